This design comes from an exercise in tuning for small area, a short achievable clock period and few clock cycles on the open sky130 flow, not from production work.
RTL that was checked went through simulation tests only; none was proved equivalent to the original.
The runs stand in the order in which they began. Some may have run side by side, so a run need not build on the results above it, and the first need not be the original design.
Some runs may be left out. An edit can pass the tests and still lose a function that they never use.
Only the layout flow was run in runs 2 to 8, 16, 17 and 21; the RTL was not checked for function there.

$ cat run.sh
#!/bin/bash
# synth_recipe.tcl (not shown) runs the flow's synth.tcl, then flattens the netlist and writes it again
# the make line also repeats each setting of config.mk as NAME=value (left out here)
make -C /OpenROAD-flow-scripts/flow DESIGN_CONFIG=/design/flow/config.mk WORK_HOME=/design/flow/orfs CLKGATE_MAP_FILE= SYNTH_SCRIPT=/design/flow/synth_recipe.tcl finish
$ cat config.mk
export PLATFORM = sky130hd
export DESIGN_NAME = deco8_decode
export DESIGN_NICKNAME = deco8_decode
export VERILOG_FILES = /design/flow/design.v
export SDC_FILE = /design/flow/constraint.sdc
export NUM_CORES = 4
export LEC_CHECK = 0
export CAP_MARGIN = 20
export CORE_MARGIN = 2
export CORE_UTILIZATION = 40
export SLEW_MARGIN = 20
$ cat constraint.sdc
create_clock -name core_clock -period 10.0 [get_ports {clk}]
set_input_delay 2.0000 -clock core_clock [delete_from_list [all_inputs] [get_ports {clk}]]
set_output_delay 2.0000 -clock core_clock [all_outputs]
set_load 0.01 [all_outputs]
$ cat design.v
module deco8_decode (
    input  wire        clk,
    input  wire        rst,           
    input  wire        start,         
    input  wire        cartlen_ok,    
    output reg         cart_re,
    output reg  [14:0] cart_addr,
    input  wire [7:0]  cart_rdata,
    output reg         out_re,
    output reg  [17:0] out_raddr,
    input  wire [7:0]  out_rdata,
    output reg         out_we,
    output reg  [17:0] out_waddr,
    output reg  [7:0]  out_wdata,
    output reg         done,
    output reg  [15:0] status,
    output reg  [1:0]  version,
    output reg  [31:0] magic,
    output reg  [15:0] dlen,
    output reg  [15:0] hdr6,
    output reg  [17:0] textlen,
    output reg         text_valid,
    output reg         empty
);
    localparam [31:0] MAGIC_V1 = 32'h3A633A00;
    localparam [31:0] MAGIC_V2 = 32'h00707861;
    localparam [14:0] CODE_BASE = 15'h4300;
    localparam [14:0] BODY_BASE = 15'h4308;
    localparam [14:0] CODE_LEN  = 15'd15616;    
    localparam [13:0] V1_BODY_LEN = 14'd15608;  
    localparam [2:0] K_FORMAT = 3'd1, K_DECODE = 3'd2, K_UNSUP = 3'd3;
    localparam [7:0] C_SHORT_CART = 8'h01, C_UTF8 = 8'h02, C_V1_TRUNC = 8'h03,
                     C_V1_BREF_RANGE = 8'h04, C_V2_CLEN = 8'h05, C_V2_MTF = 8'h06,
                     C_V2_GRAMMAR = 8'h01;
    localparam [3:0] S_IDLE    = 4'd0,
                     S_HDR_RD  = 4'd1,
                     S_HDR_WT  = 4'd2,
                     S_CLASS   = 4'd3,
                     S_V0_RD   = 4'd4,
                     S_V0_WT   = 4'd5,
                     S_V1_CHK  = 4'd6,
                     S_V1_N    = 4'd7,
                     S_V1_M    = 4'd8,
                     S_CP_RD   = 4'd9,
                     S_CP_WT   = 4'd10,
                     S_V2_CHK  = 4'd11,
                     S_V2_RD   = 4'd12,
                     S_V2_WT   = 4'd13,
                     S_FIN     = 4'd14;
    reg [3:0]  state;
    reg [7:0]  hdr [0:7];
    reg [2:0]  hidx;
    reg [1:0]  ver;
    reg [13:0] pos;         
    reg [17:0] olen;        
    reg [7:0]  tok_n;       
    reg [17:0] src;         
    reg [4:0]  cnt;         
    reg [255:0] seen;       
    reg [1:0]  u_need;
    reg [7:0]  u_lo, u_hi;
    reg        u_bad;
    wire [31:0] hdr_magic = {hdr[0], hdr[1], hdr[2], hdr[3]};
    wire [15:0] hdr_dlen  = {hdr[4], hdr[5]};
    wire [15:0] hdr_clen  = {hdr[6], hdr[7]};
    function [7:0] lookup;
        input [5:0] i;
        begin
            case (i)
                6'd0:  lookup = 8'h0A;
                6'd1:  lookup = 8'h20;
                6'd38: lookup = "!";
                6'd39: lookup = "#";
                6'd40: lookup = "%";
                6'd41: lookup = "(";
                6'd42: lookup = ")";
                6'd43: lookup = "{";
                6'd44: lookup = "}";
                6'd45: lookup = "[";
                6'd46: lookup = "]";
                6'd47: lookup = "<";
                6'd48: lookup = ">";
                6'd49: lookup = "+";
                6'd50: lookup = "=";
                6'd51: lookup = "/";
                6'd52: lookup = "*";
                6'd53: lookup = ":";
                6'd54: lookup = ";";
                6'd55: lookup = ".";
                6'd56: lookup = ",";
                6'd57: lookup = "~";
                6'd58: lookup = "_";
                default: begin
                    if (i < 6'd12) lookup = 8'h30 + {2'b00, i} - 8'd2;
                    else           lookup = 8'h61 + {2'b00, i} - 8'd12;
                end
            endcase
        end
    endfunction
    reg        app_en;
    reg [7:0]  app_byte;
    wire [11:0] bref_dist = {tok_n - 8'h3C, 4'b0000} + {8'd0, cart_rdata[7:4]};
    wire [4:0]  bref_len  = {1'b0, cart_rdata[3:0]} + 5'd2;
    reg         fin;
    reg         fin_err;
    reg [2:0]   fin_kind;
    reg [7:0]   fin_cause;
    reg [3:0]   nstate;
    always @(*) begin
        cart_re   = 1'b0;
        cart_addr = 15'd0;
        out_re    = 1'b0;
        out_raddr = src;
        out_we    = 1'b0;
        out_waddr = olen;
        out_wdata = 8'd0;
        app_en    = 1'b0;
        app_byte  = 8'd0;
        fin       = 1'b0;
        fin_err   = 1'b0;
        fin_kind  = 3'd0;
        fin_cause = 8'd0;
        nstate    = state;
        case (state)
            S_IDLE: begin
                if (start) begin
                    if (!cartlen_ok) begin
                        fin = 1'b1; fin_err = 1'b1;
                        fin_kind = K_DECODE; fin_cause = C_SHORT_CART;
                    end else begin
                        nstate = S_HDR_RD;
                    end
                end
            end
            S_HDR_RD: begin
                cart_re   = 1'b1;
                cart_addr = CODE_BASE + {12'd0, hidx};
                nstate    = S_HDR_WT;
            end
            S_HDR_WT: begin
                nstate = (hidx == 3'd7) ? S_CLASS : S_HDR_RD;
            end
            S_CLASS: begin
                if (hdr_magic == MAGIC_V1)      nstate = S_V1_CHK;
                else if (hdr_magic == MAGIC_V2) nstate = S_V2_CHK;
                else                            nstate = S_V0_RD;
            end
            S_V0_RD: begin
                if ({1'b0, pos} == CODE_LEN) begin
                    nstate = S_FIN;
                end else begin
                    cart_re   = 1'b1;
                    cart_addr = CODE_BASE + {1'b0, pos};
                    nstate    = S_V0_WT;
                end
            end
            S_V0_WT: begin
                if (cart_rdata == 8'd0) begin
                    nstate = S_FIN;
                end else begin
                    out_we    = 1'b1;
                    out_wdata = cart_rdata;
                    app_en    = 1'b1;
                    app_byte  = cart_rdata;
                    nstate    = S_V0_RD;
                end
            end
            S_V1_CHK: begin
                if ({2'b00, pos} >= hdr_dlen) begin
                    nstate = S_FIN;
                end else if (pos >= V1_BODY_LEN) begin
                    fin = 1'b1; fin_err = 1'b1;
                    fin_kind = K_DECODE; fin_cause = C_V1_TRUNC;
                end else begin
                    cart_re   = 1'b1;
                    cart_addr = BODY_BASE + {1'b0, pos};
                    nstate    = S_V1_N;
                end
            end
            S_V1_N: begin
                if (cart_rdata != 8'd0 && cart_rdata <= 8'h3B) begin
                    out_we    = 1'b1;
                    out_wdata = lookup(cart_rdata[5:0] - 6'd1);
                    app_en    = 1'b1;
                    app_byte  = out_wdata;
                    nstate    = S_V1_CHK;
                end else if (pos + 14'd1 >= V1_BODY_LEN) begin
                    fin = 1'b1; fin_err = 1'b1;
                    fin_kind = K_DECODE; fin_cause = C_V1_TRUNC;
                end else begin
                    cart_re   = 1'b1;
                    cart_addr = BODY_BASE + {1'b0, pos} + 15'd1;
                    nstate    = S_V1_M;
                end
            end
            S_V1_M: begin
                if (tok_n == 8'd0) begin
                    out_we    = 1'b1;
                    out_wdata = cart_rdata;
                    app_en    = 1'b1;
                    app_byte  = cart_rdata;
                    nstate    = S_V1_CHK;
                end else if ({6'd0, bref_dist} > olen || {7'd0, bref_len} > bref_dist) begin
                    fin = 1'b1; fin_err = 1'b1;
                    fin_kind = K_DECODE; fin_cause = C_V1_BREF_RANGE;
                end else begin
                    nstate = S_CP_RD;
                end
            end
            S_CP_RD: begin
                out_re    = 1'b1;
                out_raddr = src;
                nstate    = S_CP_WT;
            end
            S_CP_WT: begin
                out_we    = 1'b1;
                out_wdata = out_rdata;
                app_en    = 1'b1;
                app_byte  = out_rdata;
                nstate    = (cnt == 5'd1) ? S_V1_CHK : S_CP_RD;
            end
            S_V2_CHK: begin
                if (hdr_clen < 16'd264 || hdr_clen > 16'd15616) begin
                    fin = 1'b1; fin_err = 1'b1;
                    fin_kind = K_FORMAT; fin_cause = C_V2_CLEN;
                end else begin
                    nstate = S_V2_RD;
                end
            end
            S_V2_RD: begin
                cart_re   = 1'b1;
                cart_addr = BODY_BASE + {1'b0, pos};
                nstate    = S_V2_WT;
            end
            S_V2_WT: begin
                if (seen[cart_rdata]) begin
                    fin = 1'b1; fin_err = 1'b1;
                    fin_kind = K_FORMAT; fin_cause = C_V2_MTF;
                end else if (pos == 14'd255) begin
                    if (hdr_dlen != 16'd0) begin
                        fin = 1'b1; fin_err = 1'b1;
                        fin_kind = K_UNSUP; fin_cause = C_V2_GRAMMAR;
                    end else begin
                        nstate = S_FIN;
                    end
                end else begin
                    nstate = S_V2_RD;
                end
            end
            S_FIN: begin
                fin = 1'b1;
                if (u_bad || u_need != 2'd0) begin
                    fin_err = 1'b1; fin_kind = K_DECODE; fin_cause = C_UTF8;
                end
            end
            default: nstate = S_IDLE;
        endcase
        if (fin) nstate = S_IDLE;
    end
    always @(posedge clk) begin
        if (rst) begin
            state      <= S_IDLE;
            done       <= 1'b0;
            status     <= 16'h0000;
            version    <= 2'd3;
            magic      <= 32'd0;
            dlen       <= 16'd0;
            hdr6       <= 16'd0;
            textlen    <= 18'd0;
            text_valid <= 1'b0;
            empty      <= 1'b0;
        end else begin
            state <= nstate;
            done  <= fin;
            if (fin) begin
                status <= {fin_cause, 3'b000, fin_kind, fin_err, 1'b1};
                if (!fin_err) begin
                    version    <= ver;
                    magic      <= hdr_magic;
                    dlen       <= hdr_dlen;
                    hdr6       <= hdr_clen;
                    textlen    <= olen;
                    text_valid <= 1'b1;
                    empty      <= (olen == 18'd0);
                end
            end
            case (state)
                S_IDLE: begin
                    hidx   <= 3'd0;
                    pos    <= 14'd0;
                    olen   <= 18'd0;
                    u_need <= 2'd0;
                    u_bad  <= 1'b0;
                    u_lo   <= 8'h80;
                    u_hi   <= 8'hBF;
                    seen   <= 256'd0;
                end
                S_HDR_WT: begin
                    hdr[hidx] <= cart_rdata;
                    hidx      <= hidx + 3'd1;
                end
                S_CLASS: begin
                    if (hdr_magic == MAGIC_V1)      ver <= 2'd1;
                    else if (hdr_magic == MAGIC_V2) ver <= 2'd2;
                    else                            ver <= 2'd0;
                end
                S_V0_WT: begin
                    pos <= pos + 14'd1;
                end
                S_V1_N: begin
                    tok_n <= cart_rdata;
                    if (cart_rdata != 8'd0 && cart_rdata <= 8'h3B)
                        pos <= pos + 14'd1;
                end
                S_V1_M: begin
                    pos <= pos + 14'd2;
                    src <= olen - {6'd0, bref_dist};
                    cnt <= bref_len;
                end
                S_CP_WT: begin
                    src <= src + 18'd1;
                    cnt <= cnt - 5'd1;
                end
                S_V2_WT: begin
                    seen[cart_rdata] <= 1'b1;
                    pos <= pos + 14'd1;
                end
                default: ;
            endcase
            if (out_we) olen <= olen + 18'd1;
            if (app_en) begin
                if (u_need == 2'd0) begin
                    u_lo <= 8'h80;
                    u_hi <= 8'hBF;
                    if (app_byte < 8'h80) begin
                        u_need <= 2'd0;
                    end else if (app_byte >= 8'hC2 && app_byte <= 8'hDF) begin
                        u_need <= 2'd1;
                    end else if (app_byte == 8'hE0) begin
                        u_need <= 2'd2; u_lo <= 8'hA0;
                    end else if (app_byte == 8'hED) begin
                        u_need <= 2'd2; u_hi <= 8'h9F;
                    end else if (app_byte >= 8'hE1 && app_byte <= 8'hEF) begin
                        u_need <= 2'd2;
                    end else if (app_byte == 8'hF0) begin
                        u_need <= 2'd3; u_lo <= 8'h90;
                    end else if (app_byte == 8'hF4) begin
                        u_need <= 2'd3; u_hi <= 8'h8F;
                    end else if (app_byte >= 8'hF1 && app_byte <= 8'hF3) begin
                        u_need <= 2'd3;
                    end else begin
                        u_bad <= 1'b1;
                    end
                end else begin
                    u_lo <= 8'h80;
                    u_hi <= 8'hBF;
                    if (app_byte >= u_lo && app_byte <= u_hi)
                        u_need <= u_need - 2'd1;
                    else
                        u_bad <= 1'b1;
                end
            end
        end
    end
endmodule
==> results_dict.tcl, run 1 <==
set metrics [dict create \
    outcome "timing/DRC/antenna clean" \
    syn_area_per_cell_um2 10.07 \
    antenna_found_initial 1 \
    clock_skew_ps 23.56 \
    async_flop_share_pct 0 \
    syn_area_mm2 0.02636 \
    criticalPathCategory "input pin to primary output" \
    grt_pass1_wl_mm 125.0 \
    wl_per_cell_um 22.55 \
    gr-usage-all-layers_pct 23.70 \
    final_cell_area_mm2 0.03087 \
    ys_seq_area_share_pct 52.45 \
    placed_cell_area_mm2 0.02896 \
    core.rowCount 94 \
    cts_resized 0 \
    first_global_vias 20550 \
    drive_above_1_share_pct 8.986 \
    cp_cell_sequence "clkdlybuf4s50_1 -> inv_1 -> xnor2_2 -> or3_1 -> a21oi_2 -> or3_1 -> or4_1 -> a21o_1 -> inv_2 -> clkdlybuf4s50_1" \
    max_cap_violations 0 \
    fillCellCount 6059 \
    cts_max_level 2 \
    tns_ps 0 \
    synth_compound_area_share_pct 14.91 \
    nets 2825 \
    synthAdderAreaFrac_pct 3.200 \
    syn_to_final_growth_pct 17.12 \
    max_stage_delay_ps 930 \
    hold_viol 0 \
    clk_pin_slew_worst_paths_ps 60 \
    max_slew.worst_pin.slew_ps 1276 \
    cp-start-kind "input pin" \
    cts_made_buffers 54 \
    core_area_mm2 0.06551 \
    drc 0 \
    period_needed_ps 8346 \
    cts.sinks 493 \
    synth_xor_area_share_pct 2.905 \
    synth_most_common_cell "a21oi_1" \
    yosys_register_bits 493 \
    synthCells 2618 \
    gp_congestion 0.9170 \
    crit_required_ps 8000 \
    slew_violations 0 \
    viasPerCell 5.886 \
    pin_count 185 \
    layout.cells.non_filler 3647 \
    wl_mm 82.24 \
    slew_headroom_pct 14.25 \
    slowest_stage "clkdlybuf4s50_1" \
    first_pass_iters 6 \
    setup_viol 0 \
    setup_slack_ps 1654 \
    grt-ovfl-total 0 \
    yosys.area_share.simple_pct 16.49 \
    synth_common_cells "a21oi_1, nor2_1, edfxtp_1, nand2_1, clkbuf_1" \
    yosysTopAreaCell "edfxtp_1" \
    die_y_um 260.7 \
    synth_cell_types 89 \
    ys_dominant_reg_cell "edfxtp_1" \
    finalCritPeriodShare_pct 83.46 \
    cp-end-kind "primary output" \
    yosys_warnings 1 \
    synth_top_area_share_pct 45.01 \
    drt_iter0_markers 2355 \
    synth_edf_count 395 \
    grt_max_degree 175 \
    dieArea_mm2 0.06796 \
    path_max_fanout 13 \
    muxShareOfSynthArea_pct 6.480 \
    cts_setup_buffers 0 \
    synth_comb_area_leader "simple AND/OR/NAND/NOR gates" \
    dp_slack_ps 1751 \
    hold_class "register to register" \
    clk_latency_ps 600 \
    max_freq_mhz 119.8 \
    rsz0062_at_grt "no" \
    yosys-top-cells-area "edfxtp_1, a21oi_1, dfxtp_1, nor2_1, mux4_2" \
    drtAntennaViolNets 0 \
    cts_tree "done" \
    clockRootBuffer "clkbuf_16" \
    clock_path_buffers 3 \
    dpl.cell_count 3545 \
    critPathArrivalTime_ps 6350 \
    die_w_um 260.7 \
    hpwl_mm 54.90 \
    io_buffers 175 \
    cts-hold-fix-buffers 0 \
    start_util_pct 40.23 \
    vias 21470 \
]
==> cell type report <==
cell class / instances / area (um^2) / area share [%]
antenna: 1 / 2.502 / 0.008107
clock buffer: 70 / 1494 / 4.840
clock inverter: 29 / 344.1 / 1.115
inverter: 66 / 247.7 / 0.8026
multi-input combinational: 1905 / 11760 / 38.11
sequential: 493 / 13820 / 44.78
tap: 864 / 1081 / 3.502
timing repair buffer: 219 / 2112 / 6.842
==> layout by cell type (no fill, tap or decap), drive strengths merged, types with 16 or more instances in the layout <==
| cell type | instances |
|---|---|
| a21oi | 412 |
| nor2 | 404 |
| edfxtp | 395 |
| nand2 | 279 |
| clkdlybuf4s50 | 171 |
| dfxtp | 98 |
| o21ai | 72 |
| clkbuf | 70 |
| inv | 69 |
| ha | 65 |
| nand3 | 54 |
| xnor2 | 49 |
| mux2i | 48 |
| buf | 48 |
| mux4 | 47 |
| nor3 | 44 |
| xor2 | 35 |
| and3 | 28 |
| nand4 | 25 |
| nand2b | 23 |
| nor4 | 23 |
| o221ai | 22 |
| a31oi | 20 |
| clkinv | 18 |
| nor2b | 17 |
| or3 | 17 |
| o211ai | 16 |
==> worst max-delay path, delay by kind of cell <==
family | cells | cell delay [ps]
and+or+nand+nor | 3 | 1160
AOI/OAI and AO/OA | 2 | 360
buffers and inverters | 4 | 2180
xor gates and xnor gates | 1 | 620
==> layer usage <==
metal,GRT usage [%],wire length [um]
met1,33.02,35380
met2,38.21,38250
met3,3.506,6259
met4,7.143,2339
met5,0,13
==> metrics by stage <==
stage / utilization (%) / hold WS [ps]
after CTS: 47.01 / 453.5
final: 47.12 / 448.4
after floorplan: - / 433.1
after detailed placement: 44.21 / 439.2
after global routing: 47.12 / 474.1
after global placement: 44.21 / 439.2
==> final timing paths <==
check                         start                endpoint  slack, ps  cells after the start
min          status[0]$_SDFFE_PP0P_  status[0]$_SDFFE_PP0P_        450                      2
max reg2reg   state[2]$_SDFFE_PP0P_     u_need[1]$_DFFE_PN_       5400                     13
max                   cart_rdata[4]            out_wdata[4]       1650                     10
min reg2reg  status[0]$_SDFFE_PP0P_  status[0]$_SDFFE_PP0P_        450                      2
==> kinds of logic after synthesis <==
kind of cell | after synthesis
flops | 493
xor+xnor | 84
simple gates | 971
fa+ha+maj | 67
mux | 110
buf+inv | 228
compound gates | 664
other cells | 1
==> flip-flops by register name (all words and copies together) (netlist names) <==
name	count
u_hi	2
state	4
hdr	64
magic	32
cnt	5
hidx	3
u_need	2
ver	2
done	1
text_valid	1
tok_n	8
version	2
empty	1
src	18
olen	18
hdr6	16
u_lo	2
status	7
u_bad	1
textlen	18
pos	14
seen	256
dlen	16
Testbench counts, summed over its fixed seeds: cycles 833,119.
Power of run 1 is not shown: the default activity estimate is doubtful for this run.
==> run 2, diff against run 1 <==
==> design.v (replaced) <==
module deco8_decode (
    input  wire        clk,
    input  wire        rst,           
    input  wire        start,         
    input  wire        cartlen_ok,    
    output reg         cart_re,
    output reg  [14:0] cart_addr,
    input  wire [7:0]  cart_rdata,
    output reg         out_re,
    output reg  [17:0] out_raddr,
    input  wire [7:0]  out_rdata,
    output reg         out_we,
    output reg  [17:0] out_waddr,
    output reg  [7:0]  out_wdata,
    output reg         done,
    output reg  [15:0] status,
    output reg  [1:0]  version,
    output reg  [31:0] magic,
    output reg  [15:0] dlen,
    output reg  [15:0] hdr6,
    output reg  [17:0] textlen,
    output reg         text_valid,
    output reg         empty
);
    localparam [31:0] MAGIC_V1 = 32'h3A633A00;
    localparam [31:0] MAGIC_V2 = 32'h00707861;
    localparam [14:0] CODE_BASE = 15'h4300;
    localparam [14:0] BODY_BASE = 15'h4308;
    localparam [3:0] S_IDLE  = 4'd0,
                     S_HDR   = 4'd1,
                     S_CLASS = 4'd2,
                     S_V0    = 4'd3,
                     S_V1    = 4'd4,
                     S_CP    = 4'd5,
                     S_V2A   = 4'd6,
                     S_V2W   = 4'd7,
                     S_V2B   = 4'd8,
                     S_FIN   = 4'd9,
                     S_ERR   = 4'd10;
    localparam [1:0] E_TRUNC = 2'd0, E_BREF = 2'd1;
    reg [3:0]  st;
    reg        start_r, ok_r;
    reg [63:0] hdr;
    reg [1:0]  ver;
    reg [13:0] c;           
    reg [17:0] olen;        
    reg [3:0]  cnt;         
    reg [1:0]  ecode;
    reg        mism;        
    reg        a_v;         
    reg [7:0]  fq0, fq1, fq2, fq3;
    reg [1:0]  wp, rp;
    reg [2:0]  fcnt;
    reg        r_v;         
    reg        r_cmp;       
    reg [7:0]  r_lit;
    reg        d_v, d_cp, d_cmp;    
    reg [7:0]  d_lit;
    reg        w_cmp;
    reg [1:0]  u_need;
    reg [2:0]  u_rng;       
    reg        u_bad;
    wire [31:0] hdr_magic = hdr[63:32];
    wire [15:0] hdr_dlen  = hdr[31:16];
    wire [15:0] hdr_clen  = hdr[15:0];
    wire        v2        = (ver == 2'd2);
    function [7:0] lookup;
        input [5:0] i;
        begin
            case (i)
                6'd0:  lookup = 8'h0A;
                6'd1:  lookup = 8'h20;
                6'd38: lookup = "!";
                6'd39: lookup = "#";
                6'd40: lookup = "%";
                6'd41: lookup = "(";
                6'd42: lookup = ")";
                6'd43: lookup = "{";
                6'd44: lookup = "}";
                6'd45: lookup = "[";
                6'd46: lookup = "]";
                6'd47: lookup = "<";
                6'd48: lookup = ">";
                6'd49: lookup = "+";
                6'd50: lookup = "=";
                6'd51: lookup = "/";
                6'd52: lookup = "*";
                6'd53: lookup = ":";
                6'd54: lookup = ";";
                6'd55: lookup = ".";
                6'd56: lookup = ",";
                6'd57: lookup = "~";
                6'd58: lookup = "_";
                default: begin
                    if (i < 6'd12) lookup = 8'h30 + {2'b00, i} - 8'd2;
                    else           lookup = 8'h61 + {2'b00, i} - 8'd12;
                end
            endcase
        end
    endfunction
    reg [7:0] q0, q1;
    always @(*) begin
        case (rp)
            2'd0: begin q0 = fq0; q1 = fq1; end
            2'd1: begin q0 = fq1; q1 = fq2; end
            2'd2: begin q0 = fq2; q1 = fq3; end
            default: begin q0 = fq3; q1 = fq0; end
        endcase
    end
    wire av0 = (fcnt != 3'd0);
    wire av1 = (fcnt[2] | fcnt[1]);
    wire        is_tab  = (q0 != 8'd0) && (q0 <= 8'h3B);
    wire [18:0] src_x   = {1'b0, olen} + 19'h3C0 - {7'd0, q0, q1[7:4]};
    wire [11:0] bdist    = {q0 - 8'h3C, q1[7:4]};
    wire [4:0]  blen    = {1'b0, q1[3:0]} + 5'd2;
    wire        bref_bad = src_x[18] || ({7'd0, blen} > bdist);
    wire c_lt_dlen = ({2'b00, c} < hdr_dlen);
    wire c_trunc0  = (c >= 14'd15608);
    wire c_trunc1  = (c == 14'd15607);
    reg [1:0]  pop;
    reg        emit;        
    reg        emit_cp;     
    reg        emit_cmp;    
    reg [1:0]  rsel;        
    reg        cnt_inc;     
    reg [3:0]  nst;
    reg        fin;
    reg [15:0] fin_status;
    reg        fin_ok;
    reg        restart;
    reg [14:0] restart_addr;
    reg        c_clr;
    reg        set_err;
    reg [1:0]  set_ecode;
    reg        wa_clr;
    always @(*) begin
        pop = 2'd0; emit = 1'b0; emit_cp = 1'b0; emit_cmp = 1'b0; rsel = 2'd0;
        cnt_inc = 1'b0; nst = st; fin = 1'b0; fin_status = 16'h0001; fin_ok = 1'b0;
        restart = 1'b0; restart_addr = CODE_BASE; c_clr = 1'b0;
        set_err = 1'b0; set_ecode = E_TRUNC; wa_clr = 1'b0;
        case (st)
            S_IDLE: begin
                if (start_r) begin
                    if (!ok_r) begin
                        fin = 1'b1; fin_status = 16'h010B;
                    end else begin
                        restart = 1'b1; nst = S_HDR;
                    end
                end
            end
            S_HDR: begin
                if (av0) begin
                    pop = 2'd1;
                    if (c[2:0] == 3'd7) nst = S_CLASS;
                end
            end
            S_CLASS: begin
                c_clr = 1'b1;
                if (hdr_magic == MAGIC_V1) begin
                    nst = S_V1;
                end else if (hdr_magic == MAGIC_V2) begin
                    if (hdr_clen < 16'd264 || hdr_clen > 16'd15616) begin
                        fin = 1'b1; fin_status = 16'h0507;
                    end else begin
                        nst = S_V2A;
                    end
                end else begin
                    restart = 1'b1; nst = S_V0;
                end
            end
            S_V0: begin
                if (c == 14'd15616) begin
                    nst = S_FIN;
                end else if (av0) begin
                    pop = 2'd1;
                    if (q0 == 8'd0) nst = S_FIN;
                    else begin emit = 1'b1; cnt_inc = 1'b1; end
                end
            end
            S_V1: begin
                if (!c_lt_dlen) begin
                    nst = S_FIN;
                end else if (c_trunc0) begin
                    set_err = 1'b1; set_ecode = E_TRUNC; nst = S_ERR;
                end else if (av0) begin
                    if (is_tab) begin
                        pop = 2'd1; emit = 1'b1; cnt_inc = 1'b1;
                    end else if (c_trunc1) begin
                        set_err = 1'b1; set_ecode = E_TRUNC; nst = S_ERR;
                    end else if (av1) begin
                        pop = 2'd2; emit = 1'b1; cnt_inc = 1'b1;
                        if (q0 != 8'd0) begin
                            emit_cp = 1'b1; rsel = 2'd0;
                            if (bdist == 12'd2 && r_v && d_v) begin
                                pop = 2'd0; emit = 1'b0; emit_cp = 1'b0; cnt_inc = 1'b0;
                            end else if (bref_bad) begin
                                set_err = 1'b1; set_ecode = E_BREF; nst = S_ERR;
                            end else begin
                                nst = S_CP;
                            end
                        end
                    end
                end
            end
            S_CP: begin
                emit = 1'b1; emit_cp = 1'b1; rsel = 2'd1; cnt_inc = 1'b1;
                if (cnt == 4'd0) nst = S_V1;
            end
            S_V2A: begin
                if (c[8]) begin
                    c_clr = 1'b1; restart = 1'b1; restart_addr = BODY_BASE; nst = S_V2W;
                end else if (av0) begin
                    pop = 2'd1; emit = 1'b1; rsel = 2'd2;
                end
            end
            S_V2W: begin
                if (!r_v && !d_v && !out_we) begin
                    wa_clr = 1'b1; nst = S_V2B;
                end
            end
            S_V2B: begin
                if (c[8]) begin
                    nst = S_FIN;
                end else if (av0) begin
                    pop = 2'd1; emit_cp = 1'b1; emit_cmp = 1'b1; rsel = 2'd2;
                end
            end
            S_FIN: begin
                if (!r_v && !d_v && !out_we && !r_cmp && !d_cmp && !w_cmp) begin
                    fin = 1'b1;
                    if (v2) begin
                        if (mism)                    fin_status = 16'h0607;
                        else if (hdr_dlen != 16'd0)  fin_status = 16'h010F;
                        else                         fin_ok = 1'b1;
                    end else begin
                        if (u_bad || u_need != 2'd0) fin_status = 16'h020B;
                        else                         fin_ok = 1'b1;
                    end
                end
            end
            S_ERR: begin
                fin = 1'b1;
                fin_status = (ecode == E_BREF) ? 16'h040B : 16'h030B;
            end
            default: nst = S_IDLE;
        endcase
        if (fin) nst = S_IDLE;
    end
    wire [2:0] occ_after = fcnt + {2'b00, a_v} + {2'b00, cart_re} - {1'b0, pop};
    wire       issue     = (st != S_IDLE) && !fin && (occ_after < 3'd4);
    always @(posedge clk) begin
        a_v <= cart_re && !restart;
        if (restart) begin
            cart_re   <= 1'b1;
            cart_addr <= restart_addr;
        end else begin
            cart_re   <= issue;
            cart_addr <= cart_addr + {14'd0, cart_re};
        end
        if (a_v) begin
            case (wp)
                2'd0: fq0 <= cart_rdata;
                2'd1: fq1 <= cart_rdata;
                2'd2: fq2 <= cart_rdata;
                default: fq3 <= cart_rdata;
            endcase
        end
        if (restart) begin
            wp   <= 2'd0;
            rp   <= 2'd0;
            fcnt <= 3'd0;
        end else begin
            wp   <= wp + {1'b0, a_v};
            rp   <= rp + pop;
            fcnt <= fcnt + {2'b00, a_v} - {1'b0, pop};
        end
        if (st == S_HDR && av0) hdr <= {hdr[55:0], q0};
        if (st == S_CLASS)
            ver <= (hdr_magic == MAGIC_V1) ? 2'd1 : (hdr_magic == MAGIC_V2) ? 2'd2 : 2'd0;
        if (restart && st == S_IDLE) begin
            c    <= 14'd0;
            olen <= 18'd0;
            mism <= 1'b0;
        end else begin
            if (c_clr) c <= 14'd0;
            else       c <= c + {12'd0, pop};
            if (wa_clr) olen <= 18'd0;
            else if (cnt_inc || (v2 && d_v)) olen <= olen + 18'd1;
        end
        if (st == S_CP) cnt <= cnt - 4'd1;
        else            cnt <= q1[3:0];
        if (set_err) ecode <= set_ecode;
        out_re <= emit_cp;
        case (rsel)
            2'd0: out_raddr <= src_x[17:0];
            2'd1: out_raddr <= out_raddr + 18'd1;
            default: out_raddr <= {10'd0, q0};
        endcase
        if (st == S_V0 || v2) r_lit <= q0;
        else if (is_tab)     r_lit <= lookup(q0[5:0] - 6'd1);
        else                 r_lit <= q1;
        d_cp  <= out_re;
        d_lit <= r_lit;
        out_wdata <= d_cp ? out_rdata : v2 ? olen[7:0] : d_lit;
        if (restart && st == S_IDLE)
            out_waddr <= 18'd0;
        else if (wa_clr)
            out_waddr <= 18'd0;
        else if (v2 && d_v)
            out_waddr <= {10'd0, d_lit};
        else
            out_waddr <= out_waddr + {17'd0, out_we | w_cmp};
        if (w_cmp && out_wdata != out_waddr[7:0]) mism <= 1'b1;
        if (restart && st == S_IDLE) begin
            u_need <= 2'd0;
            u_rng  <= 3'd0;
            u_bad  <= 1'b0;
        end else if (out_we && !v2) begin
            if (u_need == 2'd0) begin
                u_rng <= 3'd0;
                if (out_wdata < 8'h80) begin
                    u_need <= 2'd0;
                end else if (out_wdata >= 8'hC2 && out_wdata <= 8'hDF) begin
                    u_need <= 2'd1;
                end else if (out_wdata == 8'hE0) begin
                    u_need <= 2'd2; u_rng <= 3'd1;
                end else if (out_wdata == 8'hED) begin
                    u_need <= 2'd2; u_rng <= 3'd2;
                end else if (out_wdata >= 8'hE1 && out_wdata <= 8'hEF) begin
                    u_need <= 2'd2;
                end else if (out_wdata == 8'hF0) begin
                    u_need <= 2'd3; u_rng <= 3'd3;
                end else if (out_wdata == 8'hF4) begin
                    u_need <= 2'd3; u_rng <= 3'd4;
                end else if (out_wdata >= 8'hF1 && out_wdata <= 8'hF3) begin
                    u_need <= 2'd3;
                end else begin
                    u_bad <= 1'b1;
                end
            end else begin
                u_rng <= 3'd0;
                if (out_wdata[7:6] == 2'b10 &&
                    (u_rng == 3'd0 ||
                     (u_rng == 3'd1 &&  out_wdata[5]) ||
                     (u_rng == 3'd2 && !out_wdata[5]) ||
                     (u_rng == 3'd3 &&  (out_wdata[5] | out_wdata[4])) ||
                     (u_rng == 3'd4 && !(out_wdata[5] | out_wdata[4]))))
                    u_need <= u_need - 2'd1;
                else
                    u_bad <= 1'b1;
            end
        end
        if (rst) begin
            st         <= S_IDLE;
            start_r    <= 1'b0;
            r_v        <= 1'b0;
            r_cmp      <= 1'b0;
            d_v        <= 1'b0;
            d_cmp      <= 1'b0;
            out_we     <= 1'b0;
            w_cmp      <= 1'b0;
            done       <= 1'b0;
            status     <= 16'h0000;
            version    <= 2'd3;
            magic      <= 32'd0;
            dlen       <= 16'd0;
            hdr6       <= 16'd0;
            textlen    <= 18'd0;
            text_valid <= 1'b0;
            empty      <= 1'b0;
        end else begin
            st      <= nst;
            start_r <= start;
            ok_r    <= cartlen_ok;
            r_v     <= emit && !fin;
            r_cmp   <= emit_cmp;
            d_v     <= r_v;
            d_cmp   <= r_cmp;
            out_we  <= d_v;
            w_cmp   <= d_cmp;
            done    <= fin;
            if (fin) begin
                status <= fin_status;
                if (fin_ok) begin
                    version    <= ver;
                    magic      <= hdr_magic;
                    dlen       <= hdr_dlen;
                    hdr6       <= hdr_clen;
                    textlen    <= olen;
                    text_valid <= 1'b1;
                    empty      <= (olen == 18'd0);
                end
            end
        end
    end
endmodule
==> run 2 against run 1 <==
Clock-buffer cell count fell by 19. Global-route usage down 2.6 points. Register-to-register slack lost 460 ps. Cell area decreased by 37%. Critical path depth increased by 2. Sequential share of layout area decreased by 5.5 points. Fmax up 65%. Largest cell class is now multi-input combinational cells. Highest routed layer is now met4.
==> results_dict.tcl, run 2 <==
set metrics [dict create \
    layout_commonest_cell "nand2_1" \
    ys_dominant_reg_cell "dfxtp_1" \
    die_w_um 205.6 \
    hold-path-endpoint "d_lit[3]$_DFF_P_" \
    cts_setup_buffers 0 \
    cp-end-kind "register" \
    hold_class "register to register" \
    final_cell_mix "nand2_1, dfxtp_1, clkdlybuf4s50_1, a21oi_1, nor2_1" \
    clk_pin_slew_worst_paths_ps 60 \
    critical_path.top_delay_family "compound AO/OA/AOI/OAI gates" \
    die_y_um 205.6 \
    wl_mm 44.95 \
    criticalPathCategory "register to register" \
    core.rowCount 73 \
    timing.rr.end "olen[17]$_SDFFE_PP0P_" \
    yosys_register_bits 334 \
    holdPathStages 0 \
    outcome "timing/DRC/antenna clean" \
    wl_per_cell_um 18.52 \
    clockRootBuffer "clkbuf_16" \
    yosysTopAreaCell "dfxtp_1" \
    max_stage_delay_ps 810 \
    gr-usage-all-layers_pct 21.10 \
    viasPerCell 5.457 \
    path_max_fanout 19 \
    rr_startpoint "rp[1]$_SDFF_PP0_" \
    synth_cell_types 92 \
    max_cap_violations 0 \
    drive_above_1_share_pct 6.362 \
    diodes 0 \
    slowest_stage "dfxtp_1" \
    tns_ps 0 \
    drtAntennaViolNets 0 \
    cts.sinks 334 \
    first_pass_iters 6 \
    seqCellArea_mm2 0.007687 \
    finalCritPeriodShare_pct 50.57 \
    io_buffers 175 \
    antenna_found_initial 1 \
    dieArea_mm2 0.04227 \
    gp_congestion 0.8970 \
    slew_violations 0 \
    vias 13250 \
    max_freq_mhz 197.7 \
    reg2reg_depth 12 \
    largest_reg_flops 64 \
    yosys-top-cells-area "dfxtp_1, edfxtp_1, nand2_1, ha_1, a21oi_1" \
    syn_to_final_growth_pct 20.37 \
    cts_made_buffers 37 \
    syn_area_per_cell_um2 9.375 \
    crit_required_ps 10420 \
    min_from "r_lit[3]$_DFF_P_" \
    period_needed_ps 5057 \
    synth_edf_count 100 \
    first_global_vias 12770 \
    grt_max_degree 85 \
    pin_count 185 \
    clk_latency_ps 550 \
    slew_headroom_pct 24.48 \
    cp_cell_sequence "mux4_2 -> inv_1 -> ha_1 -> nand3_1 -> nor4b_1 -> a41oi_1 -> and2_1 -> a21o_1 -> a31oi_2 -> a2111oi_0 -> xnor2_1 -> nor2_1" \
    biggestRegsByFlops "hdr x64, magic x32" \
    grt-ovfl-total 0 \
    setup_viol 0 \
    grt_pass1_wl_mm 70.70 \
    fillCellCount 3764 \
    cts_tree "done" \
    synth_top_area_share_pct 28.82 \
    synthCells 1734 \
    cts_max_level 2 \
    hold_viol 0 \
    cts-hold-fix-buffers 0 \
    rsz0062_at_grt "no" \
    max_slew.worst_pin.slew_ps 1117 \
    clock_skew_ps 19.80 \
    nets 1976 \
    cts_resized 0 \
    critPathArrivalTime_ps 5480 \
    core_area_mm2 0.03991 \
    regMostFlops "hdr" \
    multiInputGateArea_mm2 0.007919 \
    syn_area_mm2 0.01626 \
    yosys_warnings 1 \
    cp-start-kind "register" \
    hpwl_mm 32.77 \
    clock_path_buffers 3 \
    synth_common_cells "nand2_1, dfxtp_1, a21oi_1, nor2_1, edfxtp_1" \
    async_flop_share_pct 0 \
    drc 0 \
    ys_seq_area_share_pct 47.29 \
    r2r_slack_ps 4940 \
    start_util_pct 40.73 \
    cp.buffers_inverters 1 \
    drt_iter0_markers 797 \
    synth_most_common_cell "nand2_1" \
]
-- run 2: changes by cell type in the layout (fill, tap and decap cells not counted), sizes merged, moves of 13 or more --
cell / previous run / this run
mux2i: 48 / 13
clkbuf: 70 / 51
mux4: 47 / 15
o221ai: 22 / 3
nor2: 404 / 144
o21ai: 72 / 53
a21oi: 412 / 144
dfxtp: 98 / 234
edfxtp: 395 / 100
xnor2: 49 / 63
ha: 65 / 79
mux2: 15 / 2
buf: 48 / 9
-- run 2: area by class of cell --
type / count / area share, %
clock buffers: 51 / 5.467
inverters: 75 / 1.439
well taps: 525 / 3.357
clock inverters: 16 / 0.7417
flip-flops and latches: 334 / 39.28
repair buffers: 183 / 9.246
multi-input cells: 1243 / 40.47
-- run 2: metrics by stage --
step	cells	area [um^2]	util [%]	hold WS [ps]	setup WS, ps
6_report	2427	19570	49.03	329.2	4943
5_1_grt	2427	19570	49.03	330.2	4533
4_1_cts	2427	19570	49.03	329.8	4929
3_5_place_dp	2360	18350	45.98	316.5	4950
3_3_place_gp	2360	18350	45.97	315.2	5124
2_1_floorplan	1742	16290	-	309.6	2433
-- run 2: cells by family after synthesis --
group	synth area share, %
AO/OA/AOI/OAI	13.80
buffers and inverters	4.310
XOR/XNOR	5.826
AND/OR/NAND/NOR	19.29
multiplexers	3.017
adder cells (fa/ha/maj)	6.450
flip-flops	47.29
other	0.02307
-- run 2: worst max path at each step --
stage	slack (ps)	endpoint	cells past startpoint	startpoint
final	4940	olen[17]$_SDFFE_PP0P_	12	rp[1]$_SDFF_PP0_
after global routing	4530	olen[11]$_SDFFE_PP0P_	12	rp[1]$_SDFF_PP0_
after CTS	4930	olen[17]$_SDFFE_PP0P_	12	rp[1]$_SDFF_PP0_
after detailed placement	4950	olen[17]$_SDFFE_PP0P_	12	rp[1]$_SDFF_PP0_
after global placement	5120	olen[15]$_SDFFE_PP0P_	12	rp[1]$_SDFF_PP0_
after floorplan	2430	hdr[0]$_DFFE_PP_	3	st[3]$_SDFFE_PP0P_
-- run 2: worst register-to-register path: cells and delay by family (launching register included) --
kind	cells	cell delay, ps
adder cells (fa/ha/maj)	1	760
multiplexers	1	780
buffers and inverters	1	280
flip-flops	1	810
XOR/XNOR	1	210
AO/OA/AOI/OAI	4	1390
AND/OR/NAND/NOR	4	710
-- run 2: metal layers --
| layer | up-vias | wire length, um | track usage (%) |
|---|---|---|---|
| met5 | - | 0 | 0 |
| met4 | 0 | 1108 | 6.475 |
| met3 | 75 | 2440 | 3.073 |
| met2 | 375 | 20410 | 33.24 |
| met1 | 6385 | 20990 | 29.87 |
| li1 | 6410 | - | - |
Power of run 2 is not shown: the default activity estimate is doubtful for this run.
==> run 3, diff against run 2 <==
==> design.v (replaced) <==
module deco8_decode (
    input  wire        clk,
    input  wire        rst,           
    input  wire        start,         
    input  wire        cartlen_ok,    
    output reg         cart_re,
    output reg  [14:0] cart_addr,
    input  wire [7:0]  cart_rdata,
    output reg         out_re,
    output reg  [17:0] out_raddr,
    input  wire [7:0]  out_rdata,
    output reg         out_we,
    output reg  [17:0] out_waddr,
    output reg  [7:0]  out_wdata,
    output reg         done,
    output reg  [15:0] status,
    output reg  [1:0]  version,
    output wire [31:0] magic,
    output wire [15:0] dlen,
    output wire [15:0] hdr6,
    output reg  [17:0] textlen,
    output reg         text_valid,
    output reg         empty
);
    localparam [31:0] MAGIC_V1 = 32'h3A633A00;
    localparam [31:0] MAGIC_V2 = 32'h00707861;
    localparam [14:0] CODE_BASE = 15'h4300;
    localparam [14:0] CLEN_BASE = 15'h4306;
    localparam [14:0] BODY_BASE = 15'h4308;
    localparam [3:0] S_IDLE  = 4'd0,
                     S_HDR   = 4'd1,
                     S_CLASS = 4'd2,
                     S_V0    = 4'd3,
                     S_V1    = 4'd4,
                     S_CP    = 4'd5,
                     S_V2H   = 4'd6,
                     S_V2C   = 4'd7,
                     S_V2A   = 4'd8,
                     S_V2B   = 4'd9,
                     S_DRAIN = 4'd10,
                     S_TAIL  = 4'd11,
                     S_ERR   = 4'd12;
    reg [3:0]  st;
    reg        start_r, ok_r;
    reg [1:0]  ver;
    reg        f1, f2;      
    reg [15:0] rc;          
    reg        g1;          
    reg        g2;          
    reg [2:0]  hidx;        
    reg [3:0]  cnt;         
    reg        ecode;       
    reg        mism;        
    reg [63:0] hdr_o;       
    reg        a_v;         
    reg [7:0]  fq0, fq1, fq2, fq3;
    reg [1:0]  wp, rp;
    reg [2:0]  fcnt;
    reg        r_v;         
    reg [7:0]  r_lit;
    reg        d_v, d_cp;
    reg [7:0]  d_lit;
    reg [1:0]  u_need;
    reg [2:0]  u_rng;       
    reg        u_bad;
    assign magic = hdr_o[63:32] & {32{text_valid}};
    assign dlen  = hdr_o[31:16] & {16{text_valid}};
    assign hdr6  = hdr_o[15:0]  & {16{text_valid}};
    wire v2 = (ver == 2'd2);
    function [7:0] lookup;
        input [5:0] i;
        begin
            case (i)
                6'd0:  lookup = 8'h0A;
                6'd1:  lookup = 8'h20;
                6'd38: lookup = "!";
                6'd39: lookup = "#";
                6'd40: lookup = "%";
                6'd41: lookup = "(";
                6'd42: lookup = ")";
                6'd43: lookup = "{";
                6'd44: lookup = "}";
                6'd45: lookup = "[";
                6'd46: lookup = "]";
                6'd47: lookup = "<";
                6'd48: lookup = ">";
                6'd49: lookup = "+";
                6'd50: lookup = "=";
                6'd51: lookup = "/";
                6'd52: lookup = "*";
                6'd53: lookup = ":";
                6'd54: lookup = ";";
                6'd55: lookup = ".";
                6'd56: lookup = ",";
                6'd57: lookup = "~";
                6'd58: lookup = "_";
                default: begin
                    if (i < 6'd12) lookup = 8'h30 + {2'b00, i} - 8'd2;
                    else           lookup = 8'h61 + {2'b00, i} - 8'd12;
                end
            endcase
        end
    endfunction
    reg [7:0] q0, q1;
    always @(*) begin
        case (rp)
            2'd0: begin q0 = fq0; q1 = fq1; end
            2'd1: begin q0 = fq1; q1 = fq2; end
            2'd2: begin q0 = fq2; q1 = fq3; end
            default: begin q0 = fq3; q1 = fq0; end
        endcase
    end
    wire av0 = (fcnt != 3'd0);
    wire av1 = (fcnt[2] | fcnt[1]);
    reg [7:0] mb1, mb2;
    always @(*) begin
        case (hidx[1:0])
            2'd0: begin mb1 = MAGIC_V1[31:24]; mb2 = MAGIC_V2[31:24]; end
            2'd1: begin mb1 = MAGIC_V1[23:16]; mb2 = MAGIC_V2[23:16]; end
            2'd2: begin mb1 = MAGIC_V1[15:8];  mb2 = MAGIC_V2[15:8];  end
            default: begin mb1 = MAGIC_V1[7:0]; mb2 = MAGIC_V2[7:0]; end
        endcase
    end
    wire [1:0]  inflight = {1'b0, r_v} + {1'b0, d_v} + {1'b0, out_we};
    wire        is_tab   = (q0 != 8'd0) && (q0 <= 8'h3B);
    wire [18:0] src_x    = {1'b0, out_waddr} + {17'd0, inflight} + 19'h3C0
                           - {7'd0, q0, q1[7:4]};
    wire [11:0] bdist    = {q0 - 8'h3C, q1[7:4]};
    wire [4:0]  blen     = {1'b0, q1[3:0]} + 5'd2;
    wire        bref_bad = src_x[18] || ({7'd0, blen} > bdist);
    wire rc_le0 = rc[15] || (rc == 16'd0);
    reg [1:0]  pop;
    reg        emit;        
    reg        emit_cp;     
    reg [1:0]  rsel;        
    reg        v2a_wr;      
    reg [3:0]  nst;
    reg        fin;
    reg [15:0] fin_status;
    reg        fin_ok;
    reg        restart;
    reg [14:0] restart_addr;
    reg        set_err;
    reg        set_ecode;
    reg        wa_clr;
    always @(*) begin
        pop = 2'd0; emit = 1'b0; emit_cp = 1'b0; rsel = 2'd0; v2a_wr = 1'b0;
        nst = st; fin = 1'b0; fin_status = 16'h0001; fin_ok = 1'b0;
        restart = 1'b0; restart_addr = CODE_BASE;
        set_err = 1'b0; set_ecode = 1'b0; wa_clr = 1'b0;
        case (st)
            S_IDLE: begin
                if (start_r) begin
                    if (!ok_r) begin
                        fin = 1'b1; fin_status = 16'h010B;
                    end else begin
                        restart = 1'b1; nst = S_HDR;
                    end
                end
            end
            S_HDR: begin
                if (av0) begin
                    pop = 2'd1;
                    if (hidx == 3'd7) nst = S_CLASS;
                end
            end
            S_CLASS: begin
                if (f1) begin
                    nst = S_V1;
                end else if (f2) begin
                    restart = 1'b1; restart_addr = CLEN_BASE; nst = S_V2H;
                end else begin
                    restart = 1'b1; nst = S_V0;
                end
            end
            S_V0: begin
                if (rc == 16'd0) begin
                    restart = 1'b1; nst = S_DRAIN;
                end else if (av0) begin
                    pop = 2'd1;
                    if (q0 == 8'd0) begin
                        restart = 1'b1; nst = S_DRAIN;
                    end else begin
                        emit = 1'b1;
                    end
                end
            end
            S_V1: begin
                if (rc_le0) begin
                    if (g2) begin
                        set_err = 1'b1; set_ecode = 1'b0; nst = S_ERR;
                    end else begin
                        restart = 1'b1; nst = S_DRAIN;
                    end
                end else if (av0) begin
                    if (is_tab) begin
                        pop = 2'd1; emit = 1'b1;
                    end else if (g1 && rc == 16'd1) begin
                        set_err = 1'b1; set_ecode = 1'b0; nst = S_ERR;
                    end else if (av1) begin
                        if (q0 == 8'd0) begin
                            pop = 2'd2; emit = 1'b1;
                        end else if (bdist == 12'd2 && r_v && d_v) begin
                        end else begin
                            pop = 2'd2; emit = 1'b1; emit_cp = 1'b1; rsel = 2'd0;
                            if (bref_bad) begin
                                set_err = 1'b1; set_ecode = 1'b1; nst = S_ERR;
                            end else begin
                                nst = S_CP;
                            end
                        end
                    end
                end
            end
            S_CP: begin
                emit = 1'b1; emit_cp = 1'b1; rsel = 2'd1;
                if (cnt == 4'd0) nst = S_V1;
            end
            S_V2H: begin
                if (av0) begin
                    pop = 2'd1;
                    if (hidx[0]) nst = S_V2C;
                end
            end
            S_V2C: begin
                if (rc < 16'd264 || rc > 16'd15616) begin
                    fin = 1'b1; fin_status = 16'h0507;
                end else begin
                    restart = 1'b1; restart_addr = BODY_BASE; nst = S_V2A;
                end
            end
            S_V2A: begin
                if (rc == 16'd0) begin
                    wa_clr = 1'b1; restart = 1'b1; restart_addr = BODY_BASE; nst = S_V2B;
                end else if (av0) begin
                    pop = 2'd1; v2a_wr = 1'b1;
                end
            end
            S_V2B: begin
                if (rc == 16'd0) begin
                    restart = 1'b1; nst = S_DRAIN;
                end else if (av0) begin
                    pop = 2'd1; emit_cp = 1'b1; rsel = 2'd2;
                end
            end
            S_DRAIN: begin
                if (!r_v && !d_v && !out_we && !out_re && !d_cp) begin
                    if (v2) begin
                        if (mism)     begin fin = 1'b1; fin_status = 16'h0607; end
                        else if (g1)  begin fin = 1'b1; fin_status = 16'h010F; end
                        else          nst = S_TAIL;
                    end else begin
                        if (u_bad || u_need != 2'd0) begin
                            fin = 1'b1; fin_status = 16'h020B;
                        end else begin
                            nst = S_TAIL;
                        end
                    end
                end
            end
            S_TAIL: begin
                if (av0) begin
                    pop = 2'd1;
                    if (hidx == 3'd7) begin
                        fin = 1'b1; fin_ok = 1'b1;
                    end
                end
            end
            S_ERR: begin
                fin = 1'b1;
                fin_status = ecode ? 16'h040B : 16'h030B;
            end
            default: nst = S_IDLE;
        endcase
        if (fin) nst = S_IDLE;
    end
    wire [2:0] occ_after = fcnt + {2'b00, a_v} + {2'b00, cart_re} - {1'b0, pop};
    wire       issue     = (st != S_IDLE) && !fin && (occ_after < 3'd4);
    always @(posedge clk) begin
        a_v <= cart_re && !restart;
        if (restart) begin
            cart_re   <= 1'b1;
            cart_addr <= restart_addr;
        end else begin
            cart_re   <= issue;
            cart_addr <= cart_addr + {14'd0, cart_re};
        end
        if (a_v) begin
            case (wp)
                2'd0: fq0 <= cart_rdata;
                2'd1: fq1 <= cart_rdata;
                2'd2: fq2 <= cart_rdata;
                default: fq3 <= cart_rdata;
            endcase
        end
        if (restart) begin
            wp   <= 2'd0;
            rp   <= 2'd0;
            fcnt <= 3'd0;
        end else begin
            wp   <= wp + {1'b0, a_v};
            rp   <= rp + pop;
            fcnt <= fcnt + {2'b00, a_v} - {1'b0, pop};
        end
        if (restart || st == S_DRAIN)
            hidx <= 3'd0;
        else if (pop != 2'd0 && (st == S_HDR || st == S_V2H || st == S_TAIL))
            hidx <= hidx + 3'd1;
        if (st == S_HDR && av0) begin
            if (hidx[2] == 1'b0) begin
                f1 <= (f1 || hidx == 3'd0) && (q0 == mb1);
                f2 <= (f2 || hidx == 3'd0) && (q0 == mb2);
            end
        end
        if (st == S_CLASS)
            ver <= f1 ? 2'd1 : f2 ? 2'd2 : 2'd0;
        if (st == S_CLASS) begin
            g1 <= f1 ? (rc >= 16'd15608) : (rc != 16'd0);
            g2 <= (rc > 16'd15608);
        end
        if (((st == S_HDR && hidx[2:1] == 2'b10) || st == S_V2H) && av0)
            rc <= {rc[7:0], q0};
        else if (st == S_CLASS)
            rc <= f1 ? ((rc >= 16'd15608) ? 16'd15608 : rc) : 16'd15616;
        else if (st == S_V2C || (st == S_V2A && rc == 16'd0))
            rc <= 16'd256;
        else if (st != S_HDR)
            rc <= rc - {14'd0, pop};
        if (st == S_CP) cnt <= cnt - 4'd1;
        else            cnt <= q1[3:0];
        if (set_err) ecode <= set_ecode;
        out_re <= emit_cp;
        case (rsel)
            2'd0: out_raddr <= src_x[17:0];
            2'd1: out_raddr <= out_raddr + 18'd1;
            default: out_raddr <= {10'd0, q0};
        endcase
        if (v2)               r_lit <= rc[7:0];
        else if (st == S_V0)  r_lit <= q0;
        else if (is_tab)      r_lit <= lookup(q0[5:0] - 6'd1);
        else                  r_lit <= q1;
        d_cp  <= out_re;
        d_lit <= r_lit;
        if (restart && st == S_IDLE)
            mism <= 1'b0;
        else if (v2 && d_cp && out_rdata != d_lit)
            mism <= 1'b1;
        if (d_cp)        out_wdata <= out_rdata;
        else if (v2a_wr) out_wdata <= rc[7:0];
        else             out_wdata <= d_lit;
        if ((restart && st == S_IDLE) || wa_clr)
            out_waddr <= 18'd0;
        else if (v2a_wr)
            out_waddr <= {10'd0, q0};
        else
            out_waddr <= out_waddr + {17'd0, out_we};
        if (st == S_TAIL && av0) hdr_o <= {hdr_o[55:0], q0};
        if (restart && st == S_IDLE) begin
            u_need <= 2'd0;
            u_rng  <= 3'd0;
            u_bad  <= 1'b0;
        end else if (out_we && !v2) begin
            if (u_need == 2'd0) begin
                u_rng <= 3'd0;
                if (out_wdata < 8'h80) begin
                    u_need <= 2'd0;
                end else if (out_wdata >= 8'hC2 && out_wdata <= 8'hDF) begin
                    u_need <= 2'd1;
                end else if (out_wdata == 8'hE0) begin
                    u_need <= 2'd2; u_rng <= 3'd1;
                end else if (out_wdata == 8'hED) begin
                    u_need <= 2'd2; u_rng <= 3'd2;
                end else if (out_wdata >= 8'hE1 && out_wdata <= 8'hEF) begin
                    u_need <= 2'd2;
                end else if (out_wdata == 8'hF0) begin
                    u_need <= 2'd3; u_rng <= 3'd3;
                end else if (out_wdata == 8'hF4) begin
                    u_need <= 2'd3; u_rng <= 3'd4;
                end else if (out_wdata >= 8'hF1 && out_wdata <= 8'hF3) begin
                    u_need <= 2'd3;
                end else begin
                    u_bad <= 1'b1;
                end
            end else begin
                u_rng <= 3'd0;
                if (out_wdata[7:6] == 2'b10 &&
                    (u_rng == 3'd0 ||
                     (u_rng == 3'd1 &&  out_wdata[5]) ||
                     (u_rng == 3'd2 && !out_wdata[5]) ||
                     (u_rng == 3'd3 &&  (out_wdata[5] | out_wdata[4])) ||
                     (u_rng == 3'd4 && !(out_wdata[5] | out_wdata[4]))))
                    u_need <= u_need - 2'd1;
                else
                    u_bad <= 1'b1;
            end
        end
        if (rst) begin
            st         <= S_IDLE;
            start_r    <= 1'b0;
            r_v        <= 1'b0;
            d_v        <= 1'b0;
            out_we     <= 1'b0;
            done       <= 1'b0;
            status     <= 16'h0000;
            version    <= 2'd3;
            textlen    <= 18'd0;
            text_valid <= 1'b0;
            empty      <= 1'b0;
        end else begin
            st      <= nst;
            start_r <= start;
            ok_r    <= cartlen_ok;
            r_v     <= emit && !fin;
            d_v     <= r_v;
            out_we  <= d_v || v2a_wr;
            done    <= fin;
            if (fin) begin
                status <= fin_status;
                if (fin_ok) begin
                    version    <= ver;
                    textlen    <= out_waddr;
                    text_valid <= 1'b1;
                    empty      <= (out_waddr == 18'd0);
                end
            end
        end
    end
endmodule
--- a/config.mk
+++ b/config.mk
@@ -6,4 +6,5 @@
 export NUM_CORES = 4
 export LEC_CHECK = 0
+export ABC_CLOCK_PERIOD_IN_PS = 2500
 export CAP_MARGIN = 20
 export CORE_MARGIN = 2
==> run 3 against run 2 <==
Cell area decreased by 9.4%. Synthesized cell count fell by 12%. Via count decreased by 10%. Sequential share of layout area fell by 3.4 points. Clock skew is 9.4 ps lower. Utilization is 0.37 points lower. Critical path depth grew 7. Still clean on timing, DRC and antenna. Fmax is 15% lower. Synthesized area fell by 9.6%. Worst setup slack worse by 890 ps. Flip-flop and latch count fell by 76. First-iteration DRC count shrank 2.0%. Critical path type unchanged.
==> results_dict.tcl, run 3 <==
set metrics [dict create \
    grt-ovfl-total 0 \
    synth_most_common_cell "nand2_1" \
    grt_max_degree 51 \
    slowest_stage "mux4_1" \
    syn_area_mm2 0.01470 \
    cp-endpoint "rc[12]$_DFFE_PP_" \
    path_max_fanout 16 \
    clock_path_buffers 3 \
    max_slew.worst_pin.slew_ps 1029 \
    cts_made_buffers 29 \
    cts_max_level 1 \
    ys_seq_area_share_pct 43.31 \
    pin_count 185 \
    die_w_um 195.7 \
    tns_ps 0 \
    start_util_pct 40.34 \
    gp_congestion 0.9143 \
    rsz0062_at_grt "no" \
    drive_above_1_share_pct 6.655 \
    timing.rr.end "rc[12]$_DFFE_PP_" \
    max_freq_mhz 168.1 \
    syn_to_final_growth_pct 20.61 \
    nets 1792 \
    layout_commonest_cell "clkdlybuf4s50_1" \
    async_flop_share_pct 0 \
    setup_viol 0 \
    core_area_mm2 0.03643 \
    reg2reg_depth 19 \
    wl_mm 41.12 \
    gr-usage-all-layers_pct 21.04 \
    critPathArrivalTime_ps 6270 \
    gr-usage-met2_pct 34.46 \
    hold_viol 0 \
    drc 0 \
    dieArea_mm2 0.03830 \
    viasPerCell 5.482 \
    cp-end-kind "register" \
    crit_required_ps 10320 \
    max_stage_delay_ps 830 \
    cp_cell_sequence "mux4_1 -> inv_1 -> ha_1 -> nand2_1 -> nor3_1 -> nor4_2 -> buf_4 -> a21oi_1 -> o32a_1 -> nor2_1 -> ha_1 -> inv_1 -> fa_1 -> or4_1 -> nor3_1 -> nand2_1 -> xor2_1 -> o21ai_0 -> mux2_2" \
    cts-hold-fix-buffers 0 \
    io_buffers 175 \
    first_pass_iters 5 \
    synthCells 1527 \
    yosys_register_bits 258 \
    period_needed_ps 5949 \
    r2r_slack_ps 4050 \
    crit_start "rp[0]$_SDFF_PP0_" \
    max_cap_violations 0 \
    clk_pin_slew_worst_paths_ps 60 \
    use_met1_pct 28.84 \
    yosys-top-cells-area "edfxtp_1, dfxtp_1, ha_1, nand2_1, xnor2_1" \
    use_met3_pct 3.644 \
    hold_class "register to register" \
    synth_top_area_share_pct 24.51 \
    cts.sinks 258 \
    regMostFlops "hdr_o" \
    grt-busiest-layer "met2" \
    cp.buffers_inverters 3 \
    hpwl_mm 30.71 \
    yosys_warnings 1 \
    core.rowCount 70 \
    first_global_vias 11390 \
    die_y_um 195.7 \
    wl_per_cell_um 18.98 \
    yosysTopAreaCell "edfxtp_1" \
    synth_common_cells "nand2_1, dfxtp_1, nor2_1, edfxtp_1, ha_1" \
    clockRootBuffer "clkbuf_16" \
    clk_latency_ps 570 \
    criticalPathCategory "register to register" \
    vias 11870 \
    slew_violations 0 \
    ys_dominant_reg_cell "dfxtp_1" \
    cp-start-kind "register" \
    synth_edf_count 120 \
    clock_skew_ps 10.36 \
    cts_tree "done" \
    diodes 0 \
    cts_setup_buffers 0 \
    drt_iter0_markers 781 \
    cts_resized 0 \
    critical_path.top_delay_family "simple AND/OR/NAND/NOR gates" \
    syn_area_per_cell_um2 9.626 \
    drtAntennaViolNets 0 \
    finalCritPeriodShare_pct 59.49 \
    rr_startpoint "rp[0]$_SDFF_PP0_" \
    cp.depth 19 \
    synth_cell_types 91 \
    final_cell_mix "clkdlybuf4s50_1, nand2_1, dfxtp_1, nor2_1, edfxtp_1" \
    grt_pass1_wl_mm 64.23 \
    slew_headroom_pct 31.14 \
    largest_reg_flops 64 \
    antenna_found_initial 0 \
    outcome "timing/DRC/antenna clean" \
]
run 3: area by class of cell:
cell class	count	area, um^2
Tap cell	468	585.6
Sequential cell	258	6366
Inverter	73	274.0
Timing Repair Buffer	192	1879
Fill cell	3461	18710
Multi-Input combinational cell	1121	7722
Clock buffer	42	794.5
Clock inverter	12	106.4
run 3: cells by family after synthesis:
| kind of cell | share of synthesized area, % |
|---|---|
| adders and majority gates | 8.461 |
| xor gates and xnor gates | 6.376 |
| muxes | 4.690 |
| other | 0.02551 |
| AOI/OAI and AO/OA | 13.64 |
| and+or+nand+nor | 19.02 |
| DFF | 43.31 |
| buffers and inverters | 4.477 |
run 3: stage by stage:
stage               instance area [um^2]  utilization (%)  cells  setup slack, ps  hold WS [ps]
CTS                                17730            48.66   2166             4108         322.8
detailed placement                 16830            46.18   2112             4125         315.0
global route                       17730            48.66   2166             3717         329.2
global placement                   16830            46.18   2112             4240         311.8
floorplan                          14730                -   1535             4413         309.6
finish                             17730            48.66   2166             4051         322.5
run 3: how the worst min path moves through the flow:
stage               cells past startpoint  slack, ps                to             start
global route                            0        330  d_lit[2]$_DFF_P_  r_lit[2]$_DFF_P_
floorplan                               0        310  d_lit[0]$_DFF_P_  r_lit[0]$_DFF_P_
finish                                  0        320  d_lit[7]$_DFF_P_  r_lit[7]$_DFF_P_
CTS                                     0        320  d_lit[7]$_DFF_P_  r_lit[7]$_DFF_P_
detailed placement                      0        310  d_lit[1]$_DFF_P_  r_lit[1]$_DFF_P_
global placement                        0        310  d_lit[4]$_DFF_P_  r_lit[4]$_DFF_P_
run 3: per-layer routing:
| metal | vias to the layer above | wire (um) |
|---|---|---|
| met5 | - | 0 |
| met4 | 0 | 1041 |
| met3 | 69 | 2492 |
| met2 | 375 | 18900 |
| met1 | 5685 | 18690 |
| li1 | 5744 | - |
Power of run 3 is not shown: the default activity estimate is doubtful for this run.
==> run 4, diff against run 3 <==
--- a/config.mk
+++ b/config.mk
@@ -6,5 +6,4 @@
 export NUM_CORES = 4
 export LEC_CHECK = 0
-export ABC_CLOCK_PERIOD_IN_PS = 2500
 export CAP_MARGIN = 20
 export CORE_MARGIN = 2
==> run 4 against run 3 <==
Routed wire length is the same. Cell area is the same. Via count is the same. Critical path depth is the same. Clock-buffer cell count is the same. Clock skew is the same. Cell count is the same. Hold slack is the same. Register-to-register slack is essentially flat. Utilization is the same. Fmax is the same. Largest cell class unchanged.
==> results_dict.tcl, run 4 <==
set metrics [dict create \
    outcome "timing/DRC/antenna clean" \
    clockRootBuffer "clkbuf_16" \
    wl_per_cell_um 18.98 \
    finalCritPeriodShare_pct 59.49 \
    grt_pass1_wl_mm 64.23 \
    clk_pin_slew_worst_paths_ps 60 \
    cts-hold-fix-buffers 0 \
    clock_skew_ps 10.36 \
    max_stage_delay_ps 830 \
    yosys_warnings 1 \
    largest_reg_flops 64 \
    reg2reg_depth 19 \
    core.rowCount 70 \
    use_met1_pct 28.84 \
    grt_max_degree 51 \
    timing.rr.end "rc[12]$_DFFE_PP_" \
    slew_headroom_pct 31.14 \
    max_freq_mhz 168.1 \
    ys_seq_area_share_pct 43.31 \
    drc 0 \
    start_util_pct 40.34 \
    setup_viol 0 \
    cp.buffers_inverters 3 \
    first_pass_iters 5 \
    critical_path.top_delay_family "simple AND/OR/NAND/NOR gates" \
    cts_resized 0 \
    io_buffers 175 \
    diodes 0 \
    use_met3_pct 3.644 \
    core_area_mm2 0.03643 \
    drt_iter0_markers 781 \
    max_slew.worst_pin.slew_ps 1029 \
    cts_tree "done" \
    syn_to_final_growth_pct 20.61 \
    holdPathStages 0 \
    slowest_stage "mux4_1" \
    cts_made_buffers 29 \
    syn_area_per_cell_um2 9.626 \
    tns_ps 0 \
    die_y_um 195.7 \
    grt-busiest-layer "met2" \
    die_w_um 195.7 \
    viasPerCell 5.482 \
    synth_edf_count 120 \
    gr-usage-met2_pct 34.46 \
    hpwl_mm 30.71 \
    path_max_fanout 16 \
    crit_required_ps 10320 \
    cts_max_level 1 \
    period_needed_ps 5949 \
    async_flop_share_pct 0 \
    gp_congestion 0.9143 \
    drtAntennaViolNets 0 \
    synth_most_common_cell "nand2_1" \
    pin_count 185 \
    antenna_found_initial 0 \
    syn_area_mm2 0.01470 \
    regMostFlops "hdr_o" \
    grt-ovfl-total 0 \
    wl_mm 41.12 \
    synth_cell_types 91 \
    min_from "r_lit[7]$_DFF_P_" \
    vias 11870 \
    yosysTopAreaCell "edfxtp_1" \
    multiInputGateArea_mm2 0.007722 \
    r2r_slack_ps 4050 \
    cp-start-kind "register" \
    clock_path_buffers 3 \
    dieArea_mm2 0.03830 \
    seqCellArea_mm2 0.006366 \
    whs_ps 322.5 \
    clk_latency_ps 570 \
    hold_class "register to register" \
    synth_common_cells "nand2_1, dfxtp_1, nor2_1, edfxtp_1, ha_1" \
    nets 1792 \
    fillCellCount 3461 \
    hold-path-endpoint "d_lit[7]$_DFF_P_" \
    cp_cell_sequence "mux4_1 -> inv_1 -> ha_1 -> nand2_1 -> nor3_1 -> nor4_2 -> buf_4 -> a21oi_1 -> o32a_1 -> nor2_1 -> ha_1 -> inv_1 -> fa_1 -> or4_1 -> nor3_1 -> nand2_1 -> xor2_1 -> o21ai_0 -> mux2_2" \
    final_cell_mix "clkdlybuf4s50_1, nand2_1, dfxtp_1, nor2_1, edfxtp_1" \
    yosys-top-cells-area "edfxtp_1, dfxtp_1, ha_1, nand2_1, xnor2_1" \
    hold_viol 0 \
    yosys_register_bits 258 \
    first_global_vias 11390 \
    rr_startpoint "rp[0]$_SDFF_PP0_" \
    ys_dominant_reg_cell "dfxtp_1" \
    setup_slack_ps 4051 \
    cp-end-kind "register" \
    gr-usage-all-layers_pct 21.04 \
    max_cap_violations 0 \
    slew_violations 0 \
    cts_setup_buffers 0 \
    fin_util_pct 48.66 \
    cts.sinks 258 \
    criticalPathCategory "register to register" \
    synthCells 1527 \
    rsz0062_at_grt "no" \
    critPathArrivalTime_ps 6270 \
    drive_above_1_share_pct 6.655 \
    layout_commonest_cell "clkdlybuf4s50_1" \
    dp_slack_ps 4125 \
    synth_top_area_share_pct 24.51 \
]
-- run 4: cell counts after synthesis --
No cell type changed its count.
-- run 4: area by class of cell --
| type | count | area share (%) |
|---|---|---|
| clock buffers | 42 | 4.482 |
| flip-flops and latches | 258 | 35.91 |
| repair buffers | 192 | 10.60 |
| clock inverters | 12 | 0.5999 |
| multi-input cells | 1121 | 43.56 |
| well taps | 468 | 3.303 |
| inverters | 73 | 1.546 |
-- run 4: worst max path at each step --
stage | endpoint | cells after the start | start
after CTS | rc[12]$_DFFE_PP_ | 19 | rp[0]$_SDFF_PP0_
after detailed placement | rc[12]$_DFFE_PP_ | 19 | rp[0]$_SDFF_PP0_
after floorplan | hdr_o[0]$_DFFE_PP_ | 3 | st[2]$_SDFFE_PP0P_
after global routing | rc[12]$_DFFE_PP_ | 19 | rp[0]$_SDFF_PP0_
after global placement | rc[12]$_DFFE_PP_ | 19 | rp[0]$_SDFF_PP0_
final | rc[12]$_DFFE_PP_ | 19 | rp[0]$_SDFF_PP0_
-- run 4: per-layer routing --
metal / part of all wire, % / vias up
met5: 0 / -
met4: 2.5 / 0
met3: 6.1 / 69
met2: 46 / 375
met1: 45 / 5685
li1: - / 5744
-- run 4: per-stage QoR --
step / instance area, um^2 / cells
after floorplan: 14730 / 1535
after global placement: 16830 / 2112
after detailed placement: 16830 / 2112
after CTS: 17730 / 2166
after global routing: 17730 / 2166
final: 17730 / 2166
-- run 4: kinds of logic after synthesis --
family          share of synthesized area (%)
buf+inv                                 4.477
simple gates                            19.02
xor+xnor                                6.376
mux                                     4.690
other cells                           0.02551
fa+ha+maj                               8.461
flops                                   43.31
compound gates                          13.64
Power of run 4 is not shown: the default activity estimate is doubtful for this run.
==> run 5, diff against run 4 <==
--- a/design.v
+++ b/design.v
@@ -50,10 +50,11 @@
     reg [2:0]  hidx;        
     reg [3:0]  cnt;         
+    reg [18:0] olen_c;      
     reg        ecode;       
+    reg        bb;          
     reg        mism;        
     reg [63:0] hdr_o;       
     reg        a_v;         
-    reg [7:0]  fq0, fq1, fq2, fq3;
-    reg [1:0]  wp, rp;
+    reg [7:0]  fq0, fq1, fq2, fq3;    
     reg [2:0]  fcnt;
     reg        r_v;         
@@ -102,13 +103,6 @@
         end
     endfunction
-    reg [7:0] q0, q1;
-    always @(*) begin
-        case (rp)
-            2'd0: begin q0 = fq0; q1 = fq1; end
-            2'd1: begin q0 = fq1; q1 = fq2; end
-            2'd2: begin q0 = fq2; q1 = fq3; end
-            default: begin q0 = fq3; q1 = fq0; end
-        endcase
-    end
+    wire [7:0] q0 = fq0;
+    wire [7:0] q1 = fq1;
     wire av0 = (fcnt != 3'd0);
     wire av1 = (fcnt[2] | fcnt[1]);
@@ -122,8 +116,6 @@
         endcase
     end
-    wire [1:0]  inflight = {1'b0, r_v} + {1'b0, d_v} + {1'b0, out_we};
     wire        is_tab   = (q0 != 8'd0) && (q0 <= 8'h3B);
-    wire [18:0] src_x    = {1'b0, out_waddr} + {17'd0, inflight} + 19'h3C0
-                           - {7'd0, q0, q1[7:4]};
+    wire [18:0] src_x    = olen_c - {7'd0, q0, q1[7:4]};
     wire [11:0] bdist    = {q0 - 8'h3C, q1[7:4]};
     wire [4:0]  blen     = {1'b0, q1[3:0]} + 5'd2;
@@ -201,12 +193,8 @@
                         if (q0 == 8'd0) begin
                             pop = 2'd2; emit = 1'b1;
-                        end else if (bdist == 12'd2 && r_v && d_v) begin
+                        end else if (q0 == 8'h3C && q1[7:4] == 4'd2 && r_v && d_v) begin
                         end else begin
                             pop = 2'd2; emit = 1'b1; emit_cp = 1'b1; rsel = 2'd0;
-                            if (bref_bad) begin
-                                set_err = 1'b1; set_ecode = 1'b1; nst = S_ERR;
-                            end else begin
-                                nst = S_CP;
-                            end
+                            nst = S_CP;
                         end
                     end
@@ -214,6 +202,10 @@
             end
             S_CP: begin
-                emit = 1'b1; emit_cp = 1'b1; rsel = 2'd1;
-                if (cnt == 4'd0) nst = S_V1;
+                if (bb) begin
+                    set_err = 1'b1; set_ecode = 1'b1; nst = S_ERR;
+                end else begin
+                    emit = 1'b1; emit_cp = 1'b1; rsel = 2'd1;
+                    if (cnt == 4'd0) nst = S_V1;
+                end
             end
             S_V2H: begin
@@ -275,6 +267,11 @@
         if (fin) nst = S_IDLE;
     end
-    wire [2:0] occ_after = fcnt + {2'b00, a_v} + {2'b00, cart_re} - {1'b0, pop};
-    wire       issue     = (st != S_IDLE) && !fin && (occ_after < 3'd4);
+    wire [2:0] occ   = fcnt + {2'b00, a_v} + {2'b00, cart_re};
+    wire       room  = (pop == 2'd2) ? (occ < 3'd6) :
+                       (pop == 2'd1) ? (occ < 3'd5) : (occ < 3'd4);
+    wire       issue = (st != S_IDLE) && !fin && room;
+    wire [2:0] fcnt_a = fcnt + {2'b00, a_v};
+    wire [15:0] rc_m1 = rc - 16'd1;
+    wire [15:0] rc_m2 = rc - 16'd2;
     always @(posedge clk) begin
         a_v <= cart_re && !restart;
@@ -286,21 +283,27 @@
             cart_addr <= cart_addr + {14'd0, cart_re};
         end
-        if (a_v) begin
-            case (wp)
-                2'd0: fq0 <= cart_rdata;
-                2'd1: fq1 <= cart_rdata;
-                2'd2: fq2 <= cart_rdata;
-                default: fq3 <= cart_rdata;
-            endcase
-        end
-        if (restart) begin
-            wp   <= 2'd0;
-            rp   <= 2'd0;
-            fcnt <= 3'd0;
-        end else begin
-            wp   <= wp + {1'b0, a_v};
-            rp   <= rp + pop;
-            fcnt <= fcnt + {2'b00, a_v} - {1'b0, pop};
-        end
+        case (pop)
+            2'd1: begin
+                fq0 <= (fcnt > 3'd1) ? fq1 : cart_rdata;
+                fq1 <= (fcnt > 3'd2) ? fq2 : cart_rdata;
+                fq2 <= (fcnt > 3'd3) ? fq3 : cart_rdata;
+                fq3 <= cart_rdata;
+            end
+            2'd2: begin
+                fq0 <= (fcnt > 3'd2) ? fq2 : cart_rdata;
+                fq1 <= (fcnt > 3'd3) ? fq3 : cart_rdata;
+                fq2 <= cart_rdata;
+                fq3 <= cart_rdata;
+            end
+            default: begin
+                fq0 <= (fcnt > 3'd0) ? fq0 : cart_rdata;
+                fq1 <= (fcnt > 3'd1) ? fq1 : cart_rdata;
+                fq2 <= (fcnt > 3'd2) ? fq2 : cart_rdata;
+                fq3 <= (fcnt > 3'd3) ? fq3 : cart_rdata;
+            end
+        endcase
+        if (restart) fcnt <= 3'd0;
+        else         fcnt <= (pop == 2'd2) ? fcnt_a - 3'd2 :
+                             (pop == 2'd1) ? fcnt_a - 3'd1 : fcnt_a;
         if (restart || st == S_DRAIN)
             hidx <= 3'd0;
@@ -326,8 +329,13 @@
             rc <= 16'd256;
         else if (st != S_HDR)
-            rc <= rc - {14'd0, pop};
+            rc <= (pop == 2'd2) ? rc_m2 : (pop == 2'd1) ? rc_m1 : rc;
+        if (st == S_CLASS)
+            olen_c <= 19'h3C0;
+        else if (emit)
+            olen_c <= olen_c + 19'd1;
         if (st == S_CP) cnt <= cnt - 4'd1;
         else            cnt <= q1[3:0];
         if (set_err) ecode <= set_ecode;
+        bb <= bref_bad && (st == S_V1);
         out_re <= emit_cp;
         case (rsel)
==> run 5 against run 4 <==
Still clean. Synthesized cell count rose by 9.3%. Synthesized area rose by 2.1%. Critical path depth fell by 3. Non-clock buffer count fell by 3. Via count rose by 8.5%. Flip-flop and latch count rose by 16. Sequential share of layout area fell by 0.40 points. Routed wire length rose by 3.6%. Hold slack improved by 2.1 ps. Cell area rose by 2.4%. Critical endpoint is now rc[10]$_DFFE_PP_.
==> results_dict.tcl, run 5 <==
set metrics [dict create \
    slew_headroom_pct 26.59 \
    cts_max_level 1 \
    synthCells 1669 \
    holdPathStages 0 \
    final_cell_mix "dfxtp_1, clkdlybuf4s50_1, nand2_1, nor2_1, a21oi_1" \
    slew_violations 0 \
    drive_above_1_share_pct 6.743 \
    cts_tree "done" \
    dpl.cell_count 2235 \
    syn_to_final_growth_pct 20.91 \
    finalCritPeriodShare_pct 51.43 \
    biggestRegsByFlops "hdr_o x64, olen_c x19" \
    gr-usage-all-layers_pct 21.57 \
    crit_required_ps 10310 \
    hpwl_mm 31.16 \
    layout.cells.non_filler 2293 \
    tns_ps 0 \
    r2r_slack_ps 4860 \
    vias 12880 \
    yosys-top-cells-area "dfxtp_1, edfxtp_1, ha_1, nand2_1, nor2_1" \
    largest_reg_flops 64 \
    yosysTopAreaCell "dfxtp_1" \
    max_slew.worst_pin.slew_ps 1099 \
    viasPerCell 5.618 \
    ys_seq_area_share_pct 42.94 \
    cts_made_buffers 31 \
    fillCellCount 3526 \
    grt-ovfl-total 0 \
    die_y_um 197.7 \
    first_global_vias 12180 \
    gp_congestion 0.8980 \
    outcome "timing/DRC/antenna clean" \
    rsz0062_at_grt "no" \
    hold_class "register to register" \
    criticalPathCategory "register to register" \
    path_max_fanout 31 \
    clock_path_buffers 3 \
    yosys_register_bits 274 \
    grt_pass1_wl_mm 68.05 \
    wl_mm 42.62 \
    ys_dominant_reg_cell "dfxtp_1" \
    cp-end-kind "register" \
    cts-hold-fix-buffers 0 \
    synth_cell_types 96 \
    rr_startpoint "fq0[0]$_DFFE_PP_" \
    setup_viol 0 \
    drc 0 \
    layout_commonest_cell "dfxtp_1" \
    max_freq_mhz 194.4 \
    cts.sinks 274 \
    first_pass_iters 7 \
    grt_max_degree 67 \
    cts_resized 0 \
    nets 1874 \
    syn_area_per_cell_um2 8.995 \
    max_cap_violations 0 \
    synth_edf_count 96 \
    antenna_found_initial 0 \
    drtAntennaViolNets 0 \
    yosys_warnings 1 \
    synth_most_common_cell "dfxtp_1" \
    final_cell_area_mm2 0.01815 \
    drt_iter0_markers 869 \
    regMostFlops "hdr_o" \
    synth_common_cells "dfxtp_1, nand2_1, nor2_1, a21oi_1, edfxtp_1" \
    dieArea_mm2 0.03910 \
    min_from "r_lit[0]$_DFF_P_" \
    timing.rr.end "rc[10]$_DFFE_PP_" \
    clk_latency_ps 570 \
    clk_pin_slew_worst_paths_ps 70 \
    placed_cell_area_mm2 0.01705 \
    pin_count 185 \
    cts_setup_buffers 0 \
    clockRootBuffer "clkbuf_16" \
    critPathArrivalTime_ps 5460 \
    hold-path-endpoint "d_lit[0]$_DFF_P_" \
    async_flop_share_pct 0 \
    period_needed_ps 5143 \
    syn_area_mm2 0.01501 \
    core_area_mm2 0.03679 \
    die_w_um 197.7 \
    core.rowCount 70 \
    hold_viol 0 \
    io_buffers 175 \
    reg2reg_depth 16 \
    clock_skew_ps 15.00 \
    cp-start-kind "register" \
    start_util_pct 40.81 \
    wl_per_cell_um 18.59 \
    synth_top_area_share_pct 23.74 \
]
[run 5: cell types whose count changed in the layout (fill, tap and decap cells not counted), sizes merged, moves of 17 or more]
cell	change
xnor2	-17
inv	-26
a22oi	+23
edfxtp	-24
a21oi	+26
mux2	+18
ha	-40
o21ai	+37
dfxtp	+40
nand2	+26
[run 5: worst max path at each step]
stage | slack [ps] | cells after the start | startpoint | end
final | 4860 | 16 | fq0[0]$_DFFE_PP_ | rc[10]$_DFFE_PP_
after floorplan | 3600 | 8 | st[3]$_SDFFE_PP0P_ | textlen[7]$_SDFFE_PP0P_
after CTS | 4910 | 16 | fq0[0]$_DFFE_PP_ | rc[10]$_DFFE_PP_
after detailed placement | 4930 | 16 | fq0[0]$_DFFE_PP_ | rc[10]$_DFFE_PP_
after global routing | 4560 | 16 | fq0[0]$_DFFE_PP_ | rc[10]$_DFFE_PP_
after global placement | 5070 | 16 | fq0[0]$_DFFE_PP_ | rc[10]$_DFFE_PP_
[run 5: cell type report]
cell class                      count  area (um^2)  share of cell area [%]
Clock inverter                     12        217.7                   1.199
Antenna cell                        1        2.502                 0.01379
Clock buffer                       45        879.6                   4.846
Multi-Input combinational cell   1255         7979                   43.96
Tap cell                          468        585.6                   3.226
Sequential cell                   274         6446                   35.51
Timing Repair Buffer              189         1857                   10.23
Inverter                           49        183.9                   1.013
[run 5: cells by family (layout without fill, tap and decap cells)]
group	Yosys count	in the layout	synth area share (%)
muxes	42	42	3.034
and+or+nand+nor	649	649	22.01
DFF	274	274	42.94
xor gates and xnor gates	95	95	5.543
adders and majority gates	56	56	4.684
other	1	10	0.02498
buffers and inverters	148	295	4.142
AOI/OAI and AO/OA	404	404	17.62
[run 5: through the flow]
stage,setup WS (ps),util (%),hold slack [ps]
2_1_floorplan,3603,-,309.6
3_3_place_gp,5073,46.35,312.4
3_5_place_dp,4928,46.35,312.1
4_1_cts,4911,49.34,325.8
5_1_grt,4564,49.34,334.6
6_report,4857,49.34,324.7
[run 5: routing by layer]
metal,track usage (%),part of all wire (%),vias to the layer above
li1,-,-,6271
met5,0,0,-
met3,3.117,5.8,74
met1,30.69,46,6129
met4,6.377,2.6,0
met2,33.96,45,408
[run 5: worst max-delay path, cell delays in order (launching register included)]
cell	delay [ps]
edfxtp_1	640
inv_1	400
ha_1	200
or3b_4	410
or3_4	420
and2_1	290
or4_1	630
inv_1	90
ha_1	210
buf_4	350
nand2b_1	140
a211o_1	330
nor2_1	220
nand2_1	110
xnor2_1	140
a211oi_1	250
a21oi_1	60
Power of run 5 is not shown: the default activity estimate is doubtful for this run.
==> run 6, diff against run 5 <==
--- a/design.v
+++ b/design.v
@@ -50,5 +50,4 @@
     reg [2:0]  hidx;        
     reg [3:0]  cnt;         
-    reg [18:0] olen_c;      
     reg        ecode;       
     reg        bb;          
@@ -116,6 +115,8 @@
         endcase
     end
+    wire [1:0]  inflight = {1'b0, r_v} + {1'b0, d_v} + {1'b0, out_we};
     wire        is_tab   = (q0 != 8'd0) && (q0 <= 8'h3B);
-    wire [18:0] src_x    = olen_c - {7'd0, q0, q1[7:4]};
+    wire [18:0] src_x    = {1'b0, out_waddr} + {17'd0, inflight} + 19'h3C0
+                           - {7'd0, q0, q1[7:4]};
     wire [11:0] bdist    = {q0 - 8'h3C, q1[7:4]};
     wire [4:0]  blen     = {1'b0, q1[3:0]} + 5'd2;
@@ -267,11 +268,6 @@
         if (fin) nst = S_IDLE;
     end
-    wire [2:0] occ   = fcnt + {2'b00, a_v} + {2'b00, cart_re};
-    wire       room  = (pop == 2'd2) ? (occ < 3'd6) :
-                       (pop == 2'd1) ? (occ < 3'd5) : (occ < 3'd4);
-    wire       issue = (st != S_IDLE) && !fin && room;
-    wire [2:0] fcnt_a = fcnt + {2'b00, a_v};
-    wire [15:0] rc_m1 = rc - 16'd1;
-    wire [15:0] rc_m2 = rc - 16'd2;
+    wire [2:0] occ_after = fcnt + {2'b00, a_v} + {2'b00, cart_re} - {1'b0, pop};
+    wire       issue     = (st != S_IDLE) && !fin && (occ_after < 3'd4);
     always @(posedge clk) begin
         a_v <= cart_re && !restart;
@@ -304,6 +300,5 @@
         endcase
         if (restart) fcnt <= 3'd0;
-        else         fcnt <= (pop == 2'd2) ? fcnt_a - 3'd2 :
-                             (pop == 2'd1) ? fcnt_a - 3'd1 : fcnt_a;
+        else         fcnt <= fcnt + {2'b00, a_v} - {1'b0, pop};
         if (restart || st == S_DRAIN)
             hidx <= 3'd0;
@@ -329,9 +324,5 @@
             rc <= 16'd256;
         else if (st != S_HDR)
-            rc <= (pop == 2'd2) ? rc_m2 : (pop == 2'd1) ? rc_m1 : rc;
-        if (st == S_CLASS)
-            olen_c <= 19'h3C0;
-        else if (emit)
-            olen_c <= olen_c + 19'd1;
+            rc <= rc - {14'd0, pop};
         if (st == S_CP) cnt <= cnt - 4'd1;
         else            cnt <= q1[3:0];
==> run 6 against run 5 <==
Fmax is 7.3% higher. Critical path depth down 6. Highest routed layer unchanged. Clock-buffer cell count is 3 lower. Synthesized cell count is 2.8% lower. Cell count is 1.8% lower. Critical endpoint is now r_lit[1]$_DFF_P_. Flip-flop and latch count decreased by 19. Via count is 2.5% lower.
==> results_dict.tcl, run 6 <==
set metrics [dict create \
    outcome "timing/DRC/antenna clean" \
    cts_setup_buffers 0 \
    clock_skew_ps 12.20 \
    final_cell_mix "clkdlybuf4s50_1, nor2_1, dfxtp_1, nand2_1, a21oi_1" \
    cts.sinks 255 \
    wl_mm 42.42 \
    yosys-top-cells-area "dfxtp_1, edfxtp_1, ha_1, nor2_1, a21oi_1" \
    grt-busiest-layer "met2" \
    core_area_mm2 0.03635 \
    cts-hold-fix-buffers 0 \
    grt-ovfl-total 0 \
    gr-usage-met2_pct 34.50 \
    nets 1871 \
    start_util_pct 40.25 \
    clockRootBuffer "clkbuf_16" \
    drtAntennaViolNets 0 \
    ys_dominant_reg_cell "dfxtp_1" \
    hold_class "register to register" \
    gp_congestion 0.9423 \
    synth_cell_types 88 \
    diodes 0 \
    path_max_fanout 22 \
    criticalPathCategory "register to register" \
    cts_made_buffers 30 \
    drive_above_1_share_pct 6.898 \
    critPathArrivalTime_ps 5240 \
    ys_seq_area_share_pct 41.46 \
    drt_iter0_markers 882 \
    synth_edf_count 96 \
    rsz0062_at_grt "no" \
    first_pass_iters 6 \
    max_freq_mhz 208.5 \
    vias 12560 \
    drc 0 \
    cp-end-kind "register" \
    hold_viol 0 \
    grt_max_degree 67 \
    holdPathStages 0 \
    dieArea_mm2 0.03812 \
    regMostFlops "hdr_o" \
    yosys_warnings 1 \
    cts_tree "done" \
    finalCritPeriodShare_pct 47.95 \
    clock_path_buffers 3 \
    syn_to_final_growth_pct 21.38 \
    syn_area_mm2 0.01463 \
    viasPerCell 5.581 \
    layout_commonest_cell "clkdlybuf4s50_1" \
    grt_pass1_wl_mm 67.32 \
    clk_pin_slew_worst_paths_ps 60 \
    yosys_register_bits 255 \
    first_global_vias 12010 \
    yosysTopAreaCell "dfxtp_1" \
    hpwl_mm 30.75 \
    io_buffers 175 \
    synth_top_area_share_pct 21.76 \
    cts_max_level 1 \
    slew_headroom_pct 31.12 \
    slew_violations 0 \
    pin_count 185 \
    period_needed_ps 4795 \
    synthCells 1623 \
    clk_latency_ps 580 \
    antenna_found_initial 0 \
    fillCellCount 3445 \
    largest_reg_flops 64 \
    use_met1_pct 31.45 \
    die_w_um 195.2 \
    crit_required_ps 10450 \
    async_flop_share_pct 0 \
    die_y_um 195.2 \
    wl_per_cell_um 18.84 \
    tns_ps 0 \
    max_cap_violations 0 \
    gr-usage-all-layers_pct 21.89 \
    synth_common_cells "nor2_1, dfxtp_1, nand2_1, a21oi_1, edfxtp_1" \
    setup_viol 0 \
    max_slew.worst_pin.slew_ps 1033 \
    syn_area_per_cell_um2 9.014 \
    core.rowCount 70 \
    synth_most_common_cell "nor2_1" \
    cts_resized 0 \
    cp-start-kind "register" \
    use_met3_pct 3.005 \
    reg2reg_depth 10 \
]
-- run 6: kinds of logic (layout without fill, tap and decap cells) --
group / Yosys count / count (layout) / share of synthesized area (%)
AOI/OAI and AO/OA: 392 / 392 / 17.40
xor gates and xnor gates: 100 / 100 / 5.986
adders and majority gates: 91 / 91 / 7.988
buffers and inverters: 158 / 310 / 4.413
DFF: 255 / 255 / 41.46
muxes: 43 / 43 / 3.190
other: 1 / 9 / 0.02563
and+or+nand+nor: 583 / 583 / 19.53
-- run 6: final cells by class --
class | count | area, um^2 | share of cell area, %
sequential | 255 | 6066 | 34.16
inverter | 64 | 240.2 | 1.353
tap | 468 | 585.6 | 3.297
clock inverter | 13 | 123.9 | 0.6975
timing repair buffer | 191 | 1872 | 10.54
multi-input combinational | 1218 | 7971 | 44.89
clock buffer | 42 | 899.6 | 5.066
-- run 6: path summary, 6_finish.rpt --
| check | from | slack (ps) | end |
|---|---|---|---|
| setup / recovery | fq0[0]$_DFFE_PP_ | 5200 | r_lit[1]$_DFF_P_ |
| hold / removal | r_lit[5]$_DFF_P_ | 330 | d_lit[5]$_DFF_P_ |
| setup reg to reg | fq0[0]$_DFFE_PP_ | 5200 | r_lit[1]$_DFF_P_ |
| hold reg to reg | r_lit[5]$_DFF_P_ | 330 | d_lit[5]$_DFF_P_ |
-- run 6: worst max-delay path: stages, from the launching register on --
cell	delay [ps]
edfxtp_1	760
inv_1	440
ha_1	610
nor3b_2	530
mux2_2	400
a32oi_1	530
o32ai_1	290
a2111oi_2	460
nand2_1	210
nor4_1	330
a311oi_1	90
-- run 6: metal layers --
metal  up-vias  wire, um
met3        60      2665
li1       6106         -
met4         0       968
met2       447     18980
met1      5950     19810
met5         -         0
-- run 6: per-stage QoR --
stage / setup WS, ps / hold slack (ps) / instances / utilization [%] / cell area [um^2]
after floorplan: 3160 / 309.6 / 1631 / - / 14660
after global placement: 5525 / 313.9 / 2196 / 46.00 / 16720
after detailed placement: 5435 / 317.5 / 2196 / 46.02 / 16730
after CTS: 5368 / 334.1 / 2251 / 48.83 / 17750
after global routing: 4915 / 342.0 / 2251 / 48.86 / 17760
final: 5205 / 330.8 / 2251 / 48.86 / 17760
Power of run 6 is not shown: the default activity estimate is doubtful for this run.
==> run 7, diff against run 6 <==
--- a/design.v
+++ b/design.v
@@ -50,4 +50,5 @@
     reg [2:0]  hidx;        
     reg [3:0]  cnt;         
+    reg [18:0] olen_c;      
     reg        ecode;       
     reg        bb;          
@@ -115,8 +116,6 @@
         endcase
     end
-    wire [1:0]  inflight = {1'b0, r_v} + {1'b0, d_v} + {1'b0, out_we};
     wire        is_tab   = (q0 != 8'd0) && (q0 <= 8'h3B);
-    wire [18:0] src_x    = {1'b0, out_waddr} + {17'd0, inflight} + 19'h3C0
-                           - {7'd0, q0, q1[7:4]};
+    wire [18:0] src_x    = olen_c - {7'd0, q0, q1[7:4]};
     wire [11:0] bdist    = {q0 - 8'h3C, q1[7:4]};
     wire [4:0]  blen     = {1'b0, q1[3:0]} + 5'd2;
@@ -268,6 +267,11 @@
         if (fin) nst = S_IDLE;
     end
-    wire [2:0] occ_after = fcnt + {2'b00, a_v} + {2'b00, cart_re} - {1'b0, pop};
-    wire       issue     = (st != S_IDLE) && !fin && (occ_after < 3'd4);
+    wire [2:0] occ   = fcnt + {2'b00, a_v} + {2'b00, cart_re};
+    wire       room  = (pop == 2'd2) ? (occ < 3'd6) :
+                       (pop == 2'd1) ? (occ < 3'd5) : (occ < 3'd4);
+    wire       issue = (st != S_IDLE) && !fin && room;
+    wire [2:0] fcnt_a = fcnt + {2'b00, a_v};
+    wire [15:0] rc_m1 = rc - 16'd1;
+    wire [15:0] rc_m2 = rc - 16'd2;
     always @(posedge clk) begin
         a_v <= cart_re && !restart;
@@ -300,5 +304,6 @@
         endcase
         if (restart) fcnt <= 3'd0;
-        else         fcnt <= fcnt + {2'b00, a_v} - {1'b0, pop};
+        else         fcnt <= (pop == 2'd2) ? fcnt_a - 3'd2 :
+                             (pop == 2'd1) ? fcnt_a - 3'd1 : fcnt_a;
         if (restart || st == S_DRAIN)
             hidx <= 3'd0;
@@ -324,5 +329,9 @@
             rc <= 16'd256;
         else if (st != S_HDR)
-            rc <= rc - {14'd0, pop};
+            rc <= (pop == 2'd2) ? rc_m2 : (pop == 2'd1) ? rc_m1 : rc;
+        if (st == S_CLASS)
+            olen_c <= 19'h3C0;
+        else if (emit)
+            olen_c <= olen_c + 19'd1;
         if (st == S_CP) cnt <= cnt - 4'd1;
         else            cnt <= q1[3:0];
==> flow/run.sh (new file) <==
#!/bin/bash
# The standard layout (standard.sh: the standard synthesis, floorplan,
# placement, CTS and routing) with two changes:
#  - the port buffers are buf_2 cells rather than the default pick, a slow
#    clock-delay cell; every port still gets its buffer;
#  - repair_timing aims at a setup margin of 7 ns, so it sizes the logic for a
#    shorter period than the 10 ns clock asks for.
# The clock period and the SDC constraints are the standard flow's, unchanged.
set -euo pipefail
bash standard.sh "BUFFER_PORTS_ARGS=-buffer_cell sky130_fd_sc_hd__buf_2" \
    SETUP_SLACK_MARGIN=7 finish > standard_flow.log 2>&1
==> standard.sh (new file) <==
#!/bin/bash
# synth_recipe.tcl (not shown) runs the flow's synth.tcl, then flattens the netlist and writes it again
# the make line also repeats each setting of config.mk as NAME=value (left out here)
make -C /OpenROAD-flow-scripts/flow DESIGN_CONFIG=/design/flow/config.mk WORK_HOME=/design/flow/orfs CLKGATE_MAP_FILE= SYNTH_SCRIPT=/design/flow/synth_recipe.tcl "${@:-finish}"
removed: run.sh
==> run 7 against run 6 <==
Routed wire length rose by 14%. Largest cell class unchanged. Highest routed layer unchanged. Still clean. Die area rose by 2.6%. Worst setup slack improved by 1100 ps. Synthesized area increased by 2.6%. Non-clock buffer count up 119. Register-to-register slack gained 1100 ps. Critical path depth rose by 4. Critical endpoint is now rc[15]$_DFFE_PP_.
==> results_dict.tcl, run 7 <==
set metrics [dict create \
    outcome "timing/DRC/antenna clean" \
    cts-hold-fix-buffers 0 \
    synth_cell_types 96 \
    rr_startpoint "fq0[0]$_DFFE_PP_" \
    cp_cell_sequence "inv_4 -> ha_4 -> or3b_4 -> or3_4 -> and2_4 -> or4_4 -> inv_2 -> ha_4 -> o21ai_4 -> or4_4 -> nor3_4 -> nor4b_4 -> xnor2_1 -> o21ai_1" \
    hold_viol 0 \
    fin_util_pct 55.02 \
    cp-start-kind "register" \
    yosys_warnings 1 \
    rsz0062_at_grt "yes" \
    core_area_mm2 0.03679 \
    largest_reg_flops 64 \
    drt_iter0_markers 949 \
    cts_max_level 2 \
    viasPerCell 5.648 \
    yosys-top-cells-area "dfxtp_1, edfxtp_1, ha_1, nand2_1, nor2_1" \
    slew_headroom_pct 32.12 \
    cts_made_buffers 34 \
    clockRootBuffer "clkbuf_16" \
    clk_latency_ps 540 \
    period_needed_ps 3701 \
    holdPathStages 0 \
    syn_to_final_growth_pct 34.82 \
    ys_seq_area_share_pct 42.94 \
    gr-usage-all-layers_pct 23.62 \
    io_buffers 175 \
    layout_commonest_cell "nand2_1" \
    cts_tree "done" \
    first_pass_iters 5 \
    tns_ps 0 \
    finalCritPeriodShare_pct 37.01 \
    die_w_um 197.7 \
    pin_count 185 \
    min_from "r_lit[2]$_DFF_P_" \
    timing.rr.end "rc[15]$_DFFE_PP_" \
    yosys_register_bits 274 \
    antenna_found_initial 0 \
    core.rowCount 70 \
    reg2reg_depth 14 \
    fillCellCount 3220 \
    grt_pass1_wl_mm 73.31 \
    synthCells 1669 \
    cts.sinks 274 \
    dp_slack_ps 5371 \
    criticalPathCategory "register to register" \
    first_global_vias 13150 \
    drc 0 \
    synth_top_area_share_pct 23.74 \
    setup_viol 0 \
    final_cell_mix "nand2_1, buf_6, nor2_1, buf_4, a21oi_1" \
    synth_common_cells "dfxtp_1, nand2_1, nor2_1, a21oi_1, edfxtp_1" \
    hold-path-endpoint "d_lit[2]$_DFF_P_" \
    vias 13650 \
    dpl.cell_count 2232 \
    biggestRegsByFlops "hdr_o x64, olen_c x19" \
    max_stage_delay_ps 540 \
    clock_path_buffers 3 \
    hold_class "register to register" \
    yosysTopAreaCell "dfxtp_1" \
    hpwl_mm 30.54 \
    cp-end-kind "register" \
    syn_area_per_cell_um2 8.995 \
    slowest_stage "or4_4" \
    layout.cells.non_filler 2417 \
    drive_above_1_share_pct 33.40 \
    die_y_um 197.7 \
    start_util_pct 40.81 \
    synth_edf_count 96 \
    path_max_fanout 3 \
    clock_skew_ps 29.02 \
    syn_area_mm2 0.01501 \
    async_flop_share_pct 0 \
    setup_slack_ps 6299 \
    nets 1998 \
    dieArea_mm2 0.03910 \
    synth_most_common_cell "dfxtp_1" \
    ys_dominant_reg_cell "dfxtp_1" \
    r2r_slack_ps 6300 \
    wl_per_cell_um 19.98 \
    grt_max_degree 67 \
    clk_pin_slew_worst_paths_ps 60 \
    max_cap_violations 0 \
    critPathArrivalTime_ps 3990 \
    crit_required_ps 10280 \
    slew_violations 0 \
    wl_mm 48.28 \
    diodes 0 \
    grt-ovfl-total 0 \
    max_freq_mhz 270.2 \
    regMostFlops "hdr_o" \
    max_slew.worst_pin.slew_ps 1017 \
    gp_congestion 0.9178 \
    drtAntennaViolNets 0 \
]
run 7: stage by stage:
stage               area, um^2  hold WS, ps
finish                   20240        328.7
global route             20240        332.5
CTS                      19330        330.9
detailed placement       16280        317.5
global placement         16280        311.9
floorplan                15290        309.6
run 7: final cells by class:
type	instances	area [um^2]	area share [%]
inverters	49	195.2	0.9644
clock inverters	12	117.6	0.5811
well taps	468	585.6	2.893
flip-flops and latches	274	6650	32.86
clock buffers	49	982.2	4.853
repair buffers	310	3186	15.74
multi-input cells	1255	8523	42.11
run 7: logic make-up after synthesis:
family	synth area share (%)
AO/OA/AOI/OAI	17.62
XOR/XNOR	5.543
adder cells (fa/ha/maj)	4.684
buffers and inverters	4.142
flip-flops	42.94
multiplexers	3.034
other	0.02498
AND/OR/NAND/NOR	22.01
run 7: what timing repair did:
action / CTS / global route
cloned: 11 / 1
pin swaps: 13 / 14
setup buffers: 86 / 26
gates resized for setup: 288 / 153
setup endpoints to repair: 318 / 249
run 7: worst max-delay path by stage:
stage | from | to | slack (ps) | depth (start not counted)
after floorplan | fq0[1]$_DFFE_PP_ | rc[15]$_DFFE_PP_ | 6050 | 16
after global placement | fq0[0]$_DFFE_PP_ | rc[15]$_DFFE_PP_ | 5500 | 14
after detailed placement | fq0[0]$_DFFE_PP_ | rc[15]$_DFFE_PP_ | 5370 | 14
after CTS | fq0[1]$_DFFE_PP_ | rc[15]$_DFFE_PP_ | 6230 | 14
after global routing | fq0[0]$_DFFE_PP_ | rc[14]$_DFFE_PP_ | 6170 | 18
final | fq0[0]$_DFFE_PP_ | rc[15]$_DFFE_PP_ | 6300 | 14
run 7: metal layers:
layer | vias to the layer above | global-route usage, % | share of wire, %
li1 | 6520 | - | -
met1 | 6549 | 31.38 | 44
met2 | 486 | 39.25 | 48
met3 | 97 | 3.594 | 5.6
met4 | 0 | 8.020 | 3.1
met5 | - | 0 | 0
run 7: worst max-delay path, delay by kind of cell, from the launching register on:
kind | cells | cell delay [ps]
fa+ha+maj | 2 | 270
flops | 1 | 460
xor+xnor | 1 | 140
simple gates | 7 | 2250
compound gates | 2 | 140
buf+inv | 2 | 190
Power of run 7 is not shown: the default activity estimate is doubtful for this run.
==> run 8, diff against run 7 <==
==> flow/run.sh (replaced) <==
#!/bin/bash
# The standard layout (standard.sh: the standard synthesis, floorplan,
# placement, CTS and routing) with two changes:
#  - the port buffers are buf_2 cells rather than the default pick, a slow
#    clock-delay cell; every port still gets its buffer;
#  - repair_timing aims at a setup margin of 6 ns, so it sizes the logic for a
#    shorter period than the 10 ns clock asks for.
# The clock period and the SDC constraints are the standard flow's, unchanged.
set -euo pipefail
bash standard.sh "BUFFER_PORTS_ARGS=-buffer_cell sky130_fd_sc_hd__buf_2" \
    SETUP_SLACK_MARGIN=6 finish > standard_flow.log 2>&1
==> run 8 against run 7 <==
Still clean. Clock-buffer cell count is 1 higher. Fmax is 5.6% lower. Synthesized cell count stayed put. Synthesized area stayed put. Utilization is 7.3 points lower. Worst setup slack worse by 220 ps. Critical path depth stayed put. Clock skew is 16 ps lower. Via count is 4.2% lower. Flip-flop and latch count stayed put. Global-route usage is 2.0 points lower. First-iteration DRC count is 5.0% lower. Critical path type unchanged. Largest cell class unchanged.
==> results_dict.tcl, run 8 <==
set metrics [dict create \
    outcome "timing/DRC/antenna clean" \
    nets 1896 \
    synth_cell_types 96 \
    die_w_um 197.7 \
    drt_iter0_markers 902 \
    synth_most_common_cell "dfxtp_1" \
    antenna_found_initial 0 \
    fillCellCount 3545 \
    clock_path_buffers 3 \
    hpwl_mm 30.61 \
    grt_pass1_wl_mm 68.15 \
    yosys-top-cells-area "dfxtp_1, edfxtp_1, ha_1, nand2_1, nor2_1" \
    cp_cell_sequence "inv_4 -> ha_1 -> or3b_4 -> or3_4 -> and2_4 -> or4_4 -> inv_2 -> ha_4 -> o21ai_4 -> or4_4 -> nor3_4 -> nor4b_4 -> xnor2_1 -> o21ai_1" \
    drtAntennaViolNets 0 \
    period_needed_ps 3920 \
    hold_viol 0 \
    synth_common_cells "dfxtp_1, nand2_1, nor2_1, a21oi_1, edfxtp_1" \
    drc 0 \
    synth_edf_count 96 \
    setup_viol 0 \
    yosysTopAreaCell "dfxtp_1" \
    critPathArrivalTime_ps 4170 \
    yosys_warnings 1 \
    yosys.area_share.simple_pct 22.01 \
    muxShareOfSynthArea_pct 3.034 \
    cts.sinks 274 \
    slew_headroom_pct 28.78 \
    biggestRegsByFlops "hdr_o x64, olen_c x19" \
    first_global_vias 12500 \
    dieArea_mm2 0.03910 \
    path_max_fanout 4 \
    vias 13070 \
    cts_made_buffers 34 \
    crit_required_ps 10250 \
    hold_class "register to register" \
    tns_ps 0 \
    cpMostUsedCell "or4_4" \
    cts-hold-fix-buffers 0 \
    regMostFlops "hdr_o" \
    wl_mm 42.85 \
    ys_seq_area_share_pct 42.94 \
    cp-end-kind "register" \
    io_buffers 175 \
    core_area_mm2 0.03679 \
    ys_dominant_reg_cell "dfxtp_1" \
    syn_area_mm2 0.01501 \
    max_freq_mhz 255.1 \
    cts_max_level 2 \
    slowest_stage "or4_4" \
    first_pass_iters 5 \
    slew_violations 0 \
    clockRootBuffer "clkbuf_16" \
    wl_per_cell_um 18.52 \
    async_flop_share_pct 0 \
    gp_congestion 0.9204 \
    synth_top_area_share_pct 23.74 \
    synthAdderAreaFrac_pct 4.684 \
    final_cell_mix "dfxtp_1, buf_2, nand2_1, nor2_1, a21oi_1" \
    pin_count 185 \
    drive_above_1_share_pct 18.42 \
    rsz0062_at_grt "yes" \
    criticalPathCategory "register to register" \
    clock_skew_ps 13.11 \
    clk_pin_slew_worst_paths_ps 60 \
    syn_to_final_growth_pct 17.03 \
    largest_reg_flops 64 \
    max_stage_delay_ps 530 \
    die_y_um 197.7 \
    synth_xor_area_share_pct 5.543 \
    synth_compound_area_share_pct 17.62 \
    max_slew.worst_pin.slew_ps 1066 \
    grt-ovfl-total 0 \
    cts_tree "done" \
    gr-usage-all-layers_pct 21.64 \
    viasPerCell 5.650 \
    start_util_pct 40.81 \
    finalCritPeriodShare_pct 39.20 \
    max_cap_violations 0 \
    grt_max_degree 67 \
    cp-start-kind "register" \
    core.rowCount 70 \
    synth_comb_area_leader "simple AND/OR/NAND/NOR gates" \
    clk_latency_ps 520 \
    diodes 0 \
    yosys_register_bits 274 \
    syn_area_per_cell_um2 8.995 \
    synthCells 1669 \
]
-- run 8: cell families after synthesis --
family	count (synthesis)
compound gates	404
other cells	1
buf+inv	148
mux	42
simple gates	649
flops	274
xor+xnor	95
fa+ha+maj	56
-- run 8: worst max-delay path, delay by kind of cell, from the launching register on --
kind / cells / cell delay (ps)
AO/OA/AOI/OAI: 2 / 150
adder cells (fa/ha/maj): 2 / 300
flip-flops: 1 / 460
buffers and inverters: 2 / 180
AND/OR/NAND/NOR: 7 / 2400
XOR/XNOR: 1 / 150
-- run 8: repair_timing --
action / in CTS / in global routing
setup endpoints to repair: 40 / 23
gates resized for setup: 5 / 18
pin swaps: 0 / 5
setup buffers: 12 / 9
-- run 8: layer usage --
| metal | vias to the layer above | GRT usage, % | share of wire [%] | routed length, um |
|---|---|---|---|---|
| met1 | 6223 | 29.73 | 46 | 19590 |
| met3 | 79 | 3.287 | 5.9 | 2540 |
| met4 | 0 | 7.630 | 2.7 | 1164 |
| met5 | - | 0 | 0 | 0 |
| met2 | 452 | 34.62 | 46 | 19560 |
| li1 | 6319 | - | - | - |
-- run 8: per-stage QoR --
| step | worst slack, ps | util (%) | std cells | hold WS (ps) | cell area [um^2] |
|---|---|---|---|---|---|
| global placement | 5331 | 44.09 | 2233 | 310.9 | 16220 |
| CTS | 6005 | 47.39 | 2305 | 325.1 | 17430 |
| global route | 5960 | 47.76 | 2314 | 327.9 | 17570 |
| finish | 6080 | 47.76 | 2314 | 324.7 | 17570 |
| detailed placement | 5227 | 44.10 | 2233 | 312.1 | 16220 |
| floorplan | 6007 | - | 1677 | 309.6 | 15120 |
-- run 8: final timing paths --
kind                     from          endpoint  slack (ps)  cells after the start
max reg2reg  fq0[0]$_DFFE_PP_  rc[15]$_DFFE_PP_        6080                     14
min          r_lit[5]$_DFF_P_  d_lit[5]$_DFF_P_         320                      0
max          fq0[0]$_DFFE_PP_  rc[15]$_DFFE_PP_        6080                     14
min reg2reg  r_lit[5]$_DFF_P_  d_lit[5]$_DFF_P_         320                      0
-- run 8: area by class of cell --
type                       instances  area (um^2)  share of cell area, %
multi-input combinational       1255         8093                  46.07
sequential                       274         6450                  36.71
timing repair buffer             208         1147                  6.531
clock buffer                      50        972.2                  5.534
tap                              468        585.6                  3.333
inverter                          49        192.7                  1.097
clock inverter                    10        127.6                 0.7264
Power of run 8 is not shown: the default activity estimate is doubtful for this run.
==> run 9, diff against run 8 <==
==> design.v (replaced) <==
module deco8_decode (
    input  wire        clk,
    input  wire        rst,           
    input  wire        start,         
    input  wire        cartlen_ok,    
    output reg         cart_re,
    output reg  [14:0] cart_addr,
    input  wire [7:0]  cart_rdata,
    output reg         out_re,
    output reg  [17:0] out_raddr,
    input  wire [7:0]  out_rdata,
    output reg         out_we,
    output reg  [17:0] out_waddr,
    output reg  [7:0]  out_wdata,
    output reg         done,
    output reg  [15:0] status,
    output reg  [1:0]  version,
    output wire [31:0] magic,
    output wire [15:0] dlen,
    output wire [15:0] hdr6,
    output reg  [17:0] textlen,
    output reg         text_valid,
    output reg         empty
);
    localparam [31:0] MAGIC_V1 = 32'h3A633A00;
    localparam [31:0] MAGIC_V2 = 32'h00707861;
    localparam [14:0] CODE_BASE = 15'h4300;
    localparam [14:0] CLEN_BASE = 15'h4306;
    localparam [14:0] BODY_BASE = 15'h4308;
    localparam IDLE = 0, HDR = 1, CLASS = 2, V0 = 3, V1 = 4, CP = 5, V2H = 6,
               V2C = 7, V2A = 8, V2B = 9, DRAIN = 10, TAIL = 11, ERR = 12;
    localparam NS = 13;
    reg [NS-1:0] st;
    reg        start_r, ok_r;
    reg [1:0]  ver;
    reg        f1, f2;      
    reg [15:0] rc;          
    reg        rz, rle0, r1;    
    reg        g1;          
    reg        g2;          
    reg [2:0]  hidx;        
    reg [3:0]  cnt;         
    reg [18:0] olen_c;      
    reg        ecode;       
    reg        bb;          
    reg        mism;        
    reg [63:0] hdr_o;       
    reg        a_v;         
    reg [7:0]  fq0, fq1, fq2, fq3;
    reg [3:0]  fv;          
    reg [3:0]  ft;          
    reg [3:0]  fz;          
    reg        r_v;         
    reg [7:0]  r_lit;
    reg        r_tab;       
    reg        d_v, d_cp;
    reg [7:0]  d_lit;
    reg [1:0]  u_need;
    reg [2:0]  u_rng;       
    reg        u_bad;
    assign magic = hdr_o[63:32] & {32{text_valid}};
    assign dlen  = hdr_o[31:16] & {16{text_valid}};
    assign hdr6  = hdr_o[15:0]  & {16{text_valid}};
    wire v2 = (ver == 2'd2);
    wire [7:0] tab_r;
    assign tab_r[0] = (r_lit[5] & r_lit[4] & r_lit[2] & ~r_lit[1] & ~r_lit[0])
                     | (r_lit[5] & r_lit[4] & ~r_lit[3] & ~r_lit[2] & r_lit[1])
                     | (~r_lit[4] & r_lit[3] & ~r_lit[1] & ~r_lit[0])
                     | (r_lit[5] & r_lit[3] & r_lit[2])
                     | (~r_lit[5] & ~r_lit[4] & ~r_lit[3] & r_lit[2] & ~r_lit[0])
                     | (r_lit[5] & r_lit[1] & r_lit[0])
                     | (r_lit[3] & r_lit[2] & r_lit[0])
                     | (~r_lit[5] & ~r_lit[4] & r_lit[3] & ~r_lit[2] & ~r_lit[0])
                     | (r_lit[5] & ~r_lit[4] & r_lit[0])
                     | (~r_lit[5] & r_lit[4] & r_lit[0]);
    assign tab_r[1] = (r_lit[5] & ~r_lit[4] & ~r_lit[3] & ~r_lit[2] & r_lit[1])
                     | (r_lit[5] & r_lit[4] & r_lit[2])
                     | (~r_lit[5] & r_lit[3] & r_lit[2] & r_lit[1])
                     | (r_lit[5] & r_lit[3] & ~r_lit[1] & ~r_lit[0])
                     | (r_lit[2] & r_lit[1] & ~r_lit[0])
                     | (~r_lit[5] & ~r_lit[4] & ~r_lit[2] & ~r_lit[1] & r_lit[0])
                     | (~r_lit[5] & r_lit[4] & r_lit[1])
                     | (~r_lit[5] & ~r_lit[4] & ~r_lit[3] & ~r_lit[1] & r_lit[0])
                     | (~r_lit[5] & r_lit[3] & r_lit[1] & ~r_lit[0])
                     | (r_lit[4] & r_lit[1] & ~r_lit[0])
                     | (r_lit[5] & r_lit[4] & ~r_lit[3] & ~r_lit[1] & r_lit[0])
                     | (r_lit[4] & r_lit[3] & r_lit[1]);
    assign tab_r[2] = (r_lit[5] & r_lit[4] & r_lit[3])
                     | (r_lit[3] & ~r_lit[2] & ~r_lit[1] & r_lit[0])
                     | (r_lit[4] & ~r_lit[2] & r_lit[0])
                     | (~r_lit[5] & ~r_lit[4] & ~r_lit[3] & r_lit[2] & r_lit[1] & r_lit[0])
                     | (r_lit[5] & r_lit[3] & r_lit[2] & r_lit[0])
                     | (r_lit[5] & ~r_lit[4] & ~r_lit[3] & ~r_lit[2])
                     | (~r_lit[5] & r_lit[3] & ~r_lit[2] & ~r_lit[0])
                     | (r_lit[5] & r_lit[4] & ~r_lit[1] & ~r_lit[0])
                     | (~r_lit[5] & r_lit[4] & ~r_lit[2]);
    assign tab_r[3] = (~r_lit[5] & ~r_lit[4] & ~r_lit[3] & ~r_lit[2] & ~r_lit[1])
                     | (r_lit[5] & r_lit[4])
                     | (r_lit[3] & ~r_lit[2] & r_lit[1] & r_lit[0])
                     | (r_lit[5] & r_lit[2] & ~r_lit[0])
                     | (~r_lit[4] & r_lit[3] & r_lit[2] & ~r_lit[1] & ~r_lit[0])
                     | (r_lit[4] & r_lit[3] & ~r_lit[2])
                     | (r_lit[5] & r_lit[3] & r_lit[1])
                     | (r_lit[4] & ~r_lit[3] & r_lit[2])
                     | (r_lit[5] & r_lit[2] & ~r_lit[1]);
    assign tab_r[4] = (r_lit[5] & ~r_lit[4] & ~r_lit[3] & ~r_lit[1])
                     | (r_lit[5] & r_lit[4] & r_lit[1] & r_lit[0])
                     | (~r_lit[5] & ~r_lit[4] & ~r_lit[3] & r_lit[1] & r_lit[0])
                     | (~r_lit[5] & ~r_lit[4] & ~r_lit[3] & r_lit[2])
                     | (r_lit[4] & r_lit[3] & r_lit[2])
                     | (r_lit[5] & ~r_lit[3] & ~r_lit[2] & ~r_lit[1])
                     | (r_lit[5] & r_lit[3] & r_lit[2])
                     | (r_lit[3] & r_lit[2] & ~r_lit[1] & ~r_lit[0])
                     | (~r_lit[5] & ~r_lit[4] & r_lit[3] & ~r_lit[2])
                     | (r_lit[5] & ~r_lit[4] & ~r_lit[3] & ~r_lit[2])
                     | (r_lit[5] & r_lit[2] & r_lit[1] & ~r_lit[0])
                     | (r_lit[5] & r_lit[4] & r_lit[3] & r_lit[1]);
    assign tab_r[5] = (r_lit[5] & ~r_lit[4] & ~r_lit[2])
                     | (r_lit[4] & ~r_lit[0])
                     | (~r_lit[5] & r_lit[3])
                     | (r_lit[4] & ~r_lit[1])
                     | (r_lit[2] & ~r_lit[1])
                     | (~r_lit[3] & r_lit[1]);
    assign tab_r[6] = (r_lit[5] & ~r_lit[4] & ~r_lit[3] & ~r_lit[1])
                     | (r_lit[3] & r_lit[2] & r_lit[1])
                     | (r_lit[5] & ~r_lit[4] & r_lit[2] & ~r_lit[0])
                     | (~r_lit[5] & r_lit[4])
                     | (r_lit[5] & ~r_lit[4] & ~r_lit[3] & ~r_lit[2])
                     | (r_lit[3] & r_lit[2] & r_lit[0])
                     | (r_lit[4] & r_lit[3] & r_lit[1]);
    assign tab_r[7] = 1'b0;
    wire [7:0] q0 = fq0;
    wire [7:0] q1 = fq1;
    reg [7:0] mb1, mb2;
    always @(*) begin
        case (hidx[1:0])
            2'd0: begin mb1 = MAGIC_V1[31:24]; mb2 = MAGIC_V2[31:24]; end
            2'd1: begin mb1 = MAGIC_V1[23:16]; mb2 = MAGIC_V2[23:16]; end
            2'd2: begin mb1 = MAGIC_V1[15:8];  mb2 = MAGIC_V2[15:8];  end
            default: begin mb1 = MAGIC_V1[7:0]; mb2 = MAGIC_V2[7:0]; end
        endcase
    end
    wire [18:0] src_x    = olen_c - {7'd0, q0, q1[7:4]};
    wire        len_gt   = (q0 == 8'h3C && {1'b0, q1[3:0]} + 5'd2 > {1'b0, q1[7:4]}) ||
                           (q0 == 8'h3D && q1 == 8'h0F);
    wire        bref_bad = src_x[18] || len_gt;
    wire        stall2   = (q0 == 8'h3C) && (q1[7:4] == 4'd2) && r_v && d_v;
    wire act_v1  = st[V1] && !rle0;
    wire pop2    = act_v1 && fv[1] && !ft[0] && !(g1 && r1) && !stall2;
    wire pop1    = (act_v1 && fv[0] && ft[0]) ||
                   (st[V0] && !rz && fv[0]) ||
                   ((st[HDR] || st[V2H] || st[TAIL]) && fv[0]) ||
                   ((st[V2A] || st[V2B]) && !rz && fv[0]);
    wire [1:0] pop = {pop2, pop1};
    wire emit    = (act_v1 && fv[0] && ft[0]) || pop2 ||
                   (st[V0] && !rz && fv[0] && !fz[0]) ||
                   (st[CP] && !bb);
    wire emit_cp = (pop2 && !fz[0]) || (st[CP] && !bb) ||
                   (st[V2B] && !rz && fv[0]);
    wire v2a_wr  = st[V2A] && !rz && fv[0];
    wire drained = !r_v && !d_v && !out_we && !out_re && !d_cp;
    wire utf_bad = u_bad || (u_need != 2'd0);
    wire fin_short = st[IDLE] && start_r && !ok_r;
    wire fin_clen  = st[V2C] && (rc < 16'd264 || rc > 16'd15616);
    wire fin_drain = st[DRAIN] && drained && (v2 ? (mism || g1) : utf_bad);
    wire fin_ok    = st[TAIL] && fv[0] && (hidx == 3'd7);
    wire fin       = fin_short || fin_clen || fin_drain || fin_ok || st[ERR];
    reg [15:0] fin_status;
    always @(*) begin
        if (st[IDLE])        fin_status = 16'h010B;                
        else if (st[V2C])    fin_status = 16'h0507;                
        else if (st[ERR])    fin_status = ecode ? 16'h040B : 16'h030B;
        else if (st[DRAIN])  fin_status = !v2 ? 16'h020B :         
                                          mism ? 16'h0607 : 16'h010F;
        else                 fin_status = 16'h0001;
    end
    wire trunc   = act_v1 ? 1'b0 : (st[V1] && g2);    
    wire trunc1  = act_v1 && fv[0] && !ft[0] && g1 && r1;
    wire v1_end  = st[V1] && rle0 && !g2;
    wire v0_end  = st[V0] && (rz || (fv[0] && fz[0]));
    wire rs_start = st[IDLE] && start_r && ok_r;
    wire rs_v0    = st[CLASS] && !f1 && !f2;
    wire rs_v2h   = st[CLASS] && !f1 && f2;
    wire rs_body  = (st[V2C] && !fin_clen) || (st[V2A] && rz);
    wire rs_tail  = v0_end || v1_end || (st[V2B] && rz);
    wire restart  = rs_start || rs_v0 || rs_v2h || rs_body || rs_tail;
    wire [14:0] restart_addr = rs_v2h ? CLEN_BASE : rs_body ? BODY_BASE : CODE_BASE;
    reg [NS-1:0] nst;
    always @(*) begin
        nst = {NS{1'b0}};
        if (fin) begin
            nst[IDLE] = 1'b1;
        end else begin
            nst[IDLE]  = st[IDLE] && !start_r;
            nst[HDR]   = rs_start || (st[HDR] && !(fv[0] && hidx == 3'd7));
            nst[CLASS] = st[HDR] && fv[0] && hidx == 3'd7;
            nst[V1]    = (st[CLASS] && f1) || (st[V1] && !v1_end && !trunc && !trunc1 && !pop2) ||
                         (pop2 && fz[0]) || (st[CP] && cnt == 4'd0 && !bb);
            nst[CP]    = (pop2 && !fz[0]) || (st[CP] && cnt != 4'd0 && !bb);
            nst[V0]    = rs_v0 || (st[V0] && !v0_end);
            nst[V2H]   = rs_v2h || (st[V2H] && !(fv[0] && hidx[0]));
            nst[V2C]   = st[V2H] && fv[0] && hidx[0];
            nst[V2A]   = (st[V2C] && !fin_clen) || (st[V2A] && !rz);
            nst[V2B]   = (st[V2A] && rz) || (st[V2B] && !rz);
            nst[DRAIN] = rs_tail || (st[DRAIN] && !drained);
            nst[TAIL]  = (st[DRAIN] && drained) || st[TAIL];
            nst[ERR]   = trunc || trunc1 || (st[CP] && bb);
        end
    end
    wire [2:0] occ   = {2'b00, fv[0]} + {2'b00, fv[1]} + {2'b00, fv[2]} + {2'b00, fv[3]} +
                       {2'b00, a_v} + {2'b00, cart_re};
    wire       room  = pop2 ? (occ < 3'd6) : pop1 ? (occ < 3'd5) : (occ < 3'd4);
    wire       issue = !st[IDLE] && !fin && room;
    wire       in_tab = (cart_rdata != 8'd0) && (cart_rdata <= 8'h3B);
    wire       in_z   = (cart_rdata == 8'd0);
    wire [15:0] rc_m1 = rc - 16'd1;
    wire [15:0] rc_m2 = rc - 16'd2;
    wire        c0 = (rc == 16'd0), c1 = (rc == 16'd1), c2 = (rc == 16'd2), c3 = (rc == 16'd3);
    always @(posedge clk) begin
        a_v <= cart_re && !restart;
        if (restart) begin
            cart_re   <= 1'b1;
            cart_addr <= restart_addr;
        end else begin
            cart_re   <= issue;
            cart_addr <= cart_addr + {14'd0, cart_re};
        end
        if (pop2) begin
            fq0 <= fv[2] ? fq2 : cart_rdata;  ft[0] <= fv[2] ? ft[2] : in_tab;  fz[0] <= fv[2] ? fz[2] : in_z;
            fq1 <= fv[3] ? fq3 : cart_rdata;  ft[1] <= fv[3] ? ft[3] : in_tab;  fz[1] <= fv[3] ? fz[3] : in_z;
            fq2 <= cart_rdata;                ft[2] <= in_tab;                  fz[2] <= in_z;
            fq3 <= cart_rdata;                ft[3] <= in_tab;                  fz[3] <= in_z;
        end else if (pop1) begin
            fq0 <= fv[1] ? fq1 : cart_rdata;  ft[0] <= fv[1] ? ft[1] : in_tab;  fz[0] <= fv[1] ? fz[1] : in_z;
            fq1 <= fv[2] ? fq2 : cart_rdata;  ft[1] <= fv[2] ? ft[2] : in_tab;  fz[1] <= fv[2] ? fz[2] : in_z;
            fq2 <= fv[3] ? fq3 : cart_rdata;  ft[2] <= fv[3] ? ft[3] : in_tab;  fz[2] <= fv[3] ? fz[3] : in_z;
            fq3 <= cart_rdata;                ft[3] <= in_tab;                  fz[3] <= in_z;
        end else begin
            fq0 <= fv[0] ? fq0 : cart_rdata;  ft[0] <= fv[0] ? ft[0] : in_tab;  fz[0] <= fv[0] ? fz[0] : in_z;
            fq1 <= fv[1] ? fq1 : cart_rdata;  ft[1] <= fv[1] ? ft[1] : in_tab;  fz[1] <= fv[1] ? fz[1] : in_z;
            fq2 <= fv[2] ? fq2 : cart_rdata;  ft[2] <= fv[2] ? ft[2] : in_tab;  fz[2] <= fv[2] ? fz[2] : in_z;
            fq3 <= fv[3] ? fq3 : cart_rdata;  ft[3] <= fv[3] ? ft[3] : in_tab;  fz[3] <= fv[3] ? fz[3] : in_z;
        end
        if (restart)
            fv <= 4'b0000;
        else if (pop2)
            fv <= {1'b0, fv[3] & a_v, fv[3] | (fv[2] & a_v), fv[2] | (fv[1] & a_v)};
        else if (pop1)
            fv <= {fv[3] & a_v, fv[3] | (fv[2] & a_v), fv[2] | (fv[1] & a_v), fv[1] | a_v};
        else
            fv <= {fv[3] | (fv[2] & a_v), fv[2] | (fv[1] & a_v), fv[1] | (fv[0] & a_v), fv[0] | a_v};
        if (restart || st[DRAIN])
            hidx <= 3'd0;
        else if (pop1 && (st[HDR] || st[V2H] || st[TAIL]))
            hidx <= hidx + 3'd1;
        if (st[HDR] && fv[0] && !hidx[2]) begin
            f1 <= (f1 || hidx == 3'd0) && (q0 == mb1);
            f2 <= (f2 || hidx == 3'd0) && (q0 == mb2);
        end
        if (st[CLASS]) begin
            ver <= f1 ? 2'd1 : f2 ? 2'd2 : 2'd0;
            g1  <= f1 ? (rc >= 16'd15608) : (rc != 16'd0);
            g2  <= (rc > 16'd15608);
        end
        if ((st[HDR] && hidx[2:1] == 2'b10 && fv[0]) || (st[V2H] && fv[0])) begin
            rc <= {rc[7:0], q0};
        end else if (st[CLASS]) begin
            rc   <= f1 ? ((rc >= 16'd15608) ? 16'd15608 : rc) : 16'd15616;
            rz   <= f1 && c0;
            rle0 <= f1 && c0;
            r1   <= f1 && c1;
        end else if (st[V2C] || (st[V2A] && rz)) begin
            rc   <= 16'd256;
            rz   <= 1'b0;
            rle0 <= 1'b0;
            r1   <= 1'b0;
        end else if (pop2) begin
            rc   <= rc_m2;
            rz   <= c2;
            rle0 <= rc[15] || c0 || c1 || c2;
            r1   <= c3;
        end else if (pop1 && !st[HDR]) begin
            rc   <= rc_m1;
            rz   <= c1;
            rle0 <= rc[15] || c0 || c1;
            r1   <= c2;
        end
        if (st[CLASS])
            olen_c <= 19'h3C0;
        else if (emit)
            olen_c <= olen_c + 19'd1;
        if (st[CP]) cnt <= cnt - 4'd1;
        else        cnt <= q1[3:0];
        if (trunc || trunc1) ecode <= 1'b0;
        else if (st[CP] && bb) ecode <= 1'b1;
        bb <= bref_bad && st[V1];
        out_re <= emit_cp;
        if (st[CP])
            out_raddr <= out_raddr + 18'd1;
        else if (v2)
            out_raddr <= {10'd0, q0};
        else
            out_raddr <= src_x[17:0];
        if (v2)                       r_lit <= rc[7:0];
        else if (st[V1] && !ft[0])    r_lit <= q1;
        else                          r_lit <= q0;
        r_tab <= st[V1] && ft[0];
        d_cp  <= out_re;
        d_lit <= r_tab ? tab_r : r_lit;
        if (rs_start)
            mism <= 1'b0;
        else if (v2 && d_cp && out_rdata != d_lit)
            mism <= 1'b1;
        if (d_cp)        out_wdata <= out_rdata;
        else if (v2a_wr) out_wdata <= rc[7:0];
        else             out_wdata <= d_lit;
        if (rs_start || (st[V2A] && rz))
            out_waddr <= 18'd0;
        else if (v2a_wr)
            out_waddr <= {10'd0, q0};
        else
            out_waddr <= out_waddr + {17'd0, out_we};
        if (st[TAIL] && fv[0]) hdr_o <= {hdr_o[55:0], q0};
        if (rs_start) begin
            u_need <= 2'd0;
            u_rng  <= 3'd0;
            u_bad  <= 1'b0;
        end else if (out_we && !v2) begin
            if (u_need == 2'd0) begin
                u_rng <= 3'd0;
                if (out_wdata < 8'h80) begin
                    u_need <= 2'd0;
                end else if (out_wdata >= 8'hC2 && out_wdata <= 8'hDF) begin
                    u_need <= 2'd1;
                end else if (out_wdata == 8'hE0) begin
                    u_need <= 2'd2; u_rng <= 3'd1;
                end else if (out_wdata == 8'hED) begin
                    u_need <= 2'd2; u_rng <= 3'd2;
                end else if (out_wdata >= 8'hE1 && out_wdata <= 8'hEF) begin
                    u_need <= 2'd2;
                end else if (out_wdata == 8'hF0) begin
                    u_need <= 2'd3; u_rng <= 3'd3;
                end else if (out_wdata == 8'hF4) begin
                    u_need <= 2'd3; u_rng <= 3'd4;
                end else if (out_wdata >= 8'hF1 && out_wdata <= 8'hF3) begin
                    u_need <= 2'd3;
                end else begin
                    u_bad <= 1'b1;
                end
            end else begin
                u_rng <= 3'd0;
                if (out_wdata[7:6] == 2'b10 &&
                    (u_rng == 3'd0 ||
                     (u_rng == 3'd1 &&  out_wdata[5]) ||
                     (u_rng == 3'd2 && !out_wdata[5]) ||
                     (u_rng == 3'd3 &&  (out_wdata[5] | out_wdata[4])) ||
                     (u_rng == 3'd4 && !(out_wdata[5] | out_wdata[4]))))
                    u_need <= u_need - 2'd1;
                else
                    u_bad <= 1'b1;
            end
        end
        if (rst) begin
            st         <= {{(NS-1){1'b0}}, 1'b1};
            start_r    <= 1'b0;
            r_v        <= 1'b0;
            d_v        <= 1'b0;
            out_we     <= 1'b0;
            done       <= 1'b0;
            status     <= 16'h0000;
            version    <= 2'd3;
            textlen    <= 18'd0;
            text_valid <= 1'b0;
            empty      <= 1'b0;
        end else begin
            st      <= nst;
            start_r <= start;
            ok_r    <= cartlen_ok;
            r_v     <= emit && !fin;
            d_v     <= r_v;
            out_we  <= d_v || v2a_wr;
            done    <= fin;
            if (fin) begin
                status <= fin_status;
                if (fin_ok) begin
                    version    <= ver;
                    textlen    <= out_waddr;
                    text_valid <= 1'b1;
                    empty      <= (out_waddr == 18'd0);
                end
            end
        end
    end
endmodule
==> flow/run.sh (replaced) <==
#!/bin/bash
# The standard layout (standard.sh: the standard synthesis, floorplan,
# placement, CTS and routing) with these changes:
#  - the port buffers are buf_2 cells rather than the default pick, a slow
#    clock-delay cell; every port still gets its buffer;
#  - repair_timing aims at a setup margin of 6.5 ns, so it sizes the logic for a
#    shorter period than the 10 ns clock asks for.
# The clock period and the SDC constraints are the standard flow's, unchanged.
set -euo pipefail
bash standard.sh "BUFFER_PORTS_ARGS=-buffer_cell sky130_fd_sc_hd__buf_2" \
    SETUP_SLACK_MARGIN=6.5  finish > standard_flow.log 2>&1
==> run 9 against run 8 <==
Fmax is 15% higher. Still clean. Flip-flop and latch count increased by 22. Clock-buffer cell count down 3. Die area grew 0.75%. Register-to-register slack better by 850 ps. Synthesized area is 0.77% higher.
==> results_dict.tcl, run 9 <==
set metrics [dict create \
    max_slew.worst_pin.slew_ps 993.1 \
    die_y_um 198.5 \
    yosysTopAreaCell "dfxtp_1" \
    syn_area_per_cell_um2 9.201 \
    drtAntennaViolNets 0 \
    critPathArrivalTime_ps 1410 \
    rsz0062_at_grt "yes" \
    synth_cell_types 87 \
    diodes 0 \
    hold_class "register to register" \
    cp-end-kind "primary output" \
    setup_viol 0 \
    nets 1837 \
    viasPerCell 5.418 \
    drc 0 \
    first_pass_iters 5 \
    core.rowCount 71 \
    synth_common_cells "dfxtp_1, nor2_1, nand2_1, a21oi_1, edfxtp_1" \
    wl_mm 41.00 \
    slew_violations 0 \
    syn_to_final_growth_pct 16.00 \
    grt-ovfl-total 0 \
    path_max_fanout 16 \
    period_needed_ps 3407 \
    final_cell_mix "dfxtp_1, buf_2, nor2_1, nand2_1, a21oi_1" \
    io_buffers 175 \
    pin_count 185 \
    crit_required_ps 8000 \
    synth_most_common_cell "dfxtp_1" \
    core_area_mm2 0.03749 \
    first_global_vias 11560 \
    clockRootBuffer "clkbuf_16" \
    hpwl_mm 28.89 \
    antenna_found_initial 0 \
    yosys_register_bits 296 \
    cts_max_level 2 \
    yosys-top-cells-area "dfxtp_1, edfxtp_1, nor2_1, nand2_1, a21oi_1" \
    r2r_slack_ps 6930 \
    ys_dominant_reg_cell "dfxtp_1" \
    layout_commonest_cell "dfxtp_1" \
    max_freq_mhz 293.5 \
    wl_per_cell_um 17.73 \
    cts_tree "done" \
    gp_congestion 0.9170 \
    cp-start-kind "register" \
    tns_ps 0 \
    ys_seq_area_share_pct 45.79 \
    async_flop_share_pct 0 \
    synthCells 1644 \
    clk_latency_ps 530 \
    outcome "timing/DRC/antenna clean" \
    clock_skew_ps 26.46 \
    cts.sinks 296 \
    regMostFlops "hdr_o" \
    largest_reg_flops 64 \
    slew_headroom_pct 33.66 \
    start_util_pct 40.35 \
    clock_path_buffers 3 \
    synth_top_area_share_pct 25.94 \
    finalCritPeriodShare_pct 34.07 \
    biggestRegsByFlops "hdr_o x64, olen_c x19" \
    cts-hold-fix-buffers 0 \
    hold_viol 0 \
    criticalPathCategory "register to primary output" \
    cts_made_buffers 35 \
    drive_above_1_share_pct 16.32 \
    clk_pin_slew_worst_paths_ps 60 \
    max_cap_violations 0 \
    yosys_warnings 1 \
    syn_area_mm2 0.01513 \
    synth_edf_count 100 \
    grt_max_degree 65 \
    grt_pass1_wl_mm 64.16 \
    fillCellCount 3624 \
    dieArea_mm2 0.03939 \
    gr-usage-all-layers_pct 20.45 \
    drt_iter0_markers 991 \
    die_w_um 198.5 \
    vias 12530 \
]
run 9: metal layers:
layer,vias up,global-route usage (%),wire [um]
met3,69,2.933,2558
met4,0,6.219,1037
li1,6116,-,-
met2,402,31.85,18120
met5,-,0,0
met1,5945,29.35,19290
run 9: final cells by class:
class	count	area, um^2	area share [%]
Clock buffer	47	1003	5.719
Clock inverter	16	157.7	0.8985
Inverter	46	172.7	0.9840
Multi-Input combinational cell	1206	7622	43.44
Sequential cell	296	6930	39.50
Tap cell	511	639.4	3.644
Timing Repair Buffer	191	1021	5.819
run 9: final timing paths:
kind	startpoint	end	cells past startpoint
setup / recovery	text_valid$_SDFFE_PP0P_	magic[15]	3
hold / removal	r_lit[7]$_DFF_P_	d_lit[7]$_SDFF_PP0_	1
setup reg to reg	fv[0]$_SDFF_PP0_	fq0[2]$_DFFE_PP_	6
hold reg to reg	r_lit[7]$_DFF_P_	d_lit[7]$_SDFF_PP0_	1
run 9: cell families after synthesis:
group / after synthesis / share of synthesized area (%)
muxes: 54 / 3.730
DFF: 296 / 45.79
other: 1 / 0.02479
AOI/OAI and AO/OA: 360 / 15.56
buffers and inverters: 150 / 4.210
xor gates and xnor gates: 101 / 5.848
adders and majority gates: 41 / 3.590
and+or+nand+nor: 641 / 21.25
run 9: worst max-delay path, cell delays in order (launching register included):
cell and delay, ps:
dfxtp_4 430, buf_4 200, and2_1 130, buf_2 130
run 9: stage by stage:
stage / instances / util, % / hold WS (ps) / setup slack [ps] / instance area [um^2]
after floorplan: 1652 / - / 392.9 / 6914 / 15160
after global placement: 2248 / 43.56 / 422.5 / 6538 / 16330
after detailed placement: 2248 / 43.56 / 428.5 / 6509 / 16330
after CTS: 2312 / 46.70 / 416.3 / 6556 / 17510
after global routing: 2313 / 46.81 / 430.2 / 6495 / 17550
final: 2313 / 46.81 / 417.2 / 6593 / 17550
run 9: what timing repair did:
item / in CTS / in global routing
pin swaps: 0 / 0
resized for setup: 4 / 3
endpoints found under the hold margin: 0 / 0
setup buffers: 1 / 0
setup endpoints to repair: 65 / 12
Testbench counts for the RTL of run 9, summed over its fixed seeds: cycles 382,588.
Power of run 9 is not shown: the default activity estimate is doubtful for this run.
==> run 10, diff against run 9 <==
==> flow/run.sh (replaced) <==
#!/bin/bash
# The standard layout (standard.sh: the standard synthesis, floorplan,
# placement, CTS and routing) with these changes:
#  - the port buffers are buf_2 cells rather than the default pick, a slow
#    clock-delay cell; every port still gets its buffer;
#  - repair_timing aims at a setup margin of 6 ns, so it sizes the logic for a
#    shorter period than the 10 ns clock asks for.
# The clock period and the SDC constraints are the standard flow's, unchanged.
set -euo pipefail
bash standard.sh "BUFFER_PORTS_ARGS=-buffer_cell sky130_fd_sc_hd__buf_2" \
    SETUP_SLACK_MARGIN=6  finish > standard_flow.log 2>&1
==> run 10 against run 9 <==
Cell count barely moved. Utilization fell by 0.097 points. Sequential share of layout area grew 0.068 points. Critical path depth unchanged. Non-clock buffer count shrank 1. Critical path type unchanged.
==> results_dict.tcl, run 10 <==
set metrics [dict create \
    outcome "timing/DRC/antenna clean" \
    diodes 0 \
    largest_reg_flops 64 \
    ys_dominant_reg_cell "dfxtp_1" \
    regMostFlops "hdr_o" \
    nets 1836 \
    async_flop_share_pct 0 \
    hpwl_mm 28.89 \
    synth_top_area_share_pct 25.94 \
    synth_edf_count 100 \
    tns_ps 0 \
    cts_setup_buffers 0 \
    die_y_um 198.5 \
    clk_latency_ps 530 \
    cts_resized 0 \
    hold_viol 0 \
    finalCritPeriodShare_pct 37.24 \
    grt_max_degree 65 \
    syn_area_mm2 0.01513 \
    yosysTopAreaCell "dfxtp_1" \
    pin_count 185 \
    critPathArrivalTime_ps 1720 \
    cts_tree "done" \
    final_cell_mix "dfxtp_1, buf_2, nor2_1, nand2_1, a21oi_1" \
    slowest_stage "dfxtp_2" \
    syn_to_final_growth_pct 15.76 \
    period_needed_ps 3724 \
    yosys_register_bits 296 \
    cts_made_buffers 35 \
    slew_headroom_pct 32.33 \
    cts-hold-fix-buffers 0 \
    cp-start-kind "register" \
    dieArea_mm2 0.03939 \
    gr-usage-all-layers_pct 20.42 \
    criticalPathCategory "register to primary output" \
    vias 12520 \
    max_cap_violations 0 \
    grt-ovfl-total 0 \
    drt_iter0_markers 903 \
    core_area_mm2 0.03749 \
    syn_area_per_cell_um2 9.201 \
    rsz0062_at_grt "no" \
    whs_ps 416.9 \
    wl_mm 40.89 \
    viasPerCell 5.415 \
    synth_common_cells "dfxtp_1, nor2_1, nand2_1, a21oi_1, edfxtp_1" \
    max_stage_delay_ps 550 \
    clock_skew_ps 25.73 \
    first_pass_iters 5 \
    synthCells 1644 \
    slew_violations 0 \
    synth_most_common_cell "dfxtp_1" \
    max_freq_mhz 268.5 \
    setup_viol 0 \
    clock_path_buffers 3 \
    biggestRegsByFlops "hdr_o x64, olen_c x19" \
    cp_cell_sequence "buf_4 -> and2_1 -> buf_2" \
    grt_pass1_wl_mm 64.07 \
    core.rowCount 71 \
    drtAntennaViolNets 0 \
    clockRootBuffer "clkbuf_16" \
    cp-end-kind "primary output" \
    yosys_warnings 1 \
    wl_per_cell_um 17.68 \
    cts.sinks 296 \
    gp_congestion 0.9170 \
    synth_cell_types 87 \
    drive_above_1_share_pct 16.21 \
    layout_commonest_cell "dfxtp_1" \
    crit_required_ps 8000 \
    yosys-top-cells-area "dfxtp_1, edfxtp_1, nor2_1, nand2_1, a21oi_1" \
    antenna_found_initial 0 \
    start_util_pct 40.35 \
    io_buffers 175 \
    first_global_vias 11550 \
    die_w_um 198.5 \
    max_slew.worst_pin.slew_ps 1013 \
    clk_pin_slew_worst_paths_ps 60 \
    cts_max_level 2 \
    path_max_fanout 37 \
    hold_class "register to register" \
    drc 0 \
    ys_seq_area_share_pct 45.79 \
]
[run 10: cell counts after synthesis]
Identical to the previous run, type by type.
[run 10: worst max-delay path, delay by kind of cell (launching register included)]
family | cells | cell delay (ps)
simple gates | 1 | 180
buf+inv | 2 | 460
flops | 1 | 550
[run 10: final cells by class]
class	instances	area, um^2
Tap cell	511	639.4
Timing Repair Buffer	190	1001
Clock buffer	47	1003
Multi-Input combinational cell	1206	7609
Clock inverter	16	157.7
Sequential cell	296	6928
Fill cell	3627	19980
Inverter	46	172.7
[run 10: logic make-up (layout without fill, tap and decap cells)]
family | Yosys count | after routing | share of synthesized area (%)
fa+ha+maj | 41 | 41 | 3.590
simple gates | 641 | 641 | 21.25
flops | 296 | 296 | 45.79
xor+xnor | 101 | 101 | 5.848
other cells | 1 | 9 | 0.02479
buf+inv | 150 | 299 | 4.210
mux | 54 | 54 | 3.730
compound gates | 360 | 360 | 15.56
[run 10: worst paths after layout]
| path | start | end | slack, ps | cells past startpoint |
|---|---|---|---|---|
| hold reg to reg | r_lit[7]$_DFF_P_ | d_lit[7]$_SDFF_PP0_ | 420 | 1 |
| setup / recovery | text_valid$_SDFFE_PP0P_ | dlen[10] | 6280 | 3 |
| setup reg to reg | rc[1]$_DFFE_PP_ | cart_addr[8]$_SDFF_PP1_ | 6760 | 8 |
| hold / removal | r_lit[7]$_DFF_P_ | d_lit[7]$_SDFF_PP0_ | 420 | 1 |
[run 10: per-layer routing]
layer / vias up / GRT usage, % / wire (um) / part of all wire [%]
met5: - / 0 / 0 / 0
met4: 0 / 6.219 / 984 / 2.4
met3: 67 / 2.933 / 2750 / 6.7
met2: 425 / 31.75 / 18130 / 44
met1: 5901 / 29.35 / 19020 / 47
li1: 6127 / - / - / -
[run 10: stage by stage]
step	cells	area (um^2)	worst slack, ps	utilization, %
floorplan	1652	15160	6914	-
global placement	2248	16330	6538	43.56
detailed placement	2248	16330	6509	43.56
CTS	2311	17490	6003	46.65
global route	2312	17510	6103	46.71
finish	2312	17510	6276	46.71
Power of run 10 is not shown: the default activity estimate is doubtful for this run.
==> run 11, diff against run 10 <==
==> flow/run.sh (replaced) <==
#!/bin/bash
# The standard layout (standard.sh: the standard synthesis, floorplan,
# placement, CTS and routing) with these changes:
#  - the port buffers are buf_2 cells rather than the default pick, a slow
#    clock-delay cell; every port still gets its buffer;
#  - repair_timing aims at a setup margin of 6.5 ns, so it sizes the logic for a
#    shorter period than the 10 ns clock asks for.
# The clock period and the SDC constraints are the standard flow's, unchanged.
set -euo pipefail
bash standard.sh "BUFFER_PORTS_ARGS=-buffer_cell sky130_fd_sc_hd__buf_2" \
    SETUP_SLACK_MARGIN=6.5  "CTS_ARGS=-sink_clustering_enable -repair_clock_nets -dont_use_dummy_load -sink_clustering_size 16 -buf_list sky130_fd_sc_hd__clkbuf_8 -root_buf sky130_fd_sc_hd__clkbuf_16" finish > standard_flow.log 2>&1
==> run 11 against run 10 <==
Still clean. Fmax rose by 9.9%. Via count increased by 0.14%. Critical path depth did not move. Cell area fell by 1.8%. First-iteration DRC count is 8.4% higher. Utilization decreased by 0.82 points. Synthesized area stayed put. Die area did not move. Global-route usage up 0.18 points. Clock-buffer cell count grew 6. Largest cell class unchanged. Cell count shrank 0.26%. Register-to-register slack better by 200 ps.
==> results_dict.tcl, run 11 <==
set metrics [dict create \
    yosys_warnings 1 \
    hold_viol 0 \
    biggestRegsByFlops "hdr_o x64, olen_c x19" \
    largest_reg_flops 64 \
    tns_ps 0 \
    dpl.cell_count 2248 \
    final_cell_area_mm2 0.01720 \
    cp-end-kind "primary output" \
    setup_slack_ps 6611 \
    dieArea_mm2 0.03939 \
    cp-start-kind "register" \
    ys_dominant_reg_cell "dfxtp_1" \
    drtAntennaViolNets 0 \
    synth_common_cells "dfxtp_1, nor2_1, nand2_1, a21oi_1, edfxtp_1" \
    clock_path_buffers 3 \
    crit_start "text_valid$_SDFFE_PP0P_" \
    regMostFlops "hdr_o" \
    synthCells 1644 \
    synth_top_area_share_pct 25.94 \
    first_global_vias 11650 \
    ys_seq_area_share_pct 45.79 \
    min_from "out_re$_DFF_P_" \
    max_slew.worst_pin.slew_ps 951.4 \
    wl_mm 41.02 \
    yosysTopAreaCell "dfxtp_1" \
    setup_viol 0 \
    drive_above_1_share_pct 16.49 \
    fillCellCount 3662 \
    max_freq_mhz 295.1 \
    max_cap_violations 0 \
    path_max_fanout 15 \
    rr_startpoint "fv[0]$_SDFF_PP0_" \
    nets 1858 \
    placed_cell_area_mm2 0.01633 \
    grt_max_degree 65 \
    hold_class "register to register" \
    hpwl_mm 28.89 \
    cts_made_buffers 53 \
    gr-usage-all-layers_pct 20.59 \
    syn_area_mm2 0.01513 \
    cts_max_level 2 \
    crit_required_ps 8000 \
    slew_headroom_pct 36.44 \
    synth_most_common_cell "dfxtp_1" \
    cts.sinks 296 \
    outcome "timing/DRC/antenna clean" \
    grt-ovfl-total 0 \
    viasPerCell 5.437 \
    vias 12540 \
    cts_tree "done" \
    io_buffers 175 \
    yosys_register_bits 296 \
    cts-hold-fix-buffers 0 \
    first_pass_iters 5 \
    diodes 0 \
    synth_cell_types 87 \
    synth_edf_count 100 \
    clk_latency_ps 540 \
    gp_congestion 0.9170 \
    syn_area_per_cell_um2 9.201 \
    drt_iter0_markers 979 \
    die_y_um 198.5 \
    finalCritPeriodShare_pct 33.89 \
    final_cell_mix "dfxtp_1, buf_2, nor2_1, nand2_1, a21oi_1" \
    period_needed_ps 3389 \
    critPathArrivalTime_ps 1390 \
    clockRootBuffer "clkbuf_16" \
    grt_pass1_wl_mm 64.13 \
    layout.cells.non_filler 2306 \
    dp_slack_ps 6509 \
    async_flop_share_pct 0 \
    start_util_pct 40.35 \
    layout_commonest_cell "dfxtp_1" \
    yosys-top-cells-area "dfxtp_1, edfxtp_1, nor2_1, nand2_1, a21oi_1" \
    syn_to_final_growth_pct 13.71 \
    slew_violations 0 \
    clock_skew_ps 57.99 \
    core_area_mm2 0.03749 \
    pin_count 185 \
    clk_pin_slew_worst_paths_ps 50 \
    die_w_um 198.5 \
    wl_per_cell_um 17.79 \
    core.rowCount 71 \
    criticalPathCategory "register to primary output" \
    antenna_found_initial 0 \
    rsz0062_at_grt "no" \
    drc 0 \
]
run 11: cells by family (layout without fill, tap and decap cells):
| kind of cell | Yosys count | in the layout | share of synthesized area (%) |
|---|---|---|---|
| multiplexers | 54 | 54 | 3.730 |
| adder cells (fa/ha/maj) | 41 | 41 | 3.590 |
| XOR/XNOR | 101 | 101 | 5.848 |
| flip-flops | 296 | 296 | 45.79 |
| other | 1 | 9 | 0.02479 |
| AND/OR/NAND/NOR | 641 | 641 | 21.25 |
| buffers and inverters | 150 | 293 | 4.210 |
| AO/OA/AOI/OAI | 360 | 360 | 15.56 |
run 11: per-stage QoR:
step	utilization, %	hold WS, ps
3_3_place_gp	43.56	422.5
6_report	45.88	413.1
4_1_cts	45.70	423.6
5_1_grt	45.88	422.0
2_1_floorplan	-	392.9
3_5_place_dp	43.56	428.5
run 11: final cells by class:
class | count | area, um^2 | area share, %
well taps | 511 | 639.4 | 3.717
inverters | 46 | 172.7 | 1.004
multi-input cells | 1206 | 7622 | 44.31
repair buffers | 194 | 1051 | 6.110
flip-flops and latches | 296 | 6930 | 40.29
clock buffers | 53 | 785.8 | 4.568
run 11: repair_timing:
action                     4_1_cts  5_1_grt
setup endpoints to repair       65       46
resized for setup                4        3
setup buffers                    1        3
run 11: worst max-delay path, cell delays in order, from the launching register on:
cell and delay [ps]:
dfxtp_4 400, buf_4 200, and2_1 140, buf_2 130
run 11: per-layer routing:
metal,vias up,GRT usage [%],wire [um]
li1,6114,-,-
met3,75,3.900,2901
met1,5923,29.13,18940
met5,-,0,0
met4,0,7.103,1062
met2,425,31.49,18120
run 11: path summary, 6_finish.rpt:
| check | endpoint | slack, ps | cells past startpoint |
|---|---|---|---|
| hold / removal | d_cp$_DFF_P_ | 410 | 0 |
| hold reg to reg | d_cp$_DFF_P_ | 410 | 0 |
| setup reg to reg | fq0[2]$_DFFE_PP_ | 6960 | 6 |
| setup / recovery | magic[15] | 6610 | 3 |
Power of run 11 is not shown: the default activity estimate is doubtful for this run.
==> run 12, diff against run 11 <==
--- a/flow/run.sh
+++ b/flow/run.sh
@@ -9,3 +9,3 @@
 set -euo pipefail
 bash standard.sh "BUFFER_PORTS_ARGS=-buffer_cell sky130_fd_sc_hd__buf_2" \
-    SETUP_SLACK_MARGIN=6.5  "CTS_ARGS=-sink_clustering_enable -repair_clock_nets -dont_use_dummy_load -sink_clustering_size 16 -buf_list sky130_fd_sc_hd__clkbuf_8 -root_buf sky130_fd_sc_hd__clkbuf_16" finish > standard_flow.log 2>&1
+    SETUP_SLACK_MARGIN=6.5  "CTS_ARGS=-sink_clustering_enable -repair_clock_nets -dont_use_dummy_load -sink_clustering_size 30 -sink_clustering_max_diameter 80" finish > standard_flow.log 2>&1
--- a/config.mk
+++ b/config.mk
@@ -8,4 +8,4 @@
 export CAP_MARGIN = 20
 export CORE_MARGIN = 2
-export CORE_UTILIZATION = 40
+export CORE_UTILIZATION = 65
 export SLEW_MARGIN = 20
==> run 12 against run 11 <==
Sequential share of layout area increased by 1.9 points. Cell area decreased by 4.4%. Fmax increased by 0.38%. Synthesized cell count unchanged. Still clean. First-iteration DRC count increased by 32%. Critical path depth unchanged. Routed wire length decreased by 8.8%. Clock-buffer cell count decreased by 38. Flip-flop and latch count unchanged. Die area decreased by 38%.
==> results_dict.tcl, run 12 <==
set metrics [dict create \
    gr-usage-all-layers_pct 29.94 \
    min_from "hdr_o[5]$_DFFE_PP_" \
    drc 0 \
    core_area_mm2 0.02271 \
    cp-end-kind "primary output" \
    yosys_register_bits 296 \
    cts_made_buffers 15 \
    cp-start-kind "register" \
    first_global_vias 11340 \
    syn_area_mm2 0.01513 \
    r2r_slack_ps 6760 \
    clock_path_buffers 3 \
    syn_area_per_cell_um2 9.201 \
    max_cap_violations 0 \
    clockRootBuffer "clkbuf_16" \
    grt-ovfl-total 0 \
    fin_util_pct 72.40 \
    rsz0062_at_grt "no" \
    synth_cell_types 87 \
    regMostFlops "hdr_o" \
    rr_startpoint "rc[1]$_DFFE_PP_" \
    grt_max_degree 65 \
    clk_pin_slew_worst_paths_ps 100 \
    hpwl_mm 26.81 \
    yosysTopAreaCell "dfxtp_1" \
    period_needed_ps 3376 \
    dieArea_mm2 0.02451 \
    finalCritPeriodShare_pct 33.76 \
    gp_congestion 0.9167 \
    cts_tree "done" \
    synth_edf_count 100 \
    setup_viol 0 \
    hold_class "register to register" \
    cts_max_level 1 \
    max_stage_delay_ps 390 \
    diodes 0 \
    critPathArrivalTime_ps 1380 \
    die_w_um 156.6 \
    outcome "timing/DRC/antenna clean" \
    drtAntennaViolNets 0 \
    tns_ps 0 \
    crit_required_ps 8000 \
    ys_seq_area_share_pct 45.79 \
    yosys-top-cells-area "dfxtp_1, edfxtp_1, nor2_1, nand2_1, a21oi_1" \
    synth_common_cells "dfxtp_1, nor2_1, nand2_1, a21oi_1, edfxtp_1" \
    wl_mm 37.41 \
    drt_iter0_markers 1292 \
    antenna_found_initial 0 \
    wl_per_cell_um 18.38 \
    clk_latency_ps 520 \
    synth_top_area_share_pct 25.94 \
    grt_pass1_wl_mm 59.33 \
    core.rowCount 55 \
    fillCellCount 1785 \
    synth_most_common_cell "dfxtp_1" \
    dpl.cell_count 2017 \
    crit_start "text_valid$_SDFFE_PP0P_" \
    die_y_um 156.6 \
    criticalPathCategory "register to primary output" \
    ys_dominant_reg_cell "dfxtp_1" \
    layout_commonest_cell "dfxtp_1" \
    start_util_pct 66.61 \
    max_slew.worst_pin.slew_ps 1060 \
    io_buffers 175 \
    dp_slack_ps 6489 \
    biggestRegsByFlops "hdr_o x64, olen_c x19" \
    cp_cell_sequence "buf_8 -> and2_1 -> buf_2" \
    drive_above_1_share_pct 14.45 \
    async_flop_share_pct 0 \
    pin_count 185 \
    setup_slack_ps 6624 \
    cts.sinks 296 \
    vias 12510 \
    slowest_stage "dfxtp_4" \
    clock_skew_ps 58.08 \
    hold_viol 0 \
    viasPerCell 6.143 \
    largest_reg_flops 64 \
    path_max_fanout 35 \
    slew_headroom_pct 29.15 \
    yosys_warnings 1 \
    syn_to_final_growth_pct 8.693 \
    slew_violations 0 \
    max_freq_mhz 296.2 \
    nets 1814 \
    layout.cells.non_filler 2036 \
    synthCells 1644 \
    first_pass_iters 5 \
    final_cell_mix "dfxtp_1, buf_2, nor2_1, nand2_1, a21oi_1" \
]
-- run 12: logic make-up after synthesis --
family,share of synthesized area (%)
simple gates,21.25
compound gates,15.56
flops,45.79
buf+inv,4.210
xor+xnor,5.848
mux,3.730
fa+ha+maj,3.590
other cells,0.02479
-- run 12: timing repair --
action | CTS | global route
resized for setup | 3 | 4
hold buffers | 0 | 0
setup endpoints to repair | 65 | 37
setup buffers | 1 | 2
-- run 12: path summary, 6_finish.rpt --
check	to	depth (start not counted)
setup / recovery	magic[1]	3
hold / removal	hdr_o[13]$_DFFE_PP_	0
setup reg to reg	cart_addr[8]$_SDFF_PP1_	8
hold reg to reg	hdr_o[13]$_DFFE_PP_	0
-- run 12: final cells by class --
type	instances	area [um^2]	share of cell area, %
Tap cell	285	356.6	2.169
Clock buffer	15	375.4	2.283
Multi-Input combinational cell	1206	7619	46.34
Sequential cell	296	6930	42.15
Timing Repair Buffer	188	988.4	6.012
Inverter	46	172.7	1.050
-- run 12: layer usage --
layer,vias up,GRT usage [%],part of all wire [%],wire [um]
met3,66,4.016,7.7,2885
met1,5886,42.33,44,16350
li1,6034,-,-,-
met4,0,9.087,2.8,1051
met2,522,48.25,46,17120
met5,-,0,0,0
-- run 12: critical path: cells and delay by family (launching register included) --
family / cells / cell delay, ps
simple gates: 1 / 170
flops: 1 / 390
buf+inv: 2 / 320
-- run 12: stage by stage --
| step | hold WS [ps] | area [um^2] |
|---|---|---|
| 4_1_cts | 442.5 | 16400 |
| 3_5_place_dp | 428.4 | 16010 |
| 2_1_floorplan | 392.9 | 15160 |
| 3_3_place_gp | 423.0 | 16010 |
| 5_1_grt | 451.7 | 16440 |
| 6_report | 439.3 | 16440 |
Power of run 12 is not shown: the default activity estimate is doubtful for this run.
==> run 13, diff against run 12 <==
--- a/config.mk
+++ b/config.mk
@@ -8,4 +8,4 @@
 export CAP_MARGIN = 20
 export CORE_MARGIN = 2
-export CORE_UTILIZATION = 65
+export CORE_UTILIZATION = 40
 export SLEW_MARGIN = 20
==> run 13 against run 12 <==
Cell area increased by 2.7%. Critical path depth did not move. Die area is 61% higher. Critical path type unchanged. Critical endpoint is now magic[17].
==> results_dict.tcl, run 13 <==
set metrics [dict create \
    r2r_slack_ps 6930 \
    synthCells 1644 \
    gp_congestion 0.9170 \
    slew_violations 0 \
    hpwl_mm 28.89 \
    syn_area_per_cell_um2 9.201 \
    ys_dominant_reg_cell "dfxtp_1" \
    slowest_stage "dfxtp_4" \
    yosys_register_bits 296 \
    cts_tree "done" \
    max_slew.worst_pin.slew_ps 950.8 \
    slew_headroom_pct 36.49 \
    grt_max_degree 65 \
    hold_class "register to register" \
    dieArea_mm2 0.03939 \
    cts_max_level 1 \
    finalCritPeriodShare_pct 33.88 \
    yosys_warnings 1 \
    grt_pass1_wl_mm 63.28 \
    syn_area_mm2 0.01513 \
    ys_seq_area_share_pct 45.79 \
    crit_start "text_valid$_SDFFE_PP0P_" \
    holdPathStages 1 \
    max_stage_delay_ps 400 \
    largest_reg_flops 64 \
    outcome "timing/DRC/antenna clean" \
    critPathArrivalTime_ps 1390 \
    timing.rr.end "fq0[2]$_DFFE_PP_" \
    yosys-top-cells-area "dfxtp_1, edfxtp_1, nor2_1, nand2_1, a21oi_1" \
    max_cap_violations 0 \
    cp_cell_sequence "buf_4 -> and2_1 -> buf_2" \
    drc 0 \
    synth_common_cells "dfxtp_1, nor2_1, nand2_1, a21oi_1, edfxtp_1" \
    async_flop_share_pct 0 \
    path_max_fanout 15 \
    viasPerCell 5.431 \
    reg2reg_depth 6 \
    synth_most_common_cell "dfxtp_1" \
    die_y_um 198.5 \
    vias 12340 \
    criticalPathCategory "register to primary output" \
    die_w_um 198.5 \
    wl_per_cell_um 17.80 \
    yosysTopAreaCell "dfxtp_1" \
    gr-usage-all-layers_pct 20.05 \
    crit_required_ps 8000 \
    clk_latency_ps 530 \
    cts.sinks 296 \
    wl_mm 40.43 \
    core_area_mm2 0.03749 \
    whs_ps 419.2 \
    cp-end-kind "primary output" \
    first_global_vias 11380 \
    hold_viol 0 \
    final_cell_mix "dfxtp_1, buf_2, nor2_1, nand2_1, a21oi_1" \
    setup_slack_ps 6612 \
    grt-ovfl-total 0 \
    antenna_found_initial 0 \
    drt_iter0_markers 1001 \
    rsz0062_at_grt "no" \
    synth_edf_count 100 \
    layout_commonest_cell "dfxtp_1" \
    cp-start-kind "register" \
    synth_cell_types 87 \
    clock_skew_ps 64.38 \
    cts_made_buffers 19 \
    io_buffers 175 \
    clock_path_buffers 3 \
    diodes 0 \
    regMostFlops "hdr_o" \
    clockRootBuffer "clkbuf_16" \
    syn_to_final_growth_pct 11.60 \
    dp_slack_ps 6509 \
    synth_top_area_share_pct 25.94 \
    pin_count 185 \
    drtAntennaViolNets 0 \
    tns_ps 0 \
    start_util_pct 40.35 \
    biggestRegsByFlops "hdr_o x64, olen_c x19" \
    setup_viol 0 \
    nets 1824 \
    first_pass_iters 5 \
    max_freq_mhz 295.2 \
    fin_util_pct 45.03 \
    drive_above_1_share_pct 14.88 \
    rr_startpoint "fv[0]$_SDFF_PP0_" \
    cp-endpoint "magic[17]" \
    period_needed_ps 3388 \
    core.rowCount 71 \
    clk_pin_slew_worst_paths_ps 110 \
]
-- run 13: cell count changes in the layout (fill, tap and decap cells not counted), sizes merged --
cell,previous run,this run
buf,188,193
clkbuf,15,20
-- run 13: cell families (layout without fill, tap and decap cells) --
kind of cell | after synthesis | count (layout) | share of synthesized area (%)
compound gates | 360 | 360 | 15.56
mux | 54 | 54 | 3.730
xor+xnor | 101 | 101 | 5.848
flops | 296 | 296 | 45.79
simple gates | 641 | 641 | 21.25
buf+inv | 150 | 259 | 4.210
fa+ha+maj | 41 | 41 | 3.590
other cells | 1 | 9 | 0.02479
-- run 13: how the worst min path moves through the flow --
stage                   startpoint                  end  slack, ps
3_5_place_dp   hdr_o[11]$_DFFE_PP_  hdr_o[19]$_DFFE_PP_        430
2_1_floorplan       out_re$_DFF_P_         d_cp$_DFF_P_        390
3_3_place_gp   hdr_o[53]$_DFFE_PP_  hdr_o[61]$_DFFE_PP_        420
6_report          r_lit[7]$_DFF_P_  d_lit[7]$_SDFF_PP0_        420
5_1_grt           r_lit[7]$_DFF_P_  d_lit[7]$_SDFF_PP0_        430
4_1_cts           r_lit[7]$_DFF_P_  d_lit[7]$_SDFF_PP0_        420
-- run 13: area by class of cell --
class / instances / area (um^2)
repair buffers: 194 / 1041
inverters: 46 / 172.7
fillers: 3678 / 20610
clock buffers: 19 / 475.5
flip-flops and latches: 296 / 6930
well taps: 511 / 639.4
multi-input cells: 1206 / 7622
-- run 13: worst max-delay path, delay by kind of cell (launching register included) --
family / cells / cell delay (ps)
and+or+nand+nor: 1 / 130
DFF: 1 / 400
buffers and inverters: 2 / 320
-- run 13: metal layers --
metal / track usage, % / vias up / part of all wire [%]
li1: - / 6052 / -
met1: 29.09 / 5829 / 47
met2: 31.12 / 396 / 44
met3: 2.730 / 62 / 6.6
met4: 5.777 / 0 / 2.6
met5: 0 / - / 0
-- run 13: metrics by stage --
| stage | cell area, um^2 | instances |
|---|---|---|
| finish | 16880 | 2272 |
| floorplan | 15160 | 1652 |
| detailed placement | 16330 | 2248 |
| global placement | 16330 | 2248 |
| CTS | 16820 | 2268 |
| global route | 16880 | 2272 |
-- run 13: repair_timing --
action	CTS	global route
hold buffers	0	0
setup endpoints to repair	65	56
setup buffers	1	3
resized for setup	4	3
Power of run 13 is not shown: the default activity estimate is doubtful for this run.
==> run 14, diff against run 13 <==
==> flow/run.sh (replaced) <==
#!/bin/bash
# The standard layout (standard.sh: the standard synthesis, floorplan,
# placement, CTS and routing) with these changes:
#  - the port buffers are buf_2 cells rather than the default pick, a slow
#    clock-delay cell; every port still gets its buffer;
#  - repair_timing aims at a setup margin of 6.8 ns, so it sizes the logic for a
#    shorter period than the 10 ns clock asks for.
# The clock period and the SDC constraints are the standard flow's, unchanged.
set -euo pipefail
bash standard.sh "BUFFER_PORTS_ARGS=-buffer_cell sky130_fd_sc_hd__buf_2" \
    SETUP_SLACK_MARGIN=6.8  "CTS_ARGS=-sink_clustering_enable -repair_clock_nets -dont_use_dummy_load -sink_clustering_size 30 -sink_clustering_max_diameter 80" finish > standard_flow.log 2>&1
--- a/config.mk
+++ b/config.mk
@@ -8,4 +8,4 @@
 export CAP_MARGIN = 20
 export CORE_MARGIN = 2
-export CORE_UTILIZATION = 40
+export CORE_UTILIZATION = 55
 export SLEW_MARGIN = 20
==> run 14 against run 13 <==
Via count decreased by 0.20%. Synthesized cell count did not move. Non-clock buffer count down 8. Clock skew shrank 15 ps. Utilization up 17 points. Critical path type unchanged.
==> results_dict.tcl, run 14 <==
set metrics [dict create \
    synth_cell_types 87 \
    syn_area_mm2 0.01513 \
    synth_most_common_cell "dfxtp_1" \
    clock_path_buffers 3 \
    fillCellCount 2408 \
    r2r_slack_ps 6980 \
    cp_cell_sequence "clkbuf_16 -> and2_1 -> buf_2" \
    nets 1814 \
    start_util_pct 56.13 \
    period_needed_ps 3395 \
    crit_required_ps 8000 \
    vias 12310 \
    cts_max_level 1 \
    grt_pass1_wl_mm 60.54 \
    yosys_warnings 1 \
    antenna_found_initial 0 \
    synthCells 1644 \
    largest_reg_flops 64 \
    first_global_vias 11060 \
    drt_iter0_markers 1035 \
    max_cap_violations 0 \
    setup_viol 0 \
    gp_congestion 0.8931 \
    cts_made_buffers 16 \
    drtAntennaViolNets 0 \
    synth_edf_count 100 \
    tns_ps 0 \
    hold_viol 0 \
    min_from "hdr_o[50]$_DFFE_PP_" \
    hold_class "register to register" \
    synth_common_cells "dfxtp_1, nor2_1, nand2_1, a21oi_1, edfxtp_1" \
    path_max_fanout 16 \
    critPathArrivalTime_ps 1400 \
    max_freq_mhz 294.5 \
    ys_seq_area_share_pct 45.79 \
    cts-hold-fix-buffers 0 \
    cts_tree "done" \
    gr-usage-all-layers_pct 26.20 \
    hpwl_mm 27.37 \
    syn_area_per_cell_um2 9.201 \
    yosys-top-cells-area "dfxtp_1, edfxtp_1, nor2_1, nand2_1, a21oi_1" \
    max_slew.worst_pin.slew_ps 983.5 \
    clockRootBuffer "clkbuf_16" \
    die_w_um 169.8 \
    syn_to_final_growth_pct 9.777 \
    cp-end-kind "primary output" \
    finalCritPeriodShare_pct 33.95 \
    grt_max_degree 65 \
    clock_skew_ps 49.78 \
    io_buffers 175 \
    clk_pin_slew_worst_paths_ps 120 \
    max_stage_delay_ps 440 \
    viasPerCell 5.886 \
    ys_dominant_reg_cell "dfxtp_1" \
    core.rowCount 60 \
    synth_top_area_share_pct 25.94 \
    cp-start-kind "register" \
    rr_startpoint "rc[1]$_DFFE_PP_" \
    holdPathStages 0 \
    die_y_um 169.8 \
    cp.depth 3 \
    drive_above_1_share_pct 15.25 \
    layout_commonest_cell "dfxtp_1" \
    drc 0 \
    yosys_register_bits 296 \
    outcome "timing/DRC/antenna clean" \
    crit_start "text_valid$_SDFFE_PP0P_" \
    biggestRegsByFlops "hdr_o x64, olen_c x19" \
    grt-ovfl-total 0 \
    reg2reg_depth 8 \
    wl_mm 38.85 \
    slew_headroom_pct 34.30 \
    rsz0062_at_grt "yes" \
    critical_path.top_delay_family "flip-flops" \
    regMostFlops "hdr_o" \
    cts_setup_buffers 0 \
    async_flop_share_pct 0 \
    slowest_stage "dfxtp_4" \
    criticalPathCategory "register to primary output" \
    first_pass_iters 5 \
    wl_per_cell_um 18.57 \
    clk_latency_ps 510 \
    cts.sinks 296 \
    yosysTopAreaCell "dfxtp_1" \
    diodes 0 \
    dp_slack_ps 6473 \
    cp.buffers_inverters 2 \
    core_area_mm2 0.02695 \
    slew_violations 0 \
    pin_count 185 \
    fin_util_pct 61.62 \
    final_cell_mix "dfxtp_1, buf_2, nor2_1, nand2_1, a21oi_1" \
    dieArea_mm2 0.02885 \
    setup_slack_ps 6605 \
]
[run 14: cell counts after synthesis]
No cell type changed its count.
[run 14: path summary, 6_finish.rpt]
| check | end |
|---|---|
| worst max-delay path | magic[7] |
| worst min-delay path | hdr_o[58]$_DFFE_PP_ |
| worst max register to register | cart_addr[8]$_SDFF_PP1_ |
| worst min register to register | hdr_o[58]$_DFFE_PP_ |
[run 14: final cells by class]
class	instances	area [um^2]	share of cell area, %
multi-input combinational	1207	7652	46.08
sequential	296	6945	41.82
timing repair buffer	186	1008	6.073
tap	341	426.7	2.569
clock buffer	16	400.4	2.411
inverter	46	172.7	1.040
[run 14: cell families (layout without fill, tap and decap cells)]
family | Yosys count | in the layout | share of synthesized area, %
mux | 54 | 54 | 3.730
xor+xnor | 101 | 101 | 5.848
buf+inv | 150 | 248 | 4.210
simple gates | 641 | 642 | 21.25
other cells | 1 | 9 | 0.02479
compound gates | 360 | 360 | 15.56
fa+ha+maj | 41 | 41 | 3.590
flops | 296 | 296 | 45.79
[run 14: layer usage]
layer  routed length (um)  GRT usage (%)  up-vias
li1                     -              -     6016
met1                18020          38.15     5811
met2                17420          41.69      428
met3                 2461          2.860       59
met4                  948          7.061        0
met5                    0              0        -
[run 14: what timing repair did]
| item | 4_1_cts | 5_1_grt |
|---|---|---|
| cloned | 2 | 1 |
| pin swaps | 1 | 0 |
| endpoints found under the setup margin | 93 | 107 |
| gates resized for setup | 14 | 10 |
[run 14: per-stage QoR]
step | hold slack [ps] | cell area [um^2] | cells
2_1_floorplan | 392.9 | 15160 | 1652
3_3_place_gp | 421.1 | 16080 | 2073
3_5_place_dp | 424.7 | 16080 | 2073
4_1_cts | 450.3 | 16550 | 2091
5_1_grt | 456.2 | 16610 | 2092
6_report | 447.8 | 16610 | 2092
Power of run 14 is not shown: the default activity estimate is doubtful for this run.
==> run 15, diff against run 14 <==
==> flow/run.sh (replaced) <==
#!/bin/bash
# The standard layout (standard.sh: the standard synthesis, floorplan,
# placement, CTS and routing) with these changes:
#  - the port buffers are buf_2 cells rather than the default pick, a slow
#    clock-delay cell; every port still gets its buffer;
#  - repair_timing aims at a setup margin of 6.6 ns, so it sizes the logic for a
#    shorter period than the 10 ns clock asks for.
# The clock period and the SDC constraints are the standard flow's, unchanged.
set -euo pipefail
bash standard.sh "BUFFER_PORTS_ARGS=-buffer_cell sky130_fd_sc_hd__buf_2" \
    SETUP_SLACK_MARGIN=6.6  "CTS_ARGS=-sink_clustering_enable -repair_clock_nets -dont_use_dummy_load -sink_clustering_size 30 -sink_clustering_max_diameter 80 -sink_clustering_levels 1 -balance_levels" finish > standard_flow.log 2>&1
==> run 15 against run 14 <==
Routed wire length fell by 0.50%. Critical path type unchanged. Still clean. Worst setup slack about the same. Hold slack lost 2.8 ps. Clock skew about the same. Non-clock buffer count down 1.
==> results_dict.tcl, run 15 <==
set metrics [dict create \
    ys_dominant_reg_cell "dfxtp_1" \
    biggestRegsByFlops "hdr_o x64, olen_c x19" \
    clk_pin_slew_worst_paths_ps 110 \
    die_w_um 169.8 \
    cp-start-kind "register" \
    dieArea_mm2 0.02885 \
    synth_edf_count 100 \
    grt_max_degree 65 \
    drtAntennaViolNets 0 \
    outcome "timing/DRC/antenna clean" \
    layout.cells.non_filler 2091 \
    max_stage_delay_ps 430 \
    tns_ps 0 \
    whs_ps 445.0 \
    async_flop_share_pct 0 \
    syn_area_per_cell_um2 9.201 \
    viasPerCell 5.859 \
    final_cell_mix "dfxtp_1, buf_2, nor2_1, nand2_1, a21oi_1" \
    hold_class "register to register" \
    syn_to_final_growth_pct 9.437 \
    clk_latency_ps 510 \
    antenna_found_initial 0 \
    gr-usage-all-layers_pct 26.05 \
    cts_tree "done" \
    cts_max_level 1 \
    synthCells 1644 \
    max_freq_mhz 294.5 \
    wl_per_cell_um 18.49 \
    core_area_mm2 0.02695 \
    yosys-top-cells-area "dfxtp_1, edfxtp_1, nor2_1, nand2_1, a21oi_1" \
    reg2reg_depth 9 \
    clock_path_buffers 3 \
    synth_cell_types 87 \
    r2r_slack_ps 6810 \
    yosysTopAreaCell "dfxtp_1" \
    drt_iter0_markers 1095 \
    critPathArrivalTime_ps 1400 \
    diodes 0 \
    grt-ovfl-total 0 \
    yosys_warnings 1 \
    cp_cell_sequence "buf_12 -> and2_1 -> buf_2" \
    layout_commonest_cell "dfxtp_1" \
    cts_setup_buffers 0 \
    syn_area_mm2 0.01513 \
    clock_skew_ps 49.46 \
    holdPathStages 0 \
    largest_reg_flops 64 \
    cp-end-kind "primary output" \
    period_needed_ps 3395 \
    slew_headroom_pct 33.95 \
    nets 1813 \
    vias 12250 \
    synth_common_cells "dfxtp_1, nor2_1, nand2_1, a21oi_1, edfxtp_1" \
    die_y_um 169.8 \
    yosys_register_bits 296 \
    max_cap_violations 0 \
    ys_seq_area_share_pct 45.79 \
    start_util_pct 56.13 \
    cts.sinks 296 \
    synth_top_area_share_pct 25.94 \
    wl_mm 38.65 \
    dpl.cell_count 2073 \
    io_buffers 175 \
    regMostFlops "hdr_o" \
    path_max_fanout 33 \
    finalCritPeriodShare_pct 33.95 \
    core.rowCount 60 \
    criticalPathCategory "register to primary output" \
    setup_viol 0 \
    first_pass_iters 5 \
    pin_count 185 \
    slowest_stage "dfxtp_4" \
    rsz0062_at_grt "yes" \
    clockRootBuffer "clkbuf_16" \
    slew_violations 0 \
    synth_most_common_cell "dfxtp_1" \
    cts_made_buffers 16 \
    hold_viol 0 \
    crit_required_ps 8000 \
    max_slew.worst_pin.slew_ps 988.7 \
    drc 0 \
    gp_congestion 0.8931 \
    grt_pass1_wl_mm 60.26 \
    hpwl_mm 27.37 \
    drive_above_1_share_pct 14.51 \
    first_global_vias 11020 \
]
-- run 15: cell counts after synthesis --
Identical to the previous run, type by type.
-- run 15: cells by family (layout without fill, tap and decap cells) --
group	after synthesis	count (layout)	share of synthesized area, %
AOI/OAI and AO/OA	360	360	15.56
xor gates and xnor gates	101	101	5.848
adders and majority gates	41	41	3.590
buffers and inverters	150	247	4.210
DFF	296	296	45.79
muxes	54	54	3.730
other	1	9	0.02479
and+or+nand+nor	641	642	21.25
-- run 15: what timing repair did --
action                                  in CTS  in global routing
pin swaps                                    0                  0
gates cloned                                 1                  1
endpoints found under the setup margin      74                 83
gates resized for setup                      7                  4
hold buffers                                 0                  0
-- run 15: metrics by stage --
step	worst slack, ps	instance area [um^2]	utilization (%)
after global placement	6478	16080	59.66
after global routing	6533	16550	61.43
final	6605	16550	61.43
after CTS	6584	16530	61.33
after floorplan	6914	15160	-
after detailed placement	6473	16080	59.66
-- run 15: cell type report --
class / instances / area [um^2]
Sequential cell: 296 / 6932
Multi-Input combinational cell: 1207 / 7640
Timing Repair Buffer: 185 / 983.4
Fill cell: 2409 / 10400
Clock buffer: 16 / 400.4
Tap cell: 341 / 426.7
Inverter: 46 / 172.7
-- run 15: path summary, 6_finish.rpt --
check                                             start                   to
worst min register to register      hdr_o[50]$_DFFE_PP_  hdr_o[58]$_DFFE_PP_
worst max register to register         fv[1]$_SDFF_PP0_   cart_re$_SDFF_PP1_
worst min-delay path                hdr_o[50]$_DFFE_PP_  hdr_o[58]$_DFFE_PP_
worst max-delay path            text_valid$_SDFFE_PP0P_              hdr6[2]
-- run 15: critical path, delay by kind of cell (launching register included) --
kind                   cells  cell delay (ps)
flip-flops                 1              430
AND/OR/NAND/NOR            1              150
buffers and inverters      2              300
-- run 15: layer usage --
layer	wire, um	vias up	GRT usage (%)
li1	-	6017	-
met1	17870	5730	37.92
met2	17310	440	41.60
met3	2511	65	2.860
met4	962	0	6.763
met5	0	-	0
Power of run 15 is not shown: the default activity estimate is doubtful for this run.
==> run 16, diff against run 15 <==
--- a/design.v
+++ b/design.v
@@ -50,5 +50,4 @@
     reg [3:0]  fv;          
     reg [3:0]  ft;          
-    reg [3:0]  fz;          
     reg        r_v;         
     reg [7:0]  r_lit;
@@ -56,7 +55,11 @@
     reg        d_v, d_cp;
     reg [7:0]  d_lit;
-    reg [1:0]  u_need;
-    reg [2:0]  u_rng;       
+    reg [1:0]  u_need;      
+    reg [3:0]  u_ok;        
     reg        u_bad;
+    wire       u_lead2 = (out_wdata[7:5] == 3'b110) && (out_wdata[4:1] != 4'd0);   
+    wire       u_lead3 = (out_wdata[7:4] == 4'b1110);                              
+    wire       u_lead4 = (out_wdata[7:3] == 5'b11110) && (out_wdata[2:0] <= 3'd4);  
+    wire       u_lo0   = (out_wdata[3:0] == 4'd0);
     assign magic = hdr_o[63:32] & {32{text_valid}};
     assign dlen  = hdr_o[31:16] & {16{text_valid}};
@@ -132,4 +135,5 @@
     wire [7:0] q0 = fq0;
     wire [7:0] q1 = fq1;
+    wire       z0 = (q0 == 8'd0);
     reg [7:0] mb1, mb2;
     always @(*) begin
@@ -154,7 +158,7 @@
     wire [1:0] pop = {pop2, pop1};
     wire emit    = (act_v1 && fv[0] && ft[0]) || pop2 ||
-                   (st[V0] && !rz && fv[0] && !fz[0]) ||
+                   (st[V0] && !rz && fv[0] && !z0) ||
                    (st[CP] && !bb);
-    wire emit_cp = (pop2 && !fz[0]) || (st[CP] && !bb) ||
+    wire emit_cp = (pop2 && !z0) || (st[CP] && !bb) ||
                    (st[V2B] && !rz && fv[0]);
     wire v2a_wr  = st[V2A] && !rz && fv[0];
@@ -178,5 +182,5 @@
     wire trunc1  = act_v1 && fv[0] && !ft[0] && g1 && r1;
     wire v1_end  = st[V1] && rle0 && !g2;
-    wire v0_end  = st[V0] && (rz || (fv[0] && fz[0]));
+    wire v0_end  = st[V0] && (rz || (fv[0] && z0));
     wire rs_start = st[IDLE] && start_r && ok_r;
     wire rs_v0    = st[CLASS] && !f1 && !f2;
@@ -196,6 +200,6 @@
             nst[CLASS] = st[HDR] && fv[0] && hidx == 3'd7;
             nst[V1]    = (st[CLASS] && f1) || (st[V1] && !v1_end && !trunc && !trunc1 && !pop2) ||
-                         (pop2 && fz[0]) || (st[CP] && cnt == 4'd0 && !bb);
-            nst[CP]    = (pop2 && !fz[0]) || (st[CP] && cnt != 4'd0 && !bb);
+                         (pop2 && z0) || (st[CP] && cnt == 4'd0 && !bb);
+            nst[CP]    = (pop2 && !z0) || (st[CP] && cnt != 4'd0 && !bb);
             nst[V0]    = rs_v0 || (st[V0] && !v0_end);
             nst[V2H]   = rs_v2h || (st[V2H] && !(fv[0] && hidx[0]));
@@ -213,5 +217,4 @@
     wire       issue = !st[IDLE] && !fin && room;
     wire       in_tab = (cart_rdata != 8'd0) && (cart_rdata <= 8'h3B);
-    wire       in_z   = (cart_rdata == 8'd0);
     wire [15:0] rc_m1 = rc - 16'd1;
     wire [15:0] rc_m2 = rc - 16'd2;
@@ -227,18 +230,18 @@
         end
         if (pop2) begin
-            fq0 <= fv[2] ? fq2 : cart_rdata;  ft[0] <= fv[2] ? ft[2] : in_tab;  fz[0] <= fv[2] ? fz[2] : in_z;
-            fq1 <= fv[3] ? fq3 : cart_rdata;  ft[1] <= fv[3] ? ft[3] : in_tab;  fz[1] <= fv[3] ? fz[3] : in_z;
-            fq2 <= cart_rdata;                ft[2] <= in_tab;                  fz[2] <= in_z;
-            fq3 <= cart_rdata;                ft[3] <= in_tab;                  fz[3] <= in_z;
+            fq0 <= fv[2] ? fq2 : cart_rdata;  ft[0] <= fv[2] ? ft[2] : in_tab;
+            fq1 <= fv[3] ? fq3 : cart_rdata;  ft[1] <= fv[3] ? ft[3] : in_tab;
+            fq2 <= cart_rdata;                ft[2] <= in_tab;
+            fq3 <= cart_rdata;                ft[3] <= in_tab;
         end else if (pop1) begin
-            fq0 <= fv[1] ? fq1 : cart_rdata;  ft[0] <= fv[1] ? ft[1] : in_tab;  fz[0] <= fv[1] ? fz[1] : in_z;
-            fq1 <= fv[2] ? fq2 : cart_rdata;  ft[1] <= fv[2] ? ft[2] : in_tab;  fz[1] <= fv[2] ? fz[2] : in_z;
-            fq2 <= fv[3] ? fq3 : cart_rdata;  ft[2] <= fv[3] ? ft[3] : in_tab;  fz[2] <= fv[3] ? fz[3] : in_z;
-            fq3 <= cart_rdata;                ft[3] <= in_tab;                  fz[3] <= in_z;
+            fq0 <= fv[1] ? fq1 : cart_rdata;  ft[0] <= fv[1] ? ft[1] : in_tab;
+            fq1 <= fv[2] ? fq2 : cart_rdata;  ft[1] <= fv[2] ? ft[2] : in_tab;
+            fq2 <= fv[3] ? fq3 : cart_rdata;  ft[2] <= fv[3] ? ft[3] : in_tab;
+            fq3 <= cart_rdata;                ft[3] <= in_tab;
         end else begin
-            fq0 <= fv[0] ? fq0 : cart_rdata;  ft[0] <= fv[0] ? ft[0] : in_tab;  fz[0] <= fv[0] ? fz[0] : in_z;
-            fq1 <= fv[1] ? fq1 : cart_rdata;  ft[1] <= fv[1] ? ft[1] : in_tab;  fz[1] <= fv[1] ? fz[1] : in_z;
-            fq2 <= fv[2] ? fq2 : cart_rdata;  ft[2] <= fv[2] ? ft[2] : in_tab;  fz[2] <= fv[2] ? fz[2] : in_z;
-            fq3 <= fv[3] ? fq3 : cart_rdata;  ft[3] <= fv[3] ? ft[3] : in_tab;  fz[3] <= fv[3] ? fz[3] : in_z;
+            fq0 <= fv[0] ? fq0 : cart_rdata;  ft[0] <= fv[0] ? ft[0] : in_tab;
+            fq1 <= fv[1] ? fq1 : cart_rdata;  ft[1] <= fv[1] ? ft[1] : in_tab;
+            fq2 <= fv[2] ? fq2 : cart_rdata;  ft[2] <= fv[2] ? ft[2] : in_tab;
+            fq3 <= fv[3] ? fq3 : cart_rdata;  ft[3] <= fv[3] ? ft[3] : in_tab;
         end
         if (restart)
@@ -324,36 +327,16 @@
         if (rs_start) begin
             u_need <= 2'd0;
-            u_rng  <= 3'd0;
             u_bad  <= 1'b0;
         end else if (out_we && !v2) begin
             if (u_need == 2'd0) begin
-                u_rng <= 3'd0;
-                if (out_wdata < 8'h80) begin
-                    u_need <= 2'd0;
-                end else if (out_wdata >= 8'hC2 && out_wdata <= 8'hDF) begin
-                    u_need <= 2'd1;
-                end else if (out_wdata == 8'hE0) begin
-                    u_need <= 2'd2; u_rng <= 3'd1;
-                end else if (out_wdata == 8'hED) begin
-                    u_need <= 2'd2; u_rng <= 3'd2;
-                end else if (out_wdata >= 8'hE1 && out_wdata <= 8'hEF) begin
-                    u_need <= 2'd2;
-                end else if (out_wdata == 8'hF0) begin
-                    u_need <= 2'd3; u_rng <= 3'd3;
-                end else if (out_wdata == 8'hF4) begin
-                    u_need <= 2'd3; u_rng <= 3'd4;
-                end else if (out_wdata >= 8'hF1 && out_wdata <= 8'hF3) begin
-                    u_need <= 2'd3;
-                end else begin
-                    u_bad <= 1'b1;
-                end
+                u_need <= u_lead2 ? 2'd1 : u_lead3 ? 2'd2 : u_lead4 ? 2'd3 : 2'd0;
+                if (out_wdata[7] && !u_lead2 && !u_lead3 && !u_lead4) u_bad <= 1'b1;
+                u_ok <= (u_lead3 && u_lo0)                  ? 4'b1100 :
+                        (u_lead3 && out_wdata[3:0] == 4'hD) ? 4'b0011 :
+                        (u_lead4 && u_lo0)                  ? 4'b1110 :
+                        (u_lead4 && out_wdata[2])           ? 4'b0001 : 4'b1111;
             end else begin
-                u_rng <= 3'd0;
-                if (out_wdata[7:6] == 2'b10 &&
-                    (u_rng == 3'd0 ||
-                     (u_rng == 3'd1 &&  out_wdata[5]) ||
-                     (u_rng == 3'd2 && !out_wdata[5]) ||
-                     (u_rng == 3'd3 &&  (out_wdata[5] | out_wdata[4])) ||
-                     (u_rng == 3'd4 && !(out_wdata[5] | out_wdata[4]))))
+                u_ok <= 4'b1111;
+                if (out_wdata[7:6] == 2'b10 && u_ok[out_wdata[5:4]])
                     u_need <= u_need - 2'd1;
                 else
==> flow/run.sh (replaced) <==
#!/bin/bash
# The standard layout (standard.sh: the standard synthesis, floorplan,
# placement, CTS and routing) with these changes:
#  - the port buffers are buf_2 cells rather than the default pick, a slow
#    clock-delay cell; every port still gets its buffer;
#  - repair_timing aims at a setup margin of 6.3 ns, so it sizes the logic for a
#    shorter period than the 10 ns clock asks for.
# The clock period and the SDC constraints are the standard flow's, unchanged.
set -euo pipefail
bash standard.sh "BUFFER_PORTS_ARGS=-buffer_cell sky130_fd_sc_hd__buf_2" \
    SETUP_SLACK_MARGIN=6.3  "CTS_ARGS=-sink_clustering_enable -repair_clock_nets -dont_use_dummy_load -sink_clustering_size 30 -sink_clustering_max_diameter 80" finish > standard_flow.log 2>&1
==> run 16 against run 15 <==
Clock-buffer cell count is 1 lower. First-iteration DRC count increased by 1.6%. Critical path depth did not move. Critical path type unchanged. Critical endpoint is now dlen[0].
==> results_dict.tcl, run 16 <==
set metrics [dict create \
    crit_start "text_valid$_SDFFE_PP0P_" \
    use_met3_pct 2.750 \
    yosys_warnings 1 \
    synth_xor_area_share_pct 5.794 \
    synth_compound_area_share_pct 14.63 \
    cts_made_buffers 15 \
    max_freq_mhz 279.6 \
    clock_path_buffers 3 \
    clk_latency_ps 530 \
    gr-usage-met2_pct 40.66 \
    drc 0 \
    criticalPathCategory "register to primary output" \
    cts-hold-fix-buffers 0 \
    yosys-top-cells-area "dfxtp_1, edfxtp_1, nand2_1, nor2_1, a21oi_1" \
    largest_reg_flops 64 \
    vias 12090 \
    final_cell_mix "dfxtp_1, buf_2, nand2_1, nor2_1, edfxtp_1" \
    yosys_register_bits 292 \
    slew_headroom_pct 37.02 \
    rsz0062_at_grt "no" \
    slew_violations 0 \
    grt_pass1_wl_mm 60.00 \
    yosysTopAreaCell "dfxtp_1" \
    synth_top_area_share_pct 25.68 \
    cts_tree "done" \
    muxShareOfSynthArea_pct 3.995 \
    hpwl_mm 26.64 \
    setup_viol 0 \
    start_util_pct 55.43 \
    use_met1_pct 38.75 \
    min_from "out_re$_DFF_P_" \
    synth_comb_area_leader "simple AND/OR/NAND/NOR gates" \
    async_flop_share_pct 0 \
    max_cap_violations 0 \
    grt-busiest-layer "met2" \
    clk_pin_slew_worst_paths_ps 120 \
    fillCellCount 2390 \
    finalCritPeriodShare_pct 35.76 \
    regMostFlops "hdr_o" \
    hold_viol 0 \
    rr_startpoint "hidx[0]$_SDFFE_PP0P_" \
    biggestRegsByFlops "hdr_o x64, olen_c x19" \
    outcome "timing/DRC/antenna clean" \
    cts_max_level 1 \
    clockRootBuffer "clkbuf_16" \
    dieArea_mm2 0.02826 \
    cp-start-kind "register" \
    grt_max_degree 66 \
    viasPerCell 5.833 \
    first_global_vias 11010 \
    synth_cell_types 76 \
    period_needed_ps 3576 \
    synth_most_common_cell "dfxtp_1" \
    max_slew.worst_pin.slew_ps 942.7 \
    wl_mm 37.60 \
    critPathArrivalTime_ps 1580 \
    crit_required_ps 8000 \
    ys_seq_area_share_pct 46.36 \
    syn_area_mm2 0.01481 \
    die_y_um 168.1 \
    cts.sinks 292 \
    ys_dominant_reg_cell "dfxtp_1" \
    syn_to_final_growth_pct 9.410 \
    syn_area_per_cell_um2 9.144 \
    synthAdderAreaFrac_pct 3.666 \
    drt_iter0_markers 1112 \
    layout_commonest_cell "dfxtp_1" \
    synthCells 1620 \
    core.rowCount 60 \
    diodes 0 \
    yosys.area_share.simple_pct 21.45 \
    first_pass_iters 5 \
    grt-ovfl-total 0 \
    clock_skew_ps 76.25 \
    tns_ps 0 \
    gr-usage-all-layers_pct 26.11 \
    gp_congestion 0.9174 \
    drive_above_1_share_pct 13.86 \
    core_area_mm2 0.02673 \
    hold_class "register to register" \
    pin_count 185 \
    nets 1795 \
    drtAntennaViolNets 0 \
    die_w_um 168.1 \
    synth_common_cells "dfxtp_1, nand2_1, nor2_1, edfxtp_1, a21oi_1" \
    wl_per_cell_um 18.14 \
    cp-end-kind "primary output" \
    synth_edf_count 102 \
    path_max_fanout 65 \
    io_buffers 175 \
    antenna_found_initial 0 \
]
==> run 16: worst paths after layout <==
| kind | end | slack [ps] | depth (start not counted) |
|---|---|---|---|
| worst min-delay path | d_cp$_DFF_P_ | 430 | 0 |
| worst max register to register | st[0]$_SDFF_PP1_ | 6650 | 8 |
| worst max-delay path | dlen[0] | 6420 | 3 |
| worst min register to register | d_cp$_DFF_P_ | 430 | 0 |
==> run 16: layout make-up <==
class / instances / area (um^2) / share of cell area [%]
Timing Repair Buffer: 188 / 980.9 / 6.053
Inverter: 48 / 180.2 / 1.112
Sequential cell: 292 / 6867 / 42.37
Multi-Input combinational cell: 1189 / 7377 / 45.52
Clock buffer: 15 / 375.4 / 2.316
Tap cell: 341 / 426.7 / 2.633
==> run 16: cells by family (layout without fill, tap and decap cells) <==
family	count (synthesis)	count (layout)
xor+xnor	98	98
simple gates	640	640
buf+inv	147	251
other cells	1	9
fa+ha+maj	41	41
compound gates	344	344
flops	292	292
mux	57	57
==> run 16: what timing repair did <==
item                       4_1_cts  5_1_grt
setup endpoints to repair        1        0
setup buffers                    0        0
resized for setup                1        0
==> run 16: worst max-delay path, stage by stage (launching register included) <==
cell and delay (ps):
dfxtp_1 390, buf_6 300, and2_1 200, buf_2 140
==> run 16: through the flow <==
stage / setup slack (ps) / util [%] / area [um^2] / instances / hold slack, ps
floorplan: 6389 / - / 14840 / 1628 / 402.3
global placement: 6047 / 59.17 / 15810 / 2057 / 409.2
detailed placement: 5979 / 59.21 / 15830 / 2058 / 412.8
CTS: 6388 / 60.63 / 16200 / 2073 / 415.0
global route: 6311 / 60.64 / 16210 / 2073 / 410.0
finish: 6424 / 60.64 / 16210 / 2073 / 428.2
==> run 16: metal layers <==
metal  routed length, um  vias to the layer above
met2               16760                      365
met5                   0                        -
li1                    -                     5972
met4                 869                        0
met1               17870                     5706
met3                2101                       49
Power of run 16 is not shown: the default activity estimate is doubtful for this run.
==> run 17, diff against run 16 <==
==> flow/run.sh (replaced) <==
#!/bin/bash
# The standard layout (standard.sh: the standard synthesis, floorplan,
# placement, CTS and routing) with these changes:
#  - the port buffers are buf_2 cells rather than the default pick, a slow
#    clock-delay cell; every port still gets its buffer;
#  - repair_timing aims at a setup margin of 6.5 ns, so it sizes the logic for a
#    shorter period than the 10 ns clock asks for.
# The clock period and the SDC constraints are the standard flow's, unchanged.
set -euo pipefail
bash standard.sh "BUFFER_PORTS_ARGS=-buffer_cell sky130_fd_sc_hd__buf_2" \
    SETUP_SLACK_MARGIN=6.5  "CTS_ARGS=-sink_clustering_enable -repair_clock_nets -dont_use_dummy_load -sink_clustering_size 30 -sink_clustering_max_diameter 80" finish > standard_flow.log 2>&1
==> run 17 against run 16 <==
Cell count hardly changed. Synthesized cell count stayed put. Register-to-register slack better by 80 ps. Cell area is 0.35% higher. Fmax is 5.3% higher. Flip-flop and latch count stayed put. Die area stayed put.
==> results_dict.tcl, run 17 <==
set metrics [dict create \
    cts_made_buffers 15 \
    synth_most_common_cell "dfxtp_1" \
    clockRootBuffer "clkbuf_16" \
    core_area_mm2 0.02673 \
    die_w_um 168.1 \
    seqCellArea_mm2 0.006868 \
    pin_count 185 \
    grt_max_degree 66 \
    io_buffers 175 \
    synth_cell_types 76 \
    max_stage_delay_ps 410 \
    dp_slack_ps 6211 \
    cp-end-kind "primary output" \
    wl_mm 37.94 \
    crit_required_ps 8000 \
    viasPerCell 5.846 \
    finalCritPeriodShare_pct 33.95 \
    ys_dominant_reg_cell "dfxtp_1" \
    async_flop_share_pct 0 \
    path_max_fanout 32 \
    cts-hold-fix-buffers 0 \
    max_slew.worst_pin.slew_ps 988.5 \
    drtAntennaViolNets 0 \
    gp_congestion 0.9217 \
    yosys-top-cells-area "dfxtp_1, edfxtp_1, nand2_1, nor2_1, a21oi_1" \
    yosysTopAreaCell "dfxtp_1" \
    ys_seq_area_share_pct 46.36 \
    antenna_found_initial 1 \
    core.rowCount 60 \
    clock_skew_ps 80.37 \
    die_y_um 168.1 \
    diodes 0 \
    cp_cell_sequence "clkbuf_16 -> and2_1 -> buf_2" \
    syn_area_per_cell_um2 9.144 \
    outcome "timing/DRC/antenna clean" \
    syn_to_final_growth_pct 9.790 \
    final_cell_mix "dfxtp_1, buf_2, nand2_1, nor2_1, edfxtp_1" \
    slew_violations 0 \
    cts.sinks 292 \
    max_cap_violations 0 \
    gr-usage-all-layers_pct 26.14 \
    tns_ps 0 \
    rsz0062_at_grt "no" \
    first_pass_iters 5 \
    start_util_pct 55.43 \
    drc 0 \
    placed_cell_area_mm2 0.01584 \
    hold_class "register to register" \
    cp-start-kind "register" \
    grt_pass1_wl_mm 59.94 \
    synth_edf_count 102 \
    final_cell_area_mm2 0.01626 \
    setup_slack_ps 6605 \
    synth_common_cells "dfxtp_1, nand2_1, nor2_1, edfxtp_1, a21oi_1" \
    slowest_stage "dfxtp_2" \
    cts_tree "done" \
    criticalPathCategory "register to primary output" \
    slew_headroom_pct 33.96 \
    vias 12130 \
    nets 1797 \
    first_global_vias 11170 \
    critPathArrivalTime_ps 1390 \
    synth_top_area_share_pct 25.68 \
    biggestRegsByFlops "hdr_o x64, olen_c x19" \
    yosys_register_bits 292 \
    fillCellCount 2380 \
    synthCells 1620 \
    grt-ovfl-total 0 \
    clk_latency_ps 530 \
    clock_path_buffers 3 \
    dieArea_mm2 0.02826 \
    regMostFlops "hdr_o" \
    hpwl_mm 27.02 \
    multiInputGateArea_mm2 0.007395 \
    max_freq_mhz 294.6 \
    clk_pin_slew_worst_paths_ps 110 \
    drt_iter0_markers 876 \
    yosys_warnings 1 \
    largest_reg_flops 64 \
    period_needed_ps 3395 \
    drive_above_1_share_pct 14.24 \
    syn_area_mm2 0.01481 \
    wl_per_cell_um 18.29 \
    cts_max_level 1 \
    layout_commonest_cell "dfxtp_1" \
    setup_viol 0 \
    hold_viol 0 \
]
-- run 17: layout make-up --
class	count	area share [%]
inverter	48	1.108
tap	341	2.623
sequential	292	42.23
timing repair buffer	190	6.263
clock buffer	15	2.308
multi-input combinational	1189	45.47
-- run 17: through the flow --
| stage | hold slack, ps | util [%] | std cells |
|---|---|---|---|
| after global placement | 409.7 | 59.26 | 2059 |
| after CTS | 391.2 | 60.73 | 2074 |
| after detailed placement | 412.4 | 59.27 | 2059 |
| after floorplan | 402.3 | - | 1628 |
| after global routing | 393.2 | 60.85 | 2075 |
| final | 388.2 | 60.85 | 2075 |
-- run 17: worst paths after layout --
path	start	end	slack [ps]	cells past startpoint
setup / recovery	text_valid$_SDFFE_PP0P_	hdr6[4]	6610	3
hold / removal	out_re$_DFF_P_	d_cp$_DFF_P_	390	0
setup reg to reg	fq0[6]$_DFFE_PP_	rc[15]$_DFFE_PP_	6730	7
hold reg to reg	out_re$_DFF_P_	d_cp$_DFF_P_	390	0
-- run 17: logic make-up after synthesis --
family / synth area share [%]
other cells: 0.02532
fa+ha+maj: 3.666
buf+inv: 4.088
simple gates: 21.45
mux: 3.995
xor+xnor: 5.794
compound gates: 14.63
flops: 46.36
-- run 17: what timing repair did --
| item | in CTS | in global routing |
|---|---|---|
| setup buffers | 0 | 0 |
| endpoints found under the setup margin | 80 | 70 |
| resized for setup | 4 | 3 |
| gates cloned | 0 | 1 |
-- run 17: worst max-delay path: cells and delay by family (launching register included) --
kind | cells | cell delay (ps)
buf+inv | 2 | 340
flops | 1 | 410
simple gates | 1 | 130
-- run 17: layer usage --
metal	track usage, %	vias to the layer above	wire length [um]
met5	0	-	13
met4	8.171	2	1060
met3	3.761	63	2340
met2	40.77	361	16850
met1	37.82	5710	17680
li1	-	5994	-
Power of run 17 is not shown: the default activity estimate is doubtful for this run.
==> run 18, diff against run 17 <==
--- a/design.v
+++ b/design.v
@@ -166,5 +166,8 @@
     wire utf_bad = u_bad || (u_need != 2'd0);
     wire fin_short = st[IDLE] && start_r && !ok_r;
-    wire fin_clen  = st[V2C] && (rc < 16'd264 || rc > 16'd15616);
+    wire clen_lo   = (rc[15:9] == 7'd0) && (!rc[8] || rc[7:3] == 5'd0);
+    wire clen_hi   = (rc[15:14] != 2'd0) || (rc[13:8] > 6'h3D) ||
+                     (rc[13:8] == 6'h3D && rc[7:0] != 8'd0);
+    wire fin_clen  = st[V2C] && (clen_lo || clen_hi);
     wire fin_drain = st[DRAIN] && drained && (v2 ? (mism || g1) : utf_bad);
     wire fin_ok    = st[TAIL] && fv[0] && (hidx == 3'd7);
@@ -217,6 +220,7 @@
     wire       issue = !st[IDLE] && !fin && room;
     wire       in_tab = (cart_rdata != 8'd0) && (cart_rdata <= 8'h3B);
-    wire [15:0] rc_m1 = rc - 16'd1;
-    wire [15:0] rc_m2 = rc - 16'd2;
+    wire [14:0] rc_hd = rc[15:1] - 15'd1;
+    wire [15:0] rc_m1 = rc[0] ? {rc[15:1], 1'b0} : {rc_hd, 1'b1};
+    wire [15:0] rc_m2 = {rc_hd, rc[0]};
     wire        c0 = (rc == 16'd0), c1 = (rc == 16'd1), c2 = (rc == 16'd2), c3 = (rc == 16'd3);
     always @(posedge clk) begin
==> flow/run.sh (replaced) <==
#!/bin/bash
# The standard layout (standard.sh: the standard synthesis, floorplan,
# placement, CTS and routing) with these changes:
#  - the port buffers are buf_2 cells rather than the default pick, a slow
#    clock-delay cell; every port still gets its buffer;
#  - repair_timing aims at a setup margin of 6.6 ns, so it sizes the logic for a
#    shorter period than the 10 ns clock asks for.
# The clock period and the SDC constraints are the standard flow's, unchanged.
set -euo pipefail
bash standard.sh "BUFFER_PORTS_ARGS=-buffer_cell sky130_fd_sc_hd__buf_2" \
    SETUP_SLACK_MARGIN=6.6  "CTS_ARGS=-sink_clustering_enable -repair_clock_nets -dont_use_dummy_load -sink_clustering_size 30 -sink_clustering_max_diameter 80" finish > standard_flow.log 2>&1
==> run 18 against run 17 <==
Still clean on timing, DRC and antenna. Non-clock buffer count is 1 lower. Critical path depth did not move. First-iteration DRC count decreased by 4.2%. Routed wire length decreased by 0.60%. Synthesized cell count is 1.7% lower. Synthesized area shrank 1.4%. Fmax rose by 0.50%. Critical path type unchanged. Critical endpoint is now hdr6[14]. Largest cell class unchanged.
==> results_dict.tcl, run 18 <==
set metrics [dict create \
    hold_viol 0 \
    first_pass_iters 7 \
    tns_ps 0 \
    core.rowCount 59 \
    wl_mm 37.71 \
    hpwl_mm 26.79 \
    critPathArrivalTime_ps 1380 \
    setup_slack_ps 6622 \
    outcome "timing/DRC/antenna clean" \
    synth_cell_types 83 \
    largest_reg_flops 64 \
    r2r_slack_ps 6800 \
    cp-endpoint "hdr6[14]" \
    synth_xor_area_share_pct 6.176 \
    biggestRegsByFlops "hdr_o x64, olen_c x19" \
    gp_congestion 0.9060 \
    wl_per_cell_um 18.41 \
    clockRootBuffer "clkbuf_16" \
    die_w_um 167.0 \
    syn_area_per_cell_um2 9.170 \
    async_flop_share_pct 0 \
    syn_area_mm2 0.01461 \
    synthAdderAreaFrac_pct 3.203 \
    dieArea_mm2 0.02788 \
    clock_skew_ps 43.72 \
    vias 11970 \
    yosys_warnings 1 \
    dp_slack_ps 6311 \
    cts_max_level 1 \
    cts_setup_buffers 0 \
    synth_most_common_cell "dfxtp_1" \
    yosys-top-cells-area "dfxtp_1, edfxtp_1, nand2_1, nor2_1, xnor2_1" \
    cts_tree "done" \
    clk_latency_ps 520 \
    synth_comb_area_leader "simple AND/OR/NAND/NOR gates" \
    synth_compound_area_share_pct 15.25 \
    period_needed_ps 3378 \
    yosys.area_share.simple_pct 20.39 \
    synth_top_area_share_pct 26.04 \
    grt_max_degree 65 \
    core_area_mm2 0.02606 \
    finalCritPeriodShare_pct 33.78 \
    max_slew.worst_pin.slew_ps 1062 \
    slew_violations 0 \
    drive_above_1_share_pct 14.54 \
    reg2reg_depth 6 \
    setup_viol 0 \
    first_global_vias 10930 \
    cts_made_buffers 16 \
    ys_dominant_reg_cell "dfxtp_1" \
    grt_pass1_wl_mm 59.55 \
    start_util_pct 56.06 \
    synth_common_cells "dfxtp_1, nand2_1, nor2_1, a21oi_1, edfxtp_1" \
    drc 0 \
    synth_edf_count 102 \
    io_buffers 175 \
    pin_count 185 \
    yosys_register_bits 292 \
    layout_commonest_cell "dfxtp_1" \
    rr_startpoint "fq0[0]$_DFFE_PP_" \
    timing.rr.end "olen_c[6]$_SDFFE_PP1P_" \
    gr-usage-all-layers_pct 26.17 \
    drtAntennaViolNets 0 \
    drt_iter0_markers 839 \
    multiInputGateArea_mm2 0.007194 \
    viasPerCell 5.846 \
    seqCellArea_mm2 0.006870 \
    cts.sinks 292 \
    die_y_um 167.0 \
    muxShareOfSynthArea_pct 3.863 \
    hold_class "register to register" \
    crit_required_ps 8000 \
    rsz0062_at_grt "yes" \
    max_cap_violations 0 \
    synthCells 1593 \
    clock_path_buffers 3 \
    yosysTopAreaCell "dfxtp_1" \
    syn_to_final_growth_pct 10.18 \
    regMostFlops "hdr_o" \
    fillCellCount 2382 \
    antenna_found_initial 0 \
    crit_start "text_valid$_SDFFE_PP0P_" \
    clk_pin_slew_worst_paths_ps 110 \
    cp-end-kind "primary output" \
    grt-ovfl-total 0 \
    nets 1769 \
    cts-hold-fix-buffers 0 \
    ys_seq_area_share_pct 47.01 \
    cp-start-kind "register" \
    path_max_fanout 17 \
    slew_headroom_pct 28.74 \
    max_freq_mhz 296.1 \
    criticalPathCategory "register to primary output" \
    final_cell_mix "dfxtp_1, buf_2, nand2_1, nor2_1, a21oi_1" \
]
[run 18: cell type report]
| class | instances | area share [%] |
|---|---|---|
| inverters | 47 | 1.096 |
| multi-input cells | 1168 | 44.70 |
| well taps | 335 | 2.604 |
| diodes | 1 | 0.01555 |
| repair buffers | 189 | 6.406 |
| clock buffers | 16 | 2.488 |
| flip-flops and latches | 292 | 42.69 |
[run 18: cell families (layout without fill, tap and decap cells)]
kind of cell / count (synthesis) / after routing
multiplexers: 54 / 54
other: 1 / 10
adder cells (fa/ha/maj): 35 / 35
flip-flops: 292 / 292
AO/OA/AOI/OAI: 354 / 354
buffers and inverters: 141 / 252
AND/OR/NAND/NOR: 613 / 613
XOR/XNOR: 103 / 103
[run 18: critical path, cell delays in order (launching register included)]
cell     delay [ps]
dfxtp_4         420
buf_12          140
and2_1          160
buf_2           140
[run 18: worst min path at each step]
stage	startpoint	end	slack (ps)	cells past startpoint
finish	hdr_o[49]$_DFFE_PP_	hdr_o[57]$_DFFE_PP_	440	0
global route	out_re$_DFF_P_	d_cp$_DFF_P_	440	0
CTS	out_re$_DFF_P_	d_cp$_DFF_P_	440	0
detailed placement	hdr_o[8]$_DFFE_PP_	hdr_o[16]$_DFFE_PP_	430	0
global placement	hdr_o[50]$_DFFE_PP_	hdr_o[58]$_DFFE_PP_	420	0
floorplan	out_re$_DFF_P_	d_cp$_DFF_P_	390	0
[run 18: repair_timing]
action,4_1_cts,5_1_grt
setup endpoints to repair,65,61
gates cloned,1,1
endpoints found under the hold margin,0,0
gates resized for setup,6,0
[run 18: metrics by stage]
step           cell area, um^2  util (%)  std cells  hold WS (ps)
2_1_floorplan            14650         -       1601         392.9
3_3_place_gp             15620     59.95       2029         420.9
3_5_place_dp             15620     59.95       2029         425.7
4_1_cts                  16070     61.66       2046         442.2
5_1_grt                  16090     61.75       2047         442.1
6_report                 16090     61.76       2048         444.7
[run 18: per-layer routing]
metal	global-route usage [%]	up-vias	share of wire, %
met5	0	-	0
met3	3.351	52	5.9
met2	40.96	365	45
met4	6.747	0	2.1
li1	-	5872	-
met1	38.43	5683	47
Testbench counts for the RTL of run 18, summed over its fixed seeds: cycles 382,588.
Power of run 18 is not shown: the default activity estimate is doubtful for this run.
==> run 19, diff against run 18 <==
==> flow/run.sh (replaced) <==
#!/bin/bash
# The standard layout (standard.sh: the standard synthesis, floorplan,
# placement, CTS and routing) with these changes:
#  - the port buffers are buf_2 cells rather than the default pick, a slow
#    clock-delay cell; every port still gets its buffer;
#  - repair_timing aims at a setup margin of 6.5 ns, so it sizes the logic for a
#    shorter period than the 10 ns clock asks for.
# The clock period and the SDC constraints are the standard flow's, unchanged.
set -euo pipefail
bash standard.sh "BUFFER_PORTS_ARGS=-buffer_cell sky130_fd_sc_hd__buf_2" \
    SETUP_SLACK_MARGIN=6.5  "CTS_ARGS=-sink_clustering_enable -repair_clock_nets -dont_use_dummy_load -sink_clustering_size 30 -sink_clustering_max_diameter 80" finish > standard_flow.log 2>&1
==> run 19 against run 18 <==
Still clean on timing, DRC and antenna. Routed wire length grew 0.11%. Die area is the same. Sequential share of layout area grew 0.091 points. Clock skew shrank 1.5 ps.
==> results_dict.tcl, run 19 <==
set metrics [dict create \
    outcome "timing/DRC/antenna clean" \
    cp-start-kind "register" \
    syn_area_mm2 0.01461 \
    fillCellCount 2397 \
    cts_setup_buffers 0 \
    regMostFlops "hdr_o" \
    tns_ps 0 \
    fin_util_pct 61.61 \
    syn_to_final_growth_pct 9.901 \
    core_area_mm2 0.02606 \
    max_cap_violations 0 \
    first_global_vias 10950 \
    muxShareOfSynthArea_pct 3.863 \
    yosys_warnings 1 \
    synth_most_common_cell "dfxtp_1" \
    vias 12030 \
    synthAdderAreaFrac_pct 3.203 \
    layout_commonest_cell "dfxtp_1" \
    critPathArrivalTime_ps 1380 \
    crit_required_ps 8000 \
    clk_latency_ps 520 \
    cts_max_level 1 \
    ys_seq_area_share_pct 47.01 \
    slew_headroom_pct 28.00 \
    r2r_slack_ps 6840 \
    drt_iter0_markers 1090 \
    grt_max_degree 67 \
    rsz0062_at_grt "no" \
    finalCritPeriodShare_pct 33.76 \
    drc 0 \
    dieArea_mm2 0.02788 \
    slew_violations 0 \
    hold_viol 0 \
    drive_above_1_share_pct 14.44 \
    pin_count 185 \
    viasPerCell 5.880 \
    io_buffers 175 \
    clk_pin_slew_worst_paths_ps 110 \
    slowest_stage "dfxtp_2" \
    diodes 0 \
    first_pass_iters 7 \
    hold_class "register to register" \
    largest_reg_flops 64 \
    wl_per_cell_um 18.45 \
    cts-hold-fix-buffers 0 \
    yosysTopAreaCell "dfxtp_1" \
    cts_made_buffers 16 \
    critical_path.top_delay_family "flip-flops" \
    ys_dominant_reg_cell "dfxtp_1" \
    synth_compound_area_share_pct 15.25 \
    cts_tree "done" \
    drtAntennaViolNets 0 \
    max_freq_mhz 296.2 \
    gp_congestion 0.8942 \
    start_util_pct 56.06 \
    gr-usage-all-layers_pct 26.08 \
    max_slew.worst_pin.slew_ps 1071 \
    async_flop_share_pct 0 \
    criticalPathCategory "register to primary output" \
    final_cell_mix "dfxtp_1, buf_2, nand2_1, nor2_1, a21oi_1" \
    grt_pass1_wl_mm 59.58 \
    synth_top_area_share_pct 26.04 \
    setup_viol 0 \
    cp.buffers_inverters 2 \
    wl_mm 37.76 \
    synth_common_cells "dfxtp_1, nand2_1, nor2_1, a21oi_1, edfxtp_1" \
    hpwl_mm 27.18 \
    core.rowCount 59 \
    period_needed_ps 3376 \
    cts.sinks 292 \
    nets 1768 \
    synth_comb_area_leader "simple AND/OR/NAND/NOR gates" \
    clockRootBuffer "clkbuf_16" \
    syn_area_per_cell_um2 9.170 \
    clock_skew_ps 42.23 \
    die_w_um 167.0 \
    max_stage_delay_ps 390 \
    grt-ovfl-total 0 \
    biggestRegsByFlops "hdr_o x64, olen_c x19" \
    path_max_fanout 33 \
    synth_edf_count 102 \
    cp_cell_sequence "buf_12 -> and2_1 -> buf_2" \
    die_y_um 167.0 \
    synth_xor_area_share_pct 6.176 \
    synthCells 1593 \
    antenna_found_initial 0 \
    yosys.area_share.simple_pct 20.39 \
    yosys-top-cells-area "dfxtp_1, edfxtp_1, nand2_1, nor2_1, xnor2_1" \
    synth_cell_types 83 \
    yosys_register_bits 292 \
    clock_path_buffers 3 \
    cp-end-kind "primary output" \
]
==> run 19: cell type report <==
type / count / area, um^2 / area share (%)
Sequential cell: 292 / 6868 / 42.78
Timing Repair Buffer: 188 / 1003 / 6.250
Multi-Input combinational cell: 1168 / 7187 / 44.77
Inverter: 47 / 176.4 / 1.099
Clock buffer: 16 / 400.4 / 2.494
Tap cell: 335 / 419.2 / 2.611
==> run 19: final timing paths <==
| path | endpoint | from | cells after the start |
|---|---|---|---|
| max | hdr6[10] | text_valid$_SDFFE_PP0P_ | 3 |
| max reg2reg | olen_c[15]$_SDFFE_PP0P_ | fq0[6]$_DFFE_PP_ | 6 |
| min | d_cp$_DFF_P_ | out_re$_DFF_P_ | 0 |
| min reg2reg | d_cp$_DFF_P_ | out_re$_DFF_P_ | 0 |
==> run 19: stage by stage <==
stage / instance area (um^2) / worst slack [ps] / instances / hold WS, ps
after floorplan: 14640 / 6558 / 1601 / 392.9
after CTS: 16020 / 6514 / 2045 / 400.6
final: 16050 / 6624 / 2046 / 391.8
after detailed placement: 15620 / 6211 / 2029 / 420.3
after global placement: 15620 / 6292 / 2029 / 419.8
after global routing: 16050 / 6527 / 2046 / 396.9
==> run 19: cells by family (layout without fill, tap and decap cells) <==
logic type | count (synthesis) | in the layout
flip-flops | 292 | 292
AO/OA/AOI/OAI | 354 | 354
XOR/XNOR | 103 | 103
multiplexers | 54 | 54
other | 1 | 9
AND/OR/NAND/NOR | 613 | 613
adder cells (fa/ha/maj) | 35 | 35
buffers and inverters | 141 | 251
==> run 19: repair_timing <==
action                                  CTS  global route
endpoints found under the setup margin   64            63
gates resized for setup                   2             2
cloned                                    0             1
==> run 19: routing by layer <==
metal  GRT usage [%]  wire length (um)  vias up
met1           37.54             17530     5717
met5               0                 0        -
met3           3.992              2282       53
met2           41.12             17030      385
met4           7.046               913        0
li1                -                 -     5876
Power of run 19 is not shown: the default activity estimate is doubtful for this run.
==> run 20, diff against run 19 <==
--- a/flow/run.sh
+++ b/flow/run.sh
@@ -9,3 +9,3 @@
 set -euo pipefail
 bash standard.sh "BUFFER_PORTS_ARGS=-buffer_cell sky130_fd_sc_hd__buf_2" \
-    SETUP_SLACK_MARGIN=6.5  "CTS_ARGS=-sink_clustering_enable -repair_clock_nets -dont_use_dummy_load -sink_clustering_size 30 -sink_clustering_max_diameter 80" finish > standard_flow.log 2>&1
+    SETUP_SLACK_MARGIN=6.5  "CTS_ARGS=-repair_clock_nets -dont_use_dummy_load" finish > standard_flow.log 2>&1
==> run 20 against run 19 <==
Still clean. Register-to-register slack barely moved. Critical path type unchanged. Critical path depth did not move. Synthesized cell count did not move.
==> results_dict.tcl, run 20 <==
set metrics [dict create \
    min_from "hdr_o[9]$_DFFE_PP_" \
    max_slew.worst_pin.slew_ps 1018 \
    tns_ps 0 \
    ys_dominant_reg_cell "dfxtp_1" \
    reg2reg_depth 6 \
    synth_edf_count 102 \
    viasPerCell 5.896 \
    route.met3.wl_mm 2.589 \
    ys_seq_area_share_pct 47.01 \
    vias 12260 \
    core.rowCount 59 \
    critPathArrivalTime_ps 1400 \
    yosys_register_bits 292 \
    slowest_stage "dfxtp_2" \
    nets 1801 \
    cp.depth 3 \
    wl_met2_mm 17.67 \
    critical_path.top_delay_family "flip-flops" \
    yosys-top-cells-area "dfxtp_1, edfxtp_1, nand2_1, nor2_1, xnor2_1" \
    first_pass_iters 5 \
    wl_met1_mm 17.61 \
    cp.buffers_inverters 2 \
    muxShareOfSynthArea_pct 3.863 \
    synth_cell_types 83 \
    synth_xor_area_share_pct 6.176 \
    core_area_mm2 0.02606 \
    synth_comb_area_leader "simple AND/OR/NAND/NOR gates" \
    max_freq_mhz 294.5 \
    clk_pin_slew_worst_paths_ps 80 \
    slew_headroom_pct 31.57 \
    gr-usage-all-layers_pct 27.19 \
    cts_setup_buffers 0 \
    die_y_um 167.0 \
    finalCritPeriodShare_pct 33.95 \
    path_max_fanout 33 \
    max_stage_delay_ps 380 \
    layout_commonest_cell "dfxtp_1" \
    regMostFlops "hdr_o" \
    cts-hold-fix-buffers 0 \
    clk_latency_ps 560 \
    cts.sinks 292 \
    highest_layer "met4" \
    drive_above_1_share_pct 16.06 \
    cts_made_buffers 49 \
    async_flop_share_pct 0 \
    synth_common_cells "dfxtp_1, nand2_1, nor2_1, a21oi_1, edfxtp_1" \
    start_util_pct 56.06 \
    first_global_vias 11450 \
    drc 0 \
    fillCellCount 2326 \
    criticalPathCategory "register to primary output" \
    cp-start-kind "register" \
    final_cell_mix "dfxtp_1, buf_2, nand2_1, nor2_1, a21oi_1" \
    syn_to_final_growth_pct 15.55 \
    outcome "timing/DRC/antenna clean" \
    clock_skew_ps 34.99 \
    wl_mm 38.73 \
    hold_class "register to register" \
    syn_area_mm2 0.01461 \
    diodes 0 \
    cts_max_level 5 \
    synth_most_common_cell "dfxtp_1" \
    grt_max_degree 67 \
    synth_compound_area_share_pct 15.25 \
    period_needed_ps 3395 \
    cp_cell_sequence "buf_12 -> and2_1 -> buf_2" \
    fin_util_pct 64.78 \
    synth_top_area_share_pct 26.04 \
    hpwl_mm 27.18 \
    grt-ovfl-total 0 \
    whs_ps 424.8 \
    synthCells 1593 \
    yosys.area_share.simple_pct 20.39 \
    grt_pass1_wl_mm 61.26 \
    holdPathStages 0 \
    hold_viol 0 \
    largest_reg_flops 64 \
    biggestRegsByFlops "hdr_o x64, olen_c x19" \
    cts_tree "done" \
    dieArea_mm2 0.02788 \
    wl_per_cell_um 18.63 \
    pin_count 185 \
    cp-end-kind "primary output" \
    crit_required_ps 8000 \
    clockRootBuffer "clkbuf_16" \
    rr_startpoint "fq0[0]$_DFFE_PP_" \
    setup_viol 0 \
    syn_area_per_cell_um2 9.170 \
    die_w_um 167.0 \
    drt_iter0_markers 1058 \
    rsz0062_at_grt "no" \
    synthAdderAreaFrac_pct 3.203 \
    drtAntennaViolNets 0 \
    max_cap_violations 0 \
    yosys_warnings 1 \
    yosysTopAreaCell "dfxtp_1" \
    clock_path_buffers 3 \
    gp_congestion 0.8942 \
    antenna_found_initial 0 \
    slew_violations 0 \
    io_buffers 175 \
    crit_start "text_valid$_SDFFE_PP0P_" \
]
run 20: worst paths after layout:
path | end | slack [ps]
worst max-delay path | hdr6[6] | 6600
worst min-delay path | hdr_o[17]$_DFFE_PP_ | 420
worst max register to register | olen_c[15]$_SDFFE_PP0P_ | 6830
worst min register to register | hdr_o[17]$_DFFE_PP_ | 420
run 20: worst register-to-register path, stage by stage (launching register included):
cell,delay (ps)
edfxtp_1,550
or4_4,630
or4_4,570
a211oi_4,840
nor4_1,210
xnor2_1,180
nor2_1,50
run 20: cell type report:
cell class / count / area, um^2 / area share (%)
clock buffer: 49 / 1226 / 7.264
inverter: 47 / 176.4 / 1.045
multi-input combinational: 1168 / 7187 / 42.58
sequential: 292 / 6868 / 40.69
tap: 335 / 419.2 / 2.483
timing repair buffer: 188 / 1003 / 5.945
run 20: timing repair:
item	CTS	global route
cloned	0	1
resized for setup	2	2
endpoints found under the setup margin	64	61
run 20: cell families (layout without fill, tap and decap cells):
kind of cell | Yosys count | in the layout
flip-flops | 292 | 292
other | 1 | 9
multiplexers | 54 | 54
AO/OA/AOI/OAI | 354 | 354
AND/OR/NAND/NOR | 613 | 613
adder cells (fa/ha/maj) | 35 | 35
buffers and inverters | 141 | 284
XOR/XNOR | 103 | 103
run 20: per-layer routing:
| layer | track usage, % | up-vias |
|---|---|---|
| met5 | 0 | - |
| met4 | 9.070 | 0 |
| met3 | 5.276 | 58 |
| met2 | 42.51 | 423 |
| met1 | 37.99 | 5820 |
| li1 | - | 5957 |
run 20: metrics by stage:
step                instances  area (um^2)  setup WS (ps)
floorplan                1601        14640           6558
global placement         2029        15620           6292
detailed placement       2029        15620           6211
CTS                      2078        16850           6514
global route             2079        16880           6538
finish                   2079        16880           6605
Power of run 20 is not shown: the default activity estimate is doubtful for this run.
==> run 21, diff against run 20 <==
--- a/design.v
+++ b/design.v
@@ -33,5 +33,4 @@
     reg [NS-1:0] st;
     reg        start_r, ok_r;
-    reg [1:0]  ver;
     reg        f1, f2;      
     reg [15:0] rc;          
@@ -41,5 +40,5 @@
     reg [2:0]  hidx;        
     reg [3:0]  cnt;         
-    reg [18:0] olen_c;      
+    reg [17:0] olen_c;      
     reg        ecode;       
     reg        bb;          
@@ -65,5 +64,5 @@
     assign dlen  = hdr_o[31:16] & {16{text_valid}};
     assign hdr6  = hdr_o[15:0]  & {16{text_valid}};
-    wire v2 = (ver == 2'd2);
+    wire v2 = f2;           
     wire [7:0] tab_r;
     assign tab_r[0] = (r_lit[5] & r_lit[4] & r_lit[2] & ~r_lit[1] & ~r_lit[0])
@@ -145,5 +144,5 @@
         endcase
     end
-    wire [18:0] src_x    = olen_c - {7'd0, q0, q1[7:4]};
+    wire [18:0] src_x    = {1'b0, olen_c} - {7'd0, q0, q1[7:4]};
     wire        len_gt   = (q0 == 8'h3C && {1'b0, q1[3:0]} + 5'd2 > {1'b0, q1[7:4]}) ||
                            (q0 == 8'h3D && q1 == 8'h0F);
@@ -266,5 +265,4 @@
         end
         if (st[CLASS]) begin
-            ver <= f1 ? 2'd1 : f2 ? 2'd2 : 2'd0;
             g1  <= f1 ? (rc >= 16'd15608) : (rc != 16'd0);
             g2  <= (rc > 16'd15608);
@@ -294,7 +292,7 @@
         end
         if (st[CLASS])
-            olen_c <= 19'h3C0;
+            olen_c <= 18'h3C0;
         else if (emit)
-            olen_c <= olen_c + 19'd1;
+            olen_c <= olen_c + 18'd1;
         if (st[CP]) cnt <= cnt - 4'd1;
         else        cnt <= q1[3:0];
@@ -371,5 +369,5 @@
                 status <= fin_status;
                 if (fin_ok) begin
-                    version    <= ver;
+                    version    <= {f2, f1};
                     textlen    <= out_waddr;
                     text_valid <= 1'b1;
--- a/flow/run.sh
+++ b/flow/run.sh
@@ -9,3 +9,3 @@
 set -euo pipefail
 bash standard.sh "BUFFER_PORTS_ARGS=-buffer_cell sky130_fd_sc_hd__buf_2" \
-    SETUP_SLACK_MARGIN=6.5  "CTS_ARGS=-repair_clock_nets -dont_use_dummy_load" finish > standard_flow.log 2>&1
+    SETUP_SLACK_MARGIN=6.5  "CTS_ARGS=-sink_clustering_enable -repair_clock_nets -dont_use_dummy_load -sink_clustering_size 30 -sink_clustering_max_diameter 80" finish > standard_flow.log 2>&1
--- a/config.mk
+++ b/config.mk
@@ -8,4 +8,5 @@
 export CAP_MARGIN = 20
 export CORE_MARGIN = 2
-export CORE_UTILIZATION = 55
+export CORE_UTILIZATION = 60
+export PLACE_DENSITY_LB_ADDON = 0.1
 export SLEW_MARGIN = 20
==> run 21 against run 20 <==
Cell area down 5.0%. Via count down 1.4%. Sequential share of layout area grew 1.7 points. Routed wire length shrank 7.6%. Synthesized cell count decreased by 0.63%. Cell count decreased by 2.8%. Still clean. Clock skew about the same. Die area fell by 7.8%. Flip-flop and latch count shrank 3.
==> results_dict.tcl, run 21 <==
set metrics [dict create \
    rsz0062_at_grt "no" \
    async_flop_share_pct 0 \
    yosysTopAreaCell "dfxtp_1" \
    cp-start-kind "register" \
    timing.rr.end "cart_addr[2]$_DFF_P_" \
    antenna_found_initial 0 \
    grt_max_degree 67 \
    core_area_mm2 0.02418 \
    setup_viol 0 \
    pin_count 185 \
    gp_congestion 0.8952 \
    final_cell_mix "dfxtp_1, buf_2, nand2_1, nor2_1, edfxtp_1" \
    path_max_fanout 33 \
    wl_per_cell_um 17.71 \
    yosys_warnings 1 \
    first_global_vias 11020 \
    nets 1753 \
    hold-path-endpoint "d_cp$_DFF_P_" \
    yosys_register_bits 289 \
    synthCells 1583 \
    drtAntennaViolNets 0 \
    multiInputGateArea_mm2 0.007303 \
    ys_seq_area_share_pct 46.27 \
    vias 12090 \
    outcome "timing/DRC/antenna clean" \
    max_slew.worst_pin.slew_ps 1125 \
    cts_max_level 1 \
    core.rowCount 57 \
    drive_above_1_share_pct 15.15 \
    clk_latency_ps 500 \
    crit_required_ps 8000 \
    hold_viol 0 \
    clock_path_buffers 3 \
    cts-hold-fix-buffers 0 \
    ys_dominant_reg_cell "dfxtp_1" \
    io_buffers 175 \
    grt_pass1_wl_mm 57.12 \
    syn_area_per_cell_um2 9.266 \
    largest_reg_flops 64 \
    cts.sinks 289 \
    slew_headroom_pct 24.92 \
    synth_edf_count 100 \
    holdPathStages 0 \
    hold_class "register to register" \
    layout_commonest_cell "dfxtp_1" \
    hpwl_mm 25.38 \
    regMostFlops "hdr_o" \
    wl_mm 35.77 \
    syn_area_mm2 0.01467 \
    cts_tree "done" \
    viasPerCell 5.986 \
    rr_startpoint "rc[3]$_DFFE_PP_" \
    clockRootBuffer "clkbuf_16" \
    drc 0 \
    synth_top_area_share_pct 25.80 \
    fillCellCount 1983 \
    r2r_slack_ps 7070 \
    synth_common_cells "dfxtp_1, nand2_1, nor2_1, edfxtp_1, a21oi_1" \
    gr-usage-all-layers_pct 26.91 \
    finalCritPeriodShare_pct 33.95 \
    syn_to_final_growth_pct 9.281 \
    synth_cell_types 90 \
    synth_most_common_cell "dfxtp_1" \
    reg2reg_depth 6 \
    dieArea_mm2 0.02571 \
    clk_pin_slew_worst_paths_ps 110 \
    min_from "out_re$_DFF_P_" \
    cts_made_buffers 15 \
    slew_violations 0 \
    die_y_um 160.4 \
    diodes 0 \
    tns_ps 0 \
    cp-end-kind "primary output" \
    start_util_pct 60.67 \
    seqCellArea_mm2 0.006788 \
    die_w_um 160.4 \
    drt_iter0_markers 1009 \
    max_cap_violations 0 \
    cts_setup_buffers 0 \
    grt-ovfl-total 0 \
    critPathArrivalTime_ps 1390 \
    period_needed_ps 3395 \
    criticalPathCategory "register to primary output" \
    max_freq_mhz 294.6 \
    yosys-top-cells-area "dfxtp_1, edfxtp_1, nand2_1, nor2_1, xnor2_1" \
    first_pass_iters 5 \
    clock_skew_ps 34.85 \
]
[run 21: cell types whose count changed after synthesis, moves of 8 or more]
cell | before | now
a211oi_1 | 19 | 27
a21oi_1 | 108 | 93
a22oi_1 | 3 | 23
mux2i_1 | 35 | 19
nand2_1 | 164 | 172
nor2_1 | 164 | 144
nor4_1 | 20 | 12
o22ai_1 | 21 | 9
[run 21: logic make-up (layout without fill, tap and decap cells)]
kind of cell	Yosys count	count (layout)	share of synthesized area (%)
xor gates and xnor gates	96	96	5.732
DFF	289	289	46.27
AOI/OAI and AO/OA	376	376	17.28
buffers and inverters	142	247	4.205
other	1	9	0.02557
and+or+nand+nor	607	607	20.62
adders and majority gates	35	35	3.190
muxes	37	37	2.678
[run 21: how the worst max path moves through the flow]
stage / startpoint / cells after the start / slack, ps / end
3_5_place_dp: cart_rdata[5] / 6 / 6170 / ft[0]$_DFFE_PP_
2_1_floorplan: cart_rdata[5] / 5 / 6580 / ft[0]$_DFFE_PP_
3_3_place_gp: cart_rdata[5] / 6 / 6240 / ft[0]$_DFFE_PP_
6_report: text_valid$_SDFFE_PP0P_ / 3 / 6610 / dlen[8]
5_1_grt: text_valid$_SDFFE_PP0P_ / 3 / 6530 / hdr6[1]
4_1_cts: text_valid$_SDFFE_PP0P_ / 3 / 6510 / hdr6[8]
[run 21: area by class of cell]
type / instances / area share, %
well taps: 324 / 2.529
inverters: 47 / 1.101
repair buffers: 185 / 6.120
clock buffers: 15 / 2.342
flip-flops and latches: 289 / 42.35
multi-input cells: 1160 / 45.56
[run 21: repair_timing]
action	in CTS	in global routing
resized for setup	2	2
endpoints found under the setup margin	64	64
gates cloned	0	1
[run 21: critical path, cell delays in order (launching register included)]
cell and delay, ps:
dfxtp_2 410, clkbuf_16 210, and2_1 150, buf_2 130
[run 21: per-stage QoR]
| stage | cell area [um^2] | hold WS, ps | setup slack (ps) | std cells | utilization (%) |
|---|---|---|---|---|---|
| floorplan | 14710 | 392.9 | 6578 | 1591 | - |
| global placement | 15620 | 375.5 | 6235 | 2004 | 64.59 |
| detailed placement | 15620 | 374.1 | 6168 | 2004 | 64.59 |
| CTS | 16000 | 368.5 | 6514 | 2019 | 66.17 |
| global route | 16030 | 387.1 | 6535 | 2020 | 66.30 |
| finish | 16030 | 375.1 | 6605 | 2020 | 66.30 |
[run 21: routing by layer]
metal  part of all wire [%]  vias up  track usage [%]
met2                     45      497            43.13
li1                       -     5857                -
met5                      0        -                0
met3                    7.9       58            3.719
met4                    2.1        0            6.757
met1                     45     5680            38.82
Power of run 21 is not shown: the default activity estimate is doubtful for this run.
==> run 22, diff against run 21 <==
--- a/design.v
+++ b/design.v
@@ -61,7 +61,8 @@
     wire       u_lead4 = (out_wdata[7:3] == 5'b11110) && (out_wdata[2:0] <= 3'd4);  
     wire       u_lo0   = (out_wdata[3:0] == 4'd0);
-    assign magic = hdr_o[63:32] & {32{text_valid}};
-    assign dlen  = hdr_o[31:16] & {16{text_valid}};
-    assign hdr6  = hdr_o[15:0]  & {16{text_valid}};
+    reg        tv_m, tv_d;
+    assign magic = hdr_o[63:32] & {32{tv_m}};
+    assign dlen  = hdr_o[31:16] & {16{tv_d}};
+    assign hdr6  = hdr_o[15:0]  & {16{tv_d}};
     wire v2 = f2;           
     wire [7:0] tab_r;
@@ -326,4 +327,6 @@
         else
             out_waddr <= out_waddr + {17'd0, out_we};
+        tv_m <= !rst && (tv_m || fin_ok);
+        tv_d <= !rst && (fin_ok || tv_d);
         if (st[TAIL] && fv[0]) hdr_o <= {hdr_o[55:0], q0};
         if (rs_start) begin
==> flow/run.sh (replaced) <==
#!/bin/bash
# The standard layout (standard.sh: the standard synthesis, floorplan,
# placement, CTS and routing) with these changes:
#  - the port buffers are buf_2 cells rather than the default pick, a slow
#    clock-delay cell; every port still gets its buffer;
#  - repair_timing aims at a setup margin of 6.9 ns, so it sizes the logic for a
#    shorter period than the 10 ns clock asks for.
# The clock period and the SDC constraints are the standard flow's, unchanged.
set -euo pipefail
bash standard.sh "BUFFER_PORTS_ARGS=-buffer_cell sky130_fd_sc_hd__buf_2" \
    SETUP_SLACK_MARGIN=6.9  "CTS_ARGS=-sink_clustering_enable -repair_clock_nets -dont_use_dummy_load -sink_clustering_size 30 -sink_clustering_max_diameter 80" finish > standard_flow.log 2>&1
--- a/config.mk
+++ b/config.mk
@@ -8,5 +8,4 @@
 export CAP_MARGIN = 20
 export CORE_MARGIN = 2
-export CORE_UTILIZATION = 60
-export PLACE_DENSITY_LB_ADDON = 0.1
+export CORE_UTILIZATION = 55
 export SLEW_MARGIN = 20
==> run 22 against run 21 <==
Still clean on timing, DRC and antenna. Register-to-register slack lost 140 ps. Cell area grew 2.4%. Die area grew 8.1%. Critical path type unchanged. Highest routed layer is now met5.
==> results_dict.tcl, run 22 <==
set metrics [dict create \
    outcome "timing/DRC/antenna clean" \
    drc 0 \
    setup_viol 0 \
    cts_tree "done" \
    cts_max_level 1 \
    cts_made_buffers 15 \
    cp-end-kind "primary output" \
    diodes 0 \
    viasPerCell 5.952 \
    synth_top_area_share_pct 26.25 \
    synth_cell_types 77 \
    first_pass_iters 6 \
    clockRootBuffer "clkbuf_16" \
    cts.sinks 291 \
    nets 1768 \
    gr-usage-all-layers_pct 25.90 \
    yosys-top-cells-area "dfxtp_1, edfxtp_1, nand2_1, a21oi_1, o21ai_0" \
    hold_viol 0 \
    grt_max_degree 65 \
    slowest_stage "dfxtp_4" \
    yosysTopAreaCell "dfxtp_1" \
    syn_area_mm2 0.01457 \
    hpwl_mm 26.41 \
    synthCells 1585 \
    drtAntennaViolNets 0 \
    die_y_um 166.7 \
    core.rowCount 59 \
    critPathArrivalTime_ps 1310 \
    synth_common_cells "dfxtp_1, nand2_1, nor2_1, a21oi_1, o21ai_0" \
    layout_commonest_cell "nand2_1" \
    core_area_mm2 0.02606 \
    syn_area_per_cell_um2 9.189 \
    largest_reg_flops 64 \
    ys_dominant_reg_cell "dfxtp_1" \
    regMostFlops "hdr_o" \
    max_freq_mhz 302.5 \
    async_flop_share_pct 0 \
    finalCritPeriodShare_pct 33.05 \
    period_needed_ps 3305 \
    clock_path_buffers 3 \
    wl_per_cell_um 18.38 \
    clk_pin_slew_worst_paths_ps 110 \
    clk_latency_ps 510 \
    vias 12180 \
    grt-ovfl-total 0 \
    drive_above_1_share_pct 19.75 \
    dieArea_mm2 0.02780 \
    slew_headroom_pct 28.96 \
    cp_cell_sequence "buf_12 -> and2_1 -> buf_2" \
    start_util_pct 55.89 \
    max_slew.worst_pin.slew_ps 1064 \
    wl_mm 37.61 \
    pin_count 185 \
    die_w_um 166.7 \
    crit_required_ps 8000 \
    path_max_fanout 17 \
    cp-start-kind "register" \
    clock_skew_ps 39.67 \
    final_cell_mix "nand2_1, buf_2, dfxtp_1, nor2_1, a21oi_1" \
    tns_ps 0 \
    max_stage_delay_ps 380 \
    hold_class "register to register" \
    antenna_found_initial 1 \
    drt_iter0_markers 940 \
    max_cap_violations 0 \
    ys_seq_area_share_pct 46.87 \
    grt_pass1_wl_mm 59.19 \
    yosys_register_bits 291 \
    yosys_warnings 1 \
    first_global_vias 11040 \
    criticalPathCategory "register to primary output" \
    synth_most_common_cell "dfxtp_1" \
    syn_to_final_growth_pct 12.73 \
    synth_edf_count 100 \
    gp_congestion 0.8913 \
    io_buffers 175 \
    rsz0062_at_grt "yes" \
    slew_violations 0 \
]
-- run 22: cell types whose count changed after synthesis, sizes merged, moves of 12 or more --
| cell | previous run | this run |
|---|---|---|
| a211oi | 31 | 19 |
| a21oi | 96 | 109 |
| nand2 | 173 | 158 |
| a22oi | 23 | 4 |
| or3 | 9 | 21 |
| nor3 | 35 | 50 |
| mux2i | 19 | 37 |
-- run 22: cells by family after synthesis --
kind of cell / count (synthesis) / share of synthesized area, %
simple gates: 599 / 20.50
compound gates: 374 / 16.34
flops: 291 / 46.87
buf+inv: 150 / 4.330
xor+xnor: 81 / 4.871
mux: 54 / 3.857
fa+ha+maj: 35 / 3.213
other cells: 1 / 0.02575
-- run 22: layer usage --
metal / wire length, um / vias to the layer above / track usage (%)
li1: - / 5897 / -
met1: 17870 / 5825 / 38.82
met2: 16720 / 404 / 40.64
met3: 2292 / 50 / 2.875
met4: 707 / 2 / 5.585
met5: 13 / - / 0
-- run 22: layout make-up --
class	count	area [um^2]
sequential	291	6917
inverter	53	198.9
timing repair buffer	199	1232
multi-input combinational	1153	7277
clock buffer	15	375.4
fill	2316	9639
tap	335	419.2
-- run 22: timing repair --
item                       CTS  global route
gates cloned                 0             2
pin swaps                    1             5
hold buffers                 0             0
setup buffers                6             7
resized for setup           45            76
setup endpoints to repair  127           105
-- run 22: worst paths after layout --
kind | startpoint | slack [ps] | cells past startpoint | endpoint
worst min-delay path | out_re$_DFF_P_ | 370 | 0 | d_cp$_DFF_P_
worst max-delay path | tv_d$_DFF_P_ | 6690 | 3 | hdr6[14]
worst max register to register | fq0[6]$_DFFE_PP_ | 6930 | 5 | fq3[4]$_DFF_P_
worst min register to register | out_re$_DFF_P_ | 370 | 0 | d_cp$_DFF_P_
-- run 22: worst max-delay path: cells and delay by family, from the launching register on --
kind	cells	cell delay, ps
flip-flops	1	380
buffers and inverters	2	280
AND/OR/NAND/NOR	1	150
-- run 22: per-stage QoR --
stage	hold WS (ps)	cells	util (%)	area, um^2	setup slack (ps)
6_report	368.2	2046	63.01	16420	6695
5_1_grt	366.4	2046	63.01	16420	6637
4_1_cts	368.2	2037	61.80	16110	6679
3_5_place_dp	382.6	2016	59.73	15560	6399
3_3_place_gp	369.5	2016	59.73	15560	6411
2_1_floorplan	392.9	1593	-	14620	6638
Testbench counts for the RTL of run 22, summed over its fixed seeds: cycles 382,588.
Power of run 22 is not shown: the default activity estimate is doubtful for this run.
==> run 23, diff against run 22 <==
==> flow/run.sh (replaced) <==
#!/bin/bash
# The standard layout (standard.sh: the standard synthesis, floorplan,
# placement, CTS and routing) with these changes:
#  - the port buffers are buf_2 cells rather than the default pick, a slow
#    clock-delay cell; every port still gets its buffer;
#  - repair_timing aims at a setup margin of 6.7 ns, so it sizes the logic for a
#    shorter period than the 10 ns clock asks for.
# The clock period and the SDC constraints are the standard flow's, unchanged.
set -euo pipefail
bash standard.sh "BUFFER_PORTS_ARGS=-buffer_cell sky130_fd_sc_hd__buf_2" \
    SETUP_SLACK_MARGIN=6.7  "CTS_ARGS=-sink_clustering_enable -repair_clock_nets -dont_use_dummy_load -sink_clustering_size 30 -sink_clustering_max_diameter 80" finish > standard_flow.log 2>&1
==> run 23 against run 22 <==
Still clean on timing, DRC and antenna. Utilization fell by 0.69 points. Global-route usage fell by 0.38 points. First-iteration DRC count rose by 8.2%. Fmax fell by 0.28%. Sequential share of layout area barely moved. Clock skew fell by 0.92 ps. Routed wire length fell by 1.3%. Hold slack improved by 9.4 ps. Cell area fell by 1.1%. Synthesized cell count did not move. Critical path type unchanged.
==> results_dict.tcl, run 23 <==
set metrics [dict create \
    outcome "timing/DRC/antenna clean" \
    cp-endpoint "hdr6[8]" \
    seqCellArea_mm2 0.006834 \
    antenna_found_initial 0 \
    final_cell_mix "dfxtp_1, buf_2, nand2_1, nor2_1, a21oi_1" \
    clockRootBuffer "clkbuf_16" \
    synth_common_cells "dfxtp_1, nand2_1, nor2_1, a21oi_1, o21ai_0" \
    gr-usage-all-layers_pct 25.53 \
    cts_made_buffers 15 \
    viasPerCell 5.951 \
    syn_area_per_cell_um2 9.189 \
    first_global_vias 10940 \
    clk_latency_ps 510 \
    vias 12130 \
    setup_viol 0 \
    dpl.cell_count 2017 \
    period_needed_ps 3315 \
    cts_max_level 1 \
    synth_comb_area_leader "simple AND/OR/NAND/NOR gates" \
    max_slew.worst_pin.slew_ps 1095 \
    io_buffers 175 \
    largest_reg_flops 64 \
    drc 0 \
    die_y_um 166.7 \
    synth_compound_area_share_pct 16.34 \
    core.rowCount 59 \
    path_max_fanout 17 \
    core_area_mm2 0.02606 \
    grt_pass1_wl_mm 58.52 \
    fillCellCount 2300 \
    start_util_pct 55.89 \
    cp-end-kind "primary output" \
    ys_seq_area_share_pct 46.87 \
    yosys_register_bits 291 \
    grt-ovfl-total 0 \
    synthAdderAreaFrac_pct 3.213 \
    reg2reg_depth 6 \
    hpwl_mm 26.21 \
    synth_edf_count 100 \
    crit_required_ps 8000 \
    clock_path_buffers 3 \
    hold_class "register to register" \
    synth_most_common_cell "dfxtp_1" \
    rr_startpoint "fq0[3]$_DFFE_PP_" \
    wl_per_cell_um 18.19 \
    rsz0062_at_grt "yes" \
    max_freq_mhz 301.7 \
    slew_headroom_pct 26.87 \
    fin_util_pct 62.32 \
    synth_cell_types 77 \
    dieArea_mm2 0.02780 \
    drtAntennaViolNets 0 \
    yosys.area_share.simple_pct 20.50 \
    regMostFlops "hdr_o" \
    yosysTopAreaCell "dfxtp_1" \
    diodes 0 \
    cp-start-kind "register" \
    pin_count 185 \
    max_cap_violations 0 \
    drt_iter0_markers 1017 \
    layout_commonest_cell "dfxtp_1" \
    slew_violations 0 \
    yosys-top-cells-area "dfxtp_1, edfxtp_1, nand2_1, a21oi_1, o21ai_0" \
    drive_above_1_share_pct 16.84 \
    gp_congestion 0.8645 \
    multiInputGateArea_mm2 0.007251 \
    layout.cells.non_filler 2039 \
    cts.sinks 291 \
    critPathArrivalTime_ps 1310 \
    syn_to_final_growth_pct 11.50 \
    first_pass_iters 5 \
    synth_top_area_share_pct 26.25 \
    wl_mm 37.10 \
    yosys_warnings 1 \
    criticalPathCategory "register to primary output" \
    ys_dominant_reg_cell "dfxtp_1" \
    synthCells 1585 \
    synth_xor_area_share_pct 4.871 \
    crit_start "tv_d$_DFF_P_" \
    async_flop_share_pct 0 \
    nets 1761 \
    finalCritPeriodShare_pct 33.15 \
    clk_pin_slew_worst_paths_ps 110 \
    grt_max_degree 65 \
    hold_viol 0 \
    muxShareOfSynthArea_pct 3.857 \
    cts_tree "done" \
    die_w_um 166.7 \
    r2r_slack_ps 6910 \
    syn_area_mm2 0.01457 \
    timing.rr.end "olen_c[9]$_SDFFE_PP1P_" \
    tns_ps 0 \
    clock_skew_ps 38.75 \
]
-- run 23: cell counts after synthesis --
Identical to the previous run, type by type.
-- run 23: cells by family (layout without fill, tap and decap cells) --
logic type	after synthesis	count (layout)
xor+xnor	81	81
compound gates	374	374
buf+inv	150	261
fa+ha+maj	35	35
other cells	1	9
flops	291	291
simple gates	599	599
mux	54	54
-- run 23: worst min path at each step --
| stage | endpoint | cells past startpoint | from | slack [ps] |
|---|---|---|---|---|
| global route | d_cp$_DFF_P_ | 0 | out_re$_DFF_P_ | 390 |
| floorplan | d_cp$_DFF_P_ | 0 | out_re$_DFF_P_ | 390 |
| detailed placement | d_cp$_DFF_P_ | 0 | out_re$_DFF_P_ | 360 |
| global placement | d_cp$_DFF_P_ | 0 | out_re$_DFF_P_ | 370 |
| CTS | d_cp$_DFF_P_ | 0 | out_re$_DFF_P_ | 380 |
| finish | d_cp$_DFF_P_ | 0 | out_re$_DFF_P_ | 380 |
-- run 23: cell type report --
type | instances | share of cell area, %
Multi-Input combinational cell | 1152 | 44.65
Sequential cell | 291 | 42.08
Timing Repair Buffer | 193 | 7.157
Tap cell | 335 | 2.581
Clock buffer | 15 | 2.311
Inverter | 53 | 1.225
-- run 23: timing repair --
item,in CTS,in global routing
hold buffers,0,0
gates resized for setup,14,37
endpoints found under the setup margin,69,69
pin swaps,0,1
setup buffers,2,4
cloned,0,1
-- run 23: worst max-delay path, cell delays in order, from the launching register on --
cell and delay (ps):
dfxtp_4 380, buf_12 140, and2_1 150, buf_2 140
-- run 23: per-stage QoR --
stage	area [um^2]	hold slack [ps]	setup slack (ps)
after global routing	16240	390.9	6615
final	16240	377.6	6685
after floorplan	14620	392.9	6638
after global placement	15570	370.7	6427
after CTS	16020	377.0	6654
after detailed placement	15570	361.0	6397
-- run 23: metal layers --
metal	vias to the layer above	wire length, um	GRT usage [%]	share of wire (%)
li1	5888	-	-	-
met1	5798	17490	38.01	47
met2	398	16680	40.03	45
met3	50	2294	3.279	6.2
met4	0	643	5.472	1.7
met5	-	0	0	0
Power of run 23 is not shown: the default activity estimate is doubtful for this run.
==> run 24, diff against run 23 <==
==> flow/run.sh (replaced) <==
#!/bin/bash
# The standard layout (standard.sh: the standard synthesis, floorplan,
# placement, CTS and routing) with these changes:
#  - the port buffers are buf_2 cells rather than the default pick, a slow
#    clock-delay cell; every port still gets its buffer;
#  - repair_timing aims at a setup margin of 6.5 ns, so it sizes the logic for a
#    shorter period than the 10 ns clock asks for.
# The clock period and the SDC constraints are the standard flow's, unchanged.
set -euo pipefail
bash standard.sh "BUFFER_PORTS_ARGS=-buffer_cell sky130_fd_sc_hd__buf_2" \
    SETUP_SLACK_MARGIN=6.5  "CTS_ARGS=-sink_clustering_enable -repair_clock_nets -dont_use_dummy_load -sink_clustering_size 30 -sink_clustering_max_diameter 80" finish > standard_flow.log 2>&1
==> run 24 against run 23 <==
Utilization fell by 1.2 points. Clock skew rose by 1.0 ps. Register-to-register slack got worse by 210 ps. First-iteration DRC count rose by 9.0%. Sequential share of layout area rose by 0.81 points. Global-route usage rose by 0.44 points. Critical path type unchanged. Largest cell class unchanged. Highest routed layer unchanged.
==> results_dict.tcl, run 24 <==
set metrics [dict create \
    hold_class "register to register" \
    tns_ps 0 \
    max_stage_delay_ps 500 \
    yosysTopAreaCell "dfxtp_1" \
    grt_pass1_wl_mm 59.35 \
    io_buffers 175 \
    cp.buffers_inverters 1 \
    timing.rr.end "fq0[4]$_DFFE_PP_" \
    r2r_slack_ps 6700 \
    core.rowCount 59 \
    antenna_found_initial 0 \
    hpwl_mm 26.33 \
    clk_pin_slew_worst_paths_ps 110 \
    synth_top_area_share_pct 26.25 \
    rsz0062_at_grt "no" \
    gr-usage-all-layers_pct 25.96 \
    yosys.area_share.simple_pct 20.50 \
    async_flop_share_pct 0 \
    cp_cell_sequence "and2_1 -> buf_2" \
    core_area_mm2 0.02606 \
    final_cell_mix "dfxtp_1, buf_2, nand2_1, nor2_1, a21oi_1" \
    grt_max_degree 65 \
    yosys_warnings 1 \
    max_freq_mhz 298.7 \
    max_cap_violations 0 \
    clock_skew_ps 39.79 \
    first_pass_iters 6 \
    critPathArrivalTime_ps 1350 \
    slew_violations 0 \
    die_y_um 166.7 \
    period_needed_ps 3348 \
    path_max_fanout 33 \
    drt_iter0_markers 1109 \
    outcome "timing/DRC/antenna clean" \
    pin_count 185 \
    reg2reg_depth 4 \
    min_from "out_re$_DFF_P_" \
    crit_required_ps 8000 \
    gp_congestion 0.8796 \
    cts_made_buffers 15 \
    clk_latency_ps 510 \
    wl_per_cell_um 18.17 \
    largest_reg_flops 64 \
    critical_path.top_delay_family "flip-flops" \
    cp-end-kind "primary output" \
    synth_compound_area_share_pct 16.34 \
    start_util_pct 55.89 \
    synth_edf_count 100 \
    synth_cell_types 77 \
    cts-hold-fix-buffers 0 \
    synth_most_common_cell "dfxtp_1" \
    drc 0 \
    diodes 0 \
    drive_above_1_share_pct 14.86 \
    slew_headroom_pct 28.18 \
    nets 1753 \
    cts.sinks 291 \
    yosys_register_bits 291 \
    vias 12040 \
    hold_viol 0 \
    clockRootBuffer "clkbuf_16" \
    slowest_stage "dfxtp_4" \
    synthAdderAreaFrac_pct 3.213 \
    layout_commonest_cell "dfxtp_1" \
    yosys-top-cells-area "dfxtp_1, edfxtp_1, nand2_1, a21oi_1, o21ai_0" \
    viasPerCell 5.927 \
    syn_area_mm2 0.01457 \
    wl_mm 36.90 \
    dieArea_mm2 0.02780 \
    die_w_um 166.7 \
    ys_dominant_reg_cell "dfxtp_1" \
    clock_path_buffers 3 \
    syn_to_final_growth_pct 9.407 \
    synth_xor_area_share_pct 4.871 \
    ys_seq_area_share_pct 46.87 \
    criticalPathCategory "register to primary output" \
    drtAntennaViolNets 0 \
    muxShareOfSynthArea_pct 3.857 \
    grt-ovfl-total 0 \
    cts_setup_buffers 0 \
    hold-path-endpoint "d_cp$_DFF_P_" \
    cts_tree "done" \
    setup_viol 0 \
    first_global_vias 10990 \
    finalCritPeriodShare_pct 33.48 \
    syn_area_per_cell_um2 9.189 \
    max_slew.worst_pin.slew_ps 1076 \
    synthCells 1585 \
    regMostFlops "hdr_o" \
    rr_startpoint "fq0[6]$_DFFE_PP_" \
    cts_max_level 1 \
    cp-start-kind "register" \
    synth_comb_area_leader "simple AND/OR/NAND/NOR gates" \
    holdPathStages 0 \
    synth_common_cells "dfxtp_1, nand2_1, nor2_1, a21oi_1, o21ai_0" \
]
-- run 24: area by class of cell --
cell class	instances	area [um^2]
fill	2323	10120
timing repair buffer	185	950.9
sequential	291	6834
inverter	53	198.9
multi-input combinational	1152	7157
clock buffer	15	375.4
tap	335	419.2
-- run 24: worst max path at each step --
stage	depth (start not counted)	to	startpoint	slack, ps
finish	2	hdr6[7]	tv_d$_DFF_P_	6650
detailed placement	6	ft[0]$_DFFE_PP_	cart_rdata[5]	6190
CTS	2	magic[4]	tv_m$_DFF_P_	6570
floorplan	5	ft[0]$_DFFE_PP_	cart_rdata[5]	6550
global placement	6	ft[0]$_DFFE_PP_	cart_rdata[5]	6280
global route	4	fq0[4]$_DFFE_PP_	fq0[6]$_DFFE_PP_	6540
-- run 24: what timing repair did --
item / 4_1_cts / 5_1_grt
setup endpoints to repair: 64 / 29
gates resized for setup: 3 / 2
gates cloned: 0 / 0
-- run 24: layer usage --
layer	wire (um)	share of wire [%]	track usage (%)
met5	0	0	0
met4	876	2.4	6.934
met3	2312	6.3	2.733
met2	16090	44	39.36
met1	17630	48	39.63
-- run 24: cells by family after synthesis --
| group | after synthesis |
|---|---|
| AND/OR/NAND/NOR | 599 |
| AO/OA/AOI/OAI | 374 |
| flip-flops | 291 |
| buffers and inverters | 150 |
| XOR/XNOR | 81 |
| multiplexers | 54 |
| adder cells (fa/ha/maj) | 35 |
| other | 1 |
-- run 24: through the flow --
stage | utilization, % | hold WS (ps) | area [um^2] | setup slack (ps) | cells
after detailed placement | 59.66 | 364.8 | 15550 | 6195 | 2016
after global routing | 61.15 | 393.9 | 15940 | 6541 | 2031
after floorplan | - | 392.9 | 14600 | 6547 | 1593
final | 61.15 | 379.6 | 15940 | 6652 | 2031
after global placement | 59.66 | 367.8 | 15550 | 6280 | 2016
after CTS | 61.12 | 381.0 | 15930 | 6574 | 2031
Power of run 24 is not shown: the default activity estimate is doubtful for this run.

re-timing with driven ports:
In the flow no input, the clock included, has a driving cell. The finished layouts below were timed again as built, in two steps.
Step 1 (the two cells are an assumption about what drives the block):
set clk [get_ports {clk}]
set_driving_cell -lib_cell sky130_fd_sc_hd__clkbuf_16 $clk
set_driving_cell -lib_cell sky130_fd_sc_hd__buf_2 [delete_from_list [all_inputs] $clk]
Step 2 moves the port delays by t, midway between the first and last clock arrival at a register: inputs arrive t later, outputs are due t later. That takes back most of the time a late clock gives input paths.
Three values: ideal ports, drivers, drivers and shift; two values: the first two.
run	t, ns	setup WS [ns]	clock arrival spread, ns	worst data-port slew with drivers (ns)
run 1	0.653	1.654 / 1.622 / 1.622	0.037 / 0.037	0.10
run 2	0.594	4.943 / 4.943 / 4.943	0.020 / 0.020	0.05
run 3	0.623	4.051 / 4.051 / 4.051	0.010 / 0.011	0.06
run 4	0.623	4.051 / 4.051 / 4.051	0.010 / 0.011	0.06
run 5	0.617	4.857 / 4.857 / 4.857	0.015 / 0.015	0.04
run 6	0.632	5.205 / 5.205 / 5.205	0.012 / 0.012	0.04
run 7	0.579	6.299 / 6.299 / 6.299	0.029 / 0.029	0.05
run 8	0.570	6.080 / 6.080 / 6.080	0.013 / 0.014	0.04
run 9	0.570	6.593 / 6.536 / 6.527	0.027 / 0.027	0.05
run 10	0.571	6.276 / 6.220 / 6.523	0.026 / 0.027	0.05
run 11	0.566	6.611 / 6.555 / 6.499	0.058 / 0.058	0.05
run 12	0.536	6.624 / 6.577 / 6.483	0.058 / 0.058	0.06
run 13	0.557	6.612 / 6.556 / 6.531	0.065 / 0.065	0.06
run 14	0.535	6.605 / 6.554 / 6.504	0.050 / 0.050	0.06
run 15	0.536	6.605 / 6.554 / 6.427	0.050 / 0.050	0.06
run 16	0.543	6.424 / 6.375 / 5.954	0.077 / 0.078	0.04
run 17	0.536	6.605 / 6.556 / 6.250	0.080 / 0.081	0.03
run 18	0.548	6.622 / 6.573 / 6.300	0.044 / 0.044	0.06
run 19	0.547	6.624 / 6.571 / 6.195	0.043 / 0.043	0.07
run 20	0.597	6.605 / 6.554 / 6.069	0.042 / 0.042	0.07
run 21	0.534	6.605 / 6.555 / 6.187	0.036 / 0.035	0.05
run 22	0.541	6.695 / 6.641 / 6.366	0.043 / 0.043	0.06
run 23	0.538	6.685 / 6.636 / 6.410	0.039 / 0.039	0.06
run 24	0.540	6.652 / 6.599 / 6.185	0.040 / 0.041	0.06
After both steps setup and hold are still met in every run listed. For run 20, which loses most, drivers alone change the setup slack by -0.051 ns; drivers and shift together by -0.536 ns.
